Source: an optimization exercise on an open RTL-to-GDS flow (aim: small area, a short achievable clock period and few clock cycles per item). Production flows keep margins and buffers that such runs may drop.
At most, simulation tests tie the RTL to the original design; equivalence was not proved.
Order is by start time. A run may have started before the one above it ended, and the first run may already hold edits.
Not every run is shown, and edits may drop behaviour that the tests do not exercise.
For runs 2, 3, 5 to 14, 22 to 24 and 27, only the layout was checked, not whether the RTL still works.

==> flow/design.v <==
module pfor_select (
    input  wire        clk,
    input  wire        rst,           
    input  wire        in_valid,
    output wire        in_ready,
    input  wire [31:0] in_data,
    input  wire        in_delta,      
    input  wire        in_restart,    
    output wire        out_valid,
    input  wire        out_ready,
    output wire [5:0]  out_b,
    output wire [7:0]  out_cexcept,
    output wire [5:0]  out_maxb
);
    localparam S_HIST = 2'd0;    
    localparam S_INIT = 2'd1;    
    localparam S_SCAN = 2'd2;    
    localparam S_OUT  = 2'd3;    
    reg  [1:0]  state;
    reg  [6:0]  cnt;           
    reg         blk_delta;     
    reg  [31:0] prev;          
    wire [7:0]  freq [0:32];   
    reg  [5:0]  maxb;
    reg  [5:0]  scan_b;        
    reg  [7:0]  scan_c;        
    reg  [5:0]  best_b;
    reg  [7:0]  best_c;
    reg  [15:0] best_cost;
    function [5:0] bit_width;
        input [31:0] v;
        integer k;
        begin
            bit_width = 6'd0;
            for (k = 0; k < 32; k = k + 1)
                if (v[k]) bit_width = k[5:0] + 6'd1;
        end
    endfunction
    wire        first     = (cnt == 7'd0);
    wire        use_delta = first ? in_delta : blk_delta;
    wire [31:0] pred      = (first && in_restart) ? 32'd0 : prev;
    wire [31:0] value     = use_delta ? (in_data - pred) : in_data;
    wire [5:0]  width     = bit_width(value);
    wire        accept    = in_valid && in_ready;
    wire [7:0]  c_now     = scan_c + freq[scan_b + 6'd1];
    wire [5:0]  gap       = maxb - scan_b;
    wire [15:0] cost_now  = {5'd0, c_now, 3'd0}
                          + ({10'd0, gap} * {8'd0, c_now})
                          + {3'd0, scan_b, 7'd0};
    wire hist_clear = rst || (state == S_OUT && out_ready);
    genvar w;
    generate
        for (w = 0; w <= 32; w = w + 1) begin : g_hist
            reg [7:0] count;
            always @(posedge clk) begin
                if (hist_clear)
                    count <= 8'd0;
                else if (state == S_HIST && accept && width == w)
                    count <= count + 8'd1;
            end
            assign freq[w] = count;
        end
    endgenerate
    assign in_ready    = (state == S_HIST);
    assign out_valid   = (state == S_OUT);
    assign out_b       = best_b;
    assign out_cexcept = best_c;
    assign out_maxb    = maxb;
    always @(posedge clk) begin
        if (rst) begin
            state     <= S_HIST;
            cnt       <= 7'd0;
            blk_delta <= 1'b0;
            prev      <= 32'd0;
            maxb      <= 6'd0;
            scan_b    <= 6'd0;
            scan_c    <= 8'd0;
            best_b    <= 6'd0;
            best_c    <= 8'd0;
            best_cost <= 16'd0;
        end else begin
            case (state)
            S_HIST: if (accept) begin
                if (first)
                    blk_delta <= in_delta;
                if (use_delta)
                    prev <= in_data;
                else if (first && in_restart)
                    prev <= 32'd0;
                if (first || width > maxb)
                    maxb <= width;
                cnt <= cnt + 7'd1;
                if (cnt == 7'd127)
                    state <= S_INIT;
            end
            S_INIT: begin
                best_b    <= maxb;
                best_c    <= 8'd0;
                best_cost <= {3'd0, maxb, 7'd0};
                scan_c    <= 8'd0;
                scan_b    <= maxb - 6'd1;
                state     <= (maxb == 6'd0) ? S_OUT : S_SCAN;
            end
            S_SCAN: begin
                scan_c <= c_now;
                if (cost_now < best_cost) begin
                    best_b    <= scan_b;
                    best_c    <= c_now;
                    best_cost <= cost_now;
                end
                if (scan_b == 6'd0)
                    state <= S_OUT;
                else
                    scan_b <= scan_b - 6'd1;
            end
            S_OUT: if (out_ready)
                state <= S_HIST;
            endcase
        end
    end
endmodule
==> flow/run.sh <==
#!/bin/bash
# synth_recipe.tcl (not shown) runs the flow's synth.tcl, then flattens the netlist and writes it again
# the make line also repeats each setting of config.mk as NAME=value (left out here)
make -C /OpenROAD-flow-scripts/flow DESIGN_CONFIG=/design/flow/config.mk WORK_HOME=/design/flow/orfs CLKGATE_MAP_FILE= SYNTH_SCRIPT=/design/flow/synth_recipe.tcl finish
==> flow/config.mk <==
export PLATFORM = sky130hd
export DESIGN_NAME = pfor_select
export DESIGN_NICKNAME = pfor_select
export VERILOG_FILES = /design/flow/design.v
export SDC_FILE = /design/flow/constraint.sdc
export NUM_CORES = 4
export LEC_CHECK = 0
export CAP_MARGIN = 20
export CORE_MARGIN = 2
export CORE_UTILIZATION = 40
export PLACE_DENSITY = 0.6
export SLEW_MARGIN = 20
==> flow/constraint.sdc <==
create_clock -name core_clock -period 11.0 [get_ports {clk}]
set_input_delay 2.2000 -clock core_clock [delete_from_list [all_inputs] [get_ports {clk}]]
set_output_delay 2.2000 -clock core_clock [all_outputs]
set_load 0.01 [all_outputs]
==> reports/qor.csv, run 1 <==
stage,metric,value,unit
yosys,seq_area_frac_synth,0.302,
detailed_routing,vias,23385,
detailed_routing,drc,0,
floorplan,dieWidth,247,um
cts,cts-root-buf,clkbuf_16,
cts,cts_buffers,44,
timing,timing.fmax,97.9,MHz
timing,setup_violations,0,
worst_setup_path,max_stage_delay,840,ps
cts,ctsHoldBuffers,0,
final_layout,final_nets,3154,
detailed_routing,drtPass1Iterations,6,
cts,post_cts_buffers,0,
floorplan,num_rows,88,
grt,grt_start_max_net_pins,95,
yosys,synth-edff-count,0,
final_layout,area_delta_synth_final,12.0,%
detailed_routing,drtIter0Drc,2435,
yosys,syn_nets,3134,
timing,rsz0062_at_grt,no,
cts,cts_tree,done,
worst_setup_path,crit_path_end_kind,flop,
placement,hpwlAfterDp,68300,um
final_layout,final_common_cell,dfxtp_1,
final_layout,insertedDiodeCount,0,
worst_setup_path,cp-startpoint,scan_b[4]$_SDFFE_PP0P_,
grt,grt_pass1_vias,22007,
timing,hold_violations,0,
floorplan,num_io_pins,60,
worst_setup_path,path_common_cell,a21oi_1,
outcome,status,"complete, no violations",
timing,final_max_slew_viol_count,0,
cts,clk_pin_slew,60,ps
floorplan,start_util,0.406,
worst_setup_path,path_class,flop to flop,
timing,fin_setup_tns,0,ps
worst_setup_path,worstPathRequired,11520,ps
worst_setup_path,worst_setup_path_start_kind,flop,
yosys,ys_types,100,
floorplan,dieArea,0.0609,mm^2
final_layout,drive_gt1_frac,0.0629,
worst_setup_path,crit_fanout,18,
cts,worstSkewPairLatency,600,ps
timing,period_share,0.928,
timing,relSlewSlack,0.193,
timing,max_slew.worst_pin.slew,1200,ps
yosys,ys_ff_latch,356,
grt,grt_pass1_wl,136000,um
min_path,min_path_type,flop to flop,
timing,skew,24.1,ps
final_layout,layout_common_cells,"dfxtp_1 (356), nor2_1 (297), a21oi_1 (240)",
grt,overflow,0,
placement,gp_routability_congestion,1.02,
yosys,syn_avg_cell_area,8.07,um^2
grt,antenna_found_initial,1,
detailed_routing,viasPerCell,6.25,
yosys,synth_warnings,1,
detailed_routing,postRouteAntennaNets,0,
run,maxCapViolations,0,
timing,period_minus_slack,10210,ps
worst_setup_path,slowest_stage,nor2_1,
yosys,synthCells,2922,
yosys,ys.flop_type,dfxtp_1,
detailed_routing,wl,90100,um
grt,grt_usage,0.292,
floorplan,core_area,0.0580,mm^2
floorplan,die_h,247,um
detailed_routing,routedWlPerCell,24.1,um
min_path,min-delay-start,best_c[3]$_SDFFE_PP0P_,
cts,cts_max_level,2,
worst_setup_path,r2r-start,scan_b[4]$_SDFFE_PP0P_,
cts,cts_resized,0,
worst_setup_path,worstPathArrival,10730,ps
yosys,async_reset_ff_frac,0,
cts,clock_sinks,356,
placement,numPortBuffers,59,
cts,clk_path_buf_depth,3,
yosys,synth_area,0.0236,mm^2
registers in the layout, summed over array words and instances (netlist names):
name          count
prev             32
maxb              6
best_b            6
scan_c            8
blk_delta         1
g_hist.count    264
scan_b            6
best_cost        16
cnt               7
best_c            8
state             2
cell usage after synthesis (52+ instances only):
cell | count | area share
a21oi_1 | 241 | 0.051
a22oi_1 | 85 | 0.027
clkbuf_1 | 89 | 0.014
dfxtp_1 | 356 | 0.30
ha_1 | 133 | 0.071
inv_1 | 148 | 0.024
nand2_1 | 233 | 0.037
nand3_1 | 142 | 0.030
nand4_1 | 75 | 0.020
nor2_1 | 298 | 0.047
o21ai_0 | 111 | 0.024
or3_1 | 100 | 0.027
or4_1 | 59 | 0.019
xnor2_1 | 52 | 0.019
cells by family (layout without fill, tap and decap cells):
group,Yosys count,count (layout),synth area share
flip-flops,356,356,0.302
multiplexers,51,51,0.0221
AND/OR/NAND/NOR,1123,1123,0.241
AO/OA/AOI/OAI,847,847,0.246
buffers and inverters,270,323,0.0454
XOR/XNOR,101,101,0.0375
adder cells (fa/ha/maj),174,174,0.105
critical path: cells and delay by family (launching register included):
kind	cells	cell delay (ps)
simple gates	10	2280
compound gates	14	2560
flops	1	530
fa+ha+maj	8	3090
buf+inv	7	710
xor+xnor	2	620
mux	1	340
final timing paths:
check | endpoint | cells after the start | slack (ps)
min | best_c[3]$_SDFFE_PP0P_ | 2 | 490
max reg2reg | best_cost[0]$_SDFFE_PP0P_ | 42 | 790
max | best_cost[0]$_SDFFE_PP0P_ | 42 | 790
min reg2reg | best_c[3]$_SDFFE_PP0P_ | 2 | 490
metrics by stage:
stage                     instances   util  setup slack, ps  hold WS (ps)  area (um^2)
after floorplan                2922      -             1150           443        23600
after global placement         3660  0.429             1020           471        24900
final                          3740  0.455              789           493        26400
after detailed placement       3660  0.429              882           477        24900
after global routing           3740  0.455             98.5           509        26400
after CTS                      3739  0.455              848           490        26400
per-layer routing:
metal  wire length, um  part of all wire  global-route usage
met2             40900              0.45               0.476
met3              5800             0.064              0.0403
met1             39400              0.44               0.387
met4              3980             0.044               0.122
met5                13           0.00014                   0
cell type report:
class	count	area, um^2
tap	765	957
fill	5700	31600
sequential	356	7130
clock buffer	53	1180
multi-input combinational	2296	15400
timing repair buffer	93	863
inverter	151	569
clock inverter	26	278
Testbench counts, summed over its fixed seeds: cycles 80,638, items 512.
Power of run 1 is not shown: the default activity estimate is doubtful for this run.
==> run 2: changes to the inputs <==
==> flow/design.v (replaced) <==
module pfor_select (
    input  wire        clk,
    input  wire        rst,           
    input  wire        in_valid,
    output wire        in_ready,
    input  wire [31:0] in_data,
    input  wire        in_delta,      
    input  wire        in_restart,    
    output wire        out_valid,
    input  wire        out_ready,
    output wire [5:0]  out_b,
    output wire [7:0]  out_cexcept,
    output wire [5:0]  out_maxb
);
    function [5:0] hibit;
        input [31:0] v;
        reg [15:0] a1; reg [15:0] i1;    
        reg [7:0]  a2; reg [15:0] i2;    
        reg [3:0]  a3; reg [11:0] i3;    
        reg [1:0]  a4; reg [7:0]  i4;    
        reg [4:0]  i5;
        integer g;
        begin
            for (g = 0; g < 16; g = g + 1) begin
                a1[g] = v[2*g+1] | v[2*g];
                i1[g] = v[2*g+1];
            end
            for (g = 0; g < 8; g = g + 1) begin
                a2[g] = a1[2*g+1] | a1[2*g];
                i2[2*g+:2] = a1[2*g+1] ? {1'b1, i1[2*g+1]} : {1'b0, i1[2*g]};
            end
            for (g = 0; g < 4; g = g + 1) begin
                a3[g] = a2[2*g+1] | a2[2*g];
                i3[3*g+:3] = a2[2*g+1] ? {1'b1, i2[4*g+2+:2]} : {1'b0, i2[4*g+:2]};
            end
            for (g = 0; g < 2; g = g + 1) begin
                a4[g] = a3[2*g+1] | a3[2*g];
                i4[4*g+:4] = a3[2*g+1] ? {1'b1, i3[6*g+3+:3]} : {1'b0, i3[6*g+:3]};
            end
            i5 = a4[1] ? {1'b1, i4[7:4]} : {1'b0, i4[3:0]};
            hibit = (a4[1] | a4[0]) ? ({1'b0, i5} + 6'd1) : 6'd0;
        end
    endfunction
    reg         in_rdy;
    reg  [6:0]  cnt;           
    reg         blk_delta;     
    reg  [31:0] d_r;           
    reg         v_r;           
    reg         rs_r;          
    reg         last_r;        
    wire        accept = in_valid & in_rdy;
    reg  [31:0] prev;          
    reg         pz;            
    reg  [5:0]  w_r;           
    reg         v_w;
    reg         last_w;
    wire        use_p = blk_delta & ~rs_r & ~pz;
    wire [31:0] x     = d_r - (use_p ? prev : 32'd0);
    wire [5:0]  width = hibit(x);
    reg  [6:0]  freq [1:32];   
    wire [31:0] pres;          
    reg         full;          
    reg         scanning;
    reg  [5:0]  cur;           
    reg  [7:0]  cacc;          
    reg  [5:0]  kf;            
    reg         ve;            
    reg  [5:0]  maxb;
    reg  [5:0]  best_b;
    reg  [7:0]  best_c;
    reg  [13:0] best_cost;
    reg         outv;
    wire        start = full & ~scanning & (~outv | out_ready);
    wire        any   = |pres;
    reg  [31:0] below;
    integer j;
    always @* begin
        for (j = 0; j < 32; j = j + 1)
            below[j] = start | (cur > j + 1);
    end
    wire [5:0]  nxt   = hibit(pres & below);
    wire [6:0]  fcur  = (cur == 6'd0) ? 7'd0 : freq[cur];
    wire [13:0] prod  = kf * cacc;
    wire [13:0] cost  = prod + {1'b0, cur, 7'd0};
    wire        better = cost < best_cost;
    wire        done_scan = scanning & ve & ((cur == 6'd0) | (prod >= best_cost));
    wire        done_now  = start & ~any;
    wire        done  = done_scan | done_now;
    wire        clr   = rst | done;
    assign in_ready    = in_rdy;
    assign out_valid   = outv;
    assign out_b       = best_b;
    assign out_cexcept = best_c;
    assign out_maxb    = maxb;
    always @(posedge clk) begin
        d_r <= in_data;
        if (rst) begin
            in_rdy <= 1'b1;
            cnt    <= 7'd0;
            v_r    <= 1'b0;
            rs_r   <= 1'b0;
            last_r <= 1'b0;
        end else begin
            v_r    <= accept;
            rs_r   <= accept & (cnt == 7'd0) & in_restart;
            last_r <= accept & (cnt == 7'd127);
            if (accept) begin
                cnt <= cnt + 7'd1;
                if (cnt == 7'd0)
                    blk_delta <= in_delta;
            end
            if (accept & (cnt == 7'd127))
                in_rdy <= 1'b0;
            else if (done)
                in_rdy <= 1'b1;
        end
    end
    always @(posedge clk) begin
        if (v_r) begin
            w_r <= width;
            if (blk_delta)
                prev <= d_r;
        end
        if (rst) begin
            pz     <= 1'b1;
            v_w    <= 1'b0;
            last_w <= 1'b0;
        end else begin
            v_w    <= v_r;
            last_w <= last_r;
            if (v_r) begin
                if (blk_delta)
                    pz <= 1'b0;
                else if (rs_r)
                    pz <= 1'b1;
            end
        end
    end
    genvar w;
    generate
        for (w = 1; w <= 32; w = w + 1) begin : g_hist
            always @(posedge clk) begin
                if (clr)
                    freq[w] <= 7'd0;
                else if (v_w && w_r == w)
                    freq[w] <= freq[w] + 7'd1;
            end
            assign pres[w-1] = |freq[w];
        end
    endgenerate
    always @(posedge clk) begin
        if (rst) begin
            full     <= 1'b0;
            scanning <= 1'b0;
            ve       <= 1'b0;
            outv     <= 1'b0;
        end else begin
            if (outv & out_ready)
                outv <= 1'b0;
            if (v_w & last_w)
                full <= 1'b1;
            if (start) begin
                full      <= 1'b0;
                maxb      <= any ? nxt : w_r;
                best_b    <= any ? nxt : w_r;
                best_c    <= 8'd0;
                best_cost <= {1'b0, nxt, 7'd0};
                cur       <= nxt;
                cacc      <= 8'd0;
                ve        <= 1'b0;
                scanning  <= any;
                if (~any)
                    outv <= 1'b1;
            end else if (scanning) begin
                cur  <= nxt;
                cacc <= cacc + {1'b0, fcur};
                kf   <= 6'd8 + maxb - nxt;
                ve   <= 1'b1;
                if (ve & better) begin
                    best_b    <= cur;
                    best_c    <= cacc;
                    best_cost <= cost;
                end
                if (done_scan) begin
                    scanning <= 1'b0;
                    outv     <= 1'b1;
                end
            end
        end
    end
endmodule
==> reports/qor.csv, run 2 <==
stage,metric,value,unit,change
outcome,status,"complete, no violations",,unchanged
floorplan,core_area,0.0564,mm^2,was 0.0580 mm^2
cts,clk_path_buf_depth,3,,unchanged
timing,fin_setup_tns,0,ps,unchanged
final_layout,top_regs,"freq: 224 flops, d_r: 32 flops, prev: 32 flops",,"was g_hist.count: 264 flops, prev: 32 flops, best_cost: 16 flops"
placement,place_area,0.0242,mm^2,was 0.0249 mm^2
worst_setup_path,worstPathRequired,11400,ps,was 11520 ps
yosys,async_reset_ff_frac,0,,unchanged
yosys,synthMuxAreaShare,0.0183,,was 0.0221
final_layout,final_nets,2911,,was 3154
cts,post_cts_buffers,0,,unchanged
yosys,yosys.area_share.adder,0.116,,was 0.105
detailed_routing,wl,78500,um,was 90100 um
worst_setup_path,r2r_cells,25,,was 42
placement,numPortBuffers,59,,unchanged
yosys,synth_top_cell_area_share,0.241,,was 0.302
yosys,yosys.area_share.simple,0.234,,was 0.241
final_layout,layout_common_cells,"nor2_1 (408), dfxtp_1 (274), nand2_1 (234)",,"was dfxtp_1 (356), nor2_1 (297), a21oi_1 (240)"
yosys,ys_top_cells_by_count,"nor2_1 (408), dfxtp_1 (274), nand2_1 (234), ha_1 (164), inv_1 (152)",,"was dfxtp_1 (356), nor2_1 (298), a21oi_1 (241), nand2_1 (233), inv_1 (148)"
cts,clock_sinks,367,,was 356
worst_setup_path,crit_path_end_kind,flop,,unchanged
final_layout,postLayoutCellArea,0.0257,mm^2,was 0.0264 mm^2
detailed_routing,postRouteAntennaNets,0,,unchanged
yosys,syn_avg_cell_area,8.68,um^2,was 8.07 um^2
yosys,syn_nets,2856,,was 3134
detailed_routing,viasPerCell,5.74,,was 6.25
detailed_routing,drtPass1Iterations,6,,unchanged
cts,worstSkewPairLatency,580,ps,was 600 ps
yosys,ys.flop_type,dfxtp_1,,unchanged
final_layout,fillCellCount,5551,,was 5700
floorplan,num_io_pins,60,,unchanged
final_layout,area_delta_synth_final,12.9,%,was 12.0%
timing,final_max_slew_viol_count,0,,unchanged
floorplan,num_rows,87,,was 88
cts,cts_resized,0,,unchanged
yosys,yosysTopAreaCell,dfxtp_1,,unchanged
placement,gp_routability_congestion,1.01,,was 1.02
cts,cts_buffers,43,,was 44
cts,cts-root-buf,clkbuf_16,,unchanged
worst_setup_path,path_class,flop to flop,,unchanged
run,maxCapViolations,0,,unchanged
grt,grt_pass1_vias,19038,,was 22007
detailed_routing,routedWlPerCell,22.6,um,was 24.1 um
timing,relSlewSlack,0.240,,was 0.193
worst_setup_path,worstPathArrival,7790,ps,was 10730 ps
cts,cts_tree,done,,unchanged
yosys,synth_comb_area_leader,simple AND/OR/NAND/NOR gates,,was compound AO/OA/AOI/OAI gates
timing,period_minus_slack,7380,ps,was 10210 ps
worst_setup_path,crit_fanout,102,,was 18
floorplan,dieWidth,243,um,was 247 um
grt,busiest_layer,met2,,unchanged
timing,skew,22.9,ps,was 24.1 ps
yosys,synth-edff-count,93,,was 0
floorplan,dieArea,0.0589,mm^2,was 0.0609 mm^2
yosys,ys_types,80,,was 100
min_path,hold_path_depth,0,,was 2
grt,use_met1,0.352,,was 0.387
yosys,synth.most_common_cell,nor2_1,,was dfxtp_1
yosys,synth_area,0.0228,mm^2,was 0.0236 mm^2
cts,ctsHoldBuffers,0,,unchanged
timing,setup_violations,0,,unchanged
detailed_routing,vias,19916,,was 23385
yosys,synthCells,2625,,was 2922
grt,grt_start_max_net_pins,103,,was 95
timing,max_slew.worst_pin.slew,1130,ps,was 1200 ps
detailed_routing,drtIter0Drc,1821,,was 2435
yosys,synth_xor_area_frac,0.0923,,was 0.0375
final_layout,largest_reg_flops,224,,was 264
final_layout,drive_gt1_frac,0.0501,,was 0.0629
timing,timing.fmax,135,MHz,was 97.9 MHz
grt,grt_util_met2,0.416,,was 0.476
yosys,ys_top_cells_by_area,"dfxtp_1 (24%), edfxtp_1 (12%), ha_1 (9.0%)",,"was dfxtp_1 (30%), ha_1 (7.1%), a21oi_1 (5.1%)"
timing,hold_violations,0,,unchanged
final_layout,max_flop_register,freq,,was g_hist.count
floorplan,die_h,243,um,was 247 um
grt,use_met3,0.0562,,was 0.0403
worst_setup_path,worst_setup_path_start_kind,flop,,unchanged
grt,grt_usage,0.262,,was 0.292
grt,grt_pass1_wl,118000,um,was 136000 um
grt,overflow,0,,unchanged
final_layout,final_common_cell,nor2_1,,was dfxtp_1
floorplan,start_util,0.404,,was 0.406
timing,rsz0062_at_grt,no,,unchanged
grt,antenna_found_initial,2,,was 1
yosys,seq_area_frac_synth,0.363,,was 0.302
cts,cts_max_level,2,,unchanged
min_path,min_path_type,flop to flop,,unchanged
placement,hpwlAfterDp,61900,um,was 68300 um
yosys,synth-compound-area-share,0.139,,was 0.246
yosys,ys_ff_latch,367,,was 356
cts,clk_pin_slew,60,ps,about the same
timing,period_share,0.671,,was 0.928
yosys,synth_warnings,9,,was 1
final_layout,insertedDiodeCount,0,,unchanged
detailed_routing,drc,0,,unchanged
run 2: layout make-up:
cell class | count | area (um^2) | share of cell area
multi-input cells | 2032 | 13700 | 0.532
flip-flops and latches | 367 | 8280 | 0.322
clock buffers | 65 | 1350 | 0.0526
well taps | 756 | 946 | 0.0368
repair buffers | 84 | 786 | 0.0306
inverters | 152 | 571 | 0.0222
clock inverters | 12 | 91.3 | 0.00355
run 2: worst paths after layout:
| kind | endpoint | start | slack (ps) |
|---|---|---|---|
| max | freq[28][5]$_SDFFE_PP0P_ | cacc[0]$_SDFFCE_PP0P_ | 3620 |
| min | prev[13]$_DFFE_PP_ | d_r[13]$_DFF_P_ | 440 |
| max reg2reg | freq[28][5]$_SDFFE_PP0P_ | cacc[0]$_SDFFCE_PP0P_ | 3620 |
| min reg2reg | prev[13]$_DFFE_PP_ | d_r[13]$_DFF_P_ | 440 |
run 2: metal layers:
layer | vias to the layer above | share of wire
li1 | 9416 | -
met3 | 160 | 0.073
met2 | 665 | 0.44
met5 | - | 0.00033
met1 | 9671 | 0.45
met4 | 4 | 0.038
run 2: worst max-delay path, cell delays in order (launching register included):
cell and delay [ps]:
edfxtp_1 500, nand2_1 120, fa_1 510, fa_1 540, fa_1 550, inv_1 40
ha_1 320, nor2b_1 140, o21ai_0 200, a21boi_0 150, o21ai_0 220, a21boi_0 150
o21ai_0 170, nand2b_1 100, a21o_1 190, a21oi_1 180, xnor2_1 150, ha_1 320
nand4_1 90, nor4_1 240, or4b_2 150, o221ai_1 100, a21oi_1 350, a211o_4 560
buf_4 910, nor2_1 120
run 2: cells by family after synthesis:
logic type | after synthesis
xor+xnor | 240
mux | 41
simple gates | 1114
fa+ha+maj | 193
flops | 367
compound gates | 444
buf+inv | 226
run 2: stage by stage:
| stage | hold WS (ps) | util | worst slack [ps] | std cells |
|---|---|---|---|---|
| 6_report | 442 | 0.456 | 3620 | 3468 |
| 5_1_grt | 457 | 0.456 | 3080 | 3468 |
| 4_1_cts | 445 | 0.456 | 3610 | 3467 |
| 3_5_place_dp | 425 | 0.430 | 3660 | 3390 |
| 3_3_place_gp | 422 | 0.430 | 3810 | 3390 |
| 2_1_floorplan | 408 | - | 4390 | 2625 |
Power of run 2 is not shown: the default activity estimate is doubtful for this run.
==> run 3: changes to the inputs <==
==> flow/design.v (replaced) <==
module pfor_select (
    input  wire        clk,
    input  wire        rst,           
    input  wire        in_valid,
    output wire        in_ready,
    input  wire [31:0] in_data,
    input  wire        in_delta,      
    input  wire        in_restart,    
    output wire        out_valid,
    input  wire        out_ready,
    output wire [5:0]  out_b,
    output wire [7:0]  out_cexcept,
    output wire [5:0]  out_maxb
);
    function [5:0] hib64;
        input [63:0] v;
        reg [31:0] a1; reg [31:0] i1;
        reg [15:0] a2; reg [31:0] i2;
        reg [7:0]  a3; reg [23:0] i3;
        reg [3:0]  a4; reg [15:0] i4;
        reg [1:0]  a5; reg [9:0]  i5;
        integer g;
        begin
            for (g = 0; g < 32; g = g + 1) begin
                a1[g] = v[2*g+1] | v[2*g];
                i1[g] = v[2*g+1];
            end
            for (g = 0; g < 16; g = g + 1) begin
                a2[g] = a1[2*g+1] | a1[2*g];
                i2[2*g+:2] = a1[2*g+1] ? {1'b1, i1[2*g+1]} : {1'b0, i1[2*g]};
            end
            for (g = 0; g < 8; g = g + 1) begin
                a3[g] = a2[2*g+1] | a2[2*g];
                i3[3*g+:3] = a2[2*g+1] ? {1'b1, i2[4*g+2+:2]} : {1'b0, i2[4*g+:2]};
            end
            for (g = 0; g < 4; g = g + 1) begin
                a4[g] = a3[2*g+1] | a3[2*g];
                i4[4*g+:4] = a3[2*g+1] ? {1'b1, i3[6*g+3+:3]} : {1'b0, i3[6*g+:3]};
            end
            for (g = 0; g < 2; g = g + 1) begin
                a5[g] = a4[2*g+1] | a4[2*g];
                i5[5*g+:5] = a4[2*g+1] ? {1'b1, i4[8*g+4+:4]} : {1'b0, i4[8*g+:4]};
            end
            hib64 = a5[1] ? {1'b1, i5[9:5]} : {1'b0, i5[4:0]};
        end
    endfunction
    reg         in_rdy;
    reg  [6:0]  cnt;           
    reg         blk_delta;     
    reg  [31:0] d_r;           
    reg         v_r;           
    reg         rs_r;          
    reg         use_r;         
    reg         last_r;        
    wire        accept = in_valid & in_rdy;
    wire        pz_next;
    reg  [31:0] prev;          
    reg         pz;            
    reg  [5:0]  w_r;           
    reg  [5:0]  wl;            
    reg         v_w;
    reg         last_w;
    wire [31:0] x     = d_r - (use_r ? prev : 32'd0);
    wire [5:0]  width = hib64({31'd0, x, 1'b0});
    reg  [6:0]  freq [1:32];   
    wire [32:1] pres;          
    reg         full;          
    reg         scanning;
    reg         first_s;       
    reg  [32:1] hot;           
    reg  [6:0]  fr;            
    reg  [7:0]  dacc;          
    reg  [5:0]  cb;            
    reg  [5:0]  kf;            
    reg         v1;            
    reg  [5:0]  maxb;
    reg  [12:0] q_r;           
    reg  [5:0]  b_r;
    reg  [7:0]  e_r;
    reg         v2;
    reg  [5:0]  best_b;
    reg  [7:0]  best_c;
    reg  [12:0] best_q;
    reg         outv;
    reg         done_r;
    integer j;
    reg  [32:1] above;         
    always @* begin
        above[32] = 1'b0;
        for (j = 31; j >= 1; j = j - 1)
            above[j] = above[j+1] | pres[j+1];
        hot = pres & ~above;
    end
    wire [5:0]  idx  = hib64({31'd0, pres, 1'b0});
    reg  [6:0]  fsel;
    always @* begin
        fsel = 7'd0;
        for (j = 1; j <= 32; j = j + 1)
            fsel = fsel | ({7{hot[j]}} & freq[j]);
    end
    wire        any   = |pres;
    wire        start = full & ~scanning & ~outv;
    wire [12:0] q1    = kf * dacc;
    wire        better = q_r > best_q;
    wire [13:0] bound  = {1'b0, q_r} + {1'b0, b_r, 7'd0};
    wire        prune  = bound <= {1'b0, best_q};
    wire        done_scan = v2 & ((b_r == 6'd0) | prune);
    wire        done_now  = start & ~any;
    wire        done  = done_scan | done_now;
    assign in_ready    = in_rdy;
    assign out_valid   = outv;
    assign out_b       = best_b;
    assign out_cexcept = best_c;
    assign out_maxb    = maxb;
    always @(posedge clk) begin
        d_r <= in_data;
        if (rst) begin
            in_rdy <= 1'b1;
            cnt    <= 7'd0;
            v_r    <= 1'b0;
            rs_r   <= 1'b0;
            last_r <= 1'b0;
        end else begin
            v_r    <= accept;
            rs_r   <= accept & (cnt == 7'd0) & in_restart;
            use_r  <= (cnt == 7'd0) ? (in_delta & ~in_restart & ~pz_next)
                                    : (blk_delta & ~pz_next);
            last_r <= accept & (cnt == 7'd127);
            if (accept) begin
                cnt <= cnt + 7'd1;
                if (cnt == 7'd0)
                    blk_delta <= in_delta;
            end
            if (accept & (cnt == 7'd127))
                in_rdy <= 1'b0;
            else if (done)
                in_rdy <= 1'b1;
        end
    end
    assign pz_next = v_r ? (~blk_delta & (rs_r | pz)) : pz;
    always @(posedge clk) begin
        w_r <= width;
        if (v_w)
            wl <= w_r;
        if (v_r & blk_delta)
            prev <= d_r;
        if (rst) begin
            pz     <= 1'b1;
            v_w    <= 1'b0;
            last_w <= 1'b0;
        end else begin
            v_w    <= v_r;
            last_w <= last_r;
            pz     <= pz_next;
        end
    end
    genvar w;
    generate
        for (w = 1; w <= 32; w = w + 1) begin : g_hist
            wire [7:0] t;
            wire [6:0] s;
            assign t[0] = v_w && (w_r == w);
            genvar i;
            for (i = 0; i < 7; i = i + 1) begin : g_bit
                assign s[i]   = freq[w][i] ^ t[i];
                assign t[i+1] = freq[w][i] & t[i];
            end
            always @(posedge clk) begin
                if (rst | done_r | (scanning & hot[w]))
                    freq[w] <= 7'd0;
                else
                    freq[w] <= s;
            end
            assign pres[w] = |freq[w];
        end
    endgenerate
    always @(posedge clk) begin
        fr     <= scanning ? fsel : 7'd0;
        cb     <= idx;
        kf     <= first_s ? 6'd8 : 6'd8 + maxb - idx;
        q_r    <= q1;
        b_r    <= cb;
        e_r    <= 8'd128 - dacc;
        if (start)
            dacc <= 8'd128;
        else
            dacc <= dacc - {1'b0, fr};
        if (start) begin
            best_q <= 13'd0;
            best_b <= wl;
            best_c <= 8'd0;
        end else if (v2 & better) begin
            best_b <= b_r;
            best_c <= e_r;
            best_q <= q_r;
        end
        if (first_s)
            maxb <= idx;
        else if (done_now)
            maxb <= wl;
        if (rst) begin
            full     <= 1'b0;
            scanning <= 1'b0;
            first_s  <= 1'b0;
            v1       <= 1'b0;
            v2       <= 1'b0;
            outv     <= 1'b0;
            done_r   <= 1'b0;
        end else begin
            done_r <= done;
            if (outv & out_ready)
                outv <= 1'b0;
            if (v_w & last_w)
                full <= 1'b1;
            first_s <= start & any;
            v1      <= scanning & ~done;
            v2      <= v1 & ~done;
            if (start) begin
                full      <= 1'b0;
                scanning  <= any;
                if (~any)
                    outv <= 1'b1;
            end else if (done_scan) begin
                scanning <= 1'b0;
                outv     <= 1'b1;
            end
        end
    end
endmodule
==> reports/qor.csv, run 3 <==
stage,metric,value,unit,change
detailed_routing,viasPerCell,5.39,,was 5.74
detailed_routing,drc,0,,unchanged
cts,clk_pin_slew,60,ps,about the same
yosys,seq_area_frac_synth,0.401,,was 0.363
yosys,ys_types,89,,was 80
detailed_routing,routedWlPerCell,17.6,um,was 22.6 um
detailed_routing,wl,53100,um,was 78500 um
yosys,yosysTopAreaCell,dfxtp_1,,unchanged
yosys,synth.most_common_cell,dfxtp_1,,was nor2_1
floorplan,dieArea,0.0563,mm^2,was 0.0589 mm^2
final_layout,final_nets,2640,,was 2911
timing,fin_setup_tns,0,ps,unchanged
cts,cts_tree,done,,unchanged
floorplan,start_util,0.404,,about the same
placement,hpwlAfterDp,40700,um,was 61900 um
timing,hold_violations,0,,unchanged
detailed_routing,postRouteAntennaNets,0,,unchanged
final_layout,drive_gt1_frac,0.0555,,was 0.0501
detailed_routing,drtIter0Drc,888,,was 1821
timing,max_slew.worst_pin.slew,1070,ps,was 1130 ps
cts,cts_resized,0,,unchanged
floorplan,core_area,0.0538,mm^2,was 0.0564 mm^2
final_layout,top_regs,"freq: 224 flops, d_r: 32 flops, prev: 32 flops",,unchanged
timing,setup_violations,0,,unchanged
final_layout,largest_reg_flops,224,,unchanged
cts,clk_path_buf_depth,3,,unchanged
grt,grt_start_max_net_pins,38,,was 103
cts,ctsHoldBuffers,0,,unchanged
timing,period_minus_slack,4960,ps,was 7380 ps
cts,cts-root-buf,clkbuf_16,,unchanged
cts,clock_sinks,410,,was 367
grt,antenna_found_initial,1,,was 2
yosys,async_reset_ff_frac,0,,unchanged
timing,period_share,0.451,,was 0.671
cts,post_cts_buffers,0,,unchanged
grt,busiest_layer,met2,,unchanged
detailed_routing,vias,16283,,was 19916
cts,cts_buffers,46,,was 43
floorplan,num_rows,85,,was 87
yosys,synth_warnings,2,,was 9
grt,use_met3,0.0268,,was 0.0562
final_layout,final_common_cell,dfxtp_1,,was nor2_1
final_layout,layout_common_cells,"dfxtp_1 (358), ha_1 (288), and2_1 (266)",,"was nor2_1 (408), dfxtp_1 (274), nand2_1 (234)"
worst_setup_path,worst_setup_path_start_kind,flop,,unchanged
grt,grt_util_met2,0.321,,was 0.416
final_layout,insertedDiodeCount,0,,unchanged
yosys,synthCells,2227,,was 2625
cts,worstSkewPairLatency,600,ps,was 580 ps
timing,rsz0062_at_grt,no,,unchanged
yosys,syn_avg_cell_area,9.77,um^2,was 8.68 um^2
outcome,status,"complete, no violations",,unchanged
grt,overflow,0,,unchanged
min_path,min_path_type,flop to flop,,unchanged
grt,grt_pass1_vias,16360,,was 19038
grt,grt_pass1_wl,85800,um,was 118000 um
yosys,ys.flop_type,dfxtp_1,,unchanged
yosys,ys_ff_latch,410,,was 367
grt,grt_usage,0.189,,was 0.262
floorplan,die_h,237,um,was 243 um
cts,cts_max_level,2,,unchanged
timing,skew,39.1,ps,was 22.9 ps
placement,numPortBuffers,59,,unchanged
floorplan,num_io_pins,60,,unchanged
yosys,ys_top_cells_by_count,"dfxtp_1 (358), ha_1 (288), and2_1 (266), nand2_1 (172), nor2_1 (145)",,"was nor2_1 (408), dfxtp_1 (274), nand2_1 (234), ha_1 (164), inv_1 (152)"
timing,timing.fmax,202,MHz,was 135 MHz
placement,gp_routability_congestion,0.884,,was 1.01
worst_setup_path,worstPathRequired,11490,ps,was 11400 ps
timing,relSlewSlack,0.284,,was 0.240
final_layout,area_delta_synth_final,13.5,%,was 12.9%
yosys,synth_area,0.0218,mm^2,was 0.0228 mm^2
run,maxCapViolations,0,,unchanged
detailed_routing,drtPass1Iterations,5,,was 6
yosys,syn_nets,2581,,was 2856
final_layout,max_flop_register,freq,,unchanged
yosys,synth_top_cell_area_share,0.329,,was 0.241
grt,use_met1,0.246,,was 0.352
yosys,ys_top_cells_by_area,"dfxtp_1 (33%), ha_1 (17%), and2_1 (7.6%)",,"was dfxtp_1 (24%), edfxtp_1 (12%), ha_1 (9.0%)"
timing,final_max_slew_viol_count,0,,unchanged
worst_setup_path,crit_fanout,32,,was 102
worst_setup_path,path_class,flop to flop,,unchanged
floorplan,dieWidth,237,um,was 243 um
worst_setup_path,crit_path_end_kind,flop,,unchanged
worst_setup_path,worstPathArrival,5450,ps,was 7790 ps
yosys,synth-edff-count,52,,was 93
==> run 3: cell count changes in the layout (fill, tap and decap cells not counted), moves of 41 or more <==
| cell | delta |
|---|---|
| and2_1 | +208 |
| ha_1 | +124 |
| nand3_1 | -77 |
| xor2_1 | -66 |
| xnor2_1 | -85 |
| nand2_1 | -62 |
| edfxtp_1 | -41 |
| nor2_1 | -263 |
| dfxtp_1 | +84 |
| inv_1 | -69 |
==> run 3: cell families after synthesis <==
| logic type | synth area share |
|---|---|
| compound gates | 0.125 |
| xor+xnor | 0.0358 |
| fa+ha+maj | 0.191 |
| buf+inv | 0.0247 |
| flops | 0.401 |
| mux | 0.0122 |
| simple gates | 0.210 |
==> run 3: area by class of cell <==
| cell class | count | area (um^2) |
|---|---|---|
| clock buffer | 65 | 1400 |
| clock inverter | 21 | 262 |
| fill | 5043 | 29100 |
| inverter | 84 | 315 |
| multi-input combinational | 1679 | 12500 |
| sequential | 410 | 8730 |
| tap | 696 | 871 |
| timing repair buffer | 65 | 636 |
==> run 3: per-stage QoR <==
stage	util	instances	hold slack [ps]	setup WS (ps)	area (um^2)
global placement	0.428	2934	309	6210	23000
global route	0.459	3020	329	5440	24700
detailed placement	0.428	2934	312	6060	23000
finish	0.459	3020	323	6040	24700
floorplan	-	2227	310	6960	21800
CTS	0.459	3020	322	6000	24700
==> run 3: worst paths after layout <==
| kind | from | to | slack (ps) | depth (start not counted) |
|---|---|---|---|---|
| max | use_r$_DFFE_PN_ | w_r[1]$_SDFF_PP0_ | 6040 | 12 |
| max reg2reg | use_r$_DFFE_PN_ | w_r[1]$_SDFF_PP0_ | 6040 | 12 |
| min reg2reg | cb[1]$_DFF_P_ | b_r[1]$_DFF_P_ | 320 | 0 |
| min | cb[1]$_DFF_P_ | b_r[1]$_DFF_P_ | 320 | 0 |
==> run 3: critical path, cell delays in order (launching register included) <==
cell       delay [ps]
edfxtp_1         1060
nand2_1           130
ha_1              430
a21oi_1           260
o211ai_1          190
a2111oi_0         420
o21ai_1           250
and2_1            260
o311ai_0          640
nand3_1           210
nor4_1            630
o31ai_1           160
a41oi_1           210
==> run 3: layer usage <==
layer,vias to the layer above,share of wire,routed length (um)
li1,8094,-,-
met1,7778,0.46,24400
met2,323,0.47,24800
met3,88,0.045,2370
met4,0,0.028,1480
met5,-,0,0
Power of run 3 is not shown: the default activity estimate is doubtful for this run.
==> run 4: changes to the inputs <==
--- a/flow/design.v
+++ b/flow/design.v
@@ -54,5 +54,5 @@
     reg         last_r;        
     wire        accept = in_valid & in_rdy;
-    wire        pz_next;
+    wire        first  = (cnt == 7'd0);
     reg  [31:0] prev;          
     reg         pz;            
@@ -61,6 +61,8 @@
     reg         v_w;
     reg         last_w;
-    wire [31:0] x     = d_r - (use_r ? prev : 32'd0);
-    wire [5:0]  width = hib64({31'd0, x, 1'b0});
+    reg         rst_r;
+    wire [31:0] x      = d_r - (use_r ? prev : 32'd0);
+    wire [5:0]  width  = hib64({31'd0, x, 1'b0});
+    wire        pz_next = v_r ? (~blk_delta & (rs_r | pz)) : pz;
     reg  [6:0]  freq [1:32];   
     wire [32:1] pres;          
@@ -68,15 +70,17 @@
     reg         scanning;
     reg         first_s;       
-    reg  [32:1] hot;           
     reg  [6:0]  fr;            
     reg  [7:0]  dacc;          
     reg  [5:0]  cb;            
+    reg         v1;
     reg  [5:0]  kf;            
-    reg         v1;            
-    reg  [5:0]  maxb;
+    reg  [7:0]  dk;            
+    reg  [5:0]  bk;
+    reg         vk;
     reg  [12:0] q_r;           
     reg  [5:0]  b_r;
     reg  [7:0]  e_r;
     reg         v2;
+    reg  [5:0]  maxb;
     reg  [5:0]  best_b;
     reg  [7:0]  best_c;
@@ -86,4 +90,5 @@
     integer j;
     reg  [32:1] above;         
+    reg  [32:1] hot;           
     always @* begin
         above[32] = 1'b0;
@@ -101,5 +106,4 @@
     wire        any   = |pres;
     wire        start = full & ~scanning & ~outv;
-    wire [12:0] q1    = kf * dacc;
     wire        better = q_r > best_q;
     wire [13:0] bound  = {1'b0, q_r} + {1'b0, b_r, 7'd0};
@@ -114,5 +118,9 @@
     assign out_maxb    = maxb;
     always @(posedge clk) begin
-        d_r <= in_data;
+        d_r   <= in_data;
+        use_r <= first ? (in_delta & ~in_restart & ~pz_next)
+                       : (blk_delta & ~pz_next);
+        if (accept & first)
+            blk_delta <= in_delta;
         if (rst) begin
             in_rdy <= 1'b1;
@@ -123,13 +131,8 @@
         end else begin
             v_r    <= accept;
-            rs_r   <= accept & (cnt == 7'd0) & in_restart;
-            use_r  <= (cnt == 7'd0) ? (in_delta & ~in_restart & ~pz_next)
-                                    : (blk_delta & ~pz_next);
+            rs_r   <= accept & first & in_restart;
             last_r <= accept & (cnt == 7'd127);
-            if (accept) begin
+            if (accept)
                 cnt <= cnt + 7'd1;
-                if (cnt == 7'd0)
-                    blk_delta <= in_delta;
-            end
             if (accept & (cnt == 7'd127))
                 in_rdy <= 1'b0;
@@ -138,7 +141,7 @@
         end
     end
-    assign pz_next = v_r ? (~blk_delta & (rs_r | pz)) : pz;
     always @(posedge clk) begin
-        w_r <= width;
+        w_r   <= width;
+        rst_r <= rst;
         if (v_w)
             wl <= w_r;
@@ -150,7 +153,7 @@
             last_w <= 1'b0;
         end else begin
+            pz     <= pz_next;
             v_w    <= v_r;
             last_w <= last_r;
-            pz     <= pz_next;
         end
     end
@@ -167,5 +170,5 @@
             end
             always @(posedge clk) begin
-                if (rst | done_r | (scanning & hot[w]))
+                if (rst_r | done_r | (scanning & hot[w]))
                     freq[w] <= 7'd0;
                 else
@@ -176,10 +179,12 @@
     endgenerate
     always @(posedge clk) begin
-        fr     <= scanning ? fsel : 7'd0;
-        cb     <= idx;
-        kf     <= first_s ? 6'd8 : 6'd8 + maxb - idx;
-        q_r    <= q1;
-        b_r    <= cb;
-        e_r    <= 8'd128 - dacc;
+        fr   <= scanning ? fsel : 7'd0;
+        cb   <= idx;
+        kf   <= 6'd8 + maxb - cb;
+        dk   <= dacc;
+        bk   <= cb;
+        q_r  <= kf * dk;
+        b_r  <= bk;
+        e_r  <= 8'd128 - dk;
         if (start)
             dacc <= 8'd128;
@@ -204,19 +209,21 @@
             first_s  <= 1'b0;
             v1       <= 1'b0;
+            vk       <= 1'b0;
             v2       <= 1'b0;
             outv     <= 1'b0;
             done_r   <= 1'b0;
         end else begin
-            done_r <= done;
+            done_r  <= done;
+            first_s <= start & any;
+            v1      <= scanning & ~done;
+            vk      <= v1 & ~done;
+            v2      <= vk & ~done;
             if (outv & out_ready)
                 outv <= 1'b0;
             if (v_w & last_w)
                 full <= 1'b1;
-            first_s <= start & any;
-            v1      <= scanning & ~done;
-            v2      <= v1 & ~done;
             if (start) begin
-                full      <= 1'b0;
-                scanning  <= any;
+                full     <= 1'b0;
+                scanning <= any;
                 if (~any)
                     outv <= 1'b1;
==> flow/flow/run.sh (new file) <==
#!/bin/bash
# Own flow: the standard layout (standard.sh, standard synthesis), with
# extra ORFS settings from flow/extra.mk: repair timing towards a tighter
# setup slack target and faster port buffers. The make output goes to
# standard.log; ORFS keeps each tool's log under orfs/logs/.
cat flow/extra.mk >> config.mk
bash standard.sh > standard.log 2>&1
==> flow/flow/extra.mk (new file) <==
# Optimisation targets for the layout tools (the SDC and clock are unchanged)
export SETUP_SLACK_MARGIN = 7.4
export BUFFER_PORTS_ARGS = -buffer_cell sky130_fd_sc_hd__buf_2
==> flow/standard.sh (new file) <==
#!/bin/bash
# synth_recipe.tcl (not shown) runs the flow's synth.tcl, then flattens the netlist and writes it again
# the make line also repeats each setting of config.mk as NAME=value (left out here)
make -C /OpenROAD-flow-scripts/flow DESIGN_CONFIG=/design/flow/config.mk WORK_HOME=/design/flow/orfs CLKGATE_MAP_FILE= SYNTH_SCRIPT=/design/flow/synth_recipe.tcl "${@:-finish}"
--- a/flow/config.mk
+++ b/flow/config.mk
@@ -11,2 +11,5 @@
 export PLACE_DENSITY = 0.6
 export SLEW_MARGIN = 20
+# Optimisation targets for the layout tools (the SDC and clock are unchanged)
+export SETUP_SLACK_MARGIN = 7.4
+export BUFFER_PORTS_ARGS = -buffer_cell sky130_fd_sc_hd__buf_2
removed: flow/run.sh
==> reports/qor.csv, run 4 <==
stage,metric,value,unit,change
floorplan,die_h,237,um,about the same
worst_setup_path,worst_setup_path_start_kind,flop,,unchanged
cts,worstSkewPairLatency,590,ps,was 600 ps
final_layout,area_delta_synth_final,16.3,%,was 13.5%
yosys,synth_comb_area_leader,simple AND/OR/NAND/NOR gates,,unchanged
final_layout,largest_reg_flops,224,,unchanged
final_layout,drive_gt1_frac,0.135,,was 0.0555
grt,grt_util_met2,0.308,,was 0.321
timing,timing.fmax,279,MHz,was 202 MHz
yosys,ys.flop_type,dfxtp_1,,unchanged
timing,max_slew.worst_pin.slew,946,ps,was 1070 ps
timing,hold_violations,0,,unchanged
cts,ctsHoldBuffers,0,,unchanged
yosys,yosysTopAreaCell,dfxtp_1,,unchanged
floorplan,dieArea,0.0560,mm^2,was 0.0563 mm^2
detailed_routing,viasPerCell,5.38,,was 5.39
placement,hpwlAfterDp,40200,um,was 40700 um
cts,cts-root-buf,clkbuf_16,,unchanged
yosys,yosys.area_share.simple,0.199,,was 0.210
final_layout,layout_common_cells,"dfxtp_1 (361), ha_1 (270), and2_1 (256)",,"was dfxtp_1 (358), ha_1 (288), and2_1 (266)"
final_layout,insertedDiodeCount,0,,unchanged
grt,use_met1,0.249,,was 0.246
yosys,synth_xor_area_frac,0.0401,,was 0.0358
grt,overflow,0,,unchanged
yosys,synth.most_common_cell,dfxtp_1,,unchanged
placement,numPortBuffers,59,,unchanged
detailed_routing,drtPass1Iterations,9,,was 5
cts,clk_pin_slew,60,ps,about the same
worst_setup_path,r2r_slack,7420,ps,was 6040 ps
grt,use_met3,0.0360,,was 0.0268
placement,gp_routability_congestion,0.920,,was 0.884
min_path,min_path_type,flop to flop,,unchanged
worst_setup_path,crit_path_end_kind,flop,,unchanged
detailed_routing,drtIter0Drc,1227,,was 888
timing,period_minus_slack,3580,ps,was 4960 ps
timing,relSlewSlack,0.369,,was 0.284
yosys,synth-edff-count,51,,was 52
detailed_routing,drc,0,,unchanged
grt,antenna_found_initial,3,,was 1
yosys,ys_top_cells_by_area,"dfxtp_1 (35%), ha_1 (17%), and2_1 (7.5%)",,"was dfxtp_1 (33%), ha_1 (17%), and2_1 (7.6%)"
yosys,yosys.area_share.adder,0.192,,was 0.191
outcome,status,"complete, no violations",,unchanged
floorplan,core_area,0.0536,mm^2,was 0.0538 mm^2
floorplan,num_rows,85,,unchanged
floorplan,start_util,0.404,,about the same
detailed_routing,routedWlPerCell,17.6,um,about the same
timing,rsz0062_at_grt,yes,,was no
yosys,syn_avg_cell_area,10.0,um^2,was 9.77 um^2
cts,clk_path_buf_depth,3,,unchanged
yosys,synth-compound-area-share,0.114,,was 0.125
worst_setup_path,path_class,flop to flop,,unchanged
yosys,seq_area_frac_synth,0.418,,was 0.401
final_layout,final_nets,2627,,was 2640
final_layout,final_common_cell,dfxtp_1,,unchanged
grt,grt_pass1_vias,16022,,was 16360
min_path,hold_path_depth,0,,unchanged
timing,fin_setup_tns,0,ps,unchanged
yosys,async_reset_ff_frac,0,,unchanged
yosys,synth_top_cell_area_share,0.347,,was 0.329
cts,cts_max_level,2,,unchanged
detailed_routing,postRouteAntennaNets,0,,unchanged
timing,period_share,0.325,,was 0.451
timing,setup_violations,0,,unchanged
yosys,synth_warnings,2,,unchanged
grt,busiest_layer,met2,,unchanged
yosys,synth_area,0.0216,mm^2,was 0.0218 mm^2
grt,grt_start_max_net_pins,34,,was 38
yosys,ys_ff_latch,426,,was 410
yosys,synthMuxAreaShare,0.0123,,was 0.0122
floorplan,dieWidth,237,um,about the same
worst_setup_path,worstPathRequired,11510,ps,was 11490 ps
grt,grt_usage,0.189,,about the same
timing,skew,30.9,ps,was 39.1 ps
timing,final_max_slew_viol_count,0,,unchanged
run,maxCapViolations,0,,unchanged
yosys,ys_top_cells_by_count,"dfxtp_1 (375), ha_1 (288), and2_1 (259), nand2_1 (168), nor2_1 (142)",,"was dfxtp_1 (358), ha_1 (288), and2_1 (266), nand2_1 (172), nor2_1 (145)"
detailed_routing,vias,16180,,was 16283
yosys,syn_nets,2518,,was 2581
cts,cts_buffers,47,,was 46
cts,clock_sinks,426,,was 410
grt,grt_pass1_wl,84900,um,was 85800 um
worst_setup_path,crit_fanout,8,,was 32
detailed_routing,wl,52800,um,was 53100 um
final_layout,top_regs,"freq: 224 flops, d_r: 32 flops, prev: 32 flops",,unchanged
yosys,ys_types,81,,was 89
yosys,synthCells,2164,,was 2227
final_layout,max_flop_register,freq,,unchanged
worst_setup_path,worstPathArrival,4090,ps,was 5450 ps
worst_setup_path,r2r_cells,14,,was 12
cts,cts_tree,done,,unchanged
floorplan,num_io_pins,60,,unchanged
[run 4: cell types whose count changed after synthesis, moves of 7 or more]
cell      delta
a22oi_1     +16
a31oi_1      +7
a21o_1       -7
dfxtp_1     +17
xor2_1      +11
a222oi_1     +8
o21ai_0     -29
a21oi_1     -11
o21bai_1     +7
a211oi_1    -11
and2_1       -7
[run 4: stage by stage]
step | utilization | instance area (um^2) | setup slack [ps] | std cells | hold slack, ps
5_1_grt | 0.469 | 25200 | 7200 | 3008 | 335
2_1_floorplan | - | 21600 | 7410 | 2164 | 310
4_1_cts | 0.460 | 24700 | 7400 | 2988 | 330
3_5_place_dp | 0.423 | 22700 | 6610 | 2876 | 316
6_report | 0.469 | 25200 | 7420 | 3008 | 329
3_3_place_gp | 0.423 | 22700 | 6680 | 2876 | 313
[run 4: worst paths after layout]
kind,startpoint,to
worst max-delay path,use_r$_DFF_P_,w_r[0]$_SDFF_PP0_
worst max register to register,use_r$_DFF_P_,w_r[0]$_SDFF_PP0_
worst min-delay path,bk[1]$_DFF_P_,b_r[1]$_DFF_P_
worst min register to register,bk[1]$_DFF_P_,b_r[1]$_DFF_P_
[run 4: critical path: stages, from the launching register on]
cell	delay [ps]
dfxtp_4	380
buf_4	160
clkbuf_16	170
nand2_1	50
ha_1	370
a21oi_1	240
o21ai_2	120
or3_4	380
a311oi_2	280
a211oi_2	90
a311o_1	340
or3_4	390
nor3_4	260
nor2_1	80
a211oi_2	200
[run 4: what timing repair did]
item                       in CTS  in global routing
setup buffers                  22                 19
gates cloned                    2                  1
setup endpoints to repair      63                 56
gates resized for setup        55                 72
pin swaps                      23                 33
hold endpoints to repair        0                  0
[run 4: cell families (layout without fill, tap and decap cells)]
family	Yosys count	in the layout
buffers and inverters	137	285
AND/OR/NAND/NOR	801	801
adder cells (fa/ha/maj)	316	316
XOR/XNOR	99	99
AO/OA/AOI/OAI	359	359
flip-flops	426	426
multiplexers	26	26
[run 4: layer usage]
| layer | up-vias | share of wire | wire length, um |
|---|---|---|---|
| met5 | - | 0 | 0 |
| met1 | 7732 | 0.45 | 23900 |
| met3 | 118 | 0.058 | 3070 |
| met4 | 0 | 0.032 | 1710 |
| li1 | 7923 | - | - |
| met2 | 407 | 0.46 | 24200 |
[run 4: final cells by class]
cell class,instances,area (um^2)
Clock inverter,14,88.8
Sequential cell,426,9070
Clock buffer,74,1460
Tap cell,696,871
Fill cell,4995,28400
Timing Repair Buffer,110,757
Multi-Input combinational cell,1601,12600
Inverter,87,327
Testbench counts for the RTL of run 4, summed over its fixed seeds: cycles 72,104, items 512.
Power of run 4 is not shown: the default activity estimate is doubtful for this run.
==> run 5: changes to the inputs <==
--- a/flow/design.v
+++ b/flow/design.v
@@ -68,6 +68,7 @@
     wire [32:1] pres;          
     reg         full;          
-    reg         scanning;
-    reg         first_s;       
+    reg         scanning;      
+    reg         gact;          
+    reg         rel;           
     reg  [6:0]  fr;            
     reg  [7:0]  dacc;          
@@ -106,4 +107,6 @@
     wire        any   = |pres;
     wire        start = full & ~scanning & ~outv;
+    wire        step  = start | gact;        
+    wire        relnow = step & any & ~|(pres & above);
     wire        better = q_r > best_q;
     wire [13:0] bound  = {1'b0, q_r} + {1'b0, b_r, 7'd0};
@@ -112,4 +115,5 @@
     wire        done_now  = start & ~any;
     wire        done  = done_scan | done_now;
+    wire        gstop = done & ~rel & ~relnow;    
     assign in_ready    = in_rdy;
     assign out_valid   = outv;
@@ -137,5 +141,5 @@
             if (accept & (cnt == 7'd127))
                 in_rdy <= 1'b0;
-            else if (done)
+            else if (done | relnow)
                 in_rdy <= 1'b1;
         end
@@ -170,5 +174,5 @@
             end
             always @(posedge clk) begin
-                if (rst_r | done_r | (scanning & hot[w]))
+                if (rst_r | done_r | (step & hot[w]))
                     freq[w] <= 7'd0;
                 else
@@ -179,5 +183,5 @@
     endgenerate
     always @(posedge clk) begin
-        fr   <= scanning ? fsel : 7'd0;
+        fr   <= step ? fsel : 7'd0;
         cb   <= idx;
         kf   <= 6'd8 + maxb - cb;
@@ -200,12 +204,11 @@
             best_q <= q_r;
         end
-        if (first_s)
-            maxb <= idx;
-        else if (done_now)
-            maxb <= wl;
+        if (start)
+            maxb <= any ? idx : wl;
         if (rst) begin
             full     <= 1'b0;
             scanning <= 1'b0;
-            first_s  <= 1'b0;
+            gact     <= 1'b0;
+            rel      <= 1'b0;
             v1       <= 1'b0;
             vk       <= 1'b0;
@@ -214,7 +217,11 @@
             done_r   <= 1'b0;
         end else begin
-            done_r  <= done;
-            first_s <= start & any;
-            v1      <= scanning & ~done;
+            done_r  <= gstop;
+            v1      <= step & (start | scanning) & ~done;
+            rel     <= relnow | (rel & ~start);
+            if (start)
+                gact <= any;
+            else if ((step & (idx == 6'd0)) | gstop)
+                gact <= 1'b0;
             vk      <= v1 & ~done;
             v2      <= vk & ~done;
==> flow/flow/extra.mk (replaced) <==
# Optimisation targets for the layout tools (the SDC and clock are unchanged)
export SETUP_SLACK_MARGIN = 8.0
export BUFFER_PORTS_ARGS = -buffer_cell sky130_fd_sc_hd__buf_2
--- a/flow/config.mk
+++ b/flow/config.mk
@@ -12,4 +12,4 @@
 export SLEW_MARGIN = 20
 # Optimisation targets for the layout tools (the SDC and clock are unchanged)
-export SETUP_SLACK_MARGIN = 7.4
+export SETUP_SLACK_MARGIN = 8.0
 export BUFFER_PORTS_ARGS = -buffer_cell sky130_fd_sc_hd__buf_2
==> reports/qor.csv, run 5 <==
stage,metric,value,unit,change
outcome,status,"complete, no violations",,unchanged
worst_setup_path,worstPathRequired,11480,ps,was 11510 ps
timing,timing.fmax,278,MHz,was 279 MHz
cts,clk_pin_slew,60,ps,about the same
cts,clk_path_buf_depth,3,,unchanged
worst_setup_path,r2r_cells,14,,unchanged
yosys,synth-edff-count,51,,unchanged
yosys,ys_top_cells_by_count,"dfxtp_1 (376), ha_1 (288), and2_1 (261), nand2_1 (171), nor2_1 (158)",,"was dfxtp_1 (375), ha_1 (288), and2_1 (259), nand2_1 (168), nor2_1 (142)"
detailed_routing,routedWlPerCell,18.8,um,was 17.6 um
detailed_routing,drtIter0Drc,1126,,was 1227
yosys,ys_top_cells_by_area,"dfxtp_1 (34%), ha_1 (16%), and2_1 (7.4%)",,"was dfxtp_1 (35%), ha_1 (17%), and2_1 (7.5%)"
worst_setup_path,cp-startpoint,prev[0]$_DFFE_PP_,,was use_r$_DFF_P_
grt,grt_pass1_vias,17193,,was 16022
worst_setup_path,r2r-start,prev[0]$_DFFE_PP_,,was use_r$_DFF_P_
final_layout,area_delta_synth_final,24.5,%,was 16.3%
floorplan,dieArea,0.0571,mm^2,was 0.0560 mm^2
yosys,seq_area_frac_synth,0.410,,was 0.418
worst_setup_path,path_class,flop to flop,,unchanged
final_layout,layout_common_cells,"dfxtp_1 (342), ha_1 (263), and2_1 (246)",,"was dfxtp_1 (361), ha_1 (270), and2_1 (256)"
yosys,synth_top_cell_area_share,0.341,,was 0.347
grt,grt_pass1_wl,93700,um,was 84900 um
grt,grt_usage,0.209,,was 0.189
run,maxCapViolations,0,,unchanged
timing,hold_violations,0,,unchanged
worst_setup_path,worstPathArrival,4080,ps,was 4090 ps
grt,grt_start_max_net_pins,44,,was 34
floorplan,num_rows,86,,was 85
min_path,hold_path_depth,0,,unchanged
final_layout,max_flop_register,freq,,unchanged
timing,setup_violations,0,,unchanged
yosys,async_reset_ff_frac,0,,unchanged
timing,hold_slack,324,ps,was 329 ps
worst_setup_path,cp_cell_sequence,and2_4 -> ha_4 -> fa_2 -> nand2b_4 -> a21oi_4 -> o2111ai_4 -> o211a_4 -> a211oi_4 -> a211oi_1 -> or4b_4 -> a221o_1 -> nand4_1 -> o311a_1 -> nor4_2,,was buf_4 -> clkbuf_16 -> nand2_1 -> ha_1 -> a21oi_1 -> o21ai_2 -> or3_4 -> a311oi_2 -> a211oi_2 -> a311o_1 -> or3_4 -> nor3_4 -> nor2_1 -> a211oi_2
floorplan,dieWidth,239,um,was 237 um
yosys,synth.most_common_cell,dfxtp_1,,unchanged
yosys,synth_warnings,2,,unchanged
yosys,ys.flop_type,dfxtp_1,,unchanged
worst_setup_path,max_stage_delay,560,ps,was 390 ps
yosys,syn_avg_cell_area,9.82,um^2,was 10.0 um^2
detailed_routing,wl,60100,um,was 52800 um
cts,worstSkewPairLatency,600,ps,was 590 ps
worst_setup_path,crit_fanout,4,,was 8
worst_setup_path,crit_path_end_kind,flop,,unchanged
placement,numPortBuffers,59,,unchanged
timing,setup_slack,7410,ps,was 7420 ps
yosys,yosysTopAreaCell,dfxtp_1,,unchanged
detailed_routing,postRouteAntennaNets,0,,unchanged
floorplan,die_h,239,um,was 237 um
grt,antenna_found_initial,0,,was 3
timing,final_max_slew_viol_count,0,,unchanged
final_layout,seqCellArea,0.00914,mm^2,was 0.00907 mm^2
timing,max_slew.worst_pin.slew,1240,ps,was 946 ps
detailed_routing,vias,17413,,was 16180
final_layout,final_nets,2801,,was 2627
floorplan,core_area,0.0548,mm^2,was 0.0536 mm^2
placement,place_inst,2966,,was 2876
floorplan,num_io_pins,60,,unchanged
worst_setup_path,r2r_slack,7410,ps,was 7420 ps
placement,dp_slack,6850,ps,was 6610 ps
grt,overflow,0,,unchanged
detailed_routing,viasPerCell,5.46,,was 5.38
timing,relSlewSlack,0.174,,was 0.369
final_layout,largest_reg_flops,224,,unchanged
min_path,min_path_type,flop to flop,,unchanged
worst_setup_path,worst_setup_path_start_kind,flop,,unchanged
final_layout,multi_input_area,0.0138,mm^2,was 0.0126 mm^2
final_layout,final_common_cell,dfxtp_1,,unchanged
final_layout,insertedDiodeCount,0,,unchanged
yosys,synth_area,0.0221,mm^2,was 0.0216 mm^2
final_layout,finalNonFillerCells,3189,,was 3008
cts,clock_sinks,427,,was 426
min_path,hold_end,b_r[1]$_DFF_P_,,unchanged
cts,ctsHoldBuffers,0,,unchanged
yosys,ys_types,87,,was 81
yosys,syn_nets,2601,,was 2518
detailed_routing,drc,0,,unchanged
min_path,min-delay-start,bk[1]$_DFF_P_,,unchanged
yosys,synthCells,2247,,was 2164
timing,skew,24.4,ps,was 30.9 ps
timing,fin_setup_tns,0,ps,unchanged
timing,rsz0062_at_grt,yes,,unchanged
cts,cts-root-buf,clkbuf_16,,unchanged
placement,gp_routability_congestion,0.932,,was 0.920
final_layout,fillCellCount,4919,,was 4995
cts,cts_max_level,2,,unchanged
cts,cts_buffers,47,,unchanged
floorplan,start_util,0.403,,was 0.404
worst_setup_path,r2r-end,w_r[0]$_SDFF_PP0_,,unchanged
final_layout,drive_gt1_frac,0.226,,was 0.135
timing,period_minus_slack,3590,ps,was 3580 ps
final_layout,top_regs,"freq: 224 flops, d_r: 32 flops, prev: 32 flops",,unchanged
cts,cts_tree,done,,unchanged
detailed_routing,drtPass1Iterations,7,,was 9
worst_setup_path,slowest_stage,or4b_4,,was or3_4
yosys,ys_ff_latch,427,,was 426
placement,hpwlAfterDp,44300,um,was 40200 um
timing,period_share,0.327,,was 0.325
==> run 5: cell types whose count changed after synthesis, sizes merged, moves of 7 or more <==
cell    delta
a22oi     -19
a221oi    +11
nand3      +8
xor2       -7
a21o       +8
a211o      -7
nor2      +20
o21ai     +28
nand4      -8
or4       +19
a21oi     +17
or3        +7
a222oi     -7
==> run 5: worst max-delay path by stage <==
stage / slack [ps] / endpoint
2_1_floorplan: 7600 / q_r[12]$_DFF_P_
4_1_cts: 7440 / w_r[0]$_SDFF_PP0_
6_report: 7410 / w_r[0]$_SDFF_PP0_
5_1_grt: 7300 / q_r[12]$_DFF_P_
3_5_place_dp: 6850 / gact$_SDFFE_PP0P_
3_3_place_gp: 6950 / w_r[0]$_SDFF_PP0_
==> run 5: logic make-up after synthesis <==
family / Yosys count / synth area share
AOI/OAI and AO/OA: 396 / 0.118
xor gates and xnor gates: 92 / 0.0365
adders and majority gates: 317 / 0.189
buffers and inverters: 135 / 0.0239
DFF: 427 / 0.410
muxes: 23 / 0.0105
and+or+nand+nor: 857 / 0.211
==> run 5: stage by stage <==
stage / utilization / instance area (um^2)
2_1_floorplan: - / 22400
4_1_cts: 0.485 / 26600
3_3_place_gp: 0.426 / 23300
6_report: 0.502 / 27500
3_5_place_dp: 0.426 / 23300
5_1_grt: 0.502 / 27500
==> run 5: worst max-delay path, delay by kind of cell, from the launching register on <==
family / cells / cell delay, ps
compound gates: 7 / 1540
simple gates: 5 / 1050
fa+ha+maj: 2 / 510
flops: 1 / 370
==> run 5: timing repair <==
item / 4_1_cts / 5_1_grt
gates resized for setup: 196 / 127
pin swaps: 104 / 104
endpoints found under the setup margin: 176 / 178
setup buffers: 85 / 51
==> run 5: final cells by class <==
class | instances | share of cell area
Clock buffer | 62 | 0.0504
Clock inverter | 25 | 0.0120
Inverter | 81 | 0.0111
Multi-Input combinational cell | 1685 | 0.503
Sequential cell | 427 | 0.333
Tap cell | 704 | 0.0320
Timing Repair Buffer | 205 | 0.0591
==> run 5: per-layer routing <==
layer	share of wire	track usage	vias up
li1	-	-	8431
met1	0.44	0.262	8472
met2	0.48	0.364	388
met3	0.045	0.0331	122
met4	0.035	0.0705	0
met5	0	0	-
Power of run 5 is not shown: the default activity estimate is doubtful for this run.
==> run 6: changes to the inputs <==
==> flow/flow/extra.mk (replaced) <==
# Optimisation targets for the layout tools (the SDC and clock are unchanged)
export SETUP_SLACK_MARGIN = 7.4
export BUFFER_PORTS_ARGS = -buffer_cell sky130_fd_sc_hd__buf_2
--- a/flow/config.mk
+++ b/flow/config.mk
@@ -9,7 +9,9 @@
 export CORE_MARGIN = 2
 export CORE_UTILIZATION = 40
+export CTS_CLUSTER_DIAMETER = 80
+export CTS_CLUSTER_SIZE = 32
 export PLACE_DENSITY = 0.6
 export SLEW_MARGIN = 20
 # Optimisation targets for the layout tools (the SDC and clock are unchanged)
-export SETUP_SLACK_MARGIN = 8.0
+export SETUP_SLACK_MARGIN = 7.4
 export BUFFER_PORTS_ARGS = -buffer_cell sky130_fd_sc_hd__buf_2
==> reports/qor.csv, run 6 <==
stage,metric,value,unit,change
outcome,status,"complete, no violations",,unchanged
detailed_routing,drc,0,,unchanged
worst_setup_path,r2r_slack,7370,ps,was 7410 ps
yosys,synth-edff-count,51,,unchanged
worst_setup_path,worstPathRequired,11450,ps,was 11480 ps
final_layout,largest_reg_flops,224,,unchanged
final_layout,final_nets,2689,,was 2801
grt,grt_usage,0.195,,was 0.209
cts,cts_tree,done,,unchanged
detailed_routing,vias,16883,,was 17413
yosys,synth_area,0.0221,mm^2,unchanged
timing,final_max_slew_viol_count,0,,unchanged
detailed_routing,drtIter0Drc,1199,,was 1126
placement,hpwlAfterDp,43400,um,was 44300 um
cts,cts_buffers,25,,was 47
cts,ctsHoldBuffers,0,,unchanged
yosys,async_reset_ff_frac,0,,unchanged
timing,max_slew.worst_pin.slew,983,ps,was 1240 ps
grt,overflow,0,,unchanged
detailed_routing,postRouteAntennaNets,0,,unchanged
floorplan,die_h,239,um,unchanged
worst_setup_path,critical_path.top_delay_family,compound AO/OA/AOI/OAI gates,,unchanged
final_layout,final_common_cell,dfxtp_1,,unchanged
run,maxCapViolations,0,,unchanged
worst_setup_path,path_class,flop to flop,,unchanged
worst_setup_path,slowest_stage,or4b_1,,was or4b_4
timing,fin_setup_tns,0,ps,unchanged
cts,clock_sinks,427,,unchanged
timing,setup_violations,0,,unchanged
yosys,syn_nets,2601,,unchanged
final_layout,drive_gt1_frac,0.131,,was 0.226
grt,grt_pass1_vias,16523,,was 17193
placement,place_area,0.0231,mm^2,was 0.0233 mm^2
worst_setup_path,crit_path_end_kind,flop,,unchanged
timing,timing.fmax,275,MHz,was 278 MHz
yosys,synth.most_common_cell,dfxtp_1,,unchanged
timing,rsz0062_at_grt,yes,,unchanged
yosys,synth_warnings,2,,unchanged
final_layout,max_flop_register,freq,,unchanged
yosys,ys.flop_type,dfxtp_1,,unchanged
yosys,synth_top_cell_area_share,0.341,,unchanged
timing,relSlewSlack,0.345,,was 0.174
placement,gp_routability_congestion,0.931,,was 0.932
placement,numPortBuffers,59,,unchanged
final_layout,insertedDiodeCount,0,,unchanged
detailed_routing,drtPass1Iterations,8,,was 7
cts,worstSkewPairLatency,600,ps,about the same
yosys,seq_area_frac_synth,0.410,,unchanged
grt,antenna_found_initial,1,,was 0
yosys,yosysTopAreaCell,dfxtp_1,,unchanged
detailed_routing,viasPerCell,5.52,,was 5.46
worst_setup_path,worst_setup_path_start_kind,flop,,unchanged
grt,grt_pass1_wl,88600,um,was 93700 um
yosys,synthCells,2247,,unchanged
worst_setup_path,worst-path-buf-inv,1,,was 0
cts,clk_pin_slew,110,ps,was 60 ps
floorplan,start_util,0.403,,unchanged
detailed_routing,routedWlPerCell,18.5,um,was 18.8 um
final_layout,finalNonFillerCells,3058,,was 3189
yosys,syn_avg_cell_area,9.82,um^2,unchanged
detailed_routing,wl,56700,um,was 60100 um
floorplan,num_io_pins,60,,unchanged
timing,skew,45.0,ps,was 24.4 ps
floorplan,dieArea,0.0571,mm^2,unchanged
worst_setup_path,crit_fanout,8,,was 4
cts,cts_max_level,1,,was 2
cts,clk_path_buf_depth,3,,unchanged
floorplan,core_area,0.0548,mm^2,unchanged
yosys,ys_types,87,,unchanged
timing,hold_violations,0,,unchanged
floorplan,dieWidth,239,um,unchanged
placement,place_inst,2965,,was 2966
timing,period_share,0.330,,was 0.327
final_layout,top_regs,"freq: 224 flops, d_r: 32 flops, prev: 32 flops",,unchanged
cts,cts-root-buf,clkbuf_16,,unchanged
yosys,ys_top_cells_by_area,"dfxtp_1 (34%), ha_1 (16%), and2_1 (7.4%)",,unchanged
worst_setup_path,cp_cell_sequence,buf_12 -> and2_4 -> ha_4 -> fa_2 -> nand2b_4 -> a21oi_4 -> o2111ai_4 -> o211ai_1 -> o21ai_2 -> a311oi_2 -> or4b_1 -> a221o_1 -> nand4_1 -> o311a_1 -> nor4_1,,was and2_4 -> ha_4 -> fa_2 -> nand2b_4 -> a21oi_4 -> o2111ai_4 -> o211a_4 -> a211oi_4 -> a211oi_1 -> or4b_4 -> a221o_1 -> nand4_1 -> o311a_1 -> nor4_2
yosys,ys_ff_latch,427,,unchanged
min_path,min_path_type,flop to flop,,unchanged
floorplan,num_rows,86,,unchanged
timing,period_minus_slack,3630,ps,was 3590 ps
final_layout,area_delta_synth_final,13.9,%,was 24.5%
worst_setup_path,worstPathArrival,4090,ps,was 4080 ps
worst_setup_path,max_stage_delay,470,ps,was 560 ps
grt,grt_start_max_net_pins,44,,unchanged
final_layout,postLayoutCellArea,0.0251,mm^2,was 0.0275 mm^2
final_layout,layout_common_cells,"dfxtp_1 (360), ha_1 (280), and2_1 (255)",,"was dfxtp_1 (342), ha_1 (263), and2_1 (246)"
yosys,ys_top_cells_by_count,"dfxtp_1 (376), ha_1 (288), and2_1 (261), nand2_1 (171), nor2_1 (158)",,unchanged
timing,hold_slack,335,ps,was 324 ps
run 6: cell counts after synthesis:
Identical to the previous run, type by type.
run 6: final cells by class:
class                      instances  area (um^2)
fill                            5195        29600
tap                              704          881
inverter                          81          304
timing repair buffer             115          778
clock buffer                      27          633
multi-input combinational       1685        13100
sequential                       427         9100
clock inverter                    19          314
run 6: routing by layer:
metal  track usage  vias to the layer above  part of all wire
li1              -                     8179                 -
met1         0.250                     8124              0.44
met2         0.326                      445              0.47
met3        0.0320                      133             0.054
met4        0.0761                        2             0.042
met5             0                        -           0.00028
run 6: cells by family after synthesis:
group / Yosys count / synth area share
XOR/XNOR: 92 / 0.0365
AND/OR/NAND/NOR: 857 / 0.211
adder cells (fa/ha/maj): 317 / 0.189
AO/OA/AOI/OAI: 396 / 0.118
buffers and inverters: 135 / 0.0239
flip-flops: 427 / 0.410
multiplexers: 23 / 0.0105
run 6: path summary, 6_finish.rpt:
kind / cells after the start / to / from
setup / recovery: 15 / w_r[0]$_SDFF_PP0_ / use_r$_DFF_P_
hold / removal: 0 / b_r[1]$_DFF_P_ / bk[1]$_DFF_P_
setup reg to reg: 15 / w_r[0]$_SDFF_PP0_ / use_r$_DFF_P_
hold reg to reg: 0 / b_r[1]$_DFF_P_ / bk[1]$_DFF_P_
run 6: worst reg2reg max path: cells and delay by family, from the launching register on:
family	cells	cell delay, ps
compound gates	7	1540
fa+ha+maj	2	500
buf+inv	1	150
simple gates	5	940
flops	1	390
run 6: timing repair:
item / in CTS / in global routing
resized for setup: 69 / 98
cloned: 0 / 2
setup buffers: 20 / 25
pin swaps: 17 / 51
endpoints found under the setup margin: 56 / 42
run 6: per-stage QoR:
step	setup slack [ps]	util
2_1_floorplan	7370	-
3_3_place_gp	6770	0.422
3_5_place_dp	6690	0.422
4_1_cts	7380	0.447
5_1_grt	7180	0.459
6_report	7370	0.459
Power of run 6 is not shown: the default activity estimate is doubtful for this run.
==> run 7: changes to the inputs <==
--- a/flow/config.mk
+++ b/flow/config.mk
@@ -9,6 +9,4 @@
 export CORE_MARGIN = 2
 export CORE_UTILIZATION = 40
-export CTS_CLUSTER_DIAMETER = 80
-export CTS_CLUSTER_SIZE = 32
 export PLACE_DENSITY = 0.6
 export SLEW_MARGIN = 20
==> reports/qor.csv, run 7 <==
stage,metric,value,unit,change
worst_setup_path,path_class,flop to flop,,unchanged
worst_setup_path,max_stage_delay,490,ps,was 470 ps
detailed_routing,drtPass1Iterations,7,,was 8
outcome,status,"complete, no violations",,unchanged
floorplan,start_util,0.403,,unchanged
final_layout,area_delta_synth_final,15.9,%,was 13.9%
grt,grt_start_max_net_pins,44,,unchanged
worst_setup_path,worstPathRequired,11460,ps,was 11450 ps
worst_setup_path,r2r_cells,14,,was 15
grt,use_met3,0.0405,,was 0.0320
worst_setup_path,r2r-end,w_r[0]$_SDFF_PP0_,,unchanged
worst_setup_path,critical_path.top_delay_family,compound AO/OA/AOI/OAI gates,,unchanged
cts,cts-root-buf,clkbuf_16,,unchanged
yosys,ys_top_cells_by_area,"dfxtp_1 (34%), ha_1 (16%), and2_1 (7.4%)",,unchanged
floorplan,num_rows,86,,unchanged
worst_setup_path,worst_setup_path_start_kind,flop,,unchanged
grt,grt_pass1_wl,89600,um,was 88600 um
worst_setup_path,crit_end,w_r[0]$_SDFF_PP0_,,unchanged
worst_setup_path,r2r-start,use_r$_DFF_P_,,unchanged
timing,period_minus_slack,3600,ps,was 3630 ps
worst_setup_path,cp-startpoint,use_r$_DFF_P_,,unchanged
yosys,ys_ff_latch,427,,unchanged
detailed_routing,routedWlPerCell,18.4,um,was 18.5 um
yosys,synthCells,2247,,unchanged
timing,timing.fmax,278,MHz,was 275 MHz
timing,fin_setup_tns,0,ps,unchanged
final_layout,postLayoutCellArea,0.0256,mm^2,was 0.0251 mm^2
placement,place_area,0.0231,mm^2,unchanged
detailed_routing,postRouteAntennaNets,0,,unchanged
yosys,syn_nets,2601,,unchanged
yosys,yosysTopAreaCell,dfxtp_1,,unchanged
cts,worstSkewPairLatency,590,ps,was 600 ps
floorplan,die_h,239,um,unchanged
timing,period_share,0.327,,was 0.330
final_layout,largest_reg_flops,224,,unchanged
cts,cts_max_level,2,,was 1
worst_setup_path,worstPathArrival,4060,ps,was 4090 ps
cts,clk_path_buf_depth,3,,unchanged
grt,grt_util_met2,0.327,,was 0.326
yosys,synth.most_common_cell,dfxtp_1,,unchanged
placement,hpwlAfterDp,43400,um,unchanged
timing,setup_violations,0,,unchanged
grt,use_met1,0.249,,was 0.250
worst_setup_path,worst-path-buf-inv,1,,unchanged
final_layout,seqCellArea,0.00909,mm^2,was 0.00910 mm^2
floorplan,dieArea,0.0571,mm^2,unchanged
yosys,synth_top_cell_area_share,0.341,,unchanged
detailed_routing,viasPerCell,5.48,,was 5.52
worst_setup_path,crit_path_end_kind,flop,,unchanged
final_layout,layout_common_cells,"dfxtp_1 (361), ha_1 (280), and2_1 (257)",,"was dfxtp_1 (360), ha_1 (280), and2_1 (255)"
yosys,synth_warnings,2,,unchanged
yosys,ys.flop_type,dfxtp_1,,unchanged
timing,hold_violations,0,,unchanged
worst_setup_path,crit_fanout,16,,was 8
detailed_routing,drc,0,,unchanged
yosys,async_reset_ff_frac,0,,unchanged
grt,grt_usage,0.199,,was 0.195
grt,grt_pass1_vias,16803,,was 16523
timing,rsz0062_at_grt,yes,,unchanged
timing,skew,27.3,ps,was 45.0 ps
worst_setup_path,cp_cell_sequence,buf_12 -> nand2_1 -> ha_2 -> and3_1 -> and2_1 -> a221oi_4 -> o211ai_1 -> o21ai_2 -> mux2_2 -> or4b_1 -> a221o_1 -> nand4_1 -> o311a_1 -> nor4_1,,was buf_12 -> and2_4 -> ha_4 -> fa_2 -> nand2b_4 -> a21oi_4 -> o2111ai_4 -> o211ai_1 -> o21ai_2 -> a311oi_2 -> or4b_1 -> a221o_1 -> nand4_1 -> o311a_1 -> nor4_1
cts,cts_buffers,47,,was 25
placement,gp_routability_congestion,0.931,,unchanged
final_layout,drive_gt1_frac,0.134,,was 0.131
floorplan,dieWidth,239,um,unchanged
yosys,seq_area_frac_synth,0.410,,unchanged
worst_setup_path,cp_num_cells,14,,was 15
placement,numPortBuffers,59,,unchanged
grt,overflow,0,,unchanged
yosys,ys_types,87,,unchanged
detailed_routing,vias,16924,,was 16883
final_layout,final_nets,2704,,was 2689
yosys,ys_top_cells_by_count,"dfxtp_1 (376), ha_1 (288), and2_1 (261), nand2_1 (171), nor2_1 (158)",,unchanged
timing,final_max_slew_viol_count,0,,unchanged
worst_setup_path,r2r_slack,7400,ps,was 7370 ps
timing,relSlewSlack,0.335,,was 0.345
yosys,syn_avg_cell_area,9.82,um^2,unchanged
final_layout,max_flop_register,freq,,unchanged
cts,cts_tree,done,,unchanged
grt,busiest_layer,met2,,unchanged
final_layout,final_common_cell,dfxtp_1,,unchanged
yosys,synth-edff-count,51,,unchanged
cts,clock_sinks,427,,unchanged
yosys,synth_area,0.0221,mm^2,unchanged
detailed_routing,wl,56800,um,was 56700 um
final_layout,insertedDiodeCount,0,,unchanged
worst_setup_path,slowest_stage,or4b_1,,unchanged
floorplan,core_area,0.0548,mm^2,unchanged
timing,max_slew.worst_pin.slew,997,ps,was 983 ps
final_layout,top_regs,"freq: 224 flops, d_r: 32 flops, prev: 32 flops",,unchanged
detailed_routing,drtIter0Drc,1147,,was 1199
final_layout,multi_input_area,0.0130,mm^2,was 0.0131 mm^2
min_path,min_path_type,flop to flop,,unchanged
final_layout,fillCellCount,5148,,was 5195
run,maxCapViolations,0,,unchanged
grt,antenna_found_initial,1,,unchanged
floorplan,num_io_pins,60,,unchanged
cts,clk_pin_slew,60,ps,was 110 ps
cts,ctsHoldBuffers,0,,unchanged
-- run 7: cell types whose count changed in the layout (fill, tap and decap cells not counted), sizes merged --
cell	previous run	this run
clkinvlp	0	2
bufinv	1	2
clkbuf	29	71
clkinv	10	9
bufbuf	0	1
inv	89	83
buf	113	107
-- run 7: cell families after synthesis --
family,Yosys count,share of synthesized area
and+or+nand+nor,857,0.211
DFF,427,0.410
AOI/OAI and AO/OA,396,0.118
adders and majority gates,317,0.189
buffers and inverters,135,0.0239
xor gates and xnor gates,92,0.0365
muxes,23,0.0105
-- run 7: worst min-delay path by stage --
stage                             start              to  slack [ps]  depth (start not counted)
final                     bk[0]$_DFF_P_  b_r[0]$_DFF_P_         330                          0
after floorplan           bk[0]$_DFF_P_  b_r[0]$_DFF_P_         310                          0
after detailed placement  bk[0]$_DFF_P_  b_r[0]$_DFF_P_         320                          0
after global placement    bk[3]$_DFF_P_  b_r[3]$_DFF_P_         310                          0
after global routing      bk[1]$_DFF_P_  b_r[1]$_DFF_P_         330                          0
after CTS                 bk[1]$_DFF_P_  b_r[1]$_DFF_P_         330                          0
-- run 7: what timing repair did --
item / CTS / global route
pin swaps: 17 / 29
endpoints found under the setup margin: 56 / 69
gates resized for setup: 66 / 77
setup buffers: 16 / 23
cloned: 1 / 0
-- run 7: cell type report --
cell class | instances | share of cell area
Inverter | 81 | 0.0119
Timing Repair Buffer | 108 | 0.0275
Tap cell | 704 | 0.0344
Multi-Input combinational cell | 1685 | 0.509
Clock inverter | 15 | 0.00611
Clock buffer | 71 | 0.0555
Sequential cell | 427 | 0.355
-- run 7: stage by stage --
step	setup slack (ps)	instances	util	hold slack, ps
after global placement	6770	2965	0.422	311
final	7400	3091	0.467	327
after detailed placement	6690	2965	0.422	315
after CTS	7390	3068	0.458	329
after global routing	7250	3091	0.467	332
after floorplan	7370	2247	-	310
-- run 7: routing by layer --
metal / wire length [um] / part of all wire / up-vias
met3: 3420 / 0.060 / 134
li1: - / - / 8219
met2: 26400 / 0.47 / 477
met4: 2380 / 0.042 / 0
met1: 24500 / 0.43 / 8094
met5: 0 / 0 / -
Power of run 7 is not shown: the default activity estimate is doubtful for this run.
==> run 8: changes to the inputs <==
--- a/flow/config.mk
+++ b/flow/config.mk
@@ -8,6 +8,7 @@
 export CAP_MARGIN = 20
 export CORE_MARGIN = 2
-export CORE_UTILIZATION = 40
-export PLACE_DENSITY = 0.6
+export CORE_UTILIZATION = 60
+export CTS_BUF_LIST = sky130_fd_sc_hd__clkbuf_8
+export PLACE_DENSITY = 0.75
 export SLEW_MARGIN = 20
 # Optimisation targets for the layout tools (the SDC and clock are unchanged)
==> reports/qor.csv, run 8 <==
stage,metric,value,unit,change
floorplan,start_util,0.606,,was 0.403
timing,rsz0062_at_grt,yes,,unchanged
final_layout,max_flop_register,freq,,unchanged
cts,cts-root-buf,clkbuf_8,,was clkbuf_16
yosys,synth-edff-count,51,,unchanged
yosys,ys.flop_type,dfxtp_1,,unchanged
cts,cts_buffers,72,,was 47
cts,clk_pin_slew,60,ps,about the same
worst_setup_path,worst_setup_path_start_kind,flop,,unchanged
yosys,synth_area,0.0221,mm^2,unchanged
timing,period_minus_slack,3650,ps,was 3600 ps
yosys,synth_warnings,2,,unchanged
placement,gp_routability_congestion,0.993,,was 0.931
yosys,ys_types,87,,unchanged
grt,antenna_found_initial,0,,was 1
final_layout,top_regs,"freq: 224 flops, d_r: 32 flops, prev: 32 flops",,unchanged
detailed_routing,viasPerCell,6.02,,was 5.48
detailed_routing,drc,0,,unchanged
yosys,async_reset_ff_frac,0,,unchanged
timing,period_share,0.332,,was 0.327
final_layout,area_delta_synth_final,13.2,%,was 15.9%
grt,overflow,0,,unchanged
worst_setup_path,worstPathRequired,11470,ps,was 11460 ps
final_layout,insertedDiodeCount,0,,unchanged
floorplan,core_area,0.0364,mm^2,was 0.0548 mm^2
floorplan,num_io_pins,60,,unchanged
yosys,synth_top_cell_area_share,0.341,,unchanged
detailed_routing,routedWlPerCell,19.1,um,was 18.4 um
final_layout,drive_gt1_frac,0.138,,was 0.134
cts,cts_max_level,3,,was 2
placement,numPortBuffers,59,,unchanged
yosys,ys_top_cells_by_area,"dfxtp_1 (34%), ha_1 (16%), and2_1 (7.4%)",,unchanged
final_layout,layout_common_cells,"dfxtp_1 (362), ha_1 (281), and2_1 (257)",,"was dfxtp_1 (361), ha_1 (280), and2_1 (257)"
cts,ctsHoldBuffers,0,,unchanged
yosys,syn_nets,2601,,unchanged
placement,place_inst,2729,,was 2965
detailed_routing,drtIter0Drc,1318,,was 1147
worst_setup_path,worstPathArrival,4130,ps,was 4060 ps
floorplan,num_rows,70,,was 86
yosys,yosysTopAreaCell,dfxtp_1,,unchanged
final_layout,final_common_cell,dfxtp_1,,unchanged
timing,final_max_slew_viol_count,0,,unchanged
yosys,seq_area_frac_synth,0.410,,unchanged
timing,setup_violations,0,,unchanged
worst_setup_path,crit_fanout,13,,was 16
timing,hold_violations,0,,unchanged
timing,relSlewSlack,0.347,,was 0.335
yosys,ys_ff_latch,427,,unchanged
final_layout,largest_reg_flops,224,,unchanged
detailed_routing,drtPass1Iterations,7,,unchanged
yosys,ys_top_cells_by_count,"dfxtp_1 (376), ha_1 (288), and2_1 (261), nand2_1 (171), nor2_1 (158)",,unchanged
final_layout,finalNonFillerCells,2889,,was 3091
run,maxCapViolations,0,,unchanged
min_path,min_path_type,flop to flop,,unchanged
cts,clock_sinks,427,,unchanged
outcome,status,"complete, no violations",,unchanged
grt,grt_start_max_net_pins,44,,unchanged
grt,grt_usage,0.288,,was 0.199
grt,grt_pass1_vias,17248,,was 16803
timing,skew,31.1,ps,was 27.3 ps
detailed_routing,vias,17379,,was 16924
cts,clk_path_buf_depth,3,,unchanged
worst_setup_path,path_class,flop to flop,,unchanged
final_layout,final_nets,2729,,was 2704
yosys,synthCells,2247,,unchanged
detailed_routing,postRouteAntennaNets,0,,unchanged
cts,worstSkewPairLatency,630,ps,was 590 ps
grt,grt_pass1_wl,88400,um,was 89600 um
timing,timing.fmax,274,MHz,was 278 MHz
cts,cts_tree,done,,unchanged
placement,hpwlAfterDp,41100,um,was 43400 um
yosys,synth.most_common_cell,dfxtp_1,,unchanged
floorplan,die_h,196,um,was 239 um
worst_setup_path,crit_path_end_kind,flop,,unchanged
timing,fin_setup_tns,0,ps,unchanged
floorplan,dieWidth,196,um,was 239 um
detailed_routing,wl,55200,um,was 56800 um
timing,max_slew.worst_pin.slew,978,ps,was 997 ps
yosys,syn_avg_cell_area,9.82,um^2,unchanged
floorplan,dieArea,0.0383,mm^2,was 0.0571 mm^2
==> run 8: cell type report <==
cell class / count / area [um^2]
Multi-Input combinational cell: 1685 / 13000
Fill cell: 2876 / 11400
Sequential cell: 427 / 9100
Clock buffer: 85 / 1170
Timing Repair Buffer: 108 / 701
Tap cell: 468 / 586
Inverter: 81 / 304
Clock inverter: 35 / 185
==> run 8: worst paths after layout <==
check / endpoint / cells past startpoint / start / slack [ps]
worst max register to register: w_r[0]$_SDFF_PP0_ / 15 / use_r$_DFF_P_ / 7350
worst min-delay path: b_r[4]$_DFF_P_ / 0 / bk[4]$_DFF_P_ / 330
worst max-delay path: w_r[0]$_SDFF_PP0_ / 15 / use_r$_DFF_P_ / 7350
worst min register to register: b_r[4]$_DFF_P_ / 0 / bk[4]$_DFF_P_ / 330
==> run 8: worst max-delay path: stages, from the launching register on <==
cell and delay [ps]:
dfxtp_4 370, buf_12 150, and2_1 140, ha_2 180, fa_2 340, nand2b_4 160
a21oi_4 160, o2111ai_4 160, o211a_4 300, a211oi_4 310, a211oi_2 80, or4b_4 550
a221o_1 280, nand4_1 110, o311a_1 170, nor4_1 50
==> run 8: cells by family (layout without fill, tap and decap cells) <==
group                      count (synthesis)  count (layout)  share of synthesized area
muxes                                     23              23                     0.0105
DFF                                      427             427                      0.410
adders and majority gates                317             317                      0.189
xor gates and xnor gates                  92              92                     0.0365
buffers and inverters                    135             309                     0.0239
AOI/OAI and AO/OA                        396             396                      0.118
and+or+nand+nor                          857             857                      0.211
==> run 8: repair_timing <==
action | CTS | global route
setup buffers | 18 | 21
endpoints found under the setup margin | 58 | 37
gates cloned | 1 | 0
pin swaps | 20 | 25
gates resized for setup | 62 | 71
==> run 8: per-stage QoR <==
step                      hold WS [ps]  worst slack, ps  cell area (um^2)   util
after floorplan                    310             7370             22100      -
after global placement             313             6780             22800  0.626
after detailed placement           313             6680             22800  0.626
after CTS                          327             7380             24600  0.675
after global routing               331             7240             25000  0.686
final                              326             7350             25000  0.686
==> run 8: metal layers <==
layer / vias up / GRT usage / part of all wire
met2: 656 / 0.477 / 0.46
li1: 8278 / - / -
met3: 176 / 0.0480 / 0.066
met1: 8269 / 0.375 / 0.43
met4: 0 / 0.123 / 0.040
met5: - / 0 / 0
Power of run 8 is not shown: the default activity estimate is doubtful for this run.
==> run 9: changes to the inputs <==
--- a/flow/config.mk
+++ b/flow/config.mk
@@ -9,5 +9,6 @@
 export CORE_MARGIN = 2
 export CORE_UTILIZATION = 60
-export CTS_BUF_LIST = sky130_fd_sc_hd__clkbuf_8
+export CTS_CLUSTER_DIAMETER = 60
+export CTS_CLUSTER_SIZE = 24
 export PLACE_DENSITY = 0.75
 export SLEW_MARGIN = 20
==> reports/qor.csv, run 9 <==
stage,metric,value,unit,change
final_layout,area_delta_synth_final,12.4,%,was 13.2%
worst_setup_path,max_stage_delay,530,ps,was 550 ps
placement,gp_routability_congestion,0.993,,unchanged
yosys,yosys.area_share.simple,0.211,,unchanged
yosys,syn_nets,2601,,unchanged
yosys,seq_area_frac_synth,0.410,,unchanged
yosys,synth_warnings,2,,unchanged
detailed_routing,drc,0,,unchanged
worst_setup_path,cp_cell_sequence,buf_12 -> and2_4 -> ha_4 -> fa_2 -> nand2b_4 -> a21oi_4 -> o2111ai_4 -> o211ai_1 -> o21ai_2 -> mux2_4 -> or4b_4 -> a221o_1 -> nand4_1 -> o311a_1 -> nor4_1,,was buf_12 -> and2_1 -> ha_2 -> fa_2 -> nand2b_4 -> a21oi_4 -> o2111ai_4 -> o211a_4 -> a211oi_4 -> a211oi_2 -> or4b_4 -> a221o_1 -> nand4_1 -> o311a_1 -> nor4_1
yosys,synth_comb_area_leader,simple AND/OR/NAND/NOR gates,,unchanged
placement,numPortBuffers,59,,unchanged
timing,setup_violations,0,,unchanged
detailed_routing,drtPass1Iterations,6,,was 7
min_path,min_path_type,flop to flop,,unchanged
timing,relSlewSlack,0.341,,was 0.347
final_layout,max_flop_register,freq,,unchanged
worst_setup_path,critical_path.top_delay_family,compound AO/OA/AOI/OAI gates,,unchanged
run,maxCapViolations,0,,unchanged
floorplan,core_area,0.0364,mm^2,unchanged
cts,clk_pin_slew,90,ps,was 60 ps
worst_setup_path,crit_fanout,7,,was 13
yosys,synth-compound-area-share,0.118,,unchanged
detailed_routing,drtIter0Drc,1418,,was 1318
yosys,async_reset_ff_frac,0,,unchanged
grt,grt_pass1_wl,87100,um,was 88400 um
worst_setup_path,worst-path-buf-inv,1,,unchanged
worst_setup_path,worstPathArrival,4180,ps,was 4130 ps
final_layout,postLayoutCellArea,0.0248,mm^2,was 0.0250 mm^2
floorplan,num_io_pins,60,,unchanged
grt,grt_pass1_vias,16765,,was 17248
yosys,yosysTopAreaCell,dfxtp_1,,unchanged
placement,hpwlAfterDp,41100,um,unchanged
yosys,synth-edff-count,51,,unchanged
outcome,status,"complete, no violations",,unchanged
floorplan,dieArea,0.0383,mm^2,unchanged
grt,antenna_found_initial,1,,was 0
final_layout,final_common_cell,dfxtp_1,,unchanged
final_layout,largest_reg_flops,224,,unchanged
yosys,ys.flop_type,dfxtp_1,,unchanged
yosys,synth.most_common_cell,dfxtp_1,,unchanged
worst_setup_path,worstPathRequired,11460,ps,was 11470 ps
final_layout,final_nets,2690,,was 2729
timing,period_share,0.338,,was 0.332
timing,final_max_slew_viol_count,0,,unchanged
placement,dp_slack,6680,ps,unchanged
floorplan,num_rows,70,,unchanged
yosys,synth_xor_area_frac,0.0365,,unchanged
yosys,synthMuxAreaShare,0.0105,,unchanged
cts,clock_sinks,427,,unchanged
timing,timing.fmax,269,MHz,was 274 MHz
detailed_routing,routedWlPerCell,19.3,um,was 19.1 um
cts,ctsHoldBuffers,0,,unchanged
floorplan,dieWidth,196,um,unchanged
yosys,syn_avg_cell_area,9.82,um^2,unchanged
yosys,ys_ff_latch,427,,unchanged
worst_setup_path,crit_path_end_kind,flop,,unchanged
timing,skew,17.0,ps,was 31.1 ps
final_layout,layout_common_cells,"dfxtp_1 (362), ha_1 (283), and2_1 (256)",,"was dfxtp_1 (362), ha_1 (281), and2_1 (257)"
grt,grt_start_max_net_pins,44,,unchanged
detailed_routing,vias,17136,,was 17379
yosys,synth_area,0.0221,mm^2,unchanged
yosys,ys_top_cells_by_area,"dfxtp_1 (34%), ha_1 (16%), and2_1 (7.4%)",,unchanged
worst_setup_path,slowest_stage,or4b_4,,unchanged
cts,worstSkewPairLatency,600,ps,was 630 ps
cts,clk_path_buf_depth,3,,unchanged
timing,setup_slack,7280,ps,was 7350 ps
final_layout,top_regs,"freq: 224 flops, d_r: 32 flops, prev: 32 flops",,unchanged
yosys,ys_top_cells_by_count,"dfxtp_1 (376), ha_1 (288), and2_1 (261), nand2_1 (171), nor2_1 (158)",,unchanged
yosys,ys_types,87,,unchanged
cts,cts_tree,done,,unchanged
worst_setup_path,path_class,flop to flop,,unchanged
detailed_routing,wl,54600,um,was 55200 um
grt,grt_usage,0.282,,was 0.288
final_layout,utilization,0.681,,was 0.686
cts,cts_buffers,30,,was 72
yosys,synthCells,2247,,unchanged
floorplan,start_util,0.606,,unchanged
timing,fin_setup_tns,0,ps,unchanged
detailed_routing,postRouteAntennaNets,0,,unchanged
timing,rsz0062_at_grt,yes,,unchanged
floorplan,die_h,196,um,unchanged
grt,overflow,0,,unchanged
cts,cts-root-buf,clkbuf_16,,was clkbuf_8
timing,period_minus_slack,3720,ps,was 3650 ps
cts,cts_max_level,1,,was 3
placement,place_area,0.0228,mm^2,unchanged
yosys,synth_top_cell_area_share,0.341,,unchanged
final_layout,drive_gt1_frac,0.123,,was 0.138
timing,max_slew.worst_pin.slew,988,ps,was 978 ps
yosys,yosys.area_share.adder,0.189,,unchanged
timing,hold_violations,0,,unchanged
worst_setup_path,worst_setup_path_start_kind,flop,,unchanged
detailed_routing,viasPerCell,6.06,,was 6.02
run 9: layout make-up:
class	instances	area, um^2
inverters	81	304
multi-input cells	1685	13000
clock buffers	32	779
well taps	468	586
fillers	2877	11600
repair buffers	111	736
flip-flops and latches	427	9090
clock inverters	24	327
diodes	1	2.50
run 9: kinds of logic (layout without fill, tap and decap cells):
logic type	count (synthesis)	in the layout
compound gates	396	396
xor+xnor	92	92
fa+ha+maj	317	317
buf+inv	135	248
flops	427	427
mux	23	23
other cells	0	1
simple gates	857	857
run 9: metrics by stage:
step / hold WS, ps / std cells
floorplan: 310 / 2247
global placement: 313 / 2729
detailed placement: 313 / 2729
CTS: 333 / 2802
global route: 336 / 2828
finish: 331 / 2829
run 9: worst reg2reg max path, delay by kind of cell, from the launching register on:
kind	cells	cell delay [ps]
adders and majority gates	2	500
buffers and inverters	1	150
DFF	1	400
and+or+nand+nor	5	980
muxes	1	310
AOI/OAI and AO/OA	6	1220
run 9: path summary, 6_finish.rpt:
check | startpoint | endpoint | slack, ps | cells past startpoint
setup / recovery | use_r$_DFF_P_ | w_r[0]$_SDFF_PP0_ | 7280 | 15
hold / removal | bk[0]$_DFF_P_ | b_r[0]$_DFF_P_ | 330 | 0
setup reg to reg | use_r$_DFF_P_ | w_r[0]$_SDFF_PP0_ | 7280 | 15
hold reg to reg | bk[0]$_DFF_P_ | b_r[0]$_DFF_P_ | 330 | 0
run 9: timing repair:
action	CTS	global route
setup buffers	16	25
endpoints found under the setup margin	58	43
gates resized for setup	56	78
cloned	1	1
pin swaps	16	38
run 9: per-layer routing:
layer | vias up | global-route usage | share of wire
met3 | 149 | 0.0437 | 0.071
met1 | 8174 | 0.370 | 0.42
met2 | 629 | 0.475 | 0.47
met5 | - | 0 | 0
li1 | 8184 | - | -
met4 | 0 | 0.101 | 0.039
Power of run 9 is not shown: the default activity estimate is doubtful for this run.
==> run 10: changes to the inputs <==
==> flow/flow/extra.mk (replaced) <==
# Optimisation targets for the layout tools (the SDC and clock are unchanged)
export SETUP_SLACK_MARGIN = 7.2
export BUFFER_PORTS_ARGS = -buffer_cell sky130_fd_sc_hd__buf_2
--- a/flow/config.mk
+++ b/flow/config.mk
@@ -8,10 +8,8 @@
 export CAP_MARGIN = 20
 export CORE_MARGIN = 2
-export CORE_UTILIZATION = 60
-export CTS_CLUSTER_DIAMETER = 60
-export CTS_CLUSTER_SIZE = 24
-export PLACE_DENSITY = 0.75
+export CORE_UTILIZATION = 40
+export PLACE_DENSITY = 0.6
 export SLEW_MARGIN = 20
 # Optimisation targets for the layout tools (the SDC and clock are unchanged)
-export SETUP_SLACK_MARGIN = 7.4
+export SETUP_SLACK_MARGIN = 7.2
 export BUFFER_PORTS_ARGS = -buffer_cell sky130_fd_sc_hd__buf_2
==> reports/qor.csv, run 10 <==
stage,metric,value,unit,change
yosys,synth.most_common_cell,dfxtp_1,,unchanged
timing,timing.fmax,272,MHz,was 269 MHz
worst_setup_path,slowest_stage,or4b_4,,unchanged
timing,hold_violations,0,,unchanged
placement,place_inst,2964,,was 2729
worst_setup_path,path_class,flop to flop,,unchanged
yosys,ys_top_cells_by_area,"dfxtp_1 (34%), ha_1 (16%), and2_1 (7.4%)",,unchanged
grt,overflow,0,,unchanged
yosys,seq_area_frac_synth,0.410,,unchanged
cts,clk_path_buf_depth,3,,unchanged
yosys,synth-edff-count,51,,unchanged
worst_setup_path,worstPathArrival,4130,ps,was 4180 ps
cts,clock_sinks,427,,unchanged
yosys,synth_top_cell_area_share,0.341,,unchanged
final_layout,drive_gt1_frac,0.114,,was 0.123
floorplan,num_io_pins,60,,unchanged
outcome,status,"complete, no violations",,unchanged
worst_setup_path,max_stage_delay,500,ps,was 530 ps
timing,setup_violations,0,,unchanged
final_layout,finalNonFillerCells,3071,,was 2829
worst_setup_path,worst-path-buf-inv,1,,unchanged
worst_setup_path,critical_path.top_delay_family,compound AO/OA/AOI/OAI gates,,unchanged
yosys,ys_types,87,,unchanged
yosys,async_reset_ff_frac,0,,unchanged
timing,final_max_slew_viol_count,0,,unchanged
worst_setup_path,crit_fanout,7,,unchanged
timing,rsz0062_at_grt,yes,,unchanged
floorplan,start_util,0.403,,was 0.606
worst_setup_path,worst_setup_path_start_kind,flop,,unchanged
placement,numPortBuffers,59,,unchanged
detailed_routing,postRouteAntennaNets,0,,unchanged
yosys,ys.flop_type,dfxtp_1,,unchanged
min_path,min_path_type,flop to flop,,unchanged
grt,grt_start_max_net_pins,44,,unchanged
yosys,yosysTopAreaCell,dfxtp_1,,unchanged
final_layout,utilization,0.461,,was 0.681
grt,antenna_found_initial,0,,was 1
final_layout,final_nets,2686,,was 2690
detailed_routing,wl,56400,um,was 54600 um
final_layout,max_flop_register,freq,,unchanged
yosys,syn_nets,2601,,unchanged
grt,grt_pass1_vias,16819,,was 16765
placement,gp_routability_congestion,0.929,,was 0.993
detailed_routing,vias,16936,,was 17136
final_layout,insertedDiodeCount,0,,was 1
final_layout,largest_reg_flops,224,,unchanged
floorplan,dieWidth,239,um,was 196 um
timing,max_slew.worst_pin.slew,984,ps,was 988 ps
floorplan,dieArea,0.0571,mm^2,was 0.0383 mm^2
floorplan,core_area,0.0548,mm^2,was 0.0364 mm^2
yosys,synthCells,2247,,unchanged
detailed_routing,drc,0,,unchanged
detailed_routing,routedWlPerCell,18.4,um,was 19.3 um
run,maxCapViolations,0,,unchanged
yosys,synth_warnings,2,,unchanged
yosys,syn_avg_cell_area,9.82,um^2,unchanged
cts,cts_tree,done,,unchanged
final_layout,layout_common_cells,"dfxtp_1 (364), ha_1 (284), and2_1 (258)",,"was dfxtp_1 (362), ha_1 (283), and2_1 (256)"
timing,fin_setup_tns,0,ps,unchanged
timing,skew,28.5,ps,was 17.0 ps
floorplan,die_h,239,um,was 196 um
worst_setup_path,worstPathRequired,11450,ps,was 11460 ps
worst_setup_path,crit_path_end_kind,flop,,unchanged
cts,cts-root-buf,clkbuf_16,,unchanged
timing,period_minus_slack,3680,ps,was 3720 ps
cts,cts_buffers,46,,was 30
detailed_routing,viasPerCell,5.51,,was 6.06
timing,period_share,0.335,,was 0.338
timing,relSlewSlack,0.344,,was 0.341
floorplan,num_rows,86,,was 70
cts,clk_pin_slew,60,ps,was 90 ps
yosys,synth_area,0.0221,mm^2,unchanged
worst_setup_path,cp_cell_sequence,clkbuf_16 -> and2_4 -> ha_4 -> fa_2 -> nand2b_4 -> a21oi_4 -> o2111ai_4 -> o211ai_1 -> o21ai_2 -> a311oi_2 -> or4b_4 -> a221o_1 -> nand4_1 -> o311a_1 -> nor4_1,,was buf_12 -> and2_4 -> ha_4 -> fa_2 -> nand2b_4 -> a21oi_4 -> o2111ai_4 -> o211ai_1 -> o21ai_2 -> mux2_4 -> or4b_4 -> a221o_1 -> nand4_1 -> o311a_1 -> nor4_1
yosys,ys_top_cells_by_count,"dfxtp_1 (376), ha_1 (288), and2_1 (261), nand2_1 (171), nor2_1 (158)",,unchanged
grt,grt_usage,0.198,,was 0.282
detailed_routing,drtIter0Drc,1027,,was 1418
final_layout,area_delta_synth_final,14.3,%,was 12.4%
detailed_routing,drtPass1Iterations,6,,unchanged
placement,hpwlAfterDp,43600,um,was 41100 um
cts,worstSkewPairLatency,590,ps,was 600 ps
cts,ctsHoldBuffers,0,,unchanged
grt,grt_pass1_wl,89800,um,was 87100 um
yosys,ys_ff_latch,427,,unchanged
final_layout,final_common_cell,dfxtp_1,,unchanged
final_layout,top_regs,"freq: 224 flops, d_r: 32 flops, prev: 32 flops",,unchanged
cts,cts_max_level,2,,was 1
[run 10: cell counts after synthesis]
No cell type changed its count.
[run 10: worst paths after layout]
check / to / slack [ps] / cells after the start / from
setup reg to reg: w_r[0]$_SDFF_PP0_ / 7320 / 15 / use_r$_DFF_P_
hold / removal: b_r[1]$_DFF_P_ / 330 / 0 / bk[1]$_DFF_P_
setup / recovery: w_r[0]$_SDFF_PP0_ / 7320 / 15 / use_r$_DFF_P_
hold reg to reg: b_r[1]$_DFF_P_ / 330 / 0 / bk[1]$_DFF_P_
[run 10: per-layer routing]
layer,vias to the layer above,GRT usage,routed length [um]
li1,8197,-,-
met1,8196,0.259,25200
met2,424,0.331,26300
met3,119,0.0330,3010
met4,0,0.0676,1960
met5,-,0,0
[run 10: per-stage QoR]
| stage | worst slack, ps | hold slack [ps] | cell area (um^2) |
|---|---|---|---|
| 3_5_place_dp | 6800 | 313 | 23100 |
| 2_1_floorplan | 7330 | 310 | 22100 |
| 6_report | 7320 | 327 | 25200 |
| 4_1_cts | 7170 | 326 | 24800 |
| 5_1_grt | 7120 | 332 | 25200 |
| 3_3_place_gp | 6810 | 311 | 23100 |
[run 10: logic make-up (layout without fill, tap and decap cells)]
family / count (synthesis) / count (layout) / synth area share
simple gates: 857 / 857 / 0.211
flops: 427 / 427 / 0.410
compound gates: 396 / 396 / 0.118
fa+ha+maj: 317 / 317 / 0.189
buf+inv: 135 / 255 / 0.0239
xor+xnor: 92 / 92 / 0.0365
mux: 23 / 23 / 0.0105
[run 10: layout make-up]
class / count / area [um^2]
flip-flops and latches: 427 / 9080
clock buffers: 69 / 1400
multi-input cells: 1685 / 12900
inverters: 81 / 304
clock inverters: 14 / 148
repair buffers: 91 / 566
well taps: 704 / 881
fillers: 5172 / 29500
[run 10: timing repair]
action / in CTS / in global routing
endpoints found under the setup margin: 24 / 27
pin swaps: 4 / 21
setup buffers: 5 / 18
gates resized for setup: 23 / 68
gates cloned: 0 / 1
Power of run 10 is not shown: the default activity estimate is doubtful for this run.
==> run 11: changes to the inputs <==
==> flow/flow/extra.mk (replaced) <==
# Optimisation targets for the layout tools (the SDC and clock are unchanged)
export SETUP_SLACK_MARGIN = 7.5
export BUFFER_PORTS_ARGS = -buffer_cell sky130_fd_sc_hd__buf_2
--- a/flow/config.mk
+++ b/flow/config.mk
@@ -12,4 +12,4 @@
 export SLEW_MARGIN = 20
 # Optimisation targets for the layout tools (the SDC and clock are unchanged)
-export SETUP_SLACK_MARGIN = 7.2
+export SETUP_SLACK_MARGIN = 7.5
 export BUFFER_PORTS_ARGS = -buffer_cell sky130_fd_sc_hd__buf_2
==> reports/qor.csv, run 11 <==
stage,metric,value,unit,change
outcome,status,"complete, no violations",,unchanged
worst_setup_path,max_stage_delay,520,ps,was 500 ps
final_layout,fillCellCount,5131,,was 5172
timing,skew,41.4,ps,was 28.5 ps
placement,hpwlAfterDp,43700,um,was 43600 um
worst_setup_path,cp_cell_sequence,buf_12 -> and2_4 -> ha_4 -> fa_2 -> nand2b_4 -> a21oi_4 -> o2111ai_4 -> o211ai_1 -> o21ai_2 -> mux2_4 -> or4b_1 -> a221o_1 -> nand4_1 -> o311a_1 -> nor4_1,,was clkbuf_16 -> and2_4 -> ha_4 -> fa_2 -> nand2b_4 -> a21oi_4 -> o2111ai_4 -> o211ai_1 -> o21ai_2 -> a311oi_2 -> or4b_4 -> a221o_1 -> nand4_1 -> o311a_1 -> nor4_1
detailed_routing,routedWlPerCell,18.6,um,was 18.4 um
detailed_routing,drc,0,,unchanged
grt,grt_usage,0.202,,was 0.198
worst_setup_path,worstPathArrival,4060,ps,was 4130 ps
cts,ctsHoldBuffers,0,,unchanged
yosys,ys_ff_latch,427,,unchanged
cts,clk_pin_slew,60,ps,about the same
yosys,synth.most_common_cell,dfxtp_1,,unchanged
timing,final_max_slew_viol_count,0,,unchanged
final_layout,drive_gt1_frac,0.156,,was 0.114
yosys,async_reset_ff_frac,0,,unchanged
grt,grt_pass1_wl,91600,um,was 89800 um
run,maxCapViolations,0,,unchanged
yosys,syn_avg_cell_area,9.82,um^2,unchanged
detailed_routing,wl,57700,um,was 56400 um
cts,clk_path_buf_depth,3,,unchanged
cts,cts_buffers,48,,was 46
detailed_routing,postRouteAntennaNets,0,,unchanged
cts,cts_max_level,2,,unchanged
yosys,seq_area_frac_synth,0.410,,unchanged
placement,numPortBuffers,59,,unchanged
worst_setup_path,slowest_stage,or4b_1,,was or4b_4
timing,timing.fmax,277,MHz,was 272 MHz
yosys,ys_top_cells_by_area,"dfxtp_1 (34%), ha_1 (16%), and2_1 (7.4%)",,unchanged
worst_setup_path,worstPathRequired,11450,ps,about the same
detailed_routing,drtIter0Drc,1037,,was 1027
yosys,synth_top_cell_area_share,0.341,,unchanged
timing,rsz0062_at_grt,yes,,unchanged
final_layout,top_regs,"freq: 224 flops, d_r: 32 flops, prev: 32 flops",,unchanged
yosys,synth-edff-count,51,,unchanged
final_layout,layout_common_cells,"dfxtp_1 (358), ha_1 (273), and2_1 (254)",,"was dfxtp_1 (364), ha_1 (284), and2_1 (258)"
yosys,syn_nets,2601,,unchanged
yosys,synth_area,0.0221,mm^2,unchanged
yosys,ys_top_cells_by_count,"dfxtp_1 (376), ha_1 (288), and2_1 (261), nand2_1 (171), nor2_1 (158)",,unchanged
final_layout,max_flop_register,freq,,unchanged
grt,grt_pass1_vias,17023,,was 16819
final_layout,area_delta_synth_final,18.0,%,was 14.3%
final_layout,seqCellArea,0.00911,mm^2,was 0.00908 mm^2
yosys,synthCells,2247,,unchanged
placement,dp_slack,6870,ps,was 6800 ps
worst_setup_path,path_class,flop to flop,,unchanged
final_layout,final_common_cell,dfxtp_1,,unchanged
worst_setup_path,crit_fanout,8,,was 7
worst_setup_path,crit_path_end_kind,flop,,unchanged
min_path,min_path_type,flop to flop,,unchanged
timing,fin_setup_tns,0,ps,unchanged
detailed_routing,vias,17125,,was 16936
yosys,yosysTopAreaCell,dfxtp_1,,unchanged
timing,setup_violations,0,,unchanged
detailed_routing,drtPass1Iterations,9,,was 6
worst_setup_path,worst_setup_path_start_kind,flop,,unchanged
cts,clock_sinks,427,,unchanged
cts,cts-root-buf,clkbuf_16,,unchanged
final_layout,multi_input_area,0.0133,mm^2,was 0.0129 mm^2
floorplan,die_h,239,um,unchanged
final_layout,final_nets,2719,,was 2686
timing,relSlewSlack,0.305,,was 0.344
timing,period_minus_slack,3610,ps,was 3680 ps
cts,cts_tree,done,,unchanged
grt,grt_start_max_net_pins,44,,unchanged
floorplan,start_util,0.403,,unchanged
timing,max_slew.worst_pin.slew,1040,ps,was 984 ps
floorplan,core_area,0.0548,mm^2,unchanged
timing,hold_violations,0,,unchanged
grt,antenna_found_initial,1,,was 0
yosys,synth_warnings,2,,unchanged
floorplan,dieArea,0.0571,mm^2,unchanged
detailed_routing,viasPerCell,5.51,,about the same
timing,setup_slack,7390,ps,was 7320 ps
final_layout,largest_reg_flops,224,,unchanged
cts,worstSkewPairLatency,600,ps,was 590 ps
floorplan,num_rows,86,,unchanged
placement,gp_routability_congestion,0.975,,was 0.929
floorplan,num_io_pins,60,,unchanged
yosys,ys.flop_type,dfxtp_1,,unchanged
timing,period_share,0.328,,was 0.335
yosys,ys_types,87,,unchanged
grt,overflow,0,,unchanged
floorplan,dieWidth,239,um,unchanged
run 11: kinds of logic after synthesis:
group | count (synthesis) | share of synthesized area
DFF | 427 | 0.410
muxes | 23 | 0.0105
buffers and inverters | 135 | 0.0239
AOI/OAI and AO/OA | 396 | 0.118
and+or+nand+nor | 857 | 0.211
xor gates and xnor gates | 92 | 0.0365
adders and majority gates | 317 | 0.189
run 11: metrics by stage:
stage / hold slack (ps) / utilization / area [um^2] / cells
5_1_grt: 337 / 0.475 / 26000 / 3106
6_report: 325 / 0.475 / 26000 / 3107
3_5_place_dp: 312 / 0.422 / 23100 / 2965
2_1_floorplan: 310 / - / 22100 / 2247
4_1_cts: 326 / 0.465 / 25500 / 3084
3_3_place_gp: 310 / 0.422 / 23100 / 2965
run 11: cell type report:
cell class / instances / share of cell area
Inverter: 81 / 0.0117
Antenna cell: 1 / 0.0000961
Clock inverter: 16 / 0.00601
Sequential cell: 427 / 0.350
Clock buffer: 71 / 0.0561
Multi-Input combinational cell: 1685 / 0.509
Timing Repair Buffer: 122 / 0.0334
Tap cell: 704 / 0.0338
run 11: routing by layer:
metal	vias to the layer above	wire length, um	GRT usage
met5	-	0	0
met4	0	2310	0.0826
met3	135	3010	0.0319
met2	475	27100	0.341
met1	8249	25300	0.259
li1	8266	-	-
run 11: critical path: cells and delay by family (launching register included):
family / cells / cell delay [ps]
DFF: 1 / 370
buffers and inverters: 1 / 140
and+or+nand+nor: 5 / 970
muxes: 1 / 310
adders and majority gates: 2 / 520
AOI/OAI and AO/OA: 6 / 1180
run 11: worst paths after layout:
path                               startpoint                end  slack, ps  cells after the start
worst max-delay path            use_r$_DFF_P_  w_r[0]$_SDFF_PP0_       7390                     15
worst max register to register  use_r$_DFF_P_  w_r[0]$_SDFF_PP0_       7390                     15
worst min-delay path            bk[3]$_DFF_P_     b_r[3]$_DFF_P_        330                      0
worst min register to register  bk[3]$_DFF_P_     b_r[3]$_DFF_P_        330                      0
run 11: what timing repair did:
item,4_1_cts,5_1_grt
resized for setup,111,91
setup endpoints to repair,59,58
setup buffers,30,22
cloned,2,0
pin swaps,41,49
Power of run 11 is not shown: the default activity estimate is doubtful for this run.
==> run 12: changes to the inputs <==
--- a/flow/config.mk
+++ b/flow/config.mk
@@ -9,4 +9,6 @@
 export CORE_MARGIN = 2
 export CORE_UTILIZATION = 40
+export CTS_CLUSTER_DIAMETER = 70
+export CTS_CLUSTER_SIZE = 28
 export PLACE_DENSITY = 0.6
 export SLEW_MARGIN = 20
==> reports/qor.csv, run 12 <==
stage,metric,value,unit,change
final_layout,max_flop_register,freq,,unchanged
min_path,min_path_type,flop to flop,,unchanged
yosys,synth_xor_area_frac,0.0365,,unchanged
placement,place_area,0.0231,mm^2,unchanged
timing,max_slew.worst_pin.slew,1030,ps,was 1040 ps
yosys,synth_top_cell_area_share,0.341,,unchanged
final_layout,fillCellCount,5163,,was 5131
worst_setup_path,worstPathArrival,4100,ps,was 4060 ps
yosys,ys_types,87,,unchanged
cts,worstSkewPairLatency,610,ps,was 600 ps
yosys,synth-edff-count,51,,unchanged
worst_setup_path,cp_cell_sequence,buf_12 -> and2_4 -> ha_4 -> fa_2 -> nand2b_4 -> a21oi_4 -> o2111ai_4 -> o211ai_1 -> o21ai_2 -> a311oi_2 -> or4b_4 -> a221o_1 -> nand4_1 -> o311a_1 -> nor4_1,,was buf_12 -> and2_4 -> ha_4 -> fa_2 -> nand2b_4 -> a21oi_4 -> o2111ai_4 -> o211ai_1 -> o21ai_2 -> mux2_4 -> or4b_1 -> a221o_1 -> nand4_1 -> o311a_1 -> nor4_1
final_layout,final_nets,2700,,was 2719
detailed_routing,viasPerCell,5.51,,about the same
worst_setup_path,slowest_stage,or4b_4,,was or4b_1
worst_setup_path,r2r-start,use_r$_DFF_P_,,unchanged
worst_setup_path,crit_path_end_kind,flop,,unchanged
yosys,syn_avg_cell_area,9.82,um^2,unchanged
outcome,status,"complete, no violations",,unchanged
grt,overflow,0,,unchanged
timing,hold_violations,0,,unchanged
final_layout,utilization,0.465,,was 0.475
grt,grt_start_max_net_pins,44,,unchanged
detailed_routing,drtPass1Iterations,5,,was 9
timing,setup_slack,7390,ps,about the same
cts,clk_path_buf_depth,3,,unchanged
yosys,syn_nets,2601,,unchanged
timing,setup_violations,0,,unchanged
timing,final_max_slew_viol_count,0,,unchanged
worst_setup_path,r2r_slack,7390,ps,about the same
timing,rsz0062_at_grt,yes,,unchanged
yosys,yosys.area_share.adder,0.189,,unchanged
yosys,synth.most_common_cell,dfxtp_1,,unchanged
grt,grt_pass1_vias,16820,,was 17023
final_layout,layout_common_cells,"dfxtp_1 (359), ha_1 (272), and2_1 (254)",,"was dfxtp_1 (358), ha_1 (273), and2_1 (254)"
worst_setup_path,worst_setup_path_start_kind,flop,,unchanged
run,maxCapViolations,0,,unchanged
timing,relSlewSlack,0.312,,was 0.305
yosys,synthMuxAreaShare,0.0105,,unchanged
floorplan,start_util,0.403,,unchanged
worst_setup_path,path_class,flop to flop,,unchanged
detailed_routing,postRouteAntennaNets,0,,unchanged
final_layout,area_delta_synth_final,15.5,%,was 18.0%
yosys,yosysTopAreaCell,dfxtp_1,,unchanged
detailed_routing,drc,0,,unchanged
final_layout,drive_gt1_frac,0.148,,was 0.156
min_path,hold_path_depth,0,,unchanged
yosys,ys_top_cells_by_count,"dfxtp_1 (376), ha_1 (288), and2_1 (261), nand2_1 (171), nor2_1 (158)",,unchanged
timing,timing.fmax,277,MHz,about the same
final_layout,insertedDiodeCount,0,,was 1
detailed_routing,wl,56900,um,was 57700 um
timing,period_minus_slack,3610,ps,about the same
final_layout,final_common_cell,dfxtp_1,,unchanged
worst_setup_path,max_stage_delay,490,ps,was 520 ps
yosys,synth_area,0.0221,mm^2,unchanged
timing,fin_setup_tns,0,ps,unchanged
final_layout,largest_reg_flops,224,,unchanged
final_layout,seqCellArea,0.00911,mm^2,about the same
cts,ctsHoldBuffers,0,,unchanged
yosys,seq_area_frac_synth,0.410,,unchanged
placement,numPortBuffers,59,,unchanged
floorplan,num_rows,86,,unchanged
cts,clk_pin_slew,100,ps,was 60 ps
worst_setup_path,r2r_cells,15,,unchanged
cts,cts_max_level,1,,was 2
yosys,ys.flop_type,dfxtp_1,,unchanged
yosys,ys_top_cells_by_area,"dfxtp_1 (34%), ha_1 (16%), and2_1 (7.4%)",,unchanged
placement,gp_routability_congestion,0.975,,unchanged
final_layout,postLayoutCellArea,0.0255,mm^2,was 0.0260 mm^2
yosys,ys_ff_latch,427,,unchanged
cts,cts_tree,done,,unchanged
worst_setup_path,worstPathRequired,11490,ps,was 11450 ps
final_layout,multi_input_area,0.0133,mm^2,about the same
yosys,synth_comb_area_leader,simple AND/OR/NAND/NOR gates,,unchanged
detailed_routing,routedWlPerCell,18.5,um,was 18.6 um
placement,dp_slack,6870,ps,unchanged
worst_setup_path,crit_fanout,8,,unchanged
final_layout,top_regs,"freq: 224 flops, d_r: 32 flops, prev: 32 flops",,unchanged
floorplan,num_io_pins,60,,unchanged
grt,grt_pass1_wl,90500,um,was 91600 um
detailed_routing,vias,16921,,was 17125
grt,grt_usage,0.199,,was 0.202
timing,period_share,0.328,,about the same
yosys,yosys.area_share.simple,0.211,,unchanged
min_path,min-delay-start,bk[3]$_DFF_P_,,unchanged
yosys,async_reset_ff_frac,0,,unchanged
worst_setup_path,r2r-end,w_r[0]$_SDFF_PP0_,,unchanged
cts,cts_buffers,28,,was 48
detailed_routing,drtIter0Drc,1132,,was 1037
cts,cts-root-buf,clkbuf_16,,unchanged
yosys,synthCells,2247,,unchanged
grt,antenna_found_initial,0,,was 1
floorplan,die_h,239,um,unchanged
placement,hpwlAfterDp,43700,um,unchanged
yosys,synth-compound-area-share,0.118,,unchanged
timing,skew,29.8,ps,was 41.4 ps
floorplan,dieArea,0.0571,mm^2,unchanged
floorplan,dieWidth,239,um,unchanged
cts,clock_sinks,427,,unchanged
yosys,synth_warnings,2,,unchanged
min_path,hold_end,b_r[3]$_DFF_P_,,unchanged
floorplan,core_area,0.0548,mm^2,unchanged
-- run 12: metal layers --
metal | vias to the layer above | global-route usage | share of wire | wire length [um]
met3 | 134 | 0.0275 | 0.047 | 2670
met1 | 8150 | 0.258 | 0.44 | 25000
li1 | 8206 | - | - | -
met5 | - | 0 | 0 | 0
met4 | 0 | 0.0754 | 0.046 | 2620
met2 | 431 | 0.336 | 0.47 | 26600
-- run 12: worst max path at each step --
stage	startpoint	slack (ps)	cells after the start	to
2_1_floorplan	dk[5]$_DFF_P_	7490	16	q_r[12]$_DFF_P_
3_5_place_dp	use_r$_DFF_P_	6870	14	w_r[0]$_SDFF_PP0_
4_1_cts	use_r$_DFF_P_	7410	15	w_r[0]$_SDFF_PP0_
5_1_grt	use_r$_DFF_P_	7230	15	w_r[0]$_SDFF_PP0_
3_3_place_gp	use_r$_DFF_P_	6880	14	w_r[0]$_SDFF_PP0_
6_report	use_r$_DFF_P_	7390	15	w_r[0]$_SDFF_PP0_
-- run 12: kinds of logic after synthesis --
kind of cell / Yosys count
adders and majority gates: 317
and+or+nand+nor: 857
xor gates and xnor gates: 92
muxes: 23
buffers and inverters: 135
AOI/OAI and AO/OA: 396
DFF: 427
-- run 12: final cells by class --
cell class	count	area share
timing repair buffer	123	0.0340
clock inverter	23	0.0126
inverter	81	0.0119
clock buffer	29	0.0285
sequential	427	0.358
multi-input combinational	1685	0.521
tap	704	0.0346
-- run 12: per-stage QoR --
| stage | hold WS, ps | instances |
|---|---|---|
| finish | 333 | 3072 |
| global route | 342 | 3072 |
| CTS | 330 | 3043 |
| detailed placement | 312 | 2965 |
| global placement | 310 | 2965 |
| floorplan | 310 | 2247 |
-- run 12: what timing repair did --
| item | in CTS | in global routing |
|---|---|---|
| pin swaps | 36 | 50 |
| setup endpoints to repair | 58 | 44 |
| cloned | 2 | 0 |
| gates resized for setup | 114 | 91 |
| setup buffers | 24 | 29 |
-- run 12: worst max-delay path: cells and delay by family (launching register included) --
family	cells	cell delay, ps
simple gates	5	920
fa+ha+maj	2	520
buf+inv	1	140
flops	1	380
compound gates	7	1500
Power of run 12 is not shown: the default activity estimate is doubtful for this run.
==> run 13: changes to the inputs <==
--- a/flow/design.v
+++ b/flow/design.v
@@ -222,5 +222,5 @@
             if (start)
                 gact <= any;
-            else if ((step & (idx == 6'd0)) | gstop)
+            else if ((step & ~any) | gstop)
                 gact <= 1'b0;
             vk      <= v1 & ~done;
==> flow/flow/extra.mk (replaced) <==
# Optimisation targets for the layout tools (the SDC and clock are unchanged)
export SETUP_SLACK_MARGIN = 7.4
export BUFFER_PORTS_ARGS = -buffer_cell sky130_fd_sc_hd__buf_2
--- a/flow/config.mk
+++ b/flow/config.mk
@@ -9,9 +9,7 @@
 export CORE_MARGIN = 2
 export CORE_UTILIZATION = 40
-export CTS_CLUSTER_DIAMETER = 70
-export CTS_CLUSTER_SIZE = 28
 export PLACE_DENSITY = 0.6
 export SLEW_MARGIN = 20
 # Optimisation targets for the layout tools (the SDC and clock are unchanged)
-export SETUP_SLACK_MARGIN = 7.5
+export SETUP_SLACK_MARGIN = 7.4
 export BUFFER_PORTS_ARGS = -buffer_cell sky130_fd_sc_hd__buf_2
==> reports/qor.csv, run 13 <==
stage,metric,value,unit,change
floorplan,dieWidth,239,um,about the same
final_layout,insertedDiodeCount,0,,unchanged
detailed_routing,viasPerCell,5.44,,was 5.51
worst_setup_path,worstPathArrival,4030,ps,was 4100 ps
final_layout,final_common_cell,dfxtp_1,,unchanged
yosys,synth_warnings,2,,unchanged
detailed_routing,drc,0,,unchanged
final_layout,seqCellArea,0.00909,mm^2,was 0.00911 mm^2
detailed_routing,routedWlPerCell,18.6,um,was 18.5 um
timing,setup_violations,0,,unchanged
grt,grt_usage,0.203,,was 0.199
placement,numPortBuffers,59,,unchanged
final_layout,drive_gt1_frac,0.144,,was 0.148
floorplan,start_util,0.403,,about the same
yosys,synth.most_common_cell,dfxtp_1,,unchanged
worst_setup_path,crit_path_end_kind,flop,,unchanged
yosys,synth_area,0.0222,mm^2,was 0.0221 mm^2
grt,grt_start_max_net_pins,46,,was 44
yosys,syn_avg_cell_area,9.79,um^2,was 9.82 um^2
final_layout,multi_input_area,0.0133,mm^2,about the same
outcome,status,"complete, no violations",,unchanged
yosys,ys_top_cells_by_count,"dfxtp_1 (376), ha_1 (288), and2_1 (266), nand2_1 (174), nor2_1 (147)",,"was dfxtp_1 (376), ha_1 (288), and2_1 (261), nand2_1 (171), nor2_1 (158)"
worst_setup_path,r2r_slack,7440,ps,was 7390 ps
detailed_routing,vias,17224,,was 16921
final_layout,top_regs,"freq: 224 flops, d_r: 32 flops, prev: 32 flops",,unchanged
placement,dp_slack,6590,ps,was 6870 ps
final_layout,area_delta_synth_final,17.8,%,was 15.5%
timing,hold_violations,0,,unchanged
timing,rsz0062_at_grt,yes,,unchanged
cts,ctsHoldBuffers,0,,unchanged
grt,overflow,0,,unchanged
grt,grt_pass1_vias,16853,,was 16820
min_path,min-delay-start,bk[2]$_DFF_P_,,was bk[3]$_DFF_P_
yosys,ys_types,78,,was 87
timing,period_minus_slack,3560,ps,was 3610 ps
cts,cts-root-buf,clkbuf_16,,unchanged
cts,cts_max_level,2,,was 1
yosys,synth-edff-count,51,,unchanged
yosys,yosysTopAreaCell,dfxtp_1,,unchanged
yosys,synthCells,2264,,was 2247
yosys,ys_ff_latch,427,,unchanged
detailed_routing,wl,58700,um,was 56900 um
min_path,min_path_type,flop to flop,,unchanged
worst_setup_path,r2r-end,done_r$_SDFF_PP0_,,was w_r[0]$_SDFF_PP0_
yosys,syn_nets,2618,,was 2601
final_layout,final_nets,2733,,was 2700
worst_setup_path,path_class,flop to flop,,unchanged
floorplan,num_rows,86,,unchanged
worst_setup_path,worst_setup_path_start_kind,flop,,unchanged
floorplan,die_h,239,um,about the same
timing,skew,36.9,ps,was 29.8 ps
floorplan,num_io_pins,60,,unchanged
placement,hpwlAfterDp,44100,um,was 43700 um
floorplan,dieArea,0.0573,mm^2,was 0.0571 mm^2
min_path,hold_path_depth,0,,unchanged
timing,period_share,0.324,,was 0.328
timing,setup_slack,7440,ps,was 7390 ps
cts,worstSkewPairLatency,610,ps,about the same
detailed_routing,drtIter0Drc,1331,,was 1132
run,maxCapViolations,0,,unchanged
cts,cts_tree,done,,unchanged
final_layout,largest_reg_flops,224,,unchanged
final_layout,layout_common_cells,"dfxtp_1 (362), ha_1 (268), and2_1 (264)",,"was dfxtp_1 (359), ha_1 (272), and2_1 (254)"
worst_setup_path,r2r_cells,9,,was 15
timing,max_slew.worst_pin.slew,978,ps,was 1030 ps
timing,timing.fmax,281,MHz,was 277 MHz
cts,clk_path_buf_depth,3,,unchanged
placement,gp_routability_congestion,0.984,,was 0.975
timing,final_max_slew_viol_count,0,,unchanged
cts,clk_pin_slew,60,ps,was 100 ps
grt,grt_pass1_wl,91300,um,was 90500 um
yosys,ys.flop_type,dfxtp_1,,unchanged
floorplan,core_area,0.0550,mm^2,was 0.0548 mm^2
yosys,synth_top_cell_area_share,0.340,,was 0.341
yosys,async_reset_ff_frac,0,,unchanged
worst_setup_path,r2r-start,freq[31][2]$_SDFF_PP0_,,was use_r$_DFF_P_
timing,relSlewSlack,0.348,,was 0.312
yosys,seq_area_frac_synth,0.409,,was 0.410
cts,cts_buffers,47,,was 28
grt,antenna_found_initial,1,,was 0
cts,clock_sinks,427,,unchanged
detailed_routing,postRouteAntennaNets,0,,unchanged
detailed_routing,drtPass1Iterations,6,,was 5
worst_setup_path,crit_fanout,12,,was 8
yosys,ys_top_cells_by_area,"dfxtp_1 (34%), ha_1 (16%), and2_1 (7.5%)",,"was dfxtp_1 (34%), ha_1 (16%), and2_1 (7.4%)"
final_layout,max_flop_register,freq,,unchanged
worst_setup_path,worstPathRequired,11470,ps,was 11490 ps
final_layout,fillCellCount,5168,,was 5163
timing,fin_setup_tns,0,ps,unchanged
min_path,hold_end,b_r[2]$_DFF_P_,,was b_r[3]$_DFF_P_
[run 13: cell types whose count changed in the layout (fill, tap and decap cells not counted), moves of 11 or more]
| cell | before | now |
|---|---|---|
| a31oi_1 | 23 | 38 |
| o21ai_0 | 48 | 33 |
| nor2_1 | 149 | 138 |
| nor3_1 | 41 | 55 |
| clkbuf_16 | 29 | 50 |
[run 13: final cells by class]
cell class | instances | share of cell area
multi-input cells | 1697 | 0.509
flip-flops and latches | 427 | 0.348
clock buffers | 64 | 0.0522
well taps | 748 | 0.0358
repair buffers | 120 | 0.0319
inverters | 86 | 0.0124
clock inverters | 24 | 0.0105
[run 13: repair_timing]
item                                    CTS  global route
endpoints found under the setup margin   61            35
cloned                                    1             1
setup buffers                            22            29
resized for setup                        69           109
pin swaps                                20            53
[run 13: per-layer routing]
| metal | up-vias | share of wire | global-route usage |
|---|---|---|---|
| met5 | - | 0 | 0 |
| met4 | 0 | 0.043 | 0.0926 |
| met3 | 143 | 0.066 | 0.0445 |
| met1 | 8238 | 0.43 | 0.259 |
| met2 | 499 | 0.46 | 0.328 |
| li1 | 8344 | - | - |
[run 13: critical path, stage by stage (launching register included)]
cell      delay, ps
dfxtp_1         330
or4_1           540
nor4_2          160
buf_4           240
and3_4          300
nand3_1         210
nor2_1          680
a211oi_1        180
or4_4           610
nor4b_1         180
[run 13: worst max-delay path by stage]
stage / from / end / slack (ps)
2_1_floorplan: dk[5]$_DFF_P_ / q_r[12]$_DFF_P_ / 7450
3_3_place_gp: freq[30][2]$_SDFF_PP0_ / done_r$_SDFF_PP0_ / 6750
3_5_place_dp: freq[28][2]$_SDFF_PP0_ / done_r$_SDFF_PP0_ / 6590
4_1_cts: freq[28][2]$_SDFF_PP0_ / done_r$_SDFF_PP0_ / 7390
5_1_grt: kf[0]$_DFF_P_ / q_r[12]$_DFF_P_ / 7290
6_report: freq[31][2]$_SDFF_PP0_ / done_r$_SDFF_PP0_ / 7440
[run 13: logic make-up (layout without fill, tap and decap cells)]
logic type / count (synthesis) / count (layout) / synth area share
buffers and inverters: 140 / 294 / 0.0243
muxes: 26 / 26 / 0.0119
xor gates and xnor gates: 95 / 95 / 0.0375
DFF: 427 / 427 / 0.409
adders and majority gates: 318 / 318 / 0.189
AOI/OAI and AO/OA: 407 / 407 / 0.123
and+or+nand+nor: 851 / 851 / 0.206
[run 13: per-stage QoR]
stage,utilization,instances,instance area (um^2),hold slack (ps)
2_1_floorplan,-,2264,22200,310
3_3_place_gp,0.423,3025,23300,311
3_5_place_dp,0.423,3025,23300,312
4_1_cts,0.461,3136,25300,327
5_1_grt,0.475,3166,26100,335
6_report,0.475,3166,26100,328
Power of run 13 is not shown: the default activity estimate is doubtful for this run.
==> run 14: changes to the inputs <==
--- a/flow/config.mk
+++ b/flow/config.mk
@@ -8,6 +8,7 @@
 export CAP_MARGIN = 20
 export CORE_MARGIN = 2
-export CORE_UTILIZATION = 40
-export PLACE_DENSITY = 0.6
+export CORE_UTILIZATION = 60
+export CTS_BUF_LIST = sky130_fd_sc_hd__clkbuf_8
+export PLACE_DENSITY = 0.75
 export SLEW_MARGIN = 20
 # Optimisation targets for the layout tools (the SDC and clock are unchanged)
==> reports/qor.csv, run 14 <==
stage,metric,value,unit,change
timing,period_minus_slack,3580,ps,was 3560 ps
floorplan,num_io_pins,60,,unchanged
detailed_routing,drtIter0Drc,1413,,was 1331
worst_setup_path,crit_fanout,4,,was 12
yosys,yosysTopAreaCell,dfxtp_1,,unchanged
yosys,syn_nets,2618,,unchanged
worst_setup_path,max_stage_delay,540,ps,was 680 ps
final_layout,insertedDiodeCount,0,,unchanged
timing,fin_setup_tns,0,ps,unchanged
cts,ctsHoldBuffers,0,,unchanged
yosys,ys.flop_type,dfxtp_1,,unchanged
cts,cts_max_level,3,,was 2
cts,cts-root-buf,clkbuf_8,,was clkbuf_16
final_layout,area_delta_synth_final,14.1,%,was 17.8%
final_layout,final_common_cell,dfxtp_1,,unchanged
yosys,ys_ff_latch,427,,unchanged
worst_setup_path,path_common_cell,fa_1,,
timing,setup_violations,0,,unchanged
yosys,async_reset_ff_frac,0,,unchanged
cts,clk_path_buf_depth,3,,unchanged
grt,grt_usage,0.291,,was 0.203
detailed_routing,drtPass1Iterations,6,,unchanged
yosys,seq_area_frac_synth,0.409,,unchanged
yosys,synth_top_cell_area_share,0.340,,unchanged
worst_setup_path,path_class,flop to flop,,unchanged
final_layout,largest_reg_flops,224,,unchanged
worst_setup_path,r2r-end,q_r[12]$_DFF_P_,,was done_r$_SDFF_PP0_
worst_setup_path,worstPathRequired,11570,ps,was 11470 ps
worst_setup_path,worstPathArrival,4150,ps,was 4030 ps
final_layout,multi_input_area,0.0132,mm^2,was 0.0133 mm^2
worst_setup_path,r2r-start,kf[0]$_DFF_P_,,was freq[31][2]$_SDFF_PP0_
min_path,hold_end,b_r[0]$_DFF_P_,,was b_r[2]$_DFF_P_
worst_setup_path,worst-path-buf-inv,3,,was 1
final_layout,fillCellCount,2810,,was 5168
worst_setup_path,cp_cell_sequence,buf_4 -> nand2_1 -> fa_1 -> fa_1 -> inv_1 -> fa_1 -> ha_1 -> inv_1 -> o21bai_1 -> a21oi_2 -> nor2b_1 -> o21a_1 -> o21ai_1 -> nand2b_1 -> a21oi_2 -> xnor2_1,,was or4_1 -> nor4_2 -> buf_4 -> and3_4 -> nand3_1 -> nor2_1 -> a211oi_1 -> or4_4 -> nor4b_1
timing,max_slew.worst_pin.slew,936,ps,was 978 ps
floorplan,die_h,196,um,was 239 um
timing,final_max_slew_viol_count,0,,unchanged
min_path,min-delay-start,bk[0]$_DFF_P_,,was bk[2]$_DFF_P_
final_layout,max_flop_register,freq,,unchanged
floorplan,start_util,0.607,,was 0.403
run,maxCapViolations,0,,unchanged
min_path,min_path_type,flop to flop,,unchanged
timing,hold_violations,0,,unchanged
yosys,synth-edff-count,51,,unchanged
final_layout,drive_gt1_frac,0.136,,was 0.144
yosys,synth_warnings,2,,unchanged
placement,gp_routability_congestion,0.999,,was 0.984
final_layout,top_regs,"freq: 224 flops, d_r: 32 flops, prev: 32 flops",,unchanged
grt,grt_pass1_vias,17000,,was 16853
outcome,status,"complete, no violations",,unchanged
final_layout,layout_common_cells,"dfxtp_1 (363), ha_1 (271), and2_1 (264)",,"was dfxtp_1 (362), ha_1 (268), and2_1 (264)"
placement,numPortBuffers,59,,unchanged
timing,relSlewSlack,0.376,,was 0.348
timing,rsz0062_at_grt,yes,,unchanged
yosys,syn_avg_cell_area,9.79,um^2,unchanged
cts,cts_tree,done,,unchanged
yosys,ys_top_cells_by_count,"dfxtp_1 (376), ha_1 (288), and2_1 (266), nand2_1 (174), nor2_1 (147)",,unchanged
yosys,synth_area,0.0222,mm^2,unchanged
detailed_routing,viasPerCell,6.02,,was 5.44
cts,clk_pin_slew,60,ps,about the same
detailed_routing,drc,0,,unchanged
final_layout,seqCellArea,0.00909,mm^2,about the same
timing,period_share,0.326,,was 0.324
worst_setup_path,r2r_slack,7420,ps,was 7440 ps
timing,timing.fmax,279,MHz,was 281 MHz
cts,worstSkewPairLatency,650,ps,was 610 ps
placement,hpwlAfterDp,41800,um,was 44100 um
grt,antenna_found_initial,1,,unchanged
worst_setup_path,worst_setup_path_start_kind,flop,,unchanged
detailed_routing,vias,17580,,was 17224
cts,cts_buffers,71,,was 47
grt,overflow,0,,unchanged
floorplan,dieWidth,196,um,was 239 um
floorplan,core_area,0.0365,mm^2,was 0.0550 mm^2
floorplan,num_rows,70,,was 86
timing,skew,28.2,ps,was 36.9 ps
grt,grt_pass1_wl,88600,um,was 91300 um
grt,grt_start_max_net_pins,46,,unchanged
detailed_routing,postRouteAntennaNets,0,,unchanged
yosys,synth.most_common_cell,dfxtp_1,,unchanged
worst_setup_path,critical_path.top_delay_family,adder cells,,was simple AND/OR/NAND/NOR gates
worst_setup_path,slowest_stage,fa_1,,was nor2_1
worst_setup_path,r2r_cells,16,,was 9
cts,clock_sinks,427,,unchanged
detailed_routing,routedWlPerCell,19.5,um,was 18.6 um
detailed_routing,wl,56800,um,was 58700 um
floorplan,dieArea,0.0385,mm^2,was 0.0573 mm^2
min_path,hold_path_depth,0,,unchanged
yosys,ys_top_cells_by_area,"dfxtp_1 (34%), ha_1 (16%), and2_1 (7.5%)",,unchanged
worst_setup_path,crit_path_end_kind,flop,,unchanged
yosys,ys_types,78,,unchanged
yosys,synthCells,2264,,unchanged
final_layout,final_nets,2748,,was 2733
## run 14: cell counts after synthesis
No cell type changed its count.
## run 14: layout make-up
| class | instances | area share |
|---|---|---|
| Clock buffer | 81 | 0.0441 |
| Clock inverter | 48 | 0.0125 |
| Inverter | 86 | 0.0128 |
| Multi-Input combinational cell | 1697 | 0.520 |
| Sequential cell | 427 | 0.359 |
| Tap cell | 468 | 0.0231 |
| Timing Repair Buffer | 111 | 0.0277 |
## run 14: cells by family after synthesis
logic type | count (synthesis) | share of synthesized area
simple gates | 851 | 0.206
flops | 427 | 0.409
xor+xnor | 95 | 0.0375
fa+ha+maj | 318 | 0.189
mux | 26 | 0.0119
compound gates | 407 | 0.123
buf+inv | 140 | 0.0243
## run 14: repair_timing
item / CTS / global route
resized for setup: 58 / 87
gates cloned: 0 / 0
setup endpoints to repair: 68 / 40
setup buffers: 22 / 22
pin swaps: 16 / 31
## run 14: layer usage
metal	wire, um	global-route usage	part of all wire	vias up
li1	-	-	-	8371
met1	24100	0.380	0.42	8357
met2	26700	0.483	0.47	692
met3	4040	0.0524	0.071	158
met4	1980	0.107	0.035	2
met5	13	0	0.00023	-
## run 14: metrics by stage
step	util	std cells	instance area (um^2)	hold WS (ps)	worst slack, ps
finish	0.693	2918	25300	326	7420
floorplan	-	2264	22200	310	7450
CTS	0.677	2896	24700	326	7330
global placement	0.627	2745	22900	311	6540
detailed placement	0.627	2745	22900	312	6450
global route	0.693	2918	25300	332	7220
## run 14: worst max-delay path by stage
stage                              from           endpoint  slack (ps)  cells past startpoint
final                     kf[0]$_DFF_P_    q_r[12]$_DFF_P_        7420                     16
after global routing      kf[0]$_DFF_P_    q_r[12]$_DFF_P_        7220                     18
after CTS                 kf[0]$_DFF_P_    q_r[12]$_DFF_P_        7330                     16
after detailed placement  use_r$_DFF_P_  w_r[0]$_SDFF_PP0_        6450                     12
after global placement    use_r$_DFF_P_  w_r[1]$_SDFF_PP0_        6540                     12
after floorplan           dk[5]$_DFF_P_    q_r[12]$_DFF_P_        7450                     17
Power of run 14 is not shown: the default activity estimate is doubtful for this run.
==> run 15: changes to the inputs <==
--- a/flow/design.v
+++ b/flow/design.v
@@ -68,7 +68,5 @@
     wire [32:1] pres;          
     reg         full;          
-    reg         scanning;      
-    reg         gact;          
-    reg         rel;           
+    reg         scanning;
     reg  [6:0]  fr;            
     reg  [7:0]  dacc;          
@@ -107,6 +105,5 @@
     wire        any   = |pres;
     wire        start = full & ~scanning & ~outv;
-    wire        step  = start | gact;        
-    wire        relnow = step & any & ~|(pres & above);
+    wire        step  = start | scanning;    
     wire        better = q_r > best_q;
     wire [13:0] bound  = {1'b0, q_r} + {1'b0, b_r, 7'd0};
@@ -115,5 +112,4 @@
     wire        done_now  = start & ~any;
     wire        done  = done_scan | done_now;
-    wire        gstop = done & ~rel & ~relnow;    
     assign in_ready    = in_rdy;
     assign out_valid   = outv;
@@ -141,5 +137,5 @@
             if (accept & (cnt == 7'd127))
                 in_rdy <= 1'b0;
-            else if (done | relnow)
+            else if (done)
                 in_rdy <= 1'b1;
         end
@@ -209,6 +205,4 @@
             full     <= 1'b0;
             scanning <= 1'b0;
-            gact     <= 1'b0;
-            rel      <= 1'b0;
             v1       <= 1'b0;
             vk       <= 1'b0;
@@ -217,11 +211,6 @@
             done_r   <= 1'b0;
         end else begin
-            done_r  <= gstop;
-            v1      <= step & (start | scanning) & ~done;
-            rel     <= relnow | (rel & ~start);
-            if (start)
-                gact <= any;
-            else if ((step & ~any) | gstop)
-                gact <= 1'b0;
+            done_r  <= done;
+            v1      <= step & ~done;
             vk      <= v1 & ~done;
             v2      <= vk & ~done;
==> reports/qor.csv, run 15 <==
stage,metric,value,unit,change
outcome,status,"complete, no violations",,unchanged
cts,clk_path_buf_depth,3,,unchanged
worst_setup_path,crit_path_end_kind,flop,,unchanged
timing,fin_setup_tns,0,ps,unchanged
yosys,synth_area,0.0217,mm^2,was 0.0222 mm^2
final_layout,final_common_cell,dfxtp_1,,unchanged
placement,place_inst,2673,,was 2745
floorplan,die_h,194,um,was 196 um
final_layout,final_nets,2682,,was 2748
final_layout,postLayoutCellArea,0.0249,mm^2,was 0.0253 mm^2
grt,grt_start_max_net_pins,36,,was 46
grt,grt_usage,0.277,,was 0.291
yosys,synthCells,2193,,was 2264
cts,cts-root-buf,clkbuf_8,,unchanged
detailed_routing,drtPass1Iterations,22,,was 6
cts,cts_max_level,3,,unchanged
grt,grt_util_met2,0.462,,was 0.483
detailed_routing,drc,0,,unchanged
cts,cts_buffers,71,,unchanged
grt,antenna_found_initial,0,,was 1
floorplan,start_util,0.609,,was 0.607
grt,grt_pass1_vias,16841,,was 17000
yosys,syn_avg_cell_area,9.91,um^2,was 9.79 um^2
yosys,ys_top_cells_by_count,"dfxtp_1 (374), ha_1 (288), and2_1 (270), nand2_1 (158), nor2_1 (147)",,"was dfxtp_1 (376), ha_1 (288), and2_1 (266), nand2_1 (174), nor2_1 (147)"
grt,use_met1,0.359,,was 0.380
detailed_routing,wl,52200,um,was 56800 um
yosys,synth_warnings,2,,unchanged
timing,setup_violations,0,,unchanged
grt,use_met3,0.0557,,was 0.0524
timing,timing.fmax,281,MHz,was 279 MHz
final_layout,insertedDiodeCount,0,,unchanged
floorplan,num_rows,69,,was 70
worst_setup_path,r2r_slack,7440,ps,was 7420 ps
yosys,ys_top_cells_by_area,"dfxtp_1 (34%), ha_1 (17%), and2_1 (7.8%)",,"was dfxtp_1 (34%), ha_1 (16%), and2_1 (7.5%)"
detailed_routing,postRouteAntennaNets,0,,unchanged
final_layout,finalNonFillerCells,2845,,was 2918
floorplan,core_area,0.0357,mm^2,was 0.0365 mm^2
timing,final_max_slew_viol_count,0,,unchanged
placement,hpwlAfterDp,38400,um,was 41800 um
yosys,synth_top_cell_area_share,0.345,,was 0.340
yosys,yosysTopAreaCell,dfxtp_1,,unchanged
cts,cts_tree,done,,unchanged
detailed_routing,drtIter0Drc,1221,,was 1413
floorplan,dieWidth,194,um,was 196 um
cts,clk_pin_slew,60,ps,about the same
timing,period_minus_slack,3560,ps,was 3580 ps
yosys,synth.most_common_cell,dfxtp_1,,unchanged
timing,hold_violations,0,,unchanged
floorplan,num_io_pins,60,,unchanged
min_path,min_path_type,flop to flop,,unchanged
yosys,ys_ff_latch,425,,was 427
final_layout,drive_gt1_frac,0.138,,was 0.136
placement,numPortBuffers,59,,unchanged
worst_setup_path,worst_setup_path_start_kind,flop,,unchanged
run,maxCapViolations,0,,unchanged
worst_setup_path,crit_fanout,6,,was 4
grt,overflow,0,,unchanged
detailed_routing,routedWlPerCell,18.4,um,was 19.5 um
final_layout,area_delta_synth_final,14.4,%,was 14.1%
cts,worstSkewPairLatency,630,ps,was 650 ps
timing,rsz0062_at_grt,yes,,unchanged
cts,clock_sinks,425,,was 427
floorplan,dieArea,0.0378,mm^2,was 0.0385 mm^2
timing,period_share,0.324,,was 0.326
grt,busiest_layer,met2,,unchanged
timing,skew,30.2,ps,was 28.2 ps
detailed_routing,vias,16892,,was 17580
final_layout,layout_common_cells,"dfxtp_1 (357), ha_1 (281), and2_1 (269)",,"was dfxtp_1 (363), ha_1 (271), and2_1 (264)"
final_layout,fillCellCount,2748,,was 2810
placement,place_area,0.0225,mm^2,was 0.0229 mm^2
yosys,ys_types,79,,was 78
worst_setup_path,worstPathRequired,11530,ps,was 11570 ps
yosys,synth-edff-count,51,,unchanged
placement,gp_routability_congestion,0.957,,was 0.999
worst_setup_path,worstPathArrival,4090,ps,was 4150 ps
grt,grt_pass1_wl,84700,um,was 88600 um
final_layout,top_regs,"freq: 224 flops, d_r: 32 flops, prev: 32 flops",,unchanged
yosys,ys.flop_type,dfxtp_1,,unchanged
yosys,syn_nets,2547,,was 2618
timing,relSlewSlack,0.344,,was 0.376
timing,max_slew.worst_pin.slew,983,ps,was 936 ps
final_layout,largest_reg_flops,224,,unchanged
final_layout,max_flop_register,freq,,unchanged
detailed_routing,viasPerCell,5.94,,was 6.02
yosys,seq_area_frac_synth,0.415,,was 0.409
worst_setup_path,path_class,flop to flop,,unchanged
yosys,async_reset_ff_frac,0,,unchanged
==> run 15: cell types whose count changed after synthesis, moves of 6 or more <==
cell	before	now
clkbuf_1	46	40
nor3_1	62	48
a31oi_1	38	25
and4_1	14	3
inv_1	86	79
nand2_1	174	158
or4_1	8	14
o21ai_0	41	56
a22o_1	11	4
==> run 15: per-layer routing <==
layer  up-vias  routed length, um
li1       8123                  -
met1      8072              22400
met2       567              24600
met3       130               3660
met4         0               1600
met5         -                  0
==> run 15: path summary, 6_finish.rpt <==
| check | from | end | depth (start not counted) |
|---|---|---|---|
| setup reg to reg | dk[2]$_DFF_P_ | q_r[12]$_DFF_P_ | 16 |
| hold / removal | bk[1]$_DFF_P_ | b_r[1]$_DFF_P_ | 0 |
| hold reg to reg | bk[1]$_DFF_P_ | b_r[1]$_DFF_P_ | 0 |
| setup / recovery | dk[2]$_DFF_P_ | q_r[12]$_DFF_P_ | 16 |
==> run 15: layout make-up <==
cell class / count / area (um^2) / area share
flip-flops and latches: 425 / 9070 / 0.365
clock inverters: 39 / 275 / 0.0111
multi-input cells: 1643 / 12700 / 0.512
well taps: 461 / 577 / 0.0232
inverters: 79 / 297 / 0.0119
repair buffers: 108 / 682 / 0.0274
clock buffers: 90 / 1240 / 0.0498
==> run 15: logic make-up (layout without fill, tap and decap cells) <==
logic type / after synthesis / in the layout / share of synthesized area
buffers and inverters: 125 / 316 / 0.0218
multiplexers: 26 / 26 / 0.0120
XOR/XNOR: 88 / 88 / 0.0355
AND/OR/NAND/NOR: 817 / 817 / 0.204
AO/OA/AOI/OAI: 396 / 396 / 0.120
adder cells (fa/ha/maj): 316 / 316 / 0.192
flip-flops: 425 / 425 / 0.415
==> run 15: what timing repair did <==
item,in CTS,in global routing
hold buffers,0,0
endpoints found under the setup margin,70,62
resized for setup,54,78
pin swaps,12,40
setup buffers,24,19
==> run 15: worst max-delay path: stages, from the launching register on <==
cell and delay [ps]:
dfxtp_4 360, buf_4 140, and2_1 160, fa_1 440, ha_2 200, fa_1 470, ha_1 320, a21o_1 180
a21oi_4 150, o21bai_1 100, a21oi_2 180, nor2b_1 70, o21a_1 210, o21ai_2 140, nand2b_1 80, a21oi_2 150
xnor2_1 140
==> run 15: per-stage QoR <==
step           hold slack [ps]  utilization  worst slack (ps)
2_1_floorplan              310            -              7390
3_3_place_gp               310        0.630              6590
3_5_place_dp               313        0.631              6430
4_1_cts                    327        0.684              7400
5_1_grt                    334        0.697              7250
6_report                   328        0.697              7440
Testbench counts for the RTL of run 15, summed over its fixed seeds: cycles 71,595, items 512.
Power of run 15 is not shown: the default activity estimate is doubtful for this run.
==> run 16: changes to the inputs <==
--- a/flow/config.mk
+++ b/flow/config.mk
@@ -8,7 +8,6 @@
 export CAP_MARGIN = 20
 export CORE_MARGIN = 2
-export CORE_UTILIZATION = 60
-export CTS_BUF_LIST = sky130_fd_sc_hd__clkbuf_8
-export PLACE_DENSITY = 0.75
+export CORE_UTILIZATION = 40
+export PLACE_DENSITY = 0.6
 export SLEW_MARGIN = 20
 # Optimisation targets for the layout tools (the SDC and clock are unchanged)
==> reports/qor.csv, run 16 <==
stage,metric,value,unit,change
timing,final_max_slew_viol_count,0,,unchanged
placement,gp_routability_congestion,0.939,,was 0.957
timing,skew,29.5,ps,was 30.2 ps
worst_setup_path,worst-path-buf-inv,1,,unchanged
worst_setup_path,r2r-end,fr[2]$_SDFF_PP0_,,was q_r[12]$_DFF_P_
yosys,ys_ff_latch,425,,unchanged
timing,relSlewSlack,0.325,,was 0.344
yosys,synth_area,0.0217,mm^2,unchanged
worst_setup_path,crit_path_end_kind,output port,,was flop
timing,setup_violations,0,,unchanged
timing,period_minus_slack,3490,ps,was 3560 ps
detailed_routing,postRouteAntennaNets,0,,unchanged
worst_setup_path,max_stage_delay,490,ps,was 470 ps
yosys,yosysTopAreaCell,dfxtp_1,,unchanged
final_layout,largest_reg_flops,224,,unchanged
worst_setup_path,worstPathRequired,8800,ps,was 11530 ps
yosys,synthCells,2193,,unchanged
yosys,ys_top_cells_by_count,"dfxtp_1 (374), ha_1 (288), and2_1 (270), nand2_1 (158), nor2_1 (147)",,unchanged
yosys,synth_top_cell_area_share,0.345,,unchanged
detailed_routing,drtPass1Iterations,6,,was 22
yosys,ys.flop_type,dfxtp_1,,unchanged
grt,busiest_layer,met2,,unchanged
yosys,syn_nets,2547,,unchanged
yosys,synth.most_common_cell,dfxtp_1,,unchanged
placement,dp_slack,6730,ps,was 6430 ps
final_layout,postLayoutCellArea,0.0251,mm^2,was 0.0249 mm^2
timing,setup_slack,7510,ps,was 7440 ps
worst_setup_path,crit_end,out_maxb[4],,was q_r[12]$_DFF_P_
floorplan,num_io_pins,60,,unchanged
floorplan,core_area,0.0538,mm^2,was 0.0357 mm^2
grt,use_met3,0.0361,,was 0.0557
min_path,hold_path_depth,0,,unchanged
yosys,synth_warnings,2,,unchanged
detailed_routing,drtIter0Drc,1122,,was 1221
worst_setup_path,cp_num_cells,1,,was 16
final_layout,top_regs,"freq: 224 flops, d_r: 32 flops, prev: 32 flops",,unchanged
floorplan,num_rows,85,,was 69
placement,hpwlAfterDp,40900,um,was 38400 um
worst_setup_path,cp_cell_sequence,buf_2,,was buf_4 -> and2_1 -> fa_1 -> ha_2 -> fa_1 -> ha_1 -> a21o_1 -> a21oi_4 -> o21bai_1 -> a21oi_2 -> nor2b_1 -> o21a_1 -> o21ai_2 -> nand2b_1 -> a21oi_2 -> xnor2_1
placement,numPortBuffers,59,,unchanged
worst_setup_path,r2r-start,freq[27][2]$_SDFF_PP0_,,was dk[2]$_DFF_P_
cts,cts_max_level,2,,was 3
floorplan,dieArea,0.0562,mm^2,was 0.0378 mm^2
yosys,ys_top_cells_by_area,"dfxtp_1 (34%), ha_1 (17%), and2_1 (7.8%)",,unchanged
final_layout,final_common_cell,dfxtp_1,,unchanged
final_layout,fillCellCount,5050,,was 2748
timing,hold_violations,0,,unchanged
worst_setup_path,crit_fanout,2,,was 6
floorplan,start_util,0.404,,was 0.609
worst_setup_path,worstPathArrival,1290,ps,was 4090 ps
final_layout,max_flop_register,freq,,unchanged
timing,max_slew.worst_pin.slew,1010,ps,was 983 ps
timing,period_share,0.317,,was 0.324
grt,grt_start_max_net_pins,36,,unchanged
final_layout,layout_common_cells,"dfxtp_1 (359), ha_1 (281), and2_1 (270)",,"was dfxtp_1 (357), ha_1 (281), and2_1 (269)"
worst_setup_path,slowest_stage,edfxtp_1,,was fa_1
grt,grt_pass1_vias,16247,,was 16841
detailed_routing,vias,16496,,was 16892
worst_setup_path,worst_setup_path_start_kind,flop,,unchanged
grt,use_met1,0.248,,was 0.359
worst_setup_path,cp-startpoint,maxb[4]$_DFFE_PP_,,was dk[2]$_DFF_P_
run,maxCapViolations,0,,unchanged
yosys,ys_types,79,,unchanged
detailed_routing,routedWlPerCell,17.9,um,was 18.4 um
detailed_routing,wl,54100,um,was 52200 um
final_layout,final_nets,2644,,was 2682
yosys,seq_area_frac_synth,0.415,,unchanged
floorplan,dieWidth,237,um,was 194 um
cts,worstSkewPairLatency,610,ps,was 630 ps
final_layout,drive_gt1_frac,0.116,,was 0.138
timing,timing.fmax,287,MHz,was 281 MHz
cts,clock_sinks,425,,unchanged
yosys,async_reset_ff_frac,0,,unchanged
yosys,synth-edff-count,51,,unchanged
worst_setup_path,r2r_cells,10,,was 16
grt,grt_pass1_wl,86300,um,was 84700 um
grt,grt_usage,0.191,,was 0.277
detailed_routing,viasPerCell,5.46,,was 5.94
outcome,status,"complete, no violations",,unchanged
grt,antenna_found_initial,1,,was 0
cts,clk_pin_slew,70,ps,was 60 ps
timing,rsz0062_at_grt,no,,was yes
floorplan,die_h,237,um,was 194 um
final_layout,insertedDiodeCount,0,,unchanged
final_layout,area_delta_synth_final,15.3,%,was 14.4%
worst_setup_path,r2r_slack,7520,ps,was 7440 ps
grt,grt_util_met2,0.319,,was 0.462
detailed_routing,drc,0,,unchanged
yosys,syn_avg_cell_area,9.91,um^2,unchanged
timing,fin_setup_tns,0,ps,unchanged
grt,overflow,0,,unchanged
worst_setup_path,path_class,flop to output port,,was flop to flop
cts,clk_path_buf_depth,3,,unchanged
cts,cts-root-buf,clkbuf_16,,was clkbuf_8
worst_setup_path,critical_path.top_delay_family,flip-flops,,was adder cells
cts,cts_tree,done,,unchanged
min_path,min_path_type,flop to flop,,unchanged
placement,place_area,0.0228,mm^2,was 0.0225 mm^2
cts,cts_buffers,46,,was 71
-- run 16: area by class of cell --
class	instances	area, um^2	area share
clock buffer	67	1300	0.0519
clock inverter	19	268	0.0107
inverter	79	297	0.0118
multi-input combinational	1643	12600	0.505
sequential	425	9070	0.362
tap	696	871	0.0347
timing repair buffer	95	612	0.0244
-- run 16: worst min path at each step --
stage	startpoint	end	slack [ps]
after floorplan	bk[0]$_DFF_P_	b_r[0]$_DFF_P_	310
after global placement	bk[5]$_DFF_P_	b_r[5]$_DFF_P_	310
after detailed placement	bk[0]$_DFF_P_	b_r[0]$_DFF_P_	310
after CTS	bk[0]$_DFF_P_	b_r[0]$_DFF_P_	330
after global routing	bk[2]$_DFF_P_	b_r[2]$_DFF_P_	340
final	bk[0]$_DFF_P_	b_r[0]$_DFF_P_	330
-- run 16: what timing repair did --
item                                    4_1_cts  5_1_grt
hold buffers                                  0        0
pin swaps                                    10       25
gates resized for setup                      42       70
endpoints found under the setup margin       52      126
setup buffers                                11       17
cloned                                        0        1
-- run 16: cells by family (layout without fill, tap and decap cells) --
group | after synthesis | in the layout | share of synthesized area
AND/OR/NAND/NOR | 817 | 817 | 0.204
flip-flops | 425 | 425 | 0.415
AO/OA/AOI/OAI | 396 | 396 | 0.120
adder cells (fa/ha/maj) | 316 | 316 | 0.192
buffers and inverters | 125 | 260 | 0.0218
XOR/XNOR | 88 | 88 | 0.0355
multiplexers | 26 | 26 | 0.0120
-- run 16: metal layers --
| layer | vias to the layer above | part of all wire |
|---|---|---|
| li1 | 8043 | - |
| met1 | 7891 | 0.45 |
| met2 | 450 | 0.46 |
| met3 | 110 | 0.057 |
| met4 | 2 | 0.031 |
| met5 | - | 0.00018 |
-- run 16: per-stage QoR --
| stage | instances | utilization | hold WS [ps] |
|---|---|---|---|
| after floorplan | 2193 | - | 310 |
| after global placement | 2909 | 0.423 | 311 |
| after detailed placement | 2909 | 0.423 | 315 |
| after CTS | 3006 | 0.457 | 330 |
| after global routing | 3024 | 0.466 | 340 |
| final | 3024 | 0.466 | 327 |
Power of run 16 is not shown: the default activity estimate is doubtful for this run.
==> run 17: changes to the inputs <==
--- a/flow/config.mk
+++ b/flow/config.mk
@@ -9,4 +9,6 @@
 export CORE_MARGIN = 2
 export CORE_UTILIZATION = 40
+export CTS_CLUSTER_DIAMETER = 80
+export CTS_CLUSTER_SIZE = 32
 export PLACE_DENSITY = 0.6
 export SLEW_MARGIN = 20
==> reports/qor.csv, run 17 <==
stage,metric,value,unit,change
final_layout,insertedDiodeCount,0,,unchanged
worst_setup_path,slowest_stage,nor4_1,,was edfxtp_1
worst_setup_path,r2r-end,maxb[0]$_DFFE_PP_,,was fr[2]$_SDFF_PP0_
yosys,synth_warnings,2,,unchanged
floorplan,dieArea,0.0562,mm^2,unchanged
final_layout,max_flop_register,freq,,unchanged
final_layout,drive_gt1_frac,0.111,,was 0.116
worst_setup_path,critical_path.top_delay_family,simple AND/OR/NAND/NOR gates,,was flip-flops
cts,worstSkewPairLatency,610,ps,about the same
placement,hpwlAfterDp,40900,um,unchanged
timing,hold_slack,338,ps,was 327 ps
timing,timing.fmax,284,MHz,was 287 MHz
cts,cts_buffers,26,,was 46
detailed_routing,viasPerCell,5.48,,was 5.46
detailed_routing,drtIter0Drc,1186,,was 1122
worst_setup_path,max_stage_delay,700,ps,was 490 ps
final_layout,final_nets,2627,,was 2644
worst_setup_path,worst_setup_path_start_kind,flop,,unchanged
grt,grt_usage,0.187,,was 0.191
final_layout,final_common_cell,dfxtp_1,,unchanged
cts,clk_pin_slew,120,ps,was 70 ps
cts,cts-root-buf,clkbuf_16,,unchanged
floorplan,num_rows,85,,unchanged
detailed_routing,postRouteAntennaNets,0,,unchanged
detailed_routing,wl,53500,um,was 54100 um
detailed_routing,drc,0,,unchanged
cts,clk_path_buf_depth,3,,unchanged
cts,cts_tree,done,,unchanged
worst_setup_path,crit_path_end_kind,flop,,was output port
grt,use_met3,0.0333,,was 0.0361
grt,busiest_layer,met2,,unchanged
timing,fin_setup_tns,0,ps,unchanged
final_layout,top_regs,"freq: 224 flops, d_r: 32 flops, prev: 32 flops",,unchanged
placement,gp_routability_congestion,0.939,,unchanged
cts,cts_max_level,1,,was 2
yosys,async_reset_ff_frac,0,,unchanged
run,maxCapViolations,0,,unchanged
floorplan,core_area,0.0538,mm^2,unchanged
timing,skew,44.9,ps,was 29.5 ps
final_layout,largest_reg_flops,224,,unchanged
min_path,min-delay-start,bk[0]$_DFF_P_,,unchanged
worst_setup_path,r2r-start,freq[5][2]$_SDFF_PP0_,,was freq[27][2]$_SDFF_PP0_
timing,period_share,0.320,,was 0.317
yosys,ys.flop_type,dfxtp_1,,unchanged
yosys,seq_area_frac_synth,0.415,,unchanged
floorplan,start_util,0.404,,unchanged
yosys,synth_top_cell_area_share,0.345,,unchanged
worst_setup_path,worstPathRequired,11370,ps,was 8800 ps
yosys,synthCells,2193,,unchanged
timing,final_max_slew_viol_count,0,,unchanged
worst_setup_path,crit_fanout,3,,was 2
grt,grt_pass1_vias,16091,,was 16247
yosys,ys_top_cells_by_count,"dfxtp_1 (374), ha_1 (288), and2_1 (270), nand2_1 (158), nor2_1 (147)",,unchanged
yosys,synth-edff-count,51,,unchanged
grt,grt_pass1_wl,85000,um,was 86300 um
outcome,status,"complete, no violations",,unchanged
yosys,synth_area,0.0217,mm^2,unchanged
worst_setup_path,r2r_slack,7480,ps,was 7520 ps
yosys,yosysTopAreaCell,dfxtp_1,,unchanged
grt,antenna_found_initial,1,,unchanged
worst_setup_path,worst-path-buf-inv,0,,was 1
timing,setup_slack,7480,ps,was 7510 ps
min_path,min_path_type,flop to flop,,unchanged
yosys,ys_top_cells_by_area,"dfxtp_1 (34%), ha_1 (17%), and2_1 (7.8%)",,unchanged
detailed_routing,routedWlPerCell,17.9,um,about the same
min_path,hold_end,b_r[0]$_DFF_P_,,unchanged
detailed_routing,drtPass1Iterations,5,,was 6
grt,overflow,0,,unchanged
timing,max_slew.worst_pin.slew,1050,ps,was 1010 ps
floorplan,die_h,237,um,unchanged
placement,numPortBuffers,59,,unchanged
detailed_routing,vias,16388,,was 16496
timing,period_minus_slack,3520,ps,was 3490 ps
grt,use_met1,0.244,,was 0.248
yosys,synth.most_common_cell,dfxtp_1,,unchanged
yosys,syn_avg_cell_area,9.91,um^2,unchanged
timing,setup_violations,0,,unchanged
timing,relSlewSlack,0.297,,was 0.325
worst_setup_path,worstPathArrival,3880,ps,was 1290 ps
worst_setup_path,r2r_cells,10,,unchanged
worst_setup_path,path_class,flop to flop,,was flop to output port
grt,grt_start_max_net_pins,36,,unchanged
timing,rsz0062_at_grt,yes,,was no
timing,hold_violations,0,,unchanged
worst_setup_path,cp_cell_sequence,or4_1 -> nor4_1 -> nand2b_1 -> a21oi_1 -> o31ai_1 -> a21oi_1 -> o21ai_0 -> nand2_1 -> a31oi_1 -> a21o_1,,was buf_2
final_layout,fillCellCount,5120,,was 5050
cts,ctsHoldBuffers,0,,unchanged
worst_setup_path,path_common_cell,a21oi_1,,
yosys,ys_types,79,,unchanged
min_path,hold_path_depth,0,,unchanged
cts,clock_sinks,425,,unchanged
final_layout,layout_common_cells,"dfxtp_1 (359), ha_1 (277), and2_1 (268)",,"was dfxtp_1 (359), ha_1 (281), and2_1 (270)"
floorplan,num_io_pins,60,,unchanged
placement,dp_slack,6730,ps,unchanged
yosys,ys_ff_latch,425,,unchanged
final_layout,area_delta_synth_final,13.1,%,was 15.3%
yosys,syn_nets,2547,,unchanged
floorplan,dieWidth,237,um,unchanged
grt,grt_util_met2,0.311,,was 0.319
-- run 17: cell counts after synthesis --
Identical to the previous run, type by type.
-- run 17: logic make-up after synthesis --
kind of cell / share of synthesized area
xor+xnor: 0.0355
mux: 0.0120
fa+ha+maj: 0.192
buf+inv: 0.0218
simple gates: 0.204
compound gates: 0.120
flops: 0.415
-- run 17: worst max path at each step --
stage	from	to	cells after the start
detailed placement	use_r$_DFF_P_	w_r[0]$_SDFF_PP0_	14
global placement	use_r$_DFF_P_	w_r[1]$_SDFF_PP0_	14
CTS	dk[2]$_DFF_P_	q_r[12]$_DFF_P_	15
global route	dk[2]$_DFF_P_	q_r[12]$_DFF_P_	15
floorplan	dk[3]$_DFF_P_	q_r[12]$_DFF_P_	16
finish	freq[5][2]$_SDFF_PP0_	maxb[0]$_DFFE_PP_	10
-- run 17: metal layers --
layer,vias to the layer above,wire length [um]
li1,7988,-
met3,113,3240
met4,0,2020
met2,476,24400
met5,-,0
met1,7811,23800
-- run 17: worst register-to-register path, cell delays in order, from the launching register on --
cell	delay [ps]
dfxtp_1	360
or4_1	520
nor4_1	700
nand2b_1	270
a21oi_1	250
o31ai_1	160
a21oi_1	200
o21ai_0	230
nand2_1	170
a31oi_1	210
a21o_1	210
-- run 17: cell type report --
| type | count | area [um^2] | area share |
|---|---|---|---|
| multi-input cells | 1643 | 12700 | 0.516 |
| flip-flops and latches | 425 | 9070 | 0.369 |
| well taps | 696 | 871 | 0.0354 |
| clock buffers | 29 | 714 | 0.0291 |
| repair buffers | 98 | 622 | 0.0253 |
| clock inverters | 19 | 324 | 0.0132 |
| inverters | 79 | 297 | 0.0121 |
-- run 17: stage by stage --
| step | utilization | std cells | area (um^2) |
|---|---|---|---|
| global route | 0.457 | 2989 | 24600 |
| CTS | 0.447 | 2969 | 24100 |
| detailed placement | 0.423 | 2909 | 22800 |
| global placement | 0.423 | 2909 | 22800 |
| finish | 0.457 | 2989 | 24600 |
| floorplan | - | 2193 | 21700 |
-- run 17: timing repair --
| item | CTS | global route |
|---|---|---|
| pin swaps | 9 | 30 |
| endpoints found under the setup margin | 53 | 129 |
| resized for setup | 45 | 72 |
| setup buffers | 12 | 19 |
| gates cloned | 0 | 1 |
Power of run 17 is not shown: the default activity estimate is doubtful for this run.
==> run 18: changes to the inputs <==
==> flow/flow/extra.mk (replaced) <==
# Optimisation targets for the layout tools (the SDC and clock are unchanged)
export SETUP_SLACK_MARGIN = 7.5
export BUFFER_PORTS_ARGS = -buffer_cell sky130_fd_sc_hd__buf_2
--- a/flow/config.mk
+++ b/flow/config.mk
@@ -9,9 +9,7 @@
 export CORE_MARGIN = 2
 export CORE_UTILIZATION = 40
-export CTS_CLUSTER_DIAMETER = 80
-export CTS_CLUSTER_SIZE = 32
 export PLACE_DENSITY = 0.6
 export SLEW_MARGIN = 20
 # Optimisation targets for the layout tools (the SDC and clock are unchanged)
-export SETUP_SLACK_MARGIN = 7.4
+export SETUP_SLACK_MARGIN = 7.5
 export BUFFER_PORTS_ARGS = -buffer_cell sky130_fd_sc_hd__buf_2
==> reports/qor.csv, run 18 <==
stage,metric,value,unit,change
timing,rsz0062_at_grt,yes,,unchanged
yosys,synth-edff-count,51,,unchanged
worst_setup_path,r2r-start,dk[5]$_DFF_P_,,was freq[5][2]$_SDFF_PP0_
final_layout,fillCellCount,4995,,was 5120
detailed_routing,drtIter0Drc,1286,,was 1186
final_layout,largest_reg_flops,224,,unchanged
timing,final_max_slew_viol_count,0,,unchanged
placement,numPortBuffers,59,,unchanged
worst_setup_path,path_common_cell,fa_1,,was a21oi_1
timing,period_share,0.318,,was 0.320
detailed_routing,top_layer_used,met5,,was met4
detailed_routing,viasPerCell,5.44,,was 5.48
worst_setup_path,max_stage_delay,550,ps,was 700 ps
timing,skew,30.1,ps,was 44.9 ps
yosys,seq_area_frac_synth,0.415,,unchanged
min_path,min_path_type,flop to flop,,unchanged
detailed_routing,met2_length,25500,um,was 24400 um
floorplan,dieWidth,237,um,unchanged
final_layout,final_nets,2692,,was 2627
worst_setup_path,worstPathRequired,11520,ps,was 11370 ps
timing,timing.fmax,286,MHz,was 284 MHz
worst_setup_path,cp-startpoint,dk[5]$_DFF_P_,,was freq[5][2]$_SDFF_PP0_
yosys,ys_ff_latch,425,,unchanged
final_layout,layout_common_cells,"dfxtp_1 (359), and2_1 (267), ha_1 (264)",,"was dfxtp_1 (359), ha_1 (277), and2_1 (268)"
floorplan,num_rows,85,,unchanged
yosys,synth_area,0.0217,mm^2,unchanged
grt,grt_usage,0.193,,was 0.187
floorplan,core_area,0.0538,mm^2,unchanged
final_layout,top_regs,"freq: 224 flops, d_r: 32 flops, prev: 32 flops",,unchanged
grt,grt_start_max_net_pins,36,,unchanged
cts,worstSkewPairLatency,600,ps,was 610 ps
placement,hpwlAfterDp,40500,um,was 40900 um
cts,cts_tree,done,,unchanged
final_layout,final_common_cell,dfxtp_1,,unchanged
cts,cts_buffers,47,,was 26
detailed_routing,drc,0,,unchanged
yosys,ys_top_cells_by_area,"dfxtp_1 (34%), ha_1 (17%), and2_1 (7.8%)",,unchanged
final_layout,insertedDiodeCount,0,,unchanged
yosys,ys_top_cells_by_count,"dfxtp_1 (374), ha_1 (288), and2_1 (270), nand2_1 (158), nor2_1 (147)",,unchanged
timing,fin_setup_tns,0,ps,unchanged
floorplan,dieArea,0.0562,mm^2,unchanged
timing,hold_violations,0,,unchanged
cts,cts_max_level,2,,was 1
worst_setup_path,crit_fanout,5,,was 3
floorplan,die_h,237,um,unchanged
worst_setup_path,cp_cell_sequence,buf_6 -> and2_4 -> fa_1 -> inv_1 -> fa_1 -> inv_2 -> fa_1 -> ha_4 -> a21oi_4 -> nor2b_1 -> o21a_1 -> o21ai_1 -> nand2b_1 -> a21oi_2 -> xnor2_1,,was or4_1 -> nor4_1 -> nand2b_1 -> a21oi_1 -> o31ai_1 -> a21oi_1 -> o21ai_0 -> nand2_1 -> a31oi_1 -> a21o_1
yosys,synthCells,2193,,unchanged
yosys,ys.flop_type,dfxtp_1,,unchanged
yosys,syn_nets,2547,,unchanged
placement,gp_routability_congestion,0.940,,was 0.939
cts,clk_pin_slew,60,ps,was 120 ps
cts,clk_path_buf_depth,3,,unchanged
final_layout,multi_input_area,0.0130,mm^2,was 0.0127 mm^2
worst_setup_path,slowest_stage,fa_1,,was nor4_1
min_path,min-delay-start,bk[1]$_DFF_P_,,was bk[0]$_DFF_P_
grt,grt_pass1_vias,16601,,was 16091
yosys,syn_avg_cell_area,9.91,um^2,unchanged
timing,period_minus_slack,3500,ps,was 3520 ps
yosys,yosysTopAreaCell,dfxtp_1,,unchanged
cts,clock_sinks,425,,unchanged
floorplan,start_util,0.404,,unchanged
final_layout,seqCellArea,0.00907,mm^2,about the same
yosys,async_reset_ff_frac,0,,unchanged
grt,grt_pass1_wl,87200,um,was 85000 um
grt,overflow,0,,unchanged
yosys,synth_warnings,2,,unchanged
worst_setup_path,path_class,flop to flop,,unchanged
yosys,synth_top_cell_area_share,0.345,,unchanged
worst_setup_path,worst-path-buf-inv,3,,was 0
detailed_routing,routedWlPerCell,17.9,um,about the same
detailed_routing,met3_length,3760,um,was 3240 um
detailed_routing,wl,55000,um,was 53500 um
floorplan,num_io_pins,60,,unchanged
timing,relSlewSlack,0.367,,was 0.297
detailed_routing,wl_met1,23700,um,was 23800 um
final_layout,area_delta_synth_final,18.7,%,was 13.1%
final_layout,drive_gt1_frac,0.158,,was 0.111
worst_setup_path,crit_path_end_kind,flop,,unchanged
detailed_routing,vias,16725,,was 16388
cts,cts-root-buf,clkbuf_16,,unchanged
grt,antenna_found_initial,1,,unchanged
timing,max_slew.worst_pin.slew,950,ps,was 1050 ps
detailed_routing,postRouteAntennaNets,0,,unchanged
detailed_routing,drtPass1Iterations,8,,was 5
outcome,status,"complete, no violations",,unchanged
worst_setup_path,worst_setup_path_start_kind,flop,,unchanged
final_layout,max_flop_register,freq,,unchanged
run,maxCapViolations,0,,unchanged
worst_setup_path,worstPathArrival,4020,ps,was 3880 ps
yosys,synth.most_common_cell,dfxtp_1,,unchanged
worst_setup_path,critical_path.top_delay_family,adder cells,,was simple AND/OR/NAND/NOR gates
timing,setup_violations,0,,unchanged
yosys,ys_types,79,,unchanged
run 18: cell counts after synthesis:
Identical to the previous run, type by type.
run 18: per-stage QoR:
step / worst slack (ps) / hold slack [ps] / instance area, um^2 / instances / utilization
after floorplan: 7450 / 310 / 21700 / 2193 / -
after global placement: 6880 / 311 / 22800 / 2909 / 0.423
after detailed placement: 6640 / 312 / 22800 / 2909 / 0.423
after CTS: 7480 / 326 / 24900 / 3024 / 0.462
after global routing: 7330 / 330 / 25800 / 3072 / 0.479
final: 7500 / 326 / 25800 / 3072 / 0.479
run 18: kinds of logic (layout without fill, tap and decap cells):
kind of cell             count (synthesis)  count (layout)  synth area share
buffers and inverters                  125             308            0.0218
multiplexers                            26              26            0.0120
AO/OA/AOI/OAI                          396             396             0.120
AND/OR/NAND/NOR                        817             817             0.204
XOR/XNOR                                88              88            0.0355
adder cells (fa/ha/maj)                316             316             0.192
flip-flops                             425             425             0.415
run 18: final timing paths:
path / endpoint / depth (start not counted) / slack, ps
max: q_r[12]$_DFF_P_ / 15 / 7500
min: b_r[1]$_DFF_P_ / 0 / 330
max reg2reg: q_r[12]$_DFF_P_ / 15 / 7500
min reg2reg: b_r[1]$_DFF_P_ / 0 / 330
run 18: final cells by class:
type                            count  share of cell area
Inverter                           79              0.0115
Clock buffer                       61              0.0504
Sequential cell                   425               0.352
Tap cell                          696              0.0338
Timing Repair Buffer              142              0.0390
Multi-Input combinational cell   1643               0.504
Clock inverter                     26             0.00951
run 18: worst register-to-register path: stages, from the launching register on:
cell      delay (ps)
dfxtp_4          350
buf_6            120
and2_4           150
fa_1             500
inv_1             50
fa_1             500
inv_2             40
fa_1             550
ha_4             230
a21oi_4          150
nor2b_1           60
o21a_1           190
o21ai_1          140
nand2b_1          90
a21oi_2          160
xnor2_1          130
run 18: what timing repair did:
action	4_1_cts	5_1_grt
cloned	1	2
setup endpoints to repair	72	134
hold buffers	0	0
resized for setup	74	117
pin swaps	23	61
setup buffers	27	46
run 18: routing by layer:
layer,GRT usage,vias to the layer above
met4,0.0698,2
met1,0.244,7997
met3,0.0457,128
li1,-,8127
met2,0.320,471
met5,0,-
Power of run 18 is not shown: the default activity estimate is doubtful for this run.
==> run 19: changes to the inputs <==
==> flow/flow/extra.mk (replaced) <==
# Optimisation targets for the layout tools (the SDC and clock are unchanged)
export SETUP_SLACK_MARGIN = 7.6
export BUFFER_PORTS_ARGS = -buffer_cell sky130_fd_sc_hd__buf_2
--- a/flow/config.mk
+++ b/flow/config.mk
@@ -12,4 +12,4 @@
 export SLEW_MARGIN = 20
 # Optimisation targets for the layout tools (the SDC and clock are unchanged)
-export SETUP_SLACK_MARGIN = 7.5
+export SETUP_SLACK_MARGIN = 7.6
 export BUFFER_PORTS_ARGS = -buffer_cell sky130_fd_sc_hd__buf_2
==> reports/qor.csv, run 19 <==
stage,metric,value,unit,change
outcome,status,"complete, no violations",,unchanged
timing,hold_violations,0,,unchanged
worst_setup_path,worst-path-buf-inv,1,,was 3
cts,clk_path_buf_depth,3,,unchanged
yosys,seq_area_frac_synth,0.415,,unchanged
cts,worstSkewPairLatency,610,ps,was 600 ps
timing,final_max_slew_viol_count,0,,unchanged
floorplan,dieArea,0.0562,mm^2,unchanged
detailed_routing,viasPerCell,5.46,,was 5.44
grt,grt_usage,0.193,,about the same
cts,clock_sinks,425,,unchanged
yosys,synth_warnings,2,,unchanged
worst_setup_path,r2r_cells,12,,was 15
worst_setup_path,worstPathRequired,8800,ps,was 11520 ps
detailed_routing,postRouteAntennaNets,0,,unchanged
timing,max_slew.worst_pin.slew,983,ps,was 950 ps
cts,cts_max_level,2,,unchanged
floorplan,num_io_pins,60,,unchanged
floorplan,die_h,237,um,unchanged
worst_setup_path,crit_end,out_maxb[4],,was q_r[12]$_DFF_P_
yosys,syn_nets,2547,,unchanged
final_layout,multi_input_area,0.0130,mm^2,about the same
timing,relSlewSlack,0.345,,was 0.367
worst_setup_path,critical_path.top_delay_family,flip-flops,,was adder cells
grt,overflow,0,,unchanged
grt,antenna_found_initial,2,,was 1
yosys,synth_top_cell_area_share,0.345,,unchanged
placement,hpwlAfterDp,40800,um,was 40500 um
worst_setup_path,r2r-start,use_r$_DFF_P_,,was dk[5]$_DFF_P_
yosys,yosysTopAreaCell,dfxtp_1,,unchanged
floorplan,dieWidth,237,um,unchanged
final_layout,final_common_cell,dfxtp_1,,unchanged
worst_setup_path,r2r_slack,7580,ps,was 7500 ps
timing,fin_setup_tns,0,ps,unchanged
timing,period_minus_slack,3480,ps,was 3500 ps
final_layout,fillCellCount,4978,,was 4995
run,maxCapViolations,0,,unchanged
worst_setup_path,crit_path_end_kind,output port,,was flop
detailed_routing,drtPass1Iterations,6,,was 8
cts,cts_buffers,47,,unchanged
worst_setup_path,worstPathArrival,1280,ps,was 4020 ps
yosys,ys_top_cells_by_count,"dfxtp_1 (374), ha_1 (288), and2_1 (270), nand2_1 (158), nor2_1 (147)",,unchanged
worst_setup_path,r2r-end,w_r[1]$_SDFF_PP0_,,was q_r[12]$_DFF_P_
yosys,async_reset_ff_frac,0,,unchanged
cts,ctsHoldBuffers,0,,unchanged
worst_setup_path,crit_fanout,2,,was 5
floorplan,num_rows,85,,unchanged
floorplan,start_util,0.404,,unchanged
worst_setup_path,worst_setup_path_start_kind,flop,,unchanged
detailed_routing,drc,0,,unchanged
yosys,synth-edff-count,51,,unchanged
worst_setup_path,path_class,flop to output port,,was flop to flop
worst_setup_path,cp_cell_sequence,buf_2,,was buf_6 -> and2_4 -> fa_1 -> inv_1 -> fa_1 -> inv_2 -> fa_1 -> ha_4 -> a21oi_4 -> nor2b_1 -> o21a_1 -> o21ai_1 -> nand2b_1 -> a21oi_2 -> xnor2_1
grt,grt_start_max_net_pins,36,,unchanged
grt,grt_pass1_vias,16531,,was 16601
final_layout,layout_common_cells,"dfxtp_1 (358), and2_1 (268), ha_1 (267)",,"was dfxtp_1 (359), and2_1 (267), ha_1 (264)"
timing,period_share,0.316,,was 0.318
yosys,synth_area,0.0217,mm^2,unchanged
final_layout,drive_gt1_frac,0.149,,was 0.158
floorplan,core_area,0.0538,mm^2,unchanged
yosys,ys.flop_type,dfxtp_1,,unchanged
timing,rsz0062_at_grt,yes,,unchanged
cts,cts_tree,done,,unchanged
grt,grt_pass1_wl,86900,um,was 87200 um
timing,timing.fmax,287,MHz,was 286 MHz
timing,setup_violations,0,,unchanged
worst_setup_path,slowest_stage,edfxtp_1,,was fa_1
detailed_routing,wl,54900,um,was 55000 um
final_layout,max_flop_register,freq,,unchanged
final_layout,final_nets,2670,,was 2692
worst_setup_path,cp_num_cells,1,,was 15
final_layout,top_regs,"freq: 224 flops, d_r: 32 flops, prev: 32 flops",,unchanged
cts,cts-root-buf,clkbuf_16,,unchanged
min_path,min_path_type,flop to flop,,unchanged
yosys,synth.most_common_cell,dfxtp_1,,unchanged
worst_setup_path,cp-startpoint,maxb[4]$_DFFE_PP_,,was dk[5]$_DFF_P_
final_layout,largest_reg_flops,224,,unchanged
yosys,ys_top_cells_by_area,"dfxtp_1 (34%), ha_1 (17%), and2_1 (7.8%)",,unchanged
yosys,ys_types,79,,unchanged
yosys,syn_avg_cell_area,9.91,um^2,unchanged
final_layout,area_delta_synth_final,18.5,%,was 18.7%
detailed_routing,vias,16654,,was 16725
detailed_routing,drtIter0Drc,1284,,was 1286
yosys,ys_ff_latch,425,,unchanged
detailed_routing,routedWlPerCell,18.0,um,was 17.9 um
final_layout,seqCellArea,0.00907,mm^2,about the same
timing,skew,41.8,ps,was 30.1 ps
placement,gp_routability_congestion,0.954,,was 0.940
placement,numPortBuffers,59,,unchanged
final_layout,utilization,0.478,,was 0.479
cts,clk_pin_slew,60,ps,about the same
worst_setup_path,max_stage_delay,490,ps,was 550 ps
final_layout,insertedDiodeCount,0,,unchanged
yosys,synthCells,2193,,unchanged
## run 19: cell counts after synthesis
No cell type changed its count.
## run 19: logic make-up after synthesis
| family | Yosys count | synth area share |
|---|---|---|
| and+or+nand+nor | 817 | 0.204 |
| DFF | 425 | 0.415 |
| AOI/OAI and AO/OA | 396 | 0.120 |
| adders and majority gates | 316 | 0.192 |
| buffers and inverters | 125 | 0.0218 |
| xor gates and xnor gates | 88 | 0.0355 |
| muxes | 26 | 0.0120 |
## run 19: how the worst min path moves through the flow
stage | from | end | slack, ps | cells past startpoint
finish | bk[3]$_DFF_P_ | b_r[3]$_DFF_P_ | 330 | 0
global route | bk[1]$_DFF_P_ | b_r[1]$_DFF_P_ | 340 | 0
CTS | bk[3]$_DFF_P_ | b_r[3]$_DFF_P_ | 330 | 0
detailed placement | bk[2]$_DFF_P_ | b_r[2]$_DFF_P_ | 310 | 0
global placement | bk[5]$_DFF_P_ | b_r[5]$_DFF_P_ | 310 | 0
floorplan | bk[0]$_DFF_P_ | b_r[0]$_DFF_P_ | 310 | 0
## run 19: metal layers
layer	vias up	wire, um	track usage	share of wire
met5	-	10	0	0.00018
met4	2	1810	0.0696	0.033
met3	110	3730	0.0419	0.068
met2	561	25500	0.321	0.46
met1	7908	23900	0.246	0.44
li1	8073	-	-	-
## run 19: repair_timing
item | in CTS | in global routing
gates resized for setup | 90 | 96
pin swaps | 25 | 45
setup buffers | 25 | 23
endpoints found under the setup margin | 112 | 150
gates cloned | 1 | 2
## run 19: through the flow
step	instance area [um^2]	setup WS [ps]	cells	hold slack (ps)
5_1_grt	25700	7430	3051	336
3_3_place_gp	22800	7090	2912	312
2_1_floorplan	21800	7550	2193	310
6_report	25700	7520	3051	325
4_1_cts	25100	7470	3026	327
3_5_place_dp	22800	6920	2912	312
## run 19: layout make-up
type,count,area share
inverters,79,0.0117
clock buffers,64,0.0530
flip-flops and latches,425,0.352
repair buffers,119,0.0323
clock inverters,24,0.0128
well taps,696,0.0338
multi-input cells,1644,0.504
Power of run 19 is not shown: the default activity estimate is doubtful for this run.
==> run 20: changes to the inputs <==
==> flow/flow/extra.mk (replaced) <==
# Optimisation targets for the layout tools (the SDC and clock are unchanged)
export SETUP_SLACK_MARGIN = 7.4
export BUFFER_PORTS_ARGS = -buffer_cell sky130_fd_sc_hd__buf_2
--- a/flow/config.mk
+++ b/flow/config.mk
@@ -9,7 +9,9 @@
 export CORE_MARGIN = 2
 export CORE_UTILIZATION = 40
+export CTS_CLUSTER_DIAMETER = 70
+export CTS_CLUSTER_SIZE = 28
 export PLACE_DENSITY = 0.6
 export SLEW_MARGIN = 20
 # Optimisation targets for the layout tools (the SDC and clock are unchanged)
-export SETUP_SLACK_MARGIN = 7.6
+export SETUP_SLACK_MARGIN = 7.4
 export BUFFER_PORTS_ARGS = -buffer_cell sky130_fd_sc_hd__buf_2
==> reports/qor.csv, run 20 <==
stage,metric,value,unit,change
outcome,status,"complete, no violations",,unchanged
cts,cts_tree,done,,unchanged
timing,setup_violations,0,,unchanged
worst_setup_path,path_class,flop to flop,,was flop to output port
cts,worstSkewPairLatency,620,ps,was 610 ps
floorplan,start_util,0.404,,unchanged
final_layout,insertedDiodeCount,0,,unchanged
grt,antenna_found_initial,1,,was 2
yosys,syn_nets,2547,,unchanged
yosys,synth_top_cell_area_share,0.345,,unchanged
detailed_routing,drtIter0Drc,1184,,was 1284
cts,ctsHoldBuffers,0,,unchanged
final_layout,top_regs,"freq: 224 flops, d_r: 32 flops, prev: 32 flops",,unchanged
floorplan,num_io_pins,60,,unchanged
worst_setup_path,r2r_cells,11,,was 12
detailed_routing,viasPerCell,5.48,,was 5.46
floorplan,core_area,0.0538,mm^2,unchanged
worst_setup_path,r2r_slack,7420,ps,was 7580 ps
timing,hold_violations,0,,unchanged
worst_setup_path,r2r-start,freq[27][2]$_SDFF_PP0_,,was use_r$_DFF_P_
yosys,syn_avg_cell_area,9.91,um^2,unchanged
yosys,ys_ff_latch,425,,unchanged
detailed_routing,vias,16410,,was 16654
timing,skew,45.3,ps,was 41.8 ps
cts,clk_path_buf_depth,3,,unchanged
timing,rsz0062_at_grt,yes,,unchanged
timing,period_minus_slack,3580,ps,was 3480 ps
cts,clk_pin_slew,90,ps,was 60 ps
final_layout,postLayoutCellArea,0.0246,mm^2,was 0.0257 mm^2
worst_setup_path,worstPathArrival,4110,ps,was 1280 ps
final_layout,final_common_cell,dfxtp_1,,unchanged
timing,timing.fmax,280,MHz,was 287 MHz
yosys,ys_types,79,,unchanged
timing,fin_setup_tns,0,ps,unchanged
placement,place_area,0.0228,mm^2,about the same
grt,grt_start_max_net_pins,36,,unchanged
worst_setup_path,r2r-end,fr[2]$_SDFF_PP0_,,was w_r[1]$_SDFF_PP0_
worst_setup_path,worst_setup_path_start_kind,flop,,unchanged
floorplan,num_rows,85,,unchanged
yosys,synth.most_common_cell,dfxtp_1,,unchanged
final_layout,final_nets,2626,,was 2670
final_layout,largest_reg_flops,224,,unchanged
min_path,min_path_type,flop to flop,,unchanged
placement,gp_routability_congestion,0.939,,was 0.954
detailed_routing,routedWlPerCell,17.9,um,was 18.0 um
floorplan,dieWidth,237,um,unchanged
final_layout,finalNonFillerCells,2992,,was 3051
grt,overflow,0,,unchanged
run,maxCapViolations,0,,unchanged
timing,period_share,0.325,,was 0.316
worst_setup_path,worstPathRequired,11530,ps,was 8800 ps
grt,grt_pass1_vias,16092,,was 16531
worst_setup_path,cp-startpoint,freq[27][2]$_SDFF_PP0_,,was maxb[4]$_DFFE_PP_
yosys,ys_top_cells_by_area,"dfxtp_1 (34%), ha_1 (17%), and2_1 (7.8%)",,unchanged
grt,grt_usage,0.187,,was 0.193
worst_setup_path,crit_path_end_kind,flop,,was output port
timing,final_max_slew_viol_count,0,,unchanged
yosys,ys.flop_type,dfxtp_1,,unchanged
placement,numPortBuffers,59,,unchanged
detailed_routing,drc,0,,unchanged
min_path,min-delay-start,bk[2]$_DFF_P_,,was bk[3]$_DFF_P_
yosys,synthCells,2193,,unchanged
detailed_routing,drtPass1Iterations,8,,was 6
cts,cts-root-buf,clkbuf_16,,unchanged
placement,hpwlAfterDp,40900,um,was 40800 um
cts,clock_sinks,425,,unchanged
min_path,hold_end,b_r[2]$_DFF_P_,,was b_r[3]$_DFF_P_
final_layout,area_delta_synth_final,13.1,%,was 18.5%
floorplan,dieArea,0.0562,mm^2,unchanged
worst_setup_path,crit_fanout,8,,was 2
yosys,synth_area,0.0217,mm^2,unchanged
cts,cts_buffers,30,,was 47
timing,max_slew.worst_pin.slew,1070,ps,was 983 ps
final_layout,utilization,0.457,,was 0.478
yosys,seq_area_frac_synth,0.415,,unchanged
cts,cts_max_level,1,,was 2
yosys,async_reset_ff_frac,0,,unchanged
final_layout,drive_gt1_frac,0.111,,was 0.149
placement,place_inst,2909,,was 2912
yosys,ys_top_cells_by_count,"dfxtp_1 (374), ha_1 (288), and2_1 (270), nand2_1 (158), nor2_1 (147)",,unchanged
final_layout,max_flop_register,freq,,unchanged
floorplan,die_h,237,um,unchanged
yosys,synth_warnings,2,,unchanged
detailed_routing,postRouteAntennaNets,0,,unchanged
min_path,hold_path_depth,0,,unchanged
yosys,synth-edff-count,51,,unchanged
final_layout,layout_common_cells,"dfxtp_1 (359), ha_1 (281), and2_1 (270)",,"was dfxtp_1 (358), and2_1 (268), ha_1 (267)"
yosys,yosysTopAreaCell,dfxtp_1,,unchanged
grt,grt_pass1_wl,85000,um,was 86900 um
detailed_routing,wl,53500,um,was 54900 um
timing,relSlewSlack,0.288,,was 0.345
run 20: stage by stage:
| stage | hold WS (ps) | setup slack [ps] |
|---|---|---|
| after floorplan | 310 | 7390 |
| after global placement | 311 | 6900 |
| after detailed placement | 315 | 6730 |
| after CTS | 337 | 7370 |
| after global routing | 350 | 7300 |
| final | 334 | 7420 |
run 20: per-layer routing:
| metal | vias to the layer above | global-route usage | part of all wire |
|---|---|---|---|
| met3 | 125 | 0.0338 | 0.057 |
| met1 | 7841 | 0.244 | 0.45 |
| met4 | 0 | 0.0644 | 0.037 |
| met2 | 445 | 0.310 | 0.46 |
| met5 | - | 0 | 0 |
| li1 | 7999 | - | - |
run 20: kinds of logic (layout without fill, tap and decap cells):
kind of cell / Yosys count / after routing / share of synthesized area
AO/OA/AOI/OAI: 396 / 396 / 0.120
XOR/XNOR: 88 / 88 / 0.0355
adder cells (fa/ha/maj): 316 / 316 / 0.192
buffers and inverters: 125 / 228 / 0.0218
flip-flops: 425 / 425 / 0.415
multiplexers: 26 / 26 / 0.0120
AND/OR/NAND/NOR: 817 / 817 / 0.204
run 20: cell type report:
type	instances	area, um^2
clock buffer	31	776
clock inverter	25	325
fill	5095	29200
inverter	79	297
multi-input combinational	1643	12700
sequential	425	9070
tap	696	871
timing repair buffer	93	593
run 20: worst max-delay path: stages, from the launching register on:
cell,delay [ps]
dfxtp_1,330
or4_1,540
or4_4,470
or4_4,560
nor2_8,220
nand3_4,210
buf_12,220
nor4_4,250
buf_4,200
a22oi_1,130
and3_1,220
a31oi_1,150
run 20: worst max-delay path by stage:
| stage | end | slack (ps) | cells after the start |
|---|---|---|---|
| 6_report | fr[2]$_SDFF_PP0_ | 7420 | 11 |
| 3_3_place_gp | w_r[1]$_SDFF_PP0_ | 6900 | 14 |
| 5_1_grt | fr[1]$_SDFF_PP0_ | 7300 | 11 |
| 4_1_cts | fr[2]$_SDFF_PP0_ | 7370 | 9 |
| 2_1_floorplan | q_r[12]$_DFF_P_ | 7390 | 16 |
| 3_5_place_dp | w_r[0]$_SDFF_PP0_ | 6730 | 14 |
run 20: timing repair:
action / in CTS / in global routing
gates resized for setup: 41 / 72
endpoints found under the setup margin: 48 / 136
pin swaps: 10 / 24
gates cloned: 0 / 1
setup buffers: 11 / 15
Power of run 20 is not shown: the default activity estimate is doubtful for this run.
==> run 21: changes to the inputs <==
==> flow/flow/extra.mk (replaced) <==
# Optimisation targets for the layout tools (the SDC and clock are unchanged)
export SETUP_SLACK_MARGIN = 7.3
export BUFFER_PORTS_ARGS = -buffer_cell sky130_fd_sc_hd__buf_2
--- a/flow/config.mk
+++ b/flow/config.mk
@@ -9,9 +9,7 @@
 export CORE_MARGIN = 2
 export CORE_UTILIZATION = 40
-export CTS_CLUSTER_DIAMETER = 70
-export CTS_CLUSTER_SIZE = 28
 export PLACE_DENSITY = 0.6
 export SLEW_MARGIN = 20
 # Optimisation targets for the layout tools (the SDC and clock are unchanged)
-export SETUP_SLACK_MARGIN = 7.4
+export SETUP_SLACK_MARGIN = 7.3
 export BUFFER_PORTS_ARGS = -buffer_cell sky130_fd_sc_hd__buf_2
==> reports/qor.csv, run 21 <==
stage,metric,value,unit,change
worst_setup_path,crit_path_end_kind,flop,,unchanged
timing,fin_setup_tns,0,ps,unchanged
grt,overflow,0,,unchanged
worst_setup_path,worstPathRequired,11490,ps,was 11530 ps
timing,timing.fmax,278,MHz,was 280 MHz
yosys,synth-edff-count,51,,unchanged
worst_setup_path,worstPathArrival,4090,ps,was 4110 ps
yosys,ys_top_cells_by_count,"dfxtp_1 (374), ha_1 (288), and2_1 (270), nand2_1 (158), nor2_1 (147)",,unchanged
detailed_routing,drtIter0Drc,1051,,was 1184
yosys,synth_warnings,2,,unchanged
placement,gp_routability_congestion,0.938,,was 0.939
timing,hold_violations,0,,unchanged
yosys,async_reset_ff_frac,0,,unchanged
final_layout,utilization,0.464,,was 0.457
yosys,ys.flop_type,dfxtp_1,,unchanged
final_layout,drive_gt1_frac,0.108,,was 0.111
grt,grt_pass1_wl,85500,um,was 85000 um
detailed_routing,routedWlPerCell,17.6,um,was 17.9 um
detailed_routing,viasPerCell,5.39,,was 5.48
min_path,min_path_type,flop to flop,,unchanged
yosys,synth_area,0.0217,mm^2,unchanged
timing,setup_violations,0,,unchanged
final_layout,layout_common_cells,"dfxtp_1 (360), ha_1 (286), and2_1 (270)",,"was dfxtp_1 (359), ha_1 (281), and2_1 (270)"
final_layout,final_nets,2641,,was 2626
floorplan,core_area,0.0538,mm^2,unchanged
detailed_routing,wl,53100,um,was 53500 um
cts,ctsHoldBuffers,0,,unchanged
floorplan,start_util,0.404,,unchanged
yosys,syn_avg_cell_area,9.91,um^2,unchanged
timing,period_share,0.327,,was 0.325
timing,final_max_slew_viol_count,0,,unchanged
timing,skew,23.4,ps,was 45.3 ps
worst_setup_path,crit_fanout,10,,was 8
cts,clk_pin_slew,60,ps,was 90 ps
floorplan,num_rows,85,,unchanged
detailed_routing,drtPass1Iterations,8,,unchanged
yosys,ys_ff_latch,425,,unchanged
cts,cts_buffers,47,,was 30
yosys,ys_top_cells_by_area,"dfxtp_1 (34%), ha_1 (17%), and2_1 (7.8%)",,unchanged
final_layout,fillCellCount,5091,,was 5095
timing,relSlewSlack,0.340,,was 0.288
final_layout,largest_reg_flops,224,,unchanged
yosys,ys_types,79,,unchanged
timing,period_minus_slack,3600,ps,was 3580 ps
placement,numPortBuffers,59,,unchanged
timing,rsz0062_at_grt,no,,was yes
final_layout,max_flop_register,freq,,unchanged
grt,grt_start_max_net_pins,36,,unchanged
cts,cts-root-buf,clkbuf_16,,unchanged
yosys,seq_area_frac_synth,0.415,,unchanged
cts,worstSkewPairLatency,600,ps,was 620 ps
yosys,synth.most_common_cell,dfxtp_1,,unchanged
floorplan,num_io_pins,60,,unchanged
worst_setup_path,worst_setup_path_start_kind,flop,,unchanged
final_layout,top_regs,"freq: 224 flops, d_r: 32 flops, prev: 32 flops",,unchanged
grt,antenna_found_initial,1,,unchanged
grt,grt_pass1_vias,16328,,was 16092
cts,clk_path_buf_depth,3,,unchanged
outcome,status,"complete, no violations",,unchanged
floorplan,dieArea,0.0562,mm^2,unchanged
placement,hpwlAfterDp,40400,um,was 40900 um
yosys,synth_top_cell_area_share,0.345,,unchanged
detailed_routing,drc,0,,unchanged
run,maxCapViolations,0,,unchanged
detailed_routing,vias,16278,,was 16410
cts,cts_tree,done,,unchanged
yosys,syn_nets,2547,,unchanged
floorplan,dieWidth,237,um,unchanged
yosys,synthCells,2193,,unchanged
final_layout,final_common_cell,dfxtp_1,,unchanged
timing,setup_slack,7400,ps,was 7420 ps
cts,clock_sinks,425,,unchanged
detailed_routing,postRouteAntennaNets,0,,unchanged
placement,dp_slack,6570,ps,was 6730 ps
final_layout,area_delta_synth_final,14.9,%,was 13.1%
worst_setup_path,path_class,flop to flop,,unchanged
floorplan,die_h,237,um,unchanged
timing,max_slew.worst_pin.slew,984,ps,was 1070 ps
yosys,yosysTopAreaCell,dfxtp_1,,unchanged
grt,grt_usage,0.189,,was 0.187
cts,cts_max_level,2,,was 1
-- run 21: logic make-up (layout without fill, tap and decap cells) --
| group | Yosys count | in the layout | share of synthesized area |
|---|---|---|---|
| fa+ha+maj | 316 | 316 | 0.192 |
| mux | 26 | 26 | 0.0120 |
| simple gates | 817 | 817 | 0.204 |
| buf+inv | 125 | 256 | 0.0218 |
| other cells | 0 | 1 | 0 |
| flops | 425 | 425 | 0.415 |
| compound gates | 396 | 396 | 0.120 |
| xor+xnor | 88 | 88 | 0.0355 |
-- run 21: area by class of cell --
class	count	area, um^2	share of cell area
inverter	79	297	0.0119
sequential	425	9050	0.363
multi-input combinational	1643	12500	0.500
timing repair buffer	91	561	0.0225
clock inverter	23	314	0.0126
antenna	1	2.50	0.000100
clock buffer	63	1380	0.0552
tap	696	871	0.0349
-- run 21: worst paths after layout --
path / start / end / slack, ps / cells after the start
setup / recovery: freq[27][2]$_SDFF_PP0_ / freq[1][2]$_SDFF_PP0_ / 7400 / 9
hold / removal: bk[2]$_DFF_P_ / b_r[2]$_DFF_P_ / 320 / 0
setup reg to reg: freq[27][2]$_SDFF_PP0_ / freq[1][2]$_SDFF_PP0_ / 7400 / 9
hold reg to reg: bk[2]$_DFF_P_ / b_r[2]$_DFF_P_ / 320 / 0
-- run 21: per-stage QoR --
stage | instance area (um^2) | std cells | hold slack (ps)
2_1_floorplan | 21700 | 2193 | 310
3_3_place_gp | 22800 | 2911 | 311
3_5_place_dp | 22800 | 2911 | 312
4_1_cts | 24600 | 2999 | 320
5_1_grt | 25000 | 3021 | 337
6_report | 25000 | 3021 | 323
-- run 21: repair_timing --
item,in CTS,in global routing
pin swaps,3,17
setup buffers,2,21
resized for setup,25,53
setup endpoints to repair,17,113
-- run 21: critical path, stage by stage (launching register included) --
cell and delay (ps):
dfxtp_1 320, or4_1 540, or4_4 470, or4_4 560
nor2_8 230, nand3_4 250, nor3_4 280, nor3b_4 380
a21oi_1 220, and2_1 250
-- run 21: per-layer routing --
| metal | track usage | vias to the layer above | part of all wire |
|---|---|---|---|
| li1 | - | 8013 | - |
| met1 | 0.247 | 7767 | 0.45 |
| met2 | 0.307 | 388 | 0.46 |
| met3 | 0.0366 | 110 | 0.052 |
| met4 | 0.0755 | 0 | 0.037 |
| met5 | 0 | - | 0 |
Power of run 21 is not shown: the default activity estimate is doubtful for this run.
==> run 22: changes to the inputs <==
--- a/flow/design.v
+++ b/flow/design.v
@@ -68,5 +68,8 @@
     wire [32:1] pres;          
     reg         full;          
-    reg         scanning;
+    reg         scanning;      
+    reg         gact;          
+    reg         rel;           
+    reg         relq;          
     reg  [6:0]  fr;            
     reg  [7:0]  dacc;          
@@ -105,5 +108,6 @@
     wire        any   = |pres;
     wire        start = full & ~scanning & ~outv;
-    wire        step  = start | scanning;    
+    wire        step  = start | gact;        
+    wire        relnow = step & any & ~|(pres & above);    
     wire        better = q_r > best_q;
     wire [13:0] bound  = {1'b0, q_r} + {1'b0, b_r, 7'd0};
@@ -112,4 +116,5 @@
     wire        done_now  = start & ~any;
     wire        done  = done_scan | done_now;
+    wire        gstop = done & ~rel & ~relq;      
     assign in_ready    = in_rdy;
     assign out_valid   = outv;
@@ -137,5 +142,5 @@
             if (accept & (cnt == 7'd127))
                 in_rdy <= 1'b0;
-            else if (done)
+            else if (done | relq)
                 in_rdy <= 1'b1;
         end
@@ -205,4 +210,7 @@
             full     <= 1'b0;
             scanning <= 1'b0;
+            gact     <= 1'b0;
+            rel      <= 1'b0;
+            relq     <= 1'b0;
             v1       <= 1'b0;
             vk       <= 1'b0;
@@ -211,6 +219,12 @@
             done_r   <= 1'b0;
         end else begin
-            done_r  <= done;
-            v1      <= step & ~done;
+            done_r  <= gstop;
+            v1      <= step & (start | scanning) & ~done;
+            relq    <= relnow;
+            rel     <= relq | (rel & ~start);
+            if (start)
+                gact <= any;
+            else if ((step & ~any) | gstop)
+                gact <= 1'b0;
             vk      <= v1 & ~done;
             v2      <= vk & ~done;
==> flow/flow/extra.mk (replaced) <==
# Optimisation targets for the layout tools (the SDC and clock are unchanged)
export SETUP_SLACK_MARGIN = 7.4
export BUFFER_PORTS_ARGS = -buffer_cell sky130_fd_sc_hd__buf_2
--- a/flow/config.mk
+++ b/flow/config.mk
@@ -12,4 +12,4 @@
 export SLEW_MARGIN = 20
 # Optimisation targets for the layout tools (the SDC and clock are unchanged)
-export SETUP_SLACK_MARGIN = 7.3
+export SETUP_SLACK_MARGIN = 7.4
 export BUFFER_PORTS_ARGS = -buffer_cell sky130_fd_sc_hd__buf_2
==> reports/qor.csv, run 22 <==
stage,metric,value,unit,change
yosys,synth-compound-area-share,0.136,,was 0.120
final_layout,fillCellCount,5441,,was 5091
final_layout,final_nets,2742,,was 2641
final_layout,top_regs,"freq: 224 flops, d_r: 32 flops, prev: 32 flops",,unchanged
cts,cts_tree,done,,unchanged
detailed_routing,routedWlPerCell,18.5,um,was 17.6 um
floorplan,dieWidth,243,um,was 237 um
yosys,yosys.area_share.adder,0.184,,was 0.192
grt,grt_start_max_net_pins,75,,was 36
detailed_routing,drc,0,,unchanged
grt,grt_usage,0.197,,was 0.189
yosys,synthMuxAreaShare,0.000932,,was 0.0120
cts,cts_buffers,47,,unchanged
timing,rsz0062_at_grt,yes,,was no
worst_setup_path,r2r-end,relq$_SDFF_PP0_,,was freq[1][2]$_SDFF_PP0_
detailed_routing,wl,58700,um,was 53100 um
cts,cts-root-buf,clkbuf_16,,unchanged
final_layout,max_flop_register,freq,,unchanged
timing,relSlewSlack,0.295,,was 0.340
timing,final_max_slew_viol_count,0,,unchanged
cts,clock_sinks,428,,was 425
worst_setup_path,path_class,flop to flop,,unchanged
yosys,yosysTopAreaCell,dfxtp_1,,unchanged
final_layout,area_delta_synth_final,13.1,%,was 14.9%
grt,antenna_found_initial,0,,was 1
worst_setup_path,worst_setup_path_start_kind,flop,,unchanged
yosys,async_reset_ff_frac,0,,unchanged
outcome,status,"complete, no violations",,unchanged
yosys,ys_top_cells_by_area,"dfxtp_1 (33%), ha_1 (16%), and2_1 (7.2%)",,"was dfxtp_1 (34%), ha_1 (17%), and2_1 (7.8%)"
worst_setup_path,crit_path_end_kind,flop,,unchanged
grt,grt_pass1_vias,17539,,was 16328
detailed_routing,drtPass1Iterations,6,,was 8
final_layout,layout_common_cells,"dfxtp_1 (364), ha_1 (285), and2_1 (261)",,"was dfxtp_1 (360), ha_1 (286), and2_1 (270)"
placement,gp_routability_congestion,0.949,,was 0.938
cts,cts_max_level,2,,unchanged
yosys,synth_comb_area_leader,simple AND/OR/NAND/NOR gates,,unchanged
detailed_routing,drtIter0Drc,1147,,was 1051
yosys,synth_xor_area_frac,0.0380,,was 0.0355
grt,grt_pass1_wl,94600,um,was 85500 um
final_layout,largest_reg_flops,224,,unchanged
worst_setup_path,worstPathArrival,4110,ps,was 4090 ps
yosys,synth.most_common_cell,dfxtp_1,,unchanged
yosys,ys_types,93,,was 79
yosys,ys.flop_type,dfxtp_1,,unchanged
final_layout,multi_input_area,0.0134,mm^2,was 0.0125 mm^2
floorplan,num_io_pins,60,,unchanged
cts,worstSkewPairLatency,590,ps,was 600 ps
timing,period_share,0.329,,was 0.327
detailed_routing,vias,17613,,was 16278
floorplan,core_area,0.0564,mm^2,was 0.0538 mm^2
cts,clk_pin_slew,60,ps,about the same
yosys,synth_area,0.0228,mm^2,was 0.0217 mm^2
floorplan,dieArea,0.0590,mm^2,was 0.0562 mm^2
timing,timing.fmax,276,MHz,was 278 MHz
yosys,synth_warnings,2,,unchanged
yosys,synth_top_cell_area_share,0.331,,was 0.345
timing,max_slew.worst_pin.slew,1060,ps,was 984 ps
yosys,ys_top_cells_by_count,"dfxtp_1 (377), ha_1 (288), and2_1 (264), nand2_1 (184), a21oi_1 (123)",,"was dfxtp_1 (374), ha_1 (288), and2_1 (270), nand2_1 (158), nor2_1 (147)"
run,maxCapViolations,0,,unchanged
worst_setup_path,r2r_cells,11,,was 9
final_layout,seqCellArea,0.00911,mm^2,was 0.00905 mm^2
final_layout,drive_gt1_frac,0.114,,was 0.108
timing,period_minus_slack,3620,ps,was 3600 ps
yosys,synth-edff-count,51,,unchanged
min_path,hold_end,b_r[1]$_DFF_P_,,was b_r[2]$_DFF_P_
timing,skew,28.2,ps,was 23.4 ps
final_layout,final_common_cell,dfxtp_1,,unchanged
cts,clk_path_buf_depth,3,,unchanged
grt,overflow,0,,unchanged
worst_setup_path,r2r-start,freq[32][2]$_SDFF_PP0_,,was freq[27][2]$_SDFF_PP0_
timing,hold_violations,0,,unchanged
placement,numPortBuffers,59,,unchanged
min_path,min-delay-start,bk[1]$_DFF_P_,,was bk[2]$_DFF_P_
yosys,ys_ff_latch,428,,was 425
floorplan,num_rows,87,,was 85
yosys,synthCells,2319,,was 2193
worst_setup_path,crit_fanout,19,,was 10
placement,hpwlAfterDp,44800,um,was 40400 um
floorplan,start_util,0.405,,was 0.404
yosys,yosys.area_share.simple,0.216,,was 0.204
cts,ctsHoldBuffers,0,,unchanged
final_layout,insertedDiodeCount,0,,was 1
yosys,seq_area_frac_synth,0.398,,was 0.415
detailed_routing,postRouteAntennaNets,0,,unchanged
detailed_routing,viasPerCell,5.54,,was 5.39
yosys,syn_nets,2673,,was 2547
min_path,min_path_type,flop to flop,,unchanged
timing,fin_setup_tns,0,ps,unchanged
yosys,syn_avg_cell_area,9.84,um^2,was 9.91 um^2
worst_setup_path,worstPathRequired,11490,ps,about the same
worst_setup_path,r2r_slack,7380,ps,was 7400 ps
timing,setup_violations,0,,unchanged
floorplan,die_h,243,um,was 237 um
min_path,hold_path_depth,0,,unchanged
-- run 22: changes by cell type after synthesis, moves of 15 or more --
cell      delta
nand3_1     +23
mux2i_1     -25
a32oi_1     +16
and3_1      +15
nor3_1      +17
nand2_1     +26
o211ai_1    +18
nor2_1      -41
-- run 22: how the worst max path moves through the flow --
stage / slack (ps) / start / endpoint
2_1_floorplan: 7430 / rst / relq$_SDFF_PP0_
3_3_place_gp: 6810 / rst / relq$_SDFF_PP0_
3_5_place_dp: 6770 / rst / relq$_SDFF_PP0_
4_1_cts: 7380 / dk[5]$_DFF_P_ / q_r[12]$_DFF_P_
5_1_grt: 7290 / rst / relq$_SDFF_PP0_
6_report: 7380 / freq[32][2]$_SDFF_PP0_ / relq$_SDFF_PP0_
-- run 22: layer usage --
layer | routed length [um] | share of wire | track usage | vias to the layer above
li1 | - | - | - | 8518
met1 | 26600 | 0.45 | 0.261 | 8496
met3 | 3050 | 0.052 | 0.0297 | 134
met2 | 26900 | 0.46 | 0.323 | 465
met4 | 2170 | 0.037 | 0.0808 | 0
met5 | 0 | 0 | 0 | -
-- run 22: critical path: stages, from the launching register on --
cell and delay (ps):
dfxtp_1 340, nor4_1 370, and2_2 420, inv_4 170
nor3_4 370, and2_2 310, nand2_2 160, nor3_2 530
a21oi_1 90, a221oi_1 330, o2111ai_1 170, nor3_1 260
-- run 22: area by class of cell --
cell class | count | share of cell area
sequential | 428 | 0.353
tap | 756 | 0.0366
clock inverter | 30 | 0.0106
multi-input combinational | 1741 | 0.518
clock buffer | 57 | 0.0498
inverter | 83 | 0.0122
timing repair buffer | 87 | 0.0202
-- run 22: cell families (layout without fill, tap and decap cells) --
group | Yosys count | after routing
buf+inv | 150 | 257
simple gates | 866 | 866
compound gates | 454 | 454
xor+xnor | 99 | 99
mux | 2 | 2
flops | 428 | 428
fa+ha+maj | 320 | 320
-- run 22: through the flow --
step	hold slack, ps	area, um^2	setup slack, ps	instances	utilization
2_1_floorplan	310	22800	7430	2319	-
3_3_place_gp	312	23800	6810	3074	0.423
3_5_place_dp	312	23800	6770	3074	0.423
4_1_cts	321	25500	7380	3165	0.452
5_1_grt	328	25800	7290	3182	0.458
6_report	326	25800	7380	3182	0.458
-- run 22: repair_timing --
item / in CTS / in global routing
resized for setup: 25 / 50
pin swaps: 3 / 22
setup buffers: 4 / 17
setup endpoints to repair: 25 / 41
Power of run 22 is not shown: the default activity estimate is doubtful for this run.
==> run 23: changes to the inputs <==
--- a/flow/config.mk
+++ b/flow/config.mk
@@ -8,6 +8,7 @@
 export CAP_MARGIN = 20
 export CORE_MARGIN = 2
-export CORE_UTILIZATION = 40
-export PLACE_DENSITY = 0.6
+export CORE_UTILIZATION = 60
+export CTS_BUF_LIST = sky130_fd_sc_hd__clkbuf_8
+export PLACE_DENSITY = 0.75
 export SLEW_MARGIN = 20
 # Optimisation targets for the layout tools (the SDC and clock are unchanged)
==> reports/qor.csv, run 23 <==
stage,metric,value,unit,change
outcome,status,"complete, no violations",,unchanged
yosys,ys_types,93,,unchanged
worst_setup_path,r2r_slack,7410,ps,was 7380 ps
min_path,hold_path_depth,0,,unchanged
floorplan,dieArea,0.0396,mm^2,was 0.0590 mm^2
min_path,hold_end,b_r[5]$_DFF_P_,,was b_r[1]$_DFF_P_
worst_setup_path,slowest_stage,fa_1,,was nor3_2
placement,numPortBuffers,59,,unchanged
worst_setup_path,worstPathArrival,4150,ps,was 4110 ps
yosys,synth.most_common_cell,dfxtp_1,,unchanged
placement,dp_slack,6790,ps,was 6770 ps
timing,skew,29.7,ps,was 28.2 ps
floorplan,dieWidth,199,um,was 243 um
timing,hold_violations,0,,unchanged
worst_setup_path,worstPathRequired,11560,ps,was 11490 ps
timing,relSlewSlack,0.337,,was 0.295
cts,cts_tree,done,,unchanged
floorplan,die_h,199,um,was 243 um
placement,place_area,0.0235,mm^2,was 0.0238 mm^2
worst_setup_path,cp_cell_sequence,and2_4 -> fa_1 -> inv_2 -> fa_1 -> fa_1 -> inv_2 -> ha_4 -> a21oi_4 -> o21bai_1 -> a21oi_2 -> nor2b_1 -> o21a_1 -> o21ai_1 -> nand2b_1 -> a21oi_2 -> xnor2_1,,was nor4_1 -> and2_2 -> inv_4 -> nor3_4 -> and2_2 -> nand2_2 -> nor3_2 -> a21oi_1 -> a221oi_1 -> o2111ai_1 -> nor3_1
final_layout,area_delta_synth_final,10.9,%,was 13.1%
worst_setup_path,crit_path_end_kind,flop,,unchanged
final_layout,multi_input_area,0.0133,mm^2,was 0.0134 mm^2
final_layout,max_flop_register,freq,,unchanged
detailed_routing,wl,55300,um,was 58700 um
final_layout,largest_reg_flops,224,,unchanged
timing,period_minus_slack,3590,ps,was 3620 ps
yosys,ys_top_cells_by_area,"dfxtp_1 (33%), ha_1 (16%), and2_1 (7.2%)",,unchanged
placement,gp_routability_congestion,1.03,,was 0.949
final_layout,seqCellArea,0.00911,mm^2,about the same
worst_setup_path,path_class,flop to flop,,unchanged
grt,grt_usage,0.279,,was 0.197
min_path,min_path_type,flop to flop,,unchanged
detailed_routing,vias,17794,,was 17613
yosys,ys.flop_type,dfxtp_1,,unchanged
cts,clk_path_buf_depth,3,,unchanged
timing,setup_slack,7410,ps,was 7380 ps
yosys,synth_warnings,2,,unchanged
grt,antenna_found_initial,0,,unchanged
detailed_routing,drc,0,,unchanged
grt,grt_start_max_net_pins,75,,unchanged
grt,grt_pass1_wl,87500,um,was 94600 um
timing,timing.fmax,279,MHz,was 276 MHz
detailed_routing,routedWlPerCell,18.6,um,was 18.5 um
worst_setup_path,worst_setup_path_start_kind,flop,,unchanged
final_layout,top_regs,"freq: 224 flops, d_r: 32 flops, prev: 32 flops",,unchanged
floorplan,start_util,0.607,,was 0.405
detailed_routing,viasPerCell,5.98,,was 5.54
worst_setup_path,max_stage_delay,540,ps,was 530 ps
timing,final_max_slew_viol_count,0,,unchanged
yosys,synthCells,2319,,unchanged
worst_setup_path,crit_fanout,4,,was 19
yosys,ys_ff_latch,428,,unchanged
detailed_routing,drtIter0Drc,1252,,was 1147
timing,setup_violations,0,,unchanged
detailed_routing,postRouteAntennaNets,0,,unchanged
final_layout,postLayoutCellArea,0.0253,mm^2,was 0.0258 mm^2
final_layout,final_nets,2764,,was 2742
run,maxCapViolations,0,,unchanged
cts,clk_pin_slew,60,ps,about the same
timing,max_slew.worst_pin.slew,994,ps,was 1060 ps
detailed_routing,drtPass1Iterations,9,,was 6
timing,rsz0062_at_grt,yes,,unchanged
grt,grt_pass1_vias,17080,,was 17539
final_layout,utilization,0.673,,was 0.458
worst_setup_path,r2r-end,q_r[12]$_DFF_P_,,was relq$_SDFF_PP0_
placement,hpwlAfterDp,41600,um,was 44800 um
cts,cts-root-buf,clkbuf_8,,was clkbuf_16
final_layout,final_common_cell,dfxtp_1,,unchanged
worst_setup_path,path_common_cell,fa_1,,was and2_2
worst_setup_path,r2r-start,dk[5]$_DFF_P_,,was freq[32][2]$_SDFF_PP0_
timing,period_share,0.326,,was 0.329
cts,worstSkewPairLatency,640,ps,was 590 ps
floorplan,num_io_pins,60,,unchanged
yosys,synth_area,0.0228,mm^2,unchanged
yosys,yosysTopAreaCell,dfxtp_1,,unchanged
final_layout,layout_common_cells,"dfxtp_1 (364), ha_1 (283), and2_1 (260)",,"was dfxtp_1 (364), ha_1 (285), and2_1 (261)"
min_path,min-delay-start,bk[5]$_DFF_P_,,was bk[1]$_DFF_P_
cts,ctsHoldBuffers,0,,unchanged
cts,cts_max_level,3,,was 2
yosys,syn_nets,2673,,unchanged
yosys,syn_avg_cell_area,9.84,um^2,unchanged
floorplan,core_area,0.0376,mm^2,was 0.0564 mm^2
yosys,async_reset_ff_frac,0,,unchanged
yosys,synth_top_cell_area_share,0.331,,unchanged
cts,clock_sinks,428,,unchanged
floorplan,num_rows,71,,was 87
grt,overflow,0,,unchanged
yosys,synth-edff-count,51,,unchanged
final_layout,drive_gt1_frac,0.122,,was 0.114
yosys,seq_area_frac_synth,0.398,,unchanged
cts,cts_buffers,72,,was 47
worst_setup_path,r2r_cells,16,,was 11
final_layout,fillCellCount,2995,,was 5441
timing,fin_setup_tns,0,ps,unchanged
yosys,ys_top_cells_by_count,"dfxtp_1 (377), ha_1 (288), and2_1 (264), nand2_1 (184), a21oi_1 (123)",,unchanged
final_layout,insertedDiodeCount,0,,unchanged
[run 23: metrics by stage]
stage                     std cells  hold slack (ps)
after detailed placement       2830              312
after CTS                      2965              329
after global placement         2830              310
after global routing           2977              326
final                          2977              328
after floorplan                2319              310
[run 23: worst max path at each step]
stage | from | to | slack, ps
2_1_floorplan | rst | relq$_SDFF_PP0_ | 7430
3_3_place_gp | rst | relq$_SDFF_PP0_ | 6920
3_5_place_dp | rst | relq$_SDFF_PP0_ | 6790
4_1_cts | dk[3]$_DFF_P_ | q_r[12]$_DFF_P_ | 7310
5_1_grt | kf[1]$_DFF_P_ | q_r[12]$_DFF_P_ | 7280
6_report | dk[5]$_DFF_P_ | q_r[12]$_DFF_P_ | 7410
[run 23: logic make-up (layout without fill, tap and decap cells)]
kind of cell    count (synthesis)  after routing  synth area share
fa+ha+maj                     320            320             0.184
simple gates                  866            866             0.216
buf+inv                       150            297            0.0269
compound gates                454            454             0.136
xor+xnor                       99             99            0.0380
mux                             2              2          0.000932
flops                         428            428             0.398
[run 23: repair_timing]
action | 4_1_cts | 5_1_grt
pin swaps | 3 | 14
resized for setup | 18 | 49
setup endpoints to repair | 12 | 20
setup buffers | 5 | 12
[run 23: layout make-up]
class,instances,area share
well taps,511,0.0253
inverters,83,0.0124
multi-input cells,1741,0.526
clock buffers,89,0.0484
repair buffers,84,0.0196
clock inverters,41,0.00821
flip-flops and latches,428,0.360
[run 23: worst max-delay path: cells and delay by family (launching register included)]
family | cells | cell delay, ps
buf+inv | 2 | 90
xor+xnor | 1 | 120
fa+ha+maj | 4 | 1760
simple gates | 3 | 310
compound gates | 6 | 870
flops | 1 | 350
[run 23: layer usage]
layer | global-route usage | wire length (um)
met2 | 0.452 | 25200
met4 | 0.116 | 2170
met1 | 0.364 | 23800
met3 | 0.0568 | 4050
met5 | 0 | 0
Power of run 23 is not shown: the default activity estimate is doubtful for this run.
==> run 24: changes to the inputs <==
--- a/flow/design.v
+++ b/flow/design.v
@@ -109,5 +109,29 @@
     wire        start = full & ~scanning & ~outv;
     wire        step  = start | gact;        
-    wire        relnow = step & any & ~|(pres & above);    
+    function one_of32;
+        input [31:0] v;
+        reg [15:0] a1, m1; reg [7:0] a2, m2; reg [3:0] a3, m3; reg [1:0] a4, m4;
+        integer g;
+        begin
+            for (g = 0; g < 16; g = g + 1) begin
+                a1[g] = v[2*g] | v[2*g+1];
+                m1[g] = v[2*g] & v[2*g+1];
+            end
+            for (g = 0; g < 8; g = g + 1) begin
+                a2[g] = a1[2*g] | a1[2*g+1];
+                m2[g] = m1[2*g] | m1[2*g+1] | (a1[2*g] & a1[2*g+1]);
+            end
+            for (g = 0; g < 4; g = g + 1) begin
+                a3[g] = a2[2*g] | a2[2*g+1];
+                m3[g] = m2[2*g] | m2[2*g+1] | (a2[2*g] & a2[2*g+1]);
+            end
+            for (g = 0; g < 2; g = g + 1) begin
+                a4[g] = a3[2*g] | a3[2*g+1];
+                m4[g] = m3[2*g] | m3[2*g+1] | (a3[2*g] & a3[2*g+1]);
+            end
+            one_of32 = (a4[0] | a4[1]) & ~(m4[0] | m4[1] | (a4[0] & a4[1]));
+        end
+    endfunction
+    wire        relnow = step & one_of32(pres);
     wire        better = q_r > best_q;
     wire [13:0] bound  = {1'b0, q_r} + {1'b0, b_r, 7'd0};
--- a/flow/config.mk
+++ b/flow/config.mk
@@ -8,7 +8,6 @@
 export CAP_MARGIN = 20
 export CORE_MARGIN = 2
-export CORE_UTILIZATION = 60
-export CTS_BUF_LIST = sky130_fd_sc_hd__clkbuf_8
-export PLACE_DENSITY = 0.75
+export CORE_UTILIZATION = 40
+export PLACE_DENSITY = 0.6
 export SLEW_MARGIN = 20
 # Optimisation targets for the layout tools (the SDC and clock are unchanged)
==> reports/qor.csv, run 24 <==
stage,metric,value,unit,change
cts,cts_buffers,48,,was 72
detailed_routing,drc,0,,unchanged
cts,cts_max_level,2,,was 3
yosys,ys_types,77,,was 93
worst_setup_path,worst_setup_path_start_kind,flop,,unchanged
detailed_routing,viasPerCell,5.54,,was 5.98
timing,relSlewSlack,0.230,,was 0.337
yosys,synth_area,0.0219,mm^2,was 0.0228 mm^2
yosys,ys_top_cells_by_count,"dfxtp_1 (377), ha_1 (288), and2_1 (266), nand2_1 (168), nor2_1 (138)",,"was dfxtp_1 (377), ha_1 (288), and2_1 (264), nand2_1 (184), a21oi_1 (123)"
yosys,synth-edff-count,51,,unchanged
run,maxCapViolations,0,,unchanged
timing,max_slew.worst_pin.slew,1150,ps,was 994 ps
final_layout,layout_common_cells,"dfxtp_1 (365), ha_1 (276), and2_1 (262)",,"was dfxtp_1 (364), ha_1 (283), and2_1 (260)"
worst_setup_path,critical_path.top_delay_family,simple AND/OR/NAND/NOR gates,,was adder cells
final_layout,insertedDiodeCount,0,,unchanged
floorplan,core_area,0.0539,mm^2,was 0.0376 mm^2
cts,clk_path_buf_depth,3,,unchanged
worst_setup_path,path_class,flop to flop,,unchanged
detailed_routing,postRouteAntennaNets,0,,unchanged
worst_setup_path,cp_cell_sequence,buf_12 -> buf_16 -> and2_4 -> ha_4 -> fa_2 -> nand2b_4 -> a21oi_4 -> o21bai_4 -> o21ba_4 -> o21ai_4 -> xnor2_2 -> nand2_1 -> or4_4 -> nand4bb_4 -> buf_6 -> a311oi_2,,was and2_4 -> fa_1 -> inv_2 -> fa_1 -> fa_1 -> inv_2 -> ha_4 -> a21oi_4 -> o21bai_1 -> a21oi_2 -> nor2b_1 -> o21a_1 -> o21ai_1 -> nand2b_1 -> a21oi_2 -> xnor2_1
final_layout,max_flop_register,freq,,unchanged
floorplan,dieArea,0.0566,mm^2,was 0.0396 mm^2
floorplan,num_rows,85,,was 71
timing,fin_setup_tns,0,ps,unchanged
worst_setup_path,crit_path_end_kind,flop,,unchanged
final_layout,area_delta_synth_final,17.0,%,was 10.9%
yosys,synth_top_cell_area_share,0.345,,was 0.331
final_layout,drive_gt1_frac,0.134,,was 0.122
floorplan,die_h,238,um,was 199 um
worst_setup_path,worstPathArrival,4150,ps,about the same
cts,cts-root-buf,clkbuf_16,,was clkbuf_8
worst_setup_path,worst-path-buf-inv,3,,was 2
detailed_routing,wl,57700,um,was 55300 um
min_path,min_path_type,flop to flop,,unchanged
cts,worstSkewPairLatency,590,ps,was 640 ps
yosys,ys_top_cells_by_area,"dfxtp_1 (35%), ha_1 (16%), and2_1 (7.6%)",,"was dfxtp_1 (33%), ha_1 (16%), and2_1 (7.2%)"
floorplan,dieWidth,238,um,was 199 um
yosys,synthCells,2207,,was 2319
yosys,syn_nets,2561,,was 2673
final_layout,fillCellCount,5008,,was 2995
detailed_routing,drtPass1Iterations,8,,was 9
final_layout,top_regs,"freq: 224 flops, d_r: 32 flops, prev: 32 flops",,unchanged
detailed_routing,drtIter0Drc,1347,,was 1252
yosys,yosysTopAreaCell,dfxtp_1,,unchanged
timing,timing.fmax,274,MHz,was 279 MHz
timing,setup_violations,0,,unchanged
timing,skew,24.5,ps,was 29.7 ps
timing,period_share,0.332,,was 0.326
grt,grt_start_max_net_pins,46,,was 75
timing,period_minus_slack,3650,ps,was 3590 ps
yosys,seq_area_frac_synth,0.415,,was 0.398
placement,gp_routability_congestion,0.974,,was 1.03
yosys,synth_warnings,2,,unchanged
final_layout,largest_reg_flops,224,,unchanged
worst_setup_path,max_stage_delay,550,ps,was 540 ps
yosys,async_reset_ff_frac,0,,unchanged
yosys,ys_ff_latch,428,,unchanged
placement,numPortBuffers,59,,unchanged
detailed_routing,routedWlPerCell,18.9,um,was 18.6 um
grt,grt_pass1_vias,16780,,was 17080
final_layout,final_nets,2673,,was 2764
cts,clock_sinks,428,,unchanged
placement,hpwlAfterDp,43000,um,was 41600 um
grt,overflow,0,,unchanged
timing,final_max_slew_viol_count,0,,unchanged
final_layout,final_common_cell,dfxtp_1,,unchanged
timing,rsz0062_at_grt,yes,,unchanged
detailed_routing,vias,16921,,was 17794
worst_setup_path,crit_fanout,6,,was 4
grt,grt_usage,0.202,,was 0.279
yosys,ys.flop_type,dfxtp_1,,unchanged
floorplan,num_io_pins,60,,unchanged
yosys,synth.most_common_cell,dfxtp_1,,unchanged
cts,cts_tree,done,,unchanged
outcome,status,"complete, no violations",,unchanged
yosys,syn_avg_cell_area,9.91,um^2,was 9.84 um^2
worst_setup_path,slowest_stage,or4_4,,was fa_1
worst_setup_path,worstPathRequired,11500,ps,was 11560 ps
floorplan,start_util,0.406,,was 0.607
timing,hold_violations,0,,unchanged
grt,grt_pass1_wl,91300,um,was 87500 um
grt,antenna_found_initial,1,,was 0
cts,clk_pin_slew,60,ps,about the same
[run 24: cell count changes after synthesis, sizes merged, moves of 13 or more]
| cell | before | now |
|---|---|---|
| nand2 | 187 | 168 |
| nor2 | 113 | 138 |
| and3 | 31 | 18 |
| o211ai | 32 | 10 |
| mux2i | 1 | 22 |
| nand3 | 47 | 23 |
| a32oi | 20 | 0 |
[run 24: cell type report]
type | instances | area, um^2 | share of cell area
Sequential cell | 428 | 9110 | 0.356
Clock buffer | 65 | 1330 | 0.0518
Timing Repair Buffer | 114 | 783 | 0.0306
Clock inverter | 23 | 315 | 0.0123
Inverter | 76 | 287 | 0.0112
Multi-Input combinational cell | 1651 | 12900 | 0.504
Tap cell | 696 | 871 | 0.0340
[run 24: logic make-up (layout without fill, tap and decap cells)]
family	count (synthesis)	after routing	share of synthesized area
AO/OA/AOI/OAI	389	390	0.120
XOR/XNOR	95	95	0.0380
adder cells (fa/ha/maj)	319	319	0.192
buffers and inverters	129	278	0.0227
flip-flops	428	428	0.415
multiplexers	22	22	0.0101
AND/OR/NAND/NOR	825	825	0.203
[run 24: what timing repair did]
action / CTS / global route
endpoints found under the setup margin: 118 / 109
setup buffers: 23 / 22
resized for setup: 74 / 65
pin swaps: 33 / 37
gates cloned: 2 / 1
hold buffers: 0 / 0
[run 24: per-stage QoR]
step / setup WS [ps] / util / hold WS (ps) / area, um^2 / cells
finish: 7350 / 0.475 / 326 / 25600 / 3053
global route: 7220 / 0.475 / 336 / 25600 / 3053
CTS: 7350 / 0.466 / 328 / 25100 / 3029
detailed placement: 6580 / 0.425 / 314 / 22900 / 2916
global placement: 6670 / 0.425 / 312 / 22900 / 2916
floorplan: 7350 / - / 310 / 21900 / 2207
[run 24: worst paths after layout]
check	start	endpoint	slack, ps	cells after the start
max	use_r$_DFF_P_	w_r[0]$_SDFF_PP0_	7350	16
min	bk[0]$_DFF_P_	b_r[0]$_DFF_P_	330	0
max reg2reg	use_r$_DFF_P_	w_r[0]$_SDFF_PP0_	7350	16
min reg2reg	bk[0]$_DFF_P_	b_r[0]$_DFF_P_	330	0
[run 24: per-layer routing]
| metal | wire [um] | global-route usage | part of all wire | vias up |
|---|---|---|---|---|
| met5 | 16 | 0 | 0.00028 | - |
| met4 | 2150 | 0.0835 | 0.037 | 2 |
| met3 | 3300 | 0.0327 | 0.057 | 146 |
| met2 | 26900 | 0.338 | 0.47 | 536 |
| met1 | 25300 | 0.260 | 0.44 | 8109 |
| li1 | - | - | - | 8128 |
Power of run 24 is not shown: the default activity estimate is doubtful for this run.
==> run 25: changes to the inputs <==
==> flow/design.v: back to that of run 15 <==
--- a/flow/config.mk
+++ b/flow/config.mk
@@ -8,6 +8,6 @@
 export CAP_MARGIN = 20
 export CORE_MARGIN = 2
-export CORE_UTILIZATION = 40
-export PLACE_DENSITY = 0.6
+export CORE_UTILIZATION = 50
+export PLACE_DENSITY = 0.65
 export SLEW_MARGIN = 20
 # Optimisation targets for the layout tools (the SDC and clock are unchanged)
==> reports/qor.csv, run 25 <==
stage,metric,value,unit,change
outcome,status,"complete, no violations",,unchanged
yosys,syn_nets,2547,,was 2561
placement,numPortBuffers,59,,unchanged
yosys,syn_avg_cell_area,9.91,um^2,about the same
cts,clock_sinks,425,,was 428
floorplan,num_rows,76,,was 85
yosys,ys_top_cells_by_count,"dfxtp_1 (374), ha_1 (288), and2_1 (270), nand2_1 (158), nor2_1 (147)",,"was dfxtp_1 (377), ha_1 (288), and2_1 (266), nand2_1 (168), nor2_1 (138)"
detailed_routing,routedWlPerCell,18.1,um,was 18.9 um
timing,skew,20.7,ps,was 24.5 ps
grt,grt_start_max_net_pins,36,,was 46
grt,grt_usage,0.236,,was 0.202
worst_setup_path,worst-path-buf-inv,2,,was 3
timing,setup_violations,0,,unchanged
cts,clk_path_buf_depth,3,,unchanged
worst_setup_path,critical_path.top_delay_family,simple AND/OR/NAND/NOR gates,,unchanged
placement,dp_slack,6660,ps,was 6580 ps
timing,final_max_slew_viol_count,0,,unchanged
final_layout,fillCellCount,3730,,was 5008
yosys,seq_area_frac_synth,0.415,,about the same
worst_setup_path,worstPathArrival,4020,ps,was 4150 ps
final_layout,insertedDiodeCount,0,,unchanged
yosys,synthCells,2193,,was 2207
cts,cts_max_level,2,,unchanged
cts,ctsHoldBuffers,0,,unchanged
grt,antenna_found_initial,0,,was 1
min_path,min_path_type,flop to flop,,unchanged
yosys,synth-edff-count,51,,unchanged
yosys,ys_types,79,,was 77
floorplan,dieArea,0.0451,mm^2,was 0.0566 mm^2
floorplan,die_h,212,um,was 238 um
final_layout,multi_input_area,0.0126,mm^2,was 0.0129 mm^2
placement,gp_routability_congestion,0.952,,was 0.974
worst_setup_path,worst_setup_path_start_kind,flop,,unchanged
timing,rsz0062_at_grt,yes,,unchanged
grt,grt_pass1_wl,84600,um,was 91300 um
final_layout,top_regs,"freq: 224 flops, d_r: 32 flops, prev: 32 flops",,unchanged
cts,cts_tree,done,,unchanged
detailed_routing,drtPass1Iterations,7,,was 8
timing,timing.fmax,284,MHz,was 274 MHz
floorplan,num_io_pins,60,,unchanged
yosys,synth_top_cell_area_share,0.345,,about the same
floorplan,dieWidth,212,um,was 238 um
worst_setup_path,slowest_stage,or4_4,,unchanged
grt,overflow,0,,unchanged
timing,period_share,0.321,,was 0.332
yosys,async_reset_ff_frac,0,,unchanged
worst_setup_path,crit_fanout,7,,was 6
final_layout,final_common_cell,dfxtp_1,,unchanged
detailed_routing,drc,0,,unchanged
detailed_routing,vias,16420,,was 16921
timing,max_slew.worst_pin.slew,1030,ps,was 1150 ps
detailed_routing,postRouteAntennaNets,0,,unchanged
grt,grt_pass1_vias,16236,,was 16780
final_layout,drive_gt1_frac,0.118,,was 0.134
worst_setup_path,max_stage_delay,570,ps,was 550 ps
floorplan,core_area,0.0430,mm^2,was 0.0539 mm^2
placement,hpwlAfterDp,39600,um,was 43000 um
detailed_routing,drtIter0Drc,1110,,was 1347
yosys,synth_area,0.0217,mm^2,was 0.0219 mm^2
worst_setup_path,crit_path_end_kind,flop,,unchanged
final_layout,postLayoutCellArea,0.0248,mm^2,was 0.0256 mm^2
timing,setup_slack,7470,ps,was 7350 ps
floorplan,start_util,0.506,,was 0.406
cts,cts_buffers,45,,was 48
timing,fin_setup_tns,0,ps,unchanged
yosys,synth.most_common_cell,dfxtp_1,,unchanged
cts,worstSkewPairLatency,580,ps,was 590 ps
yosys,yosysTopAreaCell,dfxtp_1,,unchanged
final_layout,seqCellArea,0.00906,mm^2,was 0.00911 mm^2
final_layout,layout_common_cells,"dfxtp_1 (360), ha_1 (279), and2_1 (269)",,"was dfxtp_1 (365), ha_1 (276), and2_1 (262)"
final_layout,final_nets,2647,,was 2673
cts,cts-root-buf,clkbuf_16,,unchanged
timing,period_minus_slack,3530,ps,was 3650 ps
timing,relSlewSlack,0.314,,was 0.230
final_layout,largest_reg_flops,224,,unchanged
worst_setup_path,cp_cell_sequence,or4_1 -> or4_4 -> or4_4 -> nor2_8 -> nand3_4 -> buf_4 -> nor4_4 -> buf_4 -> a22o_1 -> a2111oi_0 -> a31oi_1,,was buf_12 -> buf_16 -> and2_4 -> ha_4 -> fa_2 -> nand2b_4 -> a21oi_4 -> o21bai_4 -> o21ba_4 -> o21ai_4 -> xnor2_2 -> nand2_1 -> or4_4 -> nand4bb_4 -> buf_6 -> a311oi_2
final_layout,max_flop_register,freq,,unchanged
yosys,ys_ff_latch,425,,was 428
final_layout,area_delta_synth_final,14.3,%,was 17.0%
timing,hold_violations,0,,unchanged
cts,clk_pin_slew,60,ps,about the same
yosys,synth_warnings,2,,unchanged
yosys,ys_top_cells_by_area,"dfxtp_1 (34%), ha_1 (17%), and2_1 (7.8%)",,"was dfxtp_1 (35%), ha_1 (16%), and2_1 (7.6%)"
worst_setup_path,worstPathRequired,11490,ps,was 11500 ps
timing,hold_slack,326,ps,about the same
detailed_routing,wl,52600,um,was 57700 um
detailed_routing,viasPerCell,5.64,,was 5.54
placement,place_area,0.0226,mm^2,was 0.0229 mm^2
yosys,ys.flop_type,dfxtp_1,,unchanged
run,maxCapViolations,0,,unchanged
worst_setup_path,path_class,flop to flop,,unchanged
==> run 25: worst reg2reg max path, cell delays in order (launching register included) <==
cell       delay (ps)
dfxtp_1           330
or4_1             560
or4_4             480
or4_4             570
nor2_8            190
nand3_4           170
buf_4             200
nor4_4            360
buf_4             190
a22o_1            150
a2111oi_0          60
a31oi_1           180
==> run 25: worst paths after layout <==
| kind | start | end | slack (ps) | depth (start not counted) |
|---|---|---|---|---|
| setup / recovery | freq[27][2]$_SDFF_PP0_ | fr[5]$_SDFF_PP0_ | 7470 | 11 |
| hold / removal | bk[3]$_DFF_P_ | b_r[3]$_DFF_P_ | 330 | 0 |
| setup reg to reg | freq[27][2]$_SDFF_PP0_ | fr[5]$_SDFF_PP0_ | 7470 | 11 |
| hold reg to reg | bk[3]$_DFF_P_ | b_r[3]$_DFF_P_ | 330 | 0 |
==> run 25: cells by family (layout without fill, tap and decap cells) <==
logic type,Yosys count,in the layout,share of synthesized area
compound gates,396,396,0.120
mux,26,26,0.0120
simple gates,817,818,0.204
flops,425,425,0.415
xor+xnor,88,88,0.0355
fa+ha+maj,316,316,0.192
buf+inv,125,257,0.0218
==> run 25: layout make-up <==
cell class | instances | area share
multi-input combinational | 1644 | 0.508
inverter | 79 | 0.0119
clock inverter | 18 | 0.00927
tap | 585 | 0.0295
timing repair buffer | 98 | 0.0247
sequential | 425 | 0.365
clock buffer | 62 | 0.0520
==> run 25: routing by layer <==
layer	vias up	wire, um	track usage
li1	8015	-	-
met1	7806	23400	0.310
met2	497	24500	0.395
met3	102	3180	0.0334
met4	0	1560	0.0837
met5	-	0	0
==> run 25: repair_timing <==
action / in CTS / in global routing
pin swaps: 9 / 26
setup endpoints to repair: 58 / 116
gates resized for setup: 47 / 57
gates cloned: 0 / 1
setup buffers: 14 / 18
==> run 25: metrics by stage <==
stage,utilization,cells
after CTS,0.568,2892
after detailed placement,0.527,2798
after global routing,0.578,2911
after floorplan,-,2193
final,0.578,2911
after global placement,0.527,2798
Testbench counts for the RTL of run 25, summed over its fixed seeds: cycles 71,595, items 512.
Power of run 25 is not shown: the default activity estimate is doubtful for this run.
==> run 26: changes to the inputs <==
--- a/flow/config.mk
+++ b/flow/config.mk
@@ -8,6 +8,8 @@
 export CAP_MARGIN = 20
 export CORE_MARGIN = 2
-export CORE_UTILIZATION = 50
-export PLACE_DENSITY = 0.65
+export CORE_UTILIZATION = 40
+export CTS_CLUSTER_DIAMETER = 60
+export CTS_CLUSTER_SIZE = 24
+export PLACE_DENSITY = 0.6
 export SLEW_MARGIN = 20
 # Optimisation targets for the layout tools (the SDC and clock are unchanged)
==> reports/qor.csv, run 26 <==
stage,metric,value,unit,change
outcome,status,"complete, no violations",,unchanged
timing,timing.fmax,282,MHz,was 284 MHz
yosys,async_reset_ff_frac,0,,unchanged
cts,cts-root-buf,clkbuf_16,,unchanged
yosys,seq_area_frac_synth,0.415,,unchanged
final_layout,final_common_cell,dfxtp_1,,unchanged
worst_setup_path,slowest_stage,or4_4,,unchanged
cts,clock_sinks,425,,unchanged
yosys,synth_top_cell_area_share,0.345,,unchanged
detailed_routing,postRouteAntennaNets,0,,unchanged
timing,skew,46.8,ps,was 20.7 ps
detailed_routing,drtPass1Iterations,9,,was 7
yosys,synth_area,0.0217,mm^2,unchanged
final_layout,largest_reg_flops,224,,unchanged
run,maxCapViolations,0,,unchanged
yosys,ys_ff_latch,425,,unchanged
yosys,synth-edff-count,51,,unchanged
floorplan,core_area,0.0538,mm^2,was 0.0430 mm^2
timing,final_max_slew_viol_count,0,,unchanged
grt,use_met1,0.245,,was 0.310
cts,cts_tree,done,,unchanged
worst_setup_path,worst_setup_path_start_kind,flop,,unchanged
floorplan,start_util,0.404,,was 0.506
yosys,ys_top_cells_by_count,"dfxtp_1 (374), ha_1 (288), and2_1 (270), nand2_1 (158), nor2_1 (147)",,unchanged
floorplan,dieWidth,237,um,was 212 um
cts,clk_pin_slew,80,ps,was 60 ps
grt,overflow,0,,unchanged
yosys,synth_warnings,2,,unchanged
detailed_routing,wl,53700,um,was 52600 um
final_layout,fillCellCount,5084,,was 3730
placement,gp_routability_congestion,0.939,,was 0.952
final_layout,area_delta_synth_final,13.6,%,was 14.3%
timing,rsz0062_at_grt,yes,,unchanged
placement,hpwlAfterDp,40900,um,was 39600 um
floorplan,dieArea,0.0562,mm^2,was 0.0451 mm^2
placement,place_inst,2909,,was 2798
yosys,syn_avg_cell_area,9.91,um^2,unchanged
timing,period_minus_slack,3550,ps,was 3530 ps
timing,relSlewSlack,0.299,,was 0.314
worst_setup_path,crit_path_end_kind,flop,,unchanged
timing,period_share,0.323,,was 0.321
cts,clk_path_buf_depth,3,,unchanged
cts,ctsHoldBuffers,0,,unchanged
min_path,min_path_type,flop to flop,,unchanged
yosys,yosysTopAreaCell,dfxtp_1,,unchanged
worst_setup_path,r2r_slack,7450,ps,was 7470 ps
yosys,synth.most_common_cell,dfxtp_1,,unchanged
final_layout,max_flop_register,freq,,unchanged
worst_setup_path,crit_fanout,8,,was 7
floorplan,die_h,237,um,was 212 um
floorplan,num_rows,85,,was 76
grt,grt_pass1_vias,16123,,was 16236
final_layout,drive_gt1_frac,0.114,,was 0.118
grt,grt_util_met2,0.311,,was 0.395
yosys,ys_top_cells_by_area,"dfxtp_1 (34%), ha_1 (17%), and2_1 (7.8%)",,unchanged
final_layout,insertedDiodeCount,0,,unchanged
final_layout,final_nets,2635,,was 2647
worst_setup_path,path_class,flop to flop,,unchanged
cts,cts_buffers,36,,was 45
yosys,syn_nets,2547,,unchanged
grt,busiest_layer,met2,,unchanged
grt,use_met3,0.0365,,was 0.0334
detailed_routing,drc,0,,unchanged
detailed_routing,vias,16393,,was 16420
timing,setup_violations,0,,unchanged
grt,grt_usage,0.189,,was 0.236
detailed_routing,routedWlPerCell,17.9,um,was 18.1 um
detailed_routing,drtIter0Drc,1148,,was 1110
yosys,ys_types,79,,unchanged
placement,numPortBuffers,59,,unchanged
yosys,synthCells,2193,,unchanged
cts,cts_max_level,2,,unchanged
worst_setup_path,worstPathRequired,11480,ps,was 11490 ps
yosys,ys.flop_type,dfxtp_1,,unchanged
floorplan,num_io_pins,60,,unchanged
final_layout,layout_common_cells,"dfxtp_1 (359), ha_1 (281), and2_1 (270)",,"was dfxtp_1 (360), ha_1 (279), and2_1 (269)"
worst_setup_path,worstPathArrival,4040,ps,was 4020 ps
timing,max_slew.worst_pin.slew,1050,ps,was 1030 ps
detailed_routing,viasPerCell,5.46,,was 5.64
timing,fin_setup_tns,0,ps,unchanged
grt,antenna_found_initial,1,,was 0
grt,grt_start_max_net_pins,36,,unchanged
final_layout,finalNonFillerCells,3004,,was 2911
worst_setup_path,cp_cell_sequence,or4_1 -> or4_4 -> or4_4 -> nor2_8 -> nand3_4 -> buf_12 -> nor2_4 -> and3_2 -> a222oi_1 -> and3_1 -> a31oi_1,,was or4_1 -> or4_4 -> or4_4 -> nor2_8 -> nand3_4 -> buf_4 -> nor4_4 -> buf_4 -> a22o_1 -> a2111oi_0 -> a31oi_1
grt,grt_pass1_wl,85300,um,was 84600 um
timing,hold_slack,333,ps,was 326 ps
worst_setup_path,max_stage_delay,560,ps,was 570 ps
final_layout,top_regs,"freq: 224 flops, d_r: 32 flops, prev: 32 flops",,unchanged
cts,worstSkewPairLatency,580,ps,about the same
worst_setup_path,path_common_cell,or4_4,,
timing,hold_violations,0,,unchanged
==> run 26: final timing paths <==
kind / start / to / depth (start not counted)
worst min register to register: dacc[0]$_SDFF_PP0_ / dk[0]$_DFF_P_ / 0
worst max-delay path: freq[27][2]$_SDFF_PP0_ / fr[2]$_SDFF_PP0_ / 11
worst min-delay path: dacc[0]$_SDFF_PP0_ / dk[0]$_DFF_P_ / 0
worst max register to register: freq[27][2]$_SDFF_PP0_ / fr[2]$_SDFF_PP0_ / 11
==> run 26: routing by layer <==
layer  vias up  wire length [um]
li1       8022                 -
met1      7816             24000
met2       440             24600
met3       115              3100
met4         0              1970
met5         -                 0
==> run 26: repair_timing <==
item                       CTS  global route
setup endpoints to repair   52           130
setup buffers               10            19
gates cloned                 0             1
resized for setup           43            70
pin swaps                    9            22
==> run 26: area by class of cell <==
| class | count | area, um^2 | share of cell area |
|---|---|---|---|
| clock buffer | 42 | 943 | 0.0382 |
| clock inverter | 23 | 236 | 0.00958 |
| inverter | 79 | 297 | 0.0120 |
| multi-input combinational | 1643 | 12600 | 0.512 |
| sequential | 425 | 9070 | 0.367 |
| tap | 696 | 871 | 0.0353 |
| timing repair buffer | 96 | 628 | 0.0254 |
==> run 26: through the flow <==
stage | cell area, um^2 | worst slack (ps) | utilization
floorplan | 21700 | 7390 | -
global placement | 22800 | 6900 | 0.423
detailed placement | 22800 | 6730 | 0.423
CTS | 24200 | 7400 | 0.450
global route | 24700 | 7350 | 0.459
finish | 24700 | 7450 | 0.459
==> run 26: cells by family after synthesis <==
| group | count (synthesis) | share of synthesized area |
|---|---|---|
| buffers and inverters | 125 | 0.0218 |
| multiplexers | 26 | 0.0120 |
| AO/OA/AOI/OAI | 396 | 0.120 |
| AND/OR/NAND/NOR | 817 | 0.204 |
| XOR/XNOR | 88 | 0.0355 |
| adder cells (fa/ha/maj) | 316 | 0.192 |
| flip-flops | 425 | 0.415 |
==> run 26: worst max-delay path, delay by kind of cell, from the launching register on <==
kind / cells / cell delay, ps
DFF: 1 / 330
and+or+nand+nor: 8 / 2600
AOI/OAI and AO/OA: 2 / 340
buffers and inverters: 1 / 200
Power of run 26 is not shown: the default activity estimate is doubtful for this run.
==> run 27: changes to the inputs <==
--- a/flow/design.v
+++ b/flow/design.v
@@ -179,5 +179,5 @@
     endgenerate
     always @(posedge clk) begin
-        fr   <= step ? fsel : 7'd0;
+        fr   <= fsel;              
         cb   <= idx;
         kf   <= 6'd8 + maxb - cb;
--- a/flow/config.mk
+++ b/flow/config.mk
@@ -9,6 +9,4 @@
 export CORE_MARGIN = 2
 export CORE_UTILIZATION = 40
-export CTS_CLUSTER_DIAMETER = 60
-export CTS_CLUSTER_SIZE = 24
 export PLACE_DENSITY = 0.6
 export SLEW_MARGIN = 20
==> reports/qor.csv, run 27 <==
stage,metric,value,unit,change
detailed_routing,drtIter0Drc,1028,,was 1148
cts,cts_tree,done,,unchanged
yosys,ys_top_cells_by_area,"dfxtp_1 (35%), ha_1 (17%), and2_1 (7.5%)",,"was dfxtp_1 (34%), ha_1 (17%), and2_1 (7.8%)"
worst_setup_path,worst_setup_path_start_kind,flop,,unchanged
cts,clock_sinks,425,,unchanged
floorplan,start_util,0.404,,about the same
detailed_routing,drtPass1Iterations,7,,was 9
run,maxCapViolations,0,,unchanged
yosys,syn_nets,2506,,was 2547
floorplan,dieArea,0.0560,mm^2,was 0.0562 mm^2
final_layout,largest_reg_flops,224,,unchanged
yosys,synth.most_common_cell,dfxtp_1,,unchanged
final_layout,insertedDiodeCount,0,,unchanged
placement,hpwlAfterDp,39400,um,was 40900 um
worst_setup_path,max_stage_delay,560,ps,about the same
yosys,synth_top_cell_area_share,0.346,,was 0.345
floorplan,die_h,237,um,about the same
yosys,ys.flop_type,dfxtp_1,,unchanged
timing,period_minus_slack,3720,ps,was 3550 ps
timing,skew,25.6,ps,was 46.8 ps
worst_setup_path,crit_path_end_kind,flop,,unchanged
timing,hold_violations,0,,unchanged
detailed_routing,drc,0,,unchanged
floorplan,core_area,0.0536,mm^2,was 0.0538 mm^2
yosys,yosysTopAreaCell,dfxtp_1,,unchanged
timing,final_max_slew_viol_count,0,,unchanged
timing,period_share,0.338,,was 0.323
floorplan,num_io_pins,60,,unchanged
yosys,synth_warnings,2,,unchanged
final_layout,final_nets,2616,,was 2635
worst_setup_path,cp_cell_sequence,buf_12 -> nand2_1 -> ha_1 -> o21ai_1 -> a211oi_2 -> a41oi_2 -> a21oi_4 -> a211oi_2 -> xnor2_1 -> or4_4 -> buf_6 -> nor4_4 -> buf_4 -> a21oi_4 -> o41ai_2,,was or4_1 -> or4_4 -> or4_4 -> nor2_8 -> nand3_4 -> buf_12 -> nor2_4 -> and3_2 -> a222oi_1 -> and3_1 -> a31oi_1
yosys,synth_area,0.0216,mm^2,was 0.0217 mm^2
timing,setup_violations,0,,unchanged
detailed_routing,postRouteAntennaNets,0,,unchanged
grt,grt_usage,0.187,,was 0.189
final_layout,drive_gt1_frac,0.132,,was 0.114
cts,worstSkewPairLatency,600,ps,was 580 ps
timing,max_slew.worst_pin.slew,967,ps,was 1050 ps
worst_setup_path,r2r_slack,7280,ps,was 7450 ps
placement,numPortBuffers,59,,unchanged
grt,grt_pass1_wl,84000,um,was 85300 um
min_path,min_path_type,flop to flop,,unchanged
worst_setup_path,path_class,flop to flop,,unchanged
yosys,synthCells,2152,,was 2193
final_layout,layout_common_cells,"dfxtp_1 (360), ha_1 (275), and2_1 (256)",,"was dfxtp_1 (359), ha_1 (281), and2_1 (270)"
worst_setup_path,cp_num_cells,15,,was 11
cts,cts_max_level,2,,unchanged
timing,hold_slack,326,ps,was 333 ps
final_layout,utilization,0.471,,was 0.459
cts,ctsHoldBuffers,0,,unchanged
worst_setup_path,worst-path-buf-inv,3,,was 1
worst_setup_path,slowest_stage,or4_4,,unchanged
yosys,async_reset_ff_frac,0,,unchanged
placement,gp_routability_congestion,0.914,,was 0.939
yosys,syn_avg_cell_area,10.1,um^2,was 9.91 um^2
worst_setup_path,critical_path.top_delay_family,compound AO/OA/AOI/OAI gates,,was simple AND/OR/NAND/NOR gates
cts,cts-root-buf,clkbuf_16,,unchanged
yosys,synth-edff-count,51,,unchanged
final_layout,area_delta_synth_final,16.7,%,was 13.6%
worst_setup_path,worstPathRequired,11490,ps,was 11480 ps
grt,grt_pass1_vias,15937,,was 16123
timing,fin_setup_tns,0,ps,unchanged
cts,cts_buffers,47,,was 36
worst_setup_path,worstPathArrival,4210,ps,was 4040 ps
final_layout,final_common_cell,dfxtp_1,,unchanged
detailed_routing,viasPerCell,5.34,,was 5.46
floorplan,num_rows,85,,unchanged
grt,overflow,0,,unchanged
detailed_routing,wl,52900,um,was 53700 um
yosys,ys_ff_latch,425,,unchanged
timing,relSlewSlack,0.355,,was 0.299
timing,timing.fmax,269,MHz,was 282 MHz
cts,clk_path_buf_depth,3,,unchanged
outcome,status,"complete, no violations",,unchanged
grt,grt_start_max_net_pins,43,,was 36
worst_setup_path,r2r_cells,15,,was 11
yosys,ys_top_cells_by_count,"dfxtp_1 (374), ha_1 (288), and2_1 (260), nand2_1 (167), nor2_1 (132)",,"was dfxtp_1 (374), ha_1 (288), and2_1 (270), nand2_1 (158), nor2_1 (147)"
min_path,hold_path_depth,0,,unchanged
timing,rsz0062_at_grt,yes,,unchanged
final_layout,max_flop_register,freq,,unchanged
final_layout,top_regs,"freq: 224 flops, d_r: 32 flops, prev: 32 flops",,unchanged
worst_setup_path,crit_fanout,8,,unchanged
detailed_routing,routedWlPerCell,17.6,um,was 17.9 um
floorplan,dieWidth,237,um,about the same
grt,antenna_found_initial,0,,was 1
yosys,seq_area_frac_synth,0.417,,was 0.415
cts,clk_pin_slew,60,ps,was 80 ps
detailed_routing,vias,16008,,was 16393
yosys,ys_types,83,,was 79
==> run 27: changes by cell type in the layout (fill, tap and decap cells not counted), moves of 7 or more <==
cell,previous run,this run
clkinv_1,0,7
o211ai_1,14,7
and2_1,270,256
nor2_1,142,131
nand2_1,157,166
nor4_4,3,10
bufinv_16,0,10
o21ai_0,50,31
a21oi_1,113,95
a22oi_1,14,40
clkbuf_16,37,49
==> run 27: cell families (layout without fill, tap and decap cells) <==
kind of cell | count (synthesis) | count (layout) | synth area share
and+or+nand+nor | 806 | 806 | 0.208
DFF | 425 | 425 | 0.417
AOI/OAI and AO/OA | 362 | 362 | 0.111
adders and majority gates | 316 | 316 | 0.192
buffers and inverters | 124 | 272 | 0.0223
xor gates and xnor gates | 96 | 96 | 0.0389
muxes | 23 | 23 | 0.0107
==> run 27: worst paths after layout <==
| path | startpoint | end |
|---|---|---|
| max | use_r$_DFF_P_ | w_r[1]$_SDFF_PP0_ |
| min | bk[4]$_DFF_P_ | b_r[4]$_DFF_P_ |
| max reg2reg | use_r$_DFF_P_ | w_r[1]$_SDFF_PP0_ |
| min reg2reg | bk[4]$_DFF_P_ | b_r[4]$_DFF_P_ |
==> run 27: per-stage QoR <==
stage | instance area, um^2 | worst slack (ps) | instances
after floorplan | 21600 | 7400 | 2152
after global placement | 22700 | 6960 | 2871
after detailed placement | 22700 | 6920 | 2871
after CTS | 24700 | 7310 | 2966
after global routing | 25300 | 7190 | 2996
final | 25300 | 7280 | 2996
==> run 27: final cells by class <==
cell class / count / area (um^2)
Clock buffer: 58 / 1310
Fill cell: 5039 / 28300
Clock inverter: 29 / 417
Sequential cell: 425 / 9060
Multi-Input combinational cell: 1603 / 12600
Timing Repair Buffer: 102 / 697
Inverter: 83 / 312
Tap cell: 696 / 871
==> run 27: what timing repair did <==
action,4_1_cts,5_1_grt
gates cloned,1,1
pin swaps,12,32
endpoints found under the hold margin,0,0
setup buffers,7,29
setup endpoints to repair,42,108
resized for setup,47,71
==> run 27: routing by layer <==
layer | routed length, um | part of all wire | GRT usage
met5 | 0 | 0 | 0
met4 | 2340 | 0.044 | 0.0802
met3 | 2410 | 0.046 | 0.0340
met2 | 24700 | 0.47 | 0.311
met1 | 23400 | 0.44 | 0.236
Power of run 27 is not shown: the default activity estimate is doubtful for this run.

-- re-timing with driven ports --
In the flow no input, the clock included, has a driving cell. The finished layouts below were timed again as built, in two steps.
Step 1 assumes that a clkbuf_16 drives the clock port and a buf_2 every other input.
Step 2 times the ports against the registers' clock, not the clock port: input delays grow and output delays shrink by t, the midpoint of the rising clock arrivals with the driver on.
Three values: no drivers, after step 1, after step 2; two values: the first two.
run	shift t [ns]	setup slack, ns	worst hold slack (ns)
run 1	0.656	0.789 / 0.789 / 0.789	0.493 / 0.493 / 0.493
run 2	0.631	3.615 / 3.615 / 3.591	0.442 / 0.442 / 0.442
run 3	0.639	6.042 / 6.042 / 6.042	0.323 / 0.323 / 0.323
run 4	0.635	7.421 / 7.402 / 7.421	0.329 / 0.329 / 0.329
run 5	0.652	7.406 / 7.406 / 7.406	0.324 / 0.324 / 0.324
run 6	0.639	7.366 / 7.366 / 7.366	0.335 / 0.335 / 0.335
run 7	0.635	7.399 / 7.399 / 7.399	0.327 / 0.327 / 0.327
run 8	0.663	7.348 / 7.348 / 7.348	0.326 / 0.326 / 0.326
run 9	0.645	7.279 / 7.279 / 7.279	0.331 / 0.331 / 0.331
run 10	0.636	7.320 / 7.320 / 7.320	0.327 / 0.327 / 0.327
run 11	0.634	7.390 / 7.390 / 7.390	0.325 / 0.325 / 0.325
run 12	0.655	7.395 / 7.395 / 7.395	0.333 / 0.333 / 0.333
run 13	0.649	7.437 / 7.437 / 7.437	0.328 / 0.328 / 0.328
run 14	0.683	7.418 / 7.418 / 7.418	0.326 / 0.326 / 0.326
run 15	0.664	7.437 / 7.437 / 7.261	0.328 / 0.328 / 0.328
run 16	0.652	7.510 / 7.451 / 7.520	0.327 / 0.327 / 0.327
run 17	0.643	7.482 / 7.435 / 7.482	0.338 / 0.338 / 0.338
run 18	0.643	7.503 / 7.503 / 7.503	0.326 / 0.326 / 0.326
run 19	0.650	7.519 / 7.457 / 7.576	0.325 / 0.325 / 0.325
run 20	0.657	7.423 / 7.423 / 7.423	0.334 / 0.334 / 0.334
run 21	0.647	7.400 / 7.400 / 7.400	0.323 / 0.323 / 0.323
run 22	0.633	7.381 / 7.381 / 6.831	0.326 / 0.326 / 0.326
run 23	0.675	7.412 / 7.412 / 6.890	0.328 / 0.328 / 0.328
run 24	0.633	7.351 / 7.351 / 7.245	0.326 / 0.326 / 0.326
run 25	0.626	7.474 / 7.474 / 7.474	0.326 / 0.326 / 0.326
run 26	0.613	7.448 / 7.448 / 7.448	0.333 / 0.333 / 0.333
run 27	0.641	7.277 / 7.277 / 7.277	0.326 / 0.326 / 0.326
After both steps every run listed still meets setup and hold. The setup slack of run 22, which loses most, moves by 0.000 ns with the drivers and by -0.550 ns with both steps.
